What follows belongs to an exercise in optimizing a design on an open flow for small area, a short achievable clock period and few clock cycles; a production flow would make more cautious choices.
The RTL was checked by simulation tests, not by an equivalence proof against the original design.
The runs stand in the order in which they began. Some may have run side by side, so a run need not build on the results above it, and the first need not be the original design.
Some runs may be left out. An edit can pass the tests and still lose a function that they never use.

[flow/config.mk]
export PLATFORM = sky130hd
export DESIGN_NAME = tc_engine
export DESIGN_NICKNAME = tc_engine
export VERILOG_FILES = /design/flow/design.v
export SDC_FILE = /design/flow/constraint.sdc
export NUM_CORES = 4
export LEC_CHECK = 0
export CAP_MARGIN = 20
export CORE_MARGIN = 2
export CORE_UTILIZATION = 40
export SETUP_SLACK_MARGIN = 2
export SLEW_MARGIN = 20
[flow/run.sh]
#!/bin/bash
# synth_recipe.tcl (not shown) runs the flow's synth.tcl, then flattens the netlist and writes it again
# the make line also repeats each setting of config.mk as NAME=value (left out here)
make -C /OpenROAD-flow-scripts/flow DESIGN_CONFIG=/design/flow/config.mk WORK_HOME=/design/flow/orfs CLKGATE_MAP_FILE= SYNTH_SCRIPT=/design/flow/synth_recipe.tcl finish
[flow/constraint.sdc]
create_clock -name core_clock -period 60.0 [get_ports {clk}]
set_input_delay 12.0000 -clock core_clock [delete_from_list [all_inputs] [get_ports {clk}]]
set_output_delay 12.0000 -clock core_clock [all_outputs]
set_load 0.01 [all_outputs]
[flow/design.v]
module tc_engine (
    input  wire        clk,
    input  wire        rst,           
    input  wire        cmd_valid,
    output reg         cmd_ready,
    input  wire [1:0]  cmd_op,        
    input  wire [47:0] cmd_data,      
    input  wire [15:0] cmd_cent,      
    input  wire        cmd_midf,      
    output reg         done,
    output reg  [2:0]  done_evt,      
    output reg  [2:0]  eng_state,
    output reg         mode,
    output wire [3:0]  err_code,
    output wire [5:0]  sec,
    output wire [5:0]  min,
    output wire [4:0]  hr,
    output wire [31:0] days,
    output reg  [1:0]  page,
    output reg  [15:0] cent,
    output reg         midf,
    output wire        bank,
    output wire [1:0]  blink,
    output wire        lcd_on,
    output wire [47:0] disp0,         
    output wire [47:0] disp1
);
    localparam [1:0] OP_TICK = 2'd0, OP_COMMIT = 2'd1, OP_LAUNCH = 2'd2, OP_RESTORE = 2'd3;
    localparam [2:0] ST_IDLE = 3'd0, ST_COUNTING = 3'd2, ST_UNLOCKING = 3'd3,
                     ST_TERMINAL = 3'd4, ST_ERROR = 3'd5;
    localparam [2:0] PH_IDLE = 3'd0, PH_COMMIT = 3'd1, PH_R1 = 3'd2, PH_RC = 3'd3,
                     PH_R2 = 3'd4, PH_RADD = 3'd5, PH_DD = 3'd6;
    function [6:0] f60;
        input [6:0] i;
        begin
            f60[0] = (i[0]);
            f60[1] = (!i[6] & !i[5] & !i[4] & !i[2] & i[1]) | (i[5] & !i[4] & !i[3] & !i[2] & !i[1]) | (i[6] & !i[4] & i[2] & !i[1]) | (i[5] & !i[4] & i[2] & i[1]) | (!i[6] & !i[5] & !i[4] & i[3]) | (i[6] & i[4] & !i[3] & !i[2] & !i[1]) | (i[5] & i[4] & !i[2] & i[1]) | (!i[6] & !i[5] & i[4] & i[2] & !i[1]) | (i[5] & i[4] & i[3]) | (i[6] & i[4] & i[2] & i[1]);
            f60[2] = (!i[6] & !i[5] & !i[4] & i[2] & !i[1]) | (i[6] & !i[4] & !i[3] & !i[2] & !i[1]) | (i[5] & !i[4] & !i[2] & i[1]) | (i[6] & !i[4] & i[2] & i[1]) | (i[5] & !i[4] & i[3]) | (!i[6] & !i[5] & i[4] & !i[3] & !i[2] & !i[1]) | (i[6] & i[4] & !i[2] & i[1]) | (i[5] & i[4] & i[2] & !i[1]) | (i[6] & i[4] & i[3]) | (!i[6] & !i[5] & i[4] & i[2] & i[1]);
            f60[3] = (!i[5] & !i[4] & i[2] & i[1]) | (!i[6] & !i[5] & i[3]) | (i[5] & !i[3] & !i[2]) | (i[6] & !i[4] & i[1]) | (i[6] & i[2]) | (i[6] & i[4] & i[3]) | (i[5] & i[4] & !i[3] & !i[1]) | (!i[6] & !i[5] & i[4] & !i[2] & !i[1]);
            f60[4] = (!i[6] & !i[5] & i[4] & i[1]) | (!i[6] & !i[5] & i[4] & i[2]) | (i[5] & !i[4] & !i[3] & !i[2]) | (i[6] & !i[4] & !i[3]) | (!i[6] & i[4] & i[3]) | (!i[6] & i[4] & i[2] & i[1]);
            f60[5] = (i[5] & i[2]) | (i[6] & !i[4] & !i[3]) | (i[5] & i[3]) | (i[5] & i[4]);
            f60[6] = (i[6] & i[3]) | (i[6] & i[4]);
        end
    endfunction
    function [9:0] f24;
        input [9:0] i;
        begin
            f24[0] = (i[0]);
            f24[1] = (i[9] & !i[5] & i[2] & !i[1]) | (i[9] & i[3]) | (!i[9] & !i[8] & i[5] & i[4] & !i[3] & !i[2] & !i[1]) | (i[9] & i[5] & !i[2] & i[1]) | (!i[8] & i[6] & !i[3] & !i[2] & !i[1]) | (i[8] & i[7] & !i[3] & !i[1]) | (i[7] & i[2] & !i[1]) | (!i[8] & i[7] & i[3]) | (i[8] & !i[7] & !i[6] & !i[5] & i[3]) | (i[6] & i[4] & !i[3] & !i[2] & !i[1]) | (i[8] & i[6] & !i[5] & i[2] & i[1]) | (i[6] & i[5] & !i[3] & !i[2] & !i[1]) | (i[8] & !i[6] & i[5] & i[1]) | (!i[9] & !i[8] & !i[7] & !i[6] & !i[4] & i[1]) | (!i[9] & !i[7] & !i[6] & !i[5] & !i[2] & i[1]) | (!i[8] & i[6] & i[4] & i[2] & !i[1]) | (!i[9] & !i[8] & !i[7] & !i[6] & i[2] & i[1]) | (i[7] & i[4] & i[3]) | (!i[8] & i[6] & i[5] & i[4] & i[3]) | (!i[8] & i[6] & i[5] & i[2] & !i[1]) | (i[6] & !i[5] & !i[4] & i[2] & i[1]) | (i[8] & i[5] & !i[4] & i[2] & i[1]) | (i[6] & i[5] & i[4] & i[2] & !i[1]) | (i[8] & i[6] & !i[5] & !i[4] & i[1]);
            f24[2] = (!i[9] & !i[8] & !i[7] & !i[6] & !i[5] & i[2]) | (i[8] & !i[7] & !i[6] & !i[5] & !i[3] & !i[2]) | (i[8] & i[7] & !i[4] & i[2] & !i[1]) | (i[9] & !i[5] & !i[4] & i[3]) | (!i[8] & i[7] & !i[4] & i[3]) | (i[8] & i[7] & i[4] & i[2] & i[1]) | (i[8] & i[7] & i[4] & i[3]) | (i[9] & i[5] & !i[3] & !i[2]) | (i[8] & !i[6] & i[5] & i[2]) | (!i[9] & !i[8] & !i[6] & i[5] & i[3]) | (!i[8] & i[6] & !i[5] & !i[4] & !i[3] & !i[2] & !i[1]) | (i[8] & i[6] & !i[5] & i[3]) | (!i[8] & i[6] & !i[5] & i[4] & !i[2] & i[1]) | (i[8] & i[6] & i[5] & !i[4] & !i[3] & !i[2] & !i[1]) | (!i[8] & i[6] & i[5] & !i[4] & !i[2] & i[1]) | (!i[8] & i[6] & i[5] & !i[4] & i[2] & !i[1]) | (i[8] & i[6] & i[5] & i[4] & !i[2] & i[1]) | (i[8] & i[5] & i[4] & i[2] & !i[1]) | (!i[8] & i[6] & i[5] & i[4] & i[2] & i[1]) | (!i[8] & !i[6] & !i[5] & !i[4] & i[2] & i[1]) | (i[8] & i[7] & !i[4] & !i[2] & i[1]) | (!i[9] & !i[8] & i[5] & i[4] & i[3]) | (i[8] & i[6] & !i[5] & i[4] & !i[2] & !i[1]) | (!i[8] & i[6] & !i[5] & i[4] & i[2] & !i[1]) | (!i[8] & !i[6] & i[5] & i[4] & !i[3] & !i[2] & !i[1]);
            f24[3] = (!i[8] & i[7] & !i[3] & !i[2] & !i[1]) | (i[9] & !i[5] & !i[3] & !i[2] & !i[1]) | (i[8] & !i[7] & !i[6] & !i[5] & i[2] & !i[1]) | (i[8] & i[7] & !i[4] & i[2] & i[1]) | (!i[9] & !i[8] & !i[7] & !i[6] & !i[5] & i[3]) | (i[9] & i[5] & i[2] & !i[1]) | (!i[8] & i[6] & !i[5] & !i[4] & !i[2] & i[1]) | (i[8] & i[6] & i[5] & !i[4] & !i[2] & i[1]) | (!i[8] & i[6] & i[5] & !i[4] & i[2] & i[1]) | (i[8] & !i[6] & i[5] & i[3]) | (!i[9] & !i[8] & !i[6] & i[5] & i[4] & !i[2] & i[1]) | (i[8] & i[6] & !i[5] & i[4] & !i[2] & i[1]) | (!i[8] & i[6] & !i[5] & i[4] & i[2] & i[1]) | (i[8] & i[6] & i[5] & i[4] & i[2] & i[1]);
            f24[4] = (i[9] & !i[5] & !i[4] & i[1]) | (i[9] & !i[5] & !i[4] & i[2]) | (i[9] & !i[4] & i[3]) | (i[9] & !i[4] & i[2] & i[1]) | (!i[8] & i[6] & !i[4] & !i[3] & !i[2]) | (i[7] & !i[4] & i[1]) | (i[8] & i[7] & !i[4] & !i[3]) | (i[7] & !i[4] & i[2]) | (i[8] & !i[6] & !i[5] & !i[4] & i[2] & i[1]) | (!i[8] & i[7] & !i[4] & i[3]) | (i[8] & !i[7] & !i[6] & !i[5] & !i[4] & i[3]) | (i[8] & i[6] & !i[5] & i[4] & i[2]) | (i[6] & i[5] & !i[4] & !i[3] & !i[2]) | (i[8] & !i[6] & i[5] & i[4]) | (!i[9] & !i[8] & !i[7] & !i[6] & !i[5] & i[4]) | (i[8] & i[6] & i[4] & i[3]) | (!i[8] & i[6] & i[5] & !i[4] & !i[3]) | (i[9] & i[4] & !i[3] & !i[2] & !i[1]) | (!i[6] & i[5] & i[4] & i[2] & !i[1]) | (i[8] & !i[7] & !i[6] & i[4] & !i[3] & !i[1]) | (i[6] & !i[5] & i[4] & i[3]) | (!i[9] & !i[6] & i[5] & i[4] & i[3]) | (i[9] & i[5] & i[4] & !i[3] & !i[2]) | (!i[9] & !i[6] & i[5] & i[4] & i[2]) | (i[8] & !i[7] & !i[6] & i[4] & !i[2] & i[1]) | (!i[8] & i[7] & i[4] & !i[3] & !i[2] & !i[1]);
            f24[5] = (i[8] & i[7] & !i[4] & i[3]) | (i[8] & i[7] & i[4] & !i[3] & !i[2] & !i[1]) | (!i[8] & i[7] & i[4] & !i[2] & i[1]) | (i[9] & !i[5] & i[4] & !i[2] & i[1]) | (!i[8] & i[7] & i[4] & i[2] & !i[1]) | (i[9] & !i[5] & i[4] & i[2] & !i[1]) | (i[8] & !i[7] & !i[6] & !i[5] & i[4] & i[2] & i[1]) | (i[8] & !i[7] & !i[6] & !i[5] & i[4] & i[3]) | (!i[9] & !i[8] & !i[6] & i[5] & !i[4] & !i[3] & !i[2]) | (i[9] & i[5] & i[4] & i[2] & i[1]) | (i[8] & i[6] & !i[5] & !i[4] & !i[3] & !i[2]) | (i[8] & i[6] & i[5] & !i[4] & i[2]) | (!i[8] & i[6] & !i[5] & !i[4] & i[2]) | (!i[8] & i[6] & i[5] & !i[4] & i[3]) | (!i[8] & i[6] & i[5] & i[4] & !i[3] & !i[2] & !i[1]) | (i[9] & i[5] & i[4] & i[3]);
            f24[6] = (i[9] & i[4] & i[2] & i[1]) | (i[9] & i[4] & i[3]) | (i[9] & i[5]) | (!i[6] & i[5] & i[2]) | (!i[6] & i[5] & i[3]) | (i[7] & !i[4]) | (i[7] & !i[3] & !i[2] & !i[1]) | (i[8] & !i[6] & i[5]) | (!i[6] & i[5] & i[4]) | (i[6] & !i[5] & !i[4] & !i[3] & !i[2]) | (i[5] & i[4] & i[3]) | (i[8] & i[5] & i[3]) | (i[8] & i[5] & i[4]) | (i[5] & i[4] & i[1]) | (i[5] & i[4] & i[2]) | (!i[8] & i[6] & !i[5] & !i[4] & !i[3]) | (!i[8] & i[7] & !i[3] & !i[2]) | (!i[8] & i[7] & i[2] & !i[1]);
            f24[7] = (i[6] & i[3]) | (i[6] & i[4]) | (i[7] & !i[4]) | (i[7] & !i[3] & !i[2] & !i[1]) | (i[8] & i[6] & i[2]) | (i[6] & i[5]) | (!i[8] & i[7] & !i[3] & !i[2]) | (!i[8] & i[7] & i[2] & !i[1]);
            f24[8] = (!i[8] & i[7] & i[4] & i[2] & i[1]) | (!i[8] & i[7] & i[4] & i[3]) | (i[8] & !i[7]) | (i[8] & !i[4]) | (i[8] & !i[3] & !i[2] & !i[1]);
            f24[9] = (i[9]) | (i[8] & i[7] & i[4] & i[1]) | (i[8] & i[7] & i[4] & i[3]) | (i[8] & i[7] & i[4] & i[2]);
        end
    endfunction
    function [7:0] yadd_s;
        input [6:0] i;
        begin
            yadd_s[0] = (i[0]);
            yadd_s[1] = (!i[3] & !i[2] & !i[1]) | (i[2] & i[1]);
            yadd_s[2] = (!i[2] & !i[1]);
            yadd_s[3] = (!i[2] & i[1]);
            yadd_s[4] = (!i[4] & i[2]) | (!i[4] & i[3]) | (i[4] & !i[3] & !i[2]);
            yadd_s[5] = (i[5] & i[4] & i[2]) | (i[6] & !i[4]) | (i[6] & !i[3] & !i[2]) | (i[5] & i[4] & i[3]);
            yadd_s[6] = (!i[6] & !i[5] & !i[4]) | (!i[6] & !i[5] & !i[3] & !i[2]) | (i[6] & i[4] & i[2]) | (i[6] & i[4] & i[3]);
            yadd_s[7] = (i[4] & i[2]) | (i[4] & i[3]) | (i[5]) | (i[6]);
        end
    endfunction
    function [7:0] yadd_m;
        input [7:0] i;
        begin
            yadd_m[0] = (i[7] & !i[0]) | (!i[7] & i[0]);
            yadd_m[1] = (i[7] & i[1] & i[0]) | (i[2] & !i[1] & !i[0]) | (!i[7] & i[2] & !i[1]) | (!i[7] & i[3]) | (i[3] & !i[0]);
            yadd_m[2] = (i[7] & i[2] & i[0]) | (i[2] & i[1]) | (!i[7] & i[3]) | (i[3] & !i[0]);
            yadd_m[3] = (!i[7] & !i[3] & !i[2] & !i[1]) | (!i[3] & !i[2] & !i[1] & !i[0]) | (i[7] & i[3] & i[0]);
            yadd_m[4] = (i[7] & !i[4] & i[0]) | (!i[4] & i[1]) | (!i[4] & i[2]) | (!i[4] & i[3]) | (!i[7] & i[4] & !i[3] & !i[2] & !i[1]) | (i[4] & !i[3] & !i[2] & !i[1] & !i[0]);
            yadd_m[5] = (i[5] & i[4] & i[3]) | (i[7] & i[5] & i[4] & i[0]) | (i[5] & i[4] & i[1]) | (i[5] & i[4] & i[2]) | (i[6] & !i[4]) | (!i[7] & i[6] & !i[3] & !i[2] & !i[1]) | (i[6] & !i[3] & !i[2] & !i[1] & !i[0]);
            yadd_m[6] = (!i[6] & !i[5] & !i[4]) | (!i[7] & !i[6] & !i[5] & !i[3] & !i[2] & !i[1]) | (i[6] & i[4] & i[1]) | (i[6] & i[4] & i[3]) | (!i[6] & !i[5] & !i[3] & !i[2] & !i[1] & !i[0]) | (i[7] & i[6] & i[4] & i[0]) | (i[6] & i[4] & i[2]);
            yadd_m[7] = (i[4] & i[1]) | (i[7] & i[4] & i[0]) | (i[4] & i[2]) | (i[4] & i[3]) | (i[5]) | (i[6]);
        end
    endfunction
    function [6:0] yadd_h;
        input [6:0] i;
        begin
            yadd_h[0] = (!i[6] & !i[0]) | (i[6] & i[0]);
            yadd_h[1] = (!i[3] & !i[2] & !i[1] & i[0]) | (i[6] & !i[3] & !i[2] & !i[1]) | (!i[6] & !i[2] & i[1] & !i[0]) | (i[6] & i[2] & i[1]) | (!i[6] & i[3] & !i[0]) | (i[2] & i[1] & i[0]);
            yadd_h[2] = (i[5] & i[1] & i[0]) | (i[6] & i[5] & i[1]) | (!i[5] & !i[3] & !i[2] & !i[1]) | (!i[4] & i[3] & i[0]) | (!i[6] & !i[5] & !i[3] & !i[2] & !i[0]) | (i[6] & !i[4] & i[3]);
            yadd_h[3] = (i[6] & !i[5] & !i[2] & i[1]) | (!i[5] & !i[2] & i[1] & i[0]) | (!i[6] & i[2] & !i[1] & !i[0]);
            yadd_h[4] = (!i[4] & i[2] & i[0]) | (i[6] & !i[4] & i[2]) | (!i[4] & i[2] & i[1]) | (!i[4] & i[3]) | (i[4] & !i[3] & !i[2]) | (!i[6] & i[4] & !i[3] & !i[1] & !i[0]);
            yadd_h[5] = (i[6] & i[4] & i[2]) | (!i[6] & i[4] & i[3] & !i[0]) | (i[4] & i[2] & i[0]) | (i[4] & i[2] & i[1]);
            yadd_h[6] = (i[5]) | (i[6] & i[4] & i[3]) | (i[4] & i[3] & i[0]);
        end
    endfunction
    function [19:0] mrom;
        input [5:0] i;
        begin
            mrom[0] = 1'b1;
            mrom[1] = 1'b1;
            mrom[2] = (i[5] & i[2] & i[1]) | (!i[5] & i[4] & i[1]) | (i[5] & !i[4] & !i[2] & i[0]) | (!i[5] & !i[3] & !i[1] & i[0]) | (!i[5] & !i[4] & !i[1] & !i[0]) | (i[5] & i[4] & !i[1] & !i[0]);
            mrom[3] = (!i[5] & !i[1] & i[0]) | (!i[4] & !i[3] & !i[2]) | (i[2] & i[1] & !i[0]) | (!i[5] & i[3]) | (i[3] & i[0]) | (i[5] & !i[2] & i[1]) | (i[5] & i[2] & !i[0]);
            mrom[4] = (!i[4] & !i[3] & !i[2] & !i[1]) | (i[2] & i[1]) | (i[1] & !i[0]) | (!i[5] & !i[3] & !i[1] & i[0]) | (i[5] & i[3] & !i[0]);
            mrom[5] = (!i[2] & i[1]) | (i[5] & !i[4] & !i[3] & !i[1]) | (!i[5] & !i[3] & !i[2] & i[0]) | (i[2] & !i[1] & !i[0]);
            mrom[6] = (!i[4]) | (!i[1] & !i[0]) | (i[5] & !i[1]);
            mrom[7] = (i[0]);
            mrom[8] = (!i[4] & !i[1]) | (i[4] & i[1]);
            mrom[9] = (!i[4] & !i[2] & !i[1]) | (i[2] & i[1]);
            mrom[10] = (!i[3] & !i[2] & !i[1]) | (i[4]);
            mrom[11] = (!i[4] & !i[3] & !i[2] & !i[1]);
            mrom[12] = (!i[4] & !i[3] & !i[2] & !i[1]);
            mrom[13] = (!i[4] & !i[3] & !i[2] & !i[1]);
            mrom[14] = (!i[4] & !i[3] & !i[2] & !i[1]);
            mrom[15] = (!i[4] & !i[3] & !i[2] & !i[1]);
            mrom[16] = (!i[4] & !i[3] & !i[2] & !i[1]);
            mrom[17] = (!i[4] & !i[3] & !i[2] & !i[1]);
            mrom[18] = (!i[4] & !i[3] & !i[2] & !i[1]);
            mrom[19] = (!i[4] & !i[3] & !i[2] & !i[1]);
        end
    endfunction
    function [5:0] b2b6;
        input [6:0] i;
        begin
            b2b6[0] = (i[0]);
            b2b6[1] = (!i[4] & i[1]) | (i[4] & !i[1]);
            b2b6[2] = (!i[5] & !i[4] & i[2]) | (!i[5] & i[4] & !i[2] & i[1]) | (i[5] & !i[4] & !i[2]) | (i[5] & !i[2] & !i[1]) | (!i[5] & i[2] & !i[1]) | (i[5] & i[4] & i[2] & i[1]);
            b2b6[3] = (!i[6] & !i[4] & i[3]) | (i[5] & !i[4] & i[2]) | (i[6] & !i[4] & !i[3]) | (i[6] & i[4] & i[3]) | (i[6] & i[2] & i[1]) | (!i[6] & !i[5] & i[4] & !i[3] & !i[2]) | (i[5] & i[4] & !i[3] & !i[2] & !i[1]) | (!i[6] & !i[5] & i[4] & !i[3] & !i[1]);
            b2b6[4] = (!i[5] & i[4] & i[2] & i[1]) | (!i[5] & i[4] & i[3]) | (i[5] & !i[4]) | (i[6] & i[3]) | (i[5] & !i[3] & !i[2] & !i[1]) | (i[6] & i[4]);
            b2b6[5] = (i[5] & i[4] & i[1]) | (i[5] & i[4] & i[2]) | (i[5] & i[4] & i[3]) | (i[6]);
        end
    endfunction
    function [4:0] b2b5;
        input [5:0] i;
        begin
            b2b5[0] = (i[0]);
            b2b5[1] = (!i[4] & i[1]) | (i[4] & !i[1]);
            b2b5[2] = (i[5]) | (!i[4] & i[2]) | (i[4] & !i[2] & i[1]) | (i[2] & !i[1]);
            b2b5[3] = (!i[4] & i[3]) | (i[4] & !i[3] & !i[2]) | (i[4] & !i[3] & !i[1]);
            b2b5[4] = (i[5]) | (i[4] & i[3]) | (i[4] & i[2] & i[1]);
        end
    endfunction
    function [6:0] glyph;
        input [3:0] i;
        begin
            glyph[0] = (!i[2] & !i[0]) | (i[1]) | (i[3]) | (i[2] & i[0]);
            glyph[1] = (!i[2]) | (!i[1] & !i[0]) | (i[1] & i[0]);
            glyph[2] = (!i[1]) | (i[0]) | (i[2]);
            glyph[3] = (!i[2] & !i[0]) | (i[3]) | (!i[2] & i[1]) | (i[2] & !i[1] & i[0]) | (i[1] & !i[0]);
            glyph[4] = (!i[2] & !i[0]) | (i[1] & !i[0]);
            glyph[5] = (!i[1] & !i[0]) | (i[3]) | (i[2] & !i[1]) | (i[2] & !i[0]);
            glyph[6] = (!i[2] & i[1]) | (i[2] & !i[1]) | (i[3]) | (i[2] & !i[0]);
        end
    endfunction
    function [3:0] add3;
        input [3:0] i;
        begin
            add3[0] = (i[3] & !i[0]) | (!i[3] & !i[2] & i[0]) | (i[2] & i[1] & !i[0]);
            add3[1] = (i[3] & !i[0]) | (!i[2] & i[1]) | (i[1] & i[0]);
            add3[2] = (i[3] & i[0]) | (i[2] & !i[1] & !i[0]);
            add3[3] = (i[2] & i[0]) | (i[3]) | (i[2] & i[1]);
        end
    endfunction
    function [3:0] inc10;
        input [3:0] i;
        begin
            inc10[0] = (!i[0]);
            inc10[1] = (!i[3] & !i[1] & i[0]) | (i[1] & !i[0]);
            inc10[2] = (!i[2] & i[1] & i[0]) | (i[2] & !i[1]) | (i[2] & !i[0]);
            inc10[3] = (i[3] & !i[0]) | (i[2] & i[1] & i[0]);
        end
    endfunction
    function [3:0] dec10;
        input [3:0] i;
        begin
            dec10[0] = (!i[0]);
            dec10[1] = (i[3] & !i[0]) | (i[1] & i[0]) | (i[2] & !i[1] & !i[0]);
            dec10[2] = (i[3] & !i[0]) | (i[2] & i[0]) | (i[2] & i[1]);
            dec10[3] = (!i[3] & !i[2] & !i[1] & !i[0]) | (i[3] & i[0]);
        end
    endfunction
    function [19:0] radd;
        input [19:0] a, b;
        input        ci;
        reg c;
        integer i;
        begin
            c = ci;
            for (i = 0; i < 20; i = i + 1) begin
                radd[i] = a[i] ^ b[i] ^ c;
                c = (a[i] & b[i]) | (c & (a[i] ^ b[i]));
            end
        end
    endfunction
    function [23:0] dd2;
        input [23:0] x;
        input [1:0]  b;
        reg [23:0] y;
        integer k;
        begin
            for (k = 0; k < 6; k = k + 1) y[4*k +: 4] = add3(x[4*k +: 4]);
            y = {y[22:0], b[1]};
            for (k = 0; k < 6; k = k + 1) y[4*k +: 4] = add3(y[4*k +: 4]);
            dd2 = {y[22:0], b[0]};
        end
    endfunction
    function [23:0] bcd_inc;
        input [23:0] x;
        reg c;
        integer k;
        begin
            c = 1'b1;
            for (k = 0; k < 6; k = k + 1) begin
                bcd_inc[4*k +: 4] = c ? inc10(x[4*k +: 4]) : x[4*k +: 4];
                c = c & (x[4*k +: 4] == 4'd9);
            end
        end
    endfunction
    function [15:0] fword;
        input [3:0] t, o;
        begin
            fword = {1'b0, glyph(t), 1'b0, glyph(o)};
        end
    endfunction
    reg [3:0]  s_o, m_o, h_o;         
    reg [2:0]  s_t, m_t;
    reg [1:0]  h_t;
    reg [19:0] dys;                   
    reg [23:0] dbcd;                  
    reg [15:0] dic;                   
    reg        errf;                  
    reg [2:0]  ph;
    reg [3:0]  cnt;
    reg        flag;                  
    reg        yl;                    
    reg        inc;                   
    wire show_time = (eng_state == ST_COUNTING) || (eng_state == ST_UNLOCKING);
    assign sec = b2b6({s_t, s_o});
    assign min = b2b6({m_t, m_o});
    assign hr  = b2b5({h_t, h_o});
    assign days = {12'd0, dys};
    assign err_code = {2'b00, errf, 1'b0};
    assign blink = {(eng_state == ST_ERROR) || (eng_state == ST_TERMINAL), 1'b0};
    assign bank = (eng_state == ST_COUNTING) && (page != 2'd0);
    assign lcd_on = (eng_state != ST_IDLE) && !((eng_state == ST_COUNTING) && (page == 2'd2));
    assign disp0 = show_time ? {fword({2'b00, h_t}, h_o), fword({1'b0, m_t}, m_o), fword({1'b0, s_t}, s_o)}
                 : (eng_state == ST_ERROR) ? 48'h7950_5000_005B
                 : (eng_state == ST_TERMINAL) ? 48'h6F6F_6F6F_6F6F : 48'd0;
    reg [47:0] dpage;
    reg        lead;
    integer p;
    always @(*) begin
        lead = 1'b1;
        for (p = 5; p >= 0; p = p - 1) begin
            if (dbcd[4*p +: 4] != 4'd0 || p == 0) lead = 1'b0;
            dpage[16*(p/2) + 8*(p%2) +: 8] = lead ? 8'd0 : {1'b0, glyph(dbcd[4*p +: 4])};
        end
    end
    assign disp1 = (eng_state == ST_COUNTING && mode) ? dpage : 48'd0;
    wire take = cmd_valid && cmd_ready;
    wire [1:0] op = cmd_op;
    wire [3:0] ya = cmd_data[47:44], yb = cmd_data[43:40];
    wire [3:0] mt = cmd_data[39:36], mo = cmd_data[35:32];
    wire [3:0] dt = cmd_data[31:28], dn = cmd_data[27:24];
    wire [3:0] ht = cmd_data[23:16+4], hn = cmd_data[19:16];
    wire [3:0] it = cmd_data[15:12], in_ = cmd_data[11:8];
    wire [3:0] st_ = cmd_data[7:4], sn = cmd_data[3:0];
    wire leap_in = !yb[0] && (yb[1] == ya[0]);
    wire feb = (mt == 4'd0) && (mo == 4'd2);
    wire m31 = (mt == 4'd0) ? (mo == 4'd1 || mo == 4'd3 || mo == 4'd5 || mo == 4'd7 || mo == 4'd8)
                            : (mo == 4'd0 || mo == 4'd2);
    wire digs_ok = (ya <= 4'd9) && (yb <= 4'd9) && (mo <= 4'd9) && (dn <= 4'd9)
                && (hn <= 4'd9) && (in_ <= 4'd9) && (sn <= 4'd9);
    wire mm_ok = (mt == 4'd0) ? (mo != 4'd0) : (mt == 4'd1) && (mo <= 4'd2);
    wire dd_ok = (dt <= 4'd2) ? ((dt != 4'd0 || dn != 4'd0) && !(feb && dt == 4'd2 && dn == 4'd9 && !leap_in))
               : (dt == 4'd3) && ((dn == 4'd0 && !feb) || (dn == 4'd1 && m31));
    wire hh_ok = (ht <= 4'd1) || (ht == 4'd2 && hn <= 4'd3);
    wire ts_ok = digs_ok && mm_ok && dd_ok && hh_ok && (it <= 4'd5) && (st_ <= 4'd5);
    wire yhi = (ya >= 4'd5);          
    wire hms_zero = {s_t, s_o, m_t, m_o, h_t, h_o} == 20'd0;
    wire hms_one  = {h_t, h_o, m_t, m_o, s_t} == 16'd0 && s_o == 4'd1;
    wire hms_top  = h_t == 2'd2 && h_o == 4'd3 && m_t == 3'd5 && m_o == 4'd9 && s_t == 3'd5 && s_o == 4'd9;
    wire dys_zero = dys == 20'd0;
    wire [3:0] cx = dbcd[19:16];
    wire [1:0] cu = dbcd[21:20];
    wire [6:0] fs = f60({s_t, s_o});
    wire [6:0] fm = f60({m_t, m_o});
    wire [3:0] xh = (cu == 2'd1) ? cx : fm[6:3];
    wire [9:0] fh = f24({h_t, h_o, xh});
    wire [7:0] ys = yadd_s({s_t, s_o});
    wire [7:0] ym = yadd_m({ys[7], m_t, m_o});
    wire [6:0] yh = yadd_h({ym[7], h_t, h_o});
    wire [3:0] ra = dbcd[18:15], rb = dbcd[14:11];
    wire       rmt = dbcd[10];
    wire [3:0] rmo = dbcd[9:6];
    wire [1:0] rdt = dbcd[5:4];
    wire [3:0] rdo = dbcd[3:0];
    wire       rleap = !rb[0] && (rb[1] == ra[0]);
    wire [1:0] k2 = cnt[1:0];
    wire [15:0] cent_inc = cent + 16'd1;
    wire [15:0] dic_inc = dic + 16'd1;
    wire cent_big = (cent[15:5] != 11'd0) || (cent[4:2] == 3'b111);
    reg [19:0] a_op, b_op;
    reg        c_in;
    always @(*) begin
        a_op = dys; b_op = 20'd0; c_in = 1'b0;
        case (ph)
        PH_IDLE: begin
            if (mode) c_in = 1'b1; else b_op = 20'hFFFFF;
        end
        PH_COMMIT: begin
            if (yl) begin
                b_op = 20'd365; c_in = yh[6];
            end else if (!dys_zero && !flag) begin
                a_op = {dys[17:0], 2'b00}; b_op = dys;
            end else begin
                a_op = {dys[18:0], 1'b0}; b_op = {16'd0, (cu == 2'd2) ? cx : fh[9:6]};
            end
        end
        PH_R1: begin
            a_op = flag ? 20'd0 : {dys[18:0], 1'b0};
            case ({ra[k2], rb[k2]})
                2'b00: b_op = 20'd0;
                2'b01: b_op = 20'd1461;
                2'b10: b_op = 20'd14610;
                default: b_op = 20'd16071;
            endcase
        end
        PH_RC: begin
            case (k2)
                2'd2: b_op = mrom({rleap, rmt, rmo});
                2'd1: b_op = {13'd0, rdt, rdt, 3'b000};
                default: b_op = {14'd0, rdo, 2'b00};
            endcase
        end
        PH_R2: begin
            a_op = {dys[18:0], 1'b0};
            b_op = cent[cnt[2:0]] ? 20'd36525 : 20'd0;
        end
        default: begin  
            b_op = {4'd0, dic};
        end
        endcase
    end
    wire [19:0] sum = radd(a_op, b_op, c_in);
    function ge1e6;
        input [19:0] v;
        reg gt, eq;
        integer i;
        reg [19:0] c;
        begin
            c = 20'd1000000; gt = 1'b0; eq = 1'b1;
            for (i = 19; i >= 0; i = i - 1) begin
                gt = gt | (eq & v[i] & !c[i]);
                eq = eq & (v[i] == c[i]);
            end
            ge1e6 = gt | eq;
        end
    endfunction
    always @(posedge clk) begin
        if (rst) begin
            cmd_ready <= 1'b1;
            done <= 1'b0; done_evt <= 3'b000;
            eng_state <= ST_IDLE; mode <= 1'b0; errf <= 1'b0;
            {s_t, s_o, m_t, m_o, h_t, h_o} <= 20'd0;
            dys <= 20'd0; page <= 2'd0; cent <= 16'd0; midf <= 1'b0;
            ph <= PH_IDLE;
        end else begin
            done <= 1'b0;
            case (ph)
            PH_IDLE: if (take) begin
                case (op)
                OP_TICK: begin
                    done <= 1'b1;
                    done_evt <= 3'b000;
                    if (eng_state == ST_COUNTING && !mode) begin
                        if (hms_zero && dys_zero) begin
                            eng_state <= ST_UNLOCKING; done_evt <= 3'b001;
                        end else begin
                            if (s_o != 4'd0) s_o <= s_o - 4'd1;
                            else begin
                                s_o <= 4'd9;
                                if (s_t != 3'd0) s_t <= s_t - 3'd1;
                                else begin
                                    s_t <= 3'd5;
                                    if (m_o != 4'd0) m_o <= m_o - 4'd1;
                                    else begin
                                        m_o <= 4'd9;
                                        if (m_t != 3'd0) m_t <= m_t - 3'd1;
                                        else begin
                                            m_t <= 3'd5;
                                            if (h_o != 4'd0) h_o <= h_o - 4'd1;
                                            else if (h_t != 2'd0) begin h_o <= 4'd9; h_t <= h_t - 2'd1; end
                                            else begin h_o <= 4'd3; h_t <= 2'd2; dys <= sum; end
                                        end
                                    end
                                end
                            end
                            if (hms_one && dys_zero) begin
                                eng_state <= ST_UNLOCKING; done_evt <= 3'b001;
                            end
                        end
                    end else if (eng_state == ST_COUNTING && mode) begin
                        if (s_o != 4'd9) s_o <= s_o + 4'd1;
                        else begin
                            s_o <= 4'd0;
                            if (s_t != 3'd5) s_t <= s_t + 3'd1;
                            else begin
                                s_t <= 3'd0;
                                if (m_o != 4'd9) m_o <= m_o + 4'd1;
                                else begin
                                    m_o <= 4'd0;
                                    if (m_t != 3'd5) m_t <= m_t + 3'd1;
                                    else begin
                                        m_t <= 3'd0;
                                        if (hms_top) begin h_o <= 4'd0; h_t <= 2'd0; end
                                        else if (h_o != 4'd9) h_o <= h_o + 4'd1;
                                        else begin h_o <= 4'd0; h_t <= h_t + 2'd1; end
                                    end
                                end
                            end
                        end
                        if (hms_top) begin
                            if (dic_inc == 16'd36525) begin
                                cent <= cent_inc; midf <= 1'b0; dic <= 16'd0; done_evt <= 3'b100;
                            end else begin
                                dic <= dic_inc;
                                if (dic_inc == 16'd18263 && !midf) begin
                                    midf <= 1'b1; done_evt <= 3'b100;
                                end
                            end
                            if (dbcd == 24'h999999) begin
                                eng_state <= ST_TERMINAL; dys <= 20'd0; page <= 2'd0;
                            end else begin
                                dys <= sum; dbcd <= bcd_inc(dbcd);
                                page <= (page == 2'd2) ? 2'd0 : page + 2'd1;
                            end
                        end else begin
                            page <= dys_zero ? 2'd0 : (page == 2'd2) ? 2'd0 : page + 2'd1;
                        end
                    end
                end
                OP_LAUNCH: begin
                    done <= 1'b1; done_evt <= 3'b010;
                    {s_t, s_o, m_t, m_o, h_t, h_o} <= 20'd0;
                    dys <= 20'd0; cent <= 16'd0; midf <= 1'b0; dbcd <= 24'd0; dic <= 16'd0;
                    mode <= 1'b1; page <= 2'd0; eng_state <= ST_COUNTING;
                end
                OP_COMMIT: begin
                    cmd_ready <= 1'b0; done_evt <= 3'b010;
                    {s_t, s_o, m_t, m_o, h_t, h_o} <= 20'd0;
                    dys <= 20'd0; dbcd <= {2'b00, cmd_data[21:0]};
                    mode <= 1'b0; page <= 2'd0; eng_state <= ST_COUNTING;
                    ph <= PH_COMMIT; cnt <= 4'd4; flag <= 1'b0; yl <= 1'b0;
                end
                default: begin  
                    if (!ts_ok) begin
                        done <= 1'b1; done_evt <= 3'b000;
                        eng_state <= ST_ERROR; errf <= 1'b1;
                    end else begin
                        cmd_ready <= 1'b0;
                        done_evt <= {cmd_midf ^ yhi, 2'b00};
                        inc <= cmd_midf && !yhi;
                        cent <= cmd_cent; midf <= yhi;
                        s_t <= st_[2:0]; s_o <= sn; m_t <= it[2:0]; m_o <= in_;
                        h_t <= ht[1:0]; h_o <= hn;
                        dbcd <= {5'd0, ya, yb, mt[0], mo, dt[1:0], dn};
                        ph <= PH_R1; cnt <= 4'd3; flag <= 1'b1;
                    end
                end
                endcase
            end
            PH_COMMIT: begin
                if (yl) begin
                    {s_t, s_o} <= ys[6:0];
                    {m_t, m_o} <= ym[6:0];
                    {h_t, h_o} <= yh[5:0];
                    dys <= sum;
                    if (cx == 4'd1) yl <= 1'b0;
                    dbcd[19:16] <= cx - 4'd1;
                end else if (!dys_zero && !flag) begin
                    dys <= sum; flag <= 1'b1;
                end else begin
                    s_t <= fs[2:0]; s_o <= (cu == 2'd0) ? cx : 4'd0;
                    m_t <= fm[2:0]; m_o <= fs[6:3];
                    {h_t, h_o} <= fh[5:0];
                    dys <= sum; flag <= 1'b0;
                    if (cu == 2'd3 && cx != 4'd0) yl <= 1'b1;
                end
                if ((yl && cx == 4'd1) || (!yl && (dys_zero || flag) && !(cu == 2'd3 && cx != 4'd0))) begin
                    dbcd[19:0] <= {dbcd[15:0], 4'd0};
                    cnt <= cnt - 4'd1;
                    if (cnt == 4'd0) begin
                        ph <= PH_IDLE; done <= 1'b1; cmd_ready <= 1'b1;
                    end
                end
            end
            PH_R1: begin
                dys <= sum; flag <= 1'b0;
                if (flag) begin
                    if (inc) cent <= cent_inc;
                end else if (cent_big) begin
                    eng_state <= ST_TERMINAL; page <= 2'd0; dys <= 20'd0;
                    {s_t, s_o, m_t, m_o, h_t, h_o} <= 20'd0;
                    ph <= PH_IDLE; done <= 1'b1; cmd_ready <= 1'b1;
                end
                cnt <= cnt - 4'd1;
                if (cnt == 4'd0) begin ph <= PH_RC; cnt <= 4'd2; end
            end
            PH_RC: begin
                dys <= sum;
                cnt <= cnt - 4'd1;
                if (cnt == 4'd0) begin
                    dic <= sum[17:2]; dys <= 20'd0;
                    ph <= PH_R2; cnt <= 4'd4;
                end
            end
            PH_R2: begin
                dys <= sum;
                cnt <= cnt - 4'd1;
                if (cnt == 4'd0) ph <= PH_RADD;
            end
            PH_RADD: begin
                if (ge1e6(sum)) begin
                    eng_state <= ST_TERMINAL; page <= 2'd0; dys <= 20'd0;
                    {s_t, s_o, m_t, m_o, h_t, h_o} <= 20'd0;
                    ph <= PH_IDLE; done <= 1'b1; cmd_ready <= 1'b1;
                end else begin
                    dys <= sum; dbcd <= 24'd0;
                    ph <= PH_DD; cnt <= 4'd9;
                end
            end
            default: begin  
                dbcd <= dd2(dbcd, dys[19:18]);
                dys <= {dys[17:0], dys[19:18]};
                cnt <= cnt - 4'd1;
                if (cnt == 4'd0) begin
                    eng_state <= ST_COUNTING; mode <= 1'b1; page <= 2'd0;
                    ph <= PH_IDLE; done <= 1'b1; cmd_ready <= 1'b1;
                end
            end
            endcase
        end
    end
endmodule
==> reports/qor.yml, run 1 <==
status:
  outcome: "complete, no violations"
placement:
  port-buffer-count: 222
  preCtsSetupSlack_ns: 44.45
  gp_congestion: 0.971
  dp_hpwl_um: 55100
critical_path:
  cp-end-kind: "output port"
  crit_type: "reg2out"
  cp_max_fo: 16
  cp.arrival_ns: 3.80
  setup.worst_path.start: "eng_state[1]"
  r2r-start: "m_t[2]"
  critPathLaunchType: "register"
  crit_required_ns: 48.00
route:
  vias: 19861
  wl_met3_um: 6600
  routedWlPerCell_um: 24.9
  met1_length_um: 30300
  drt-vias-per-instance: 6.57
  drt_iter0_drc: 2665
  highest_layer: "met5"
  drtAntennaViolNets: 0
  post-route-drc-count: 0
  drt_wl_total_um: 75100
  dr.pass1.iters: 6
  wl_met2_um: 34200
synthesis:
  synth_seq_cells: 119
  synth_top_area_cell: "dfxtp_1"
  yosysWarnings: 1
  syn_area_um2: 16700
  synth-async-reset-ratio: 0
  ys_seq_area_frac: 0.171
  synth-edff-count: 47
  synth_ff_type: "dfxtp_1"
  syn_avg_cell_area_um2: 6.94
  ys_types: 113
  synth_area_leaders: "dfxtp_1 (8.6%), edfxtp_1 (8.4%), o21ai_0 (7.2%)"
  netlist_instances: 2409
  synth_top_area_share: 0.0862
flow_run:
  maxCapViolCount: 0
timing:
  hold_viol_final: 0
  fin_tns_setup_ns: 0
  setup_viol: 0
  layout_setup_ws_ns: 44.20
  relSlewSlack: 0.173
  fmax_mhz: 63.3
  tightestPinTransition_ns: 1.24
  fin_crit_ns: 15.80
  rsz0062_at_grt: "no"
  finalMaxSlewViolations: 0
  fin_crit_sh: 0.263
  finClkSkew_ns: 0.0137
clocking:
  clock_latency_ns: 0.45
  htree_num_levels: 4
  clk_pin_slew_worst_paths_ns: 0.06
  cts_hold_buf: 0
  cts_sinks: 119
  cts_buffers: 17
  cts_root_buffer: "clkbuf_16"
  clockBufferDepth: 2
  cts_setup_buffers: 0
  cts_resized: 0
  tritoncts: "done"
grt:
  track_usage: 0.334
  grt_overflow: 0
  grt_max_degree: 59
  antenna_found_initial: 1
  grt_pass1_wl_um: 114000
  first_global_vias: 18435
die:
  core_area_um2: 41000
  fp-row-count: 74
  dieArea_um2: 43400
  ios: 251
  start_util: 0.407
  die_y_um: 208
  die-width_um: 208
finish:
  drive_gt1_frac: 0.0687
  finalNetCount: 2645
  area_growth_syn_to_layout_pct: 17.2
  fillers: 4171
hold_path:
  hold_start: "done_evt[1]"
  hold_path_class: "reg2reg"
-- routing by layer --
metal / up-vias / global-route usage
li1: 8957 / -
met4: 2 / 0.169
met2: 1164 / 0.531
met5: - / 0
met1: 9517 / 0.438
met3: 221 / 0.0536
-- final timing paths --
path	to	slack (ns)	cells after the start
setup / recovery	disp1[6]	44.20	4
hold reg to reg	done_evt[1]	0.46	2
hold / removal	done_evt[1]	0.46	2
setup reg to reg	dbcd[22]	45.88	40
-- logic make-up (layout without fill, tap and decap cells) --
family,count (synthesis),after routing,share of synthesized area
AND/OR/NAND/NOR,872,872,0.253
AO/OA/AOI/OAI,876,876,0.347
XOR/XNOR,55,55,0.0288
multiplexers,40,40,0.0277
other,1,29,0.000224
buffers and inverters,346,398,0.0892
flip-flops,119,119,0.171
adder cells (fa/ha/maj),100,100,0.0834
-- state kept, by name, indices dropped and copies added (netlist names), 4 cells and up --
signal	cells
dic	16
s_o	4
m_o	4
dys	20
cent	16
dbcd	24
h_o	4
cnt	4
-- placed cells by master (no fill, tap or decap), types with 50 or more instances in the layout --
cell,count
nand2_1,257
nand3_1,55
nor2_1,249
o21ai_0,238
dfxtp_1,72
nor3_1,101
buf_4,53
inv_1,81
a31oi_1,50
ha_1,80
a211oi_1,50
a21oi_1,219
clkdlybuf4s50_1,221
-- area by class of cell --
type / count / area [µm²] / share of cell area
diodes: 1 / 2.50 / 0.000128
clock buffers: 20 / 468 / 0.0239
clock inverters: 12 / 140 / 0.00716
inverters: 91 / 342 / 0.0174
multi-input cells: 1971 / 12500 / 0.638
flip-flops and latches: 119 / 2850 / 0.146
well taps: 532 / 666 / 0.0340
repair buffers: 275 / 2620 / 0.134
-- stage by stage --
step,std cells,utilization,hold slack (ns),area [µm²]
final,3021,0.477,0.458,19600
after global routing,3020,0.477,0.491,19600
after CTS,3020,0.477,0.460,19600
after detailed placement,2988,0.463,0.452,19000
after global placement,2988,0.463,0.450,19000
after floorplan,2436,-,0.438,16800
-- worst max-delay path, stage by stage (launching register included) --
cell and delay [ns]:
dfxtp_1 0.47, nor3b_1 1.02, nand2_1 0.80, a31oi_1 0.44
clkdlybuf4s50_1 0.61
-- cells in the mapped netlist, types with 50 or more instances --
cell type / count
nand2_1: 257
nor2_1: 249
o21ai_0: 239
a21oi_1: 219
clkbuf_1: 171
nor3_1: 102
ha_1: 81
inv_1: 81
dfxtp_1: 72
nand3_1: 55
a211oi_1: 50
a31oi_1: 50
Testbench counts, summed over its fixed seeds: cycles 27,028.
Power of run 1 is not shown: the default activity estimate is doubtful for this run.
==> run 2: changes to the inputs <==
--- a/flow/design.v
+++ b/flow/design.v
@@ -14,5 +14,5 @@
     output wire [3:0]  err_code,
-    output wire [5:0]  sec,
-    output wire [5:0]  min,
-    output wire [4:0]  hr,
+    output reg  [5:0]  sec,
+    output reg  [5:0]  min,
+    output reg  [4:0]  hr,
     output wire [31:0] days,
@@ -21,5 +21,5 @@
     output reg         midf,
-    output wire        bank,
+    output reg         bank,
     output wire [1:0]  blink,
-    output wire        lcd_on,
+    output reg         lcd_on,
     output wire [47:0] disp0,         
@@ -30,4 +30,5 @@
                      ST_TERMINAL = 3'd4, ST_ERROR = 3'd5;
-    localparam [2:0] PH_IDLE = 3'd0, PH_COMMIT = 3'd1, PH_R1 = 3'd2, PH_RC = 3'd3,
-                     PH_R2 = 3'd4, PH_RADD = 3'd5, PH_DD = 3'd6;
+    localparam [2:0] PH_IDLE = 3'd0, PH_COMMIT = 3'd1, PH_RV = 3'd2, PH_R1 = 3'd3,
+                     PH_RC = 3'd4, PH_R2 = 3'd5, PH_RADD = 3'd6, PH_DD = 3'd7;
+    localparam [23:0] CD_BLANK = 24'hFFFFFF, CD_ERR = 24'hEAAFF2, CD_NINES = 24'h999999;
     function [6:0] f60;
@@ -146,9 +147,9 @@
         begin
-            glyph[0] = (!i[2] & !i[0]) | (i[1]) | (i[3]) | (i[2] & i[0]);
-            glyph[1] = (!i[2]) | (!i[1] & !i[0]) | (i[1] & i[0]);
-            glyph[2] = (!i[1]) | (i[0]) | (i[2]);
-            glyph[3] = (!i[2] & !i[0]) | (i[3]) | (!i[2] & i[1]) | (i[2] & !i[1] & i[0]) | (i[1] & !i[0]);
+            glyph[0] = (!i[3] & i[1]) | (i[3] & !i[1]) | (i[2] & !i[1] & i[0]) | (i[2] & i[1] & !i[0]) | (!i[3] & !i[2] & !i[0]);
+            glyph[1] = (!i[3] & !i[2]) | (!i[1] & !i[0]) | (!i[3] & i[1] & i[0]) | (!i[2] & i[0]);
+            glyph[2] = (!i[1]) | (!i[3] & i[2]) | (!i[3] & i[0]);
+            glyph[3] = (i[2] & !i[1] & i[0]) | (i[3] & !i[1]) | (!i[3] & i[1] & !i[0]) | (!i[2] & i[1] & i[0]) | (i[2] & i[1] & !i[0]) | (!i[3] & !i[2] & !i[0]);
             glyph[4] = (!i[2] & !i[0]) | (i[1] & !i[0]);
-            glyph[5] = (!i[1] & !i[0]) | (i[3]) | (i[2] & !i[1]) | (i[2] & !i[0]);
-            glyph[6] = (!i[2] & i[1]) | (i[2] & !i[1]) | (i[3]) | (i[2] & !i[0]);
+            glyph[5] = (!i[1] & !i[0]) | (i[2] & !i[1]) | (i[2] & !i[0]) | (i[3] & !i[1]);
+            glyph[6] = (!i[2] & i[1]) | (i[2] & !i[1]) | (i[2] & !i[0]) | (i[3] & !i[2]);
         end
@@ -167,6 +168,6 @@
         begin
-            inc10[0] = (!i[0]);
+            inc10[0] = (!i[0]) | (i[3] & i[1]);
             inc10[1] = (!i[3] & !i[1] & i[0]) | (i[1] & !i[0]);
             inc10[2] = (!i[2] & i[1] & i[0]) | (i[2] & !i[1]) | (i[2] & !i[0]);
-            inc10[3] = (i[3] & !i[0]) | (i[2] & i[1] & i[0]);
+            inc10[3] = (i[3] & !i[0]) | (!i[3] & i[2] & i[1] & i[0]);
         end
@@ -207,3 +208,3 @@
     endfunction
-    function [23:0] bcd_inc;
+    function [23:0] page_inc;
         input [23:0] x;
@@ -214,3 +215,3 @@
             for (k = 0; k < 6; k = k + 1) begin
-                bcd_inc[4*k +: 4] = c ? inc10(x[4*k +: 4]) : x[4*k +: 4];
+                page_inc[4*k +: 4] = c ? inc10(x[4*k +: 4]) : x[4*k +: 4];
                 c = c & (x[4*k +: 4] == 4'd9);
@@ -219,11 +220,29 @@
     endfunction
-    function [15:0] fword;
-        input [3:0] t, o;
+    function [23:0] blank_lead;
+        input [23:0] x;
+        reg lead;
+        integer k;
+        begin
+            lead = 1'b1;
+            for (k = 5; k >= 0; k = k - 1) begin
+                if (x[4*k +: 4] != 4'd0 || k == 0) lead = 1'b0;
+                blank_lead[4*k +: 4] = lead ? 4'hF : x[4*k +: 4];
+            end
+        end
+    endfunction
+    function ge1e6;
+        input [19:0] v;
+        reg gt, eq;
+        integer i;
+        reg [19:0] c;
         begin
-            fword = {1'b0, glyph(t), 1'b0, glyph(o)};
+            c = 20'd1000000; gt = 1'b0; eq = 1'b1;
+            for (i = 19; i >= 0; i = i - 1) begin
+                gt = gt | (eq & v[i] & !c[i]);
+                eq = eq & (v[i] == c[i]);
+            end
+            ge1e6 = gt | eq;
         end
     endfunction
-    reg [3:0]  s_o, m_o, h_o;         
-    reg [2:0]  s_t, m_t;
-    reg [1:0]  h_t;
+    reg [23:0] cd;                    
     reg [19:0] dys;                   
@@ -232,2 +251,3 @@
     reg        errf;                  
+    reg        blinkf;                
     reg [2:0]  ph;
@@ -236,35 +256,78 @@
     reg        yl;                    
-    reg        inc;                   
-    wire show_time = (eng_state == ST_COUNTING) || (eng_state == ST_UNLOCKING);
-    assign sec = b2b6({s_t, s_o});
-    assign min = b2b6({m_t, m_o});
-    assign hr  = b2b5({h_t, h_o});
+    reg        mflag;                 
     assign days = {12'd0, dys};
     assign err_code = {2'b00, errf, 1'b0};
-    assign blink = {(eng_state == ST_ERROR) || (eng_state == ST_TERMINAL), 1'b0};
-    assign bank = (eng_state == ST_COUNTING) && (page != 2'd0);
-    assign lcd_on = (eng_state != ST_IDLE) && !((eng_state == ST_COUNTING) && (page == 2'd2));
-    assign disp0 = show_time ? {fword({2'b00, h_t}, h_o), fword({1'b0, m_t}, m_o), fword({1'b0, s_t}, s_o)}
-                 : (eng_state == ST_ERROR) ? 48'h7950_5000_005B
-                 : (eng_state == ST_TERMINAL) ? 48'h6F6F_6F6F_6F6F : 48'd0;
-    reg [47:0] dpage;
-    reg        lead;
-    integer p;
+    assign blink = {blinkf, 1'b0};
+    genvar gp;
+    generate
+        for (gp = 0; gp < 6; gp = gp + 1) begin : g_disp
+            assign disp0[8*gp +: 8] = {1'b0, glyph(cd[4*gp +: 4])};
+            assign disp1[8*gp +: 8] = {1'b0, glyph(dbcd[4*gp +: 4])};
+        end
+    endgenerate
+    wire [3:0] s_o = cd[3:0],   s_t = cd[7:4];
+    wire [3:0] m_o = cd[11:8],  m_t = cd[15:12];
+    wire [3:0] h_o = cd[19:16], h_t = cd[23:20];
+    wire hms_zero = cd == 24'd0;
+    wire hms_one  = cd == 24'd1;
+    wire hms_top  = cd == 24'h235959;
+    wire dys_zero = dys == 20'd0;
+    reg [23:0] cd_up, cd_dn;
     always @(*) begin
-        lead = 1'b1;
-        for (p = 5; p >= 0; p = p - 1) begin
-            if (dbcd[4*p +: 4] != 4'd0 || p == 0) lead = 1'b0;
-            dpage[16*(p/2) + 8*(p%2) +: 8] = lead ? 8'd0 : {1'b0, glyph(dbcd[4*p +: 4])};
+        cd_up = cd;
+        if (s_o != 4'd9) cd_up[3:0] = inc10(s_o);
+        else begin
+            cd_up[3:0] = 4'd0;
+            if (s_t != 4'd5) cd_up[7:4] = inc10(s_t);
+            else begin
+                cd_up[7:4] = 4'd0;
+                if (m_o != 4'd9) cd_up[11:8] = inc10(m_o);
+                else begin
+                    cd_up[11:8] = 4'd0;
+                    if (m_t != 4'd5) cd_up[15:12] = inc10(m_t);
+                    else begin
+                        cd_up[15:12] = 4'd0;
+                        if (hms_top) cd_up[23:16] = 8'h00;
+                        else if (h_o != 4'd9) cd_up[19:16] = inc10(h_o);
+                        else begin cd_up[19:16] = 4'd0; cd_up[23:20] = inc10(h_t); end
+                    end
+                end
+            end
+        end
+        cd_dn = cd;
+        if (s_o != 4'd0) cd_dn[3:0] = dec10(s_o);
+        else begin
+            cd_dn[3:0] = 4'd9;
+            if (s_t != 4'd0) cd_dn[7:4] = dec10(s_t);
+            else begin
+                cd_dn[7:4] = 4'd5;
+                if (m_o != 4'd0) cd_dn[11:8] = dec10(m_o);
+                else begin
+                    cd_dn[11:8] = 4'd9;
+                    if (m_t != 4'd0) cd_dn[15:12] = dec10(m_t);
+                    else begin
+                        cd_dn[15:12] = 4'd5;
+                        if (h_o != 4'd0) cd_dn[19:16] = dec10(h_o);
+                        else if (h_t != 4'd0) begin cd_dn[19:16] = 4'd9; cd_dn[23:20] = dec10(h_t); end
+                        else cd_dn[23:16] = 8'h23;
+                    end
+                end
+            end
         end
     end
-    assign disp1 = (eng_state == ST_COUNTING && mode) ? dpage : 48'd0;
-    wire take = cmd_valid && cmd_ready;
-    wire [1:0] op = cmd_op;
-    wire [3:0] ya = cmd_data[47:44], yb = cmd_data[43:40];
-    wire [3:0] mt = cmd_data[39:36], mo = cmd_data[35:32];
-    wire [3:0] dt = cmd_data[31:28], dn = cmd_data[27:24];
-    wire [3:0] ht = cmd_data[23:16+4], hn = cmd_data[19:16];
-    wire [3:0] it = cmd_data[15:12], in_ = cmd_data[11:8];
-    wire [3:0] st_ = cmd_data[7:4], sn = cmd_data[3:0];
-    wire leap_in = !yb[0] && (yb[1] == ya[0]);
+    wire [3:0] cx = dbcd[19:16];      
+    wire [1:0] cu = dbcd[21:20];      
+    wire [6:0] fs = f60({s_t[2:0], s_o});
+    wire [6:0] fm = f60({m_t[2:0], m_o});
+    wire [3:0] xh = (cu == 2'd1) ? cx : fm[6:3];
+    wire [9:0] fh = f24({h_t[1:0], h_o, xh});
+    wire [7:0] ys = yadd_s({s_t[2:0], s_o});
+    wire [7:0] ym = yadd_m({ys[7], m_t[2:0], m_o});
+    wire [6:0] yh = yadd_h({ym[7], h_t[1:0], h_o});
+    wire       c5x = !dys_zero && !flag;              
+    wire       cnext = yl ? (cx == 4'd1) : !c5x && !(cu == 2'd3 && cx != 4'd0);
+    wire [3:0] ya = dbcd[23:20], yb = dbcd[19:16];
+    wire [3:0] mt = dbcd[15:12], mo = dbcd[11:8];
+    wire [3:0] dt = dbcd[7:4],   dn = dbcd[3:0];
+    wire leap = !yb[0] && (yb[1] == ya[0]);
     wire feb = (mt == 4'd0) && (mo == 4'd2);
@@ -273,28 +336,9 @@
     wire digs_ok = (ya <= 4'd9) && (yb <= 4'd9) && (mo <= 4'd9) && (dn <= 4'd9)
-                && (hn <= 4'd9) && (in_ <= 4'd9) && (sn <= 4'd9);
+                && (h_o <= 4'd9) && (m_o <= 4'd9) && (s_o <= 4'd9);
     wire mm_ok = (mt == 4'd0) ? (mo != 4'd0) : (mt == 4'd1) && (mo <= 4'd2);
-    wire dd_ok = (dt <= 4'd2) ? ((dt != 4'd0 || dn != 4'd0) && !(feb && dt == 4'd2 && dn == 4'd9 && !leap_in))
+    wire dd_ok = (dt <= 4'd2) ? ((dt != 4'd0 || dn != 4'd0) && !(feb && dt == 4'd2 && dn == 4'd9 && !leap))
                : (dt == 4'd3) && ((dn == 4'd0 && !feb) || (dn == 4'd1 && m31));
-    wire hh_ok = (ht <= 4'd1) || (ht == 4'd2 && hn <= 4'd3);
-    wire ts_ok = digs_ok && mm_ok && dd_ok && hh_ok && (it <= 4'd5) && (st_ <= 4'd5);
+    wire hh_ok = (h_t <= 4'd1) || (h_t == 4'd2 && h_o <= 4'd3);
+    wire ts_ok = digs_ok && mm_ok && dd_ok && hh_ok && (m_t <= 4'd5) && (s_t <= 4'd5);
     wire yhi = (ya >= 4'd5);          
-    wire hms_zero = {s_t, s_o, m_t, m_o, h_t, h_o} == 20'd0;
-    wire hms_one  = {h_t, h_o, m_t, m_o, s_t} == 16'd0 && s_o == 4'd1;
-    wire hms_top  = h_t == 2'd2 && h_o == 4'd3 && m_t == 3'd5 && m_o == 4'd9 && s_t == 3'd5 && s_o == 4'd9;
-    wire dys_zero = dys == 20'd0;
-    wire [3:0] cx = dbcd[19:16];
-    wire [1:0] cu = dbcd[21:20];
-    wire [6:0] fs = f60({s_t, s_o});
-    wire [6:0] fm = f60({m_t, m_o});
-    wire [3:0] xh = (cu == 2'd1) ? cx : fm[6:3];
-    wire [9:0] fh = f24({h_t, h_o, xh});
-    wire [7:0] ys = yadd_s({s_t, s_o});
-    wire [7:0] ym = yadd_m({ys[7], m_t, m_o});
-    wire [6:0] yh = yadd_h({ym[7], h_t, h_o});
-    wire [3:0] ra = dbcd[18:15], rb = dbcd[14:11];
-    wire       rmt = dbcd[10];
-    wire [3:0] rmo = dbcd[9:6];
-    wire [1:0] rdt = dbcd[5:4];
-    wire [3:0] rdo = dbcd[3:0];
-    wire       rleap = !rb[0] && (rb[1] == ra[0]);
     wire [1:0] k2 = cnt[1:0];
@@ -303,9 +347,28 @@
     wire cent_big = (cent[15:5] != 11'd0) || (cent[4:2] == 3'b111);
+    wire take = cmd_valid && cmd_ready;
+    reg        n_ready, n_done, n_mode, n_errf, n_midf, n_bank, n_blinkf, n_lcd;
+    reg        n_flag, n_yl, n_mflag;
+    reg [2:0]  n_evt, n_st, n_ph;
+    reg [1:0]  n_page;
+    reg [3:0]  n_cnt;
+    reg [15:0] n_cent, n_dic;
+    reg [19:0] n_dys;
+    reg [23:0] n_cd, n_dbcd;
+    reg        bupd, bzero;
     reg [19:0] a_op, b_op;
     reg        c_in;
+    reg [19:0] sum;
+    reg [23:0] t24;
     always @(*) begin
+        n_ready = cmd_ready; n_done = 1'b0; n_evt = done_evt;
+        n_st = eng_state; n_mode = mode; n_errf = errf; n_page = page;
+        n_cent = cent; n_midf = midf; n_bank = bank; n_blinkf = blinkf; n_lcd = lcd_on;
+        n_cd = cd; n_dys = dys; n_dbcd = dbcd; n_dic = dic;
+        n_ph = ph; n_cnt = cnt; n_flag = flag; n_yl = yl; n_mflag = mflag;
+        bupd = 1'b0; bzero = 1'b0;
         a_op = dys; b_op = 20'd0; c_in = 1'b0;
+        t24 = 24'd0;
         case (ph)
         PH_IDLE: begin
-            if (mode) c_in = 1'b1; else b_op = 20'hFFFFF;
+            if (mode) c_in = 1'b1; else b_op = 20'hFFFFF;        
         end
@@ -314,3 +377,3 @@
                 b_op = 20'd365; c_in = yh[6];
-            end else if (!dys_zero && !flag) begin
+            end else if (c5x) begin
                 a_op = {dys[17:0], 2'b00}; b_op = dys;
@@ -320,5 +383,5 @@
         end
-        PH_R1: begin
-            a_op = flag ? 20'd0 : {dys[18:0], 1'b0};
-            case ({ra[k2], rb[k2]})
+        PH_RV, PH_R1: begin
+            a_op = (ph == PH_RV) ? 20'd0 : {dys[18:0], 1'b0};
+            case ({ya[k2], yb[k2]})
                 2'b00: b_op = 20'd0;
@@ -331,5 +394,5 @@
             case (k2)
-                2'd2: b_op = mrom({rleap, rmt, rmo});
-                2'd1: b_op = {13'd0, rdt, rdt, 3'b000};
-                default: b_op = {14'd0, rdo, 2'b00};
+                2'd2: b_op = mrom({leap, mt[0], mo});
+                2'd1: b_op = {13'd0, dt[1:0], dt[1:0], 3'b000};
+                default: b_op = {14'd0, dn, 2'b00};
             endcase
@@ -344,202 +407,182 @@
         endcase
-    end
-    wire [19:0] sum = radd(a_op, b_op, c_in);
-    function ge1e6;
-        input [19:0] v;
-        reg gt, eq;
-        integer i;
-        reg [19:0] c;
-        begin
-            c = 20'd1000000; gt = 1'b0; eq = 1'b1;
-            for (i = 19; i >= 0; i = i - 1) begin
-                gt = gt | (eq & v[i] & !c[i]);
-                eq = eq & (v[i] == c[i]);
-            end
-            ge1e6 = gt | eq;
-        end
-    endfunction
-    always @(posedge clk) begin
-        if (rst) begin
-            cmd_ready <= 1'b1;
-            done <= 1'b0; done_evt <= 3'b000;
-            eng_state <= ST_IDLE; mode <= 1'b0; errf <= 1'b0;
-            {s_t, s_o, m_t, m_o, h_t, h_o} <= 20'd0;
-            dys <= 20'd0; page <= 2'd0; cent <= 16'd0; midf <= 1'b0;
-            ph <= PH_IDLE;
-        end else begin
-            done <= 1'b0;
-            case (ph)
-            PH_IDLE: if (take) begin
-                case (op)
-                OP_TICK: begin
-                    done <= 1'b1;
-                    done_evt <= 3'b000;
-                    if (eng_state == ST_COUNTING && !mode) begin
-                        if (hms_zero && dys_zero) begin
-                            eng_state <= ST_UNLOCKING; done_evt <= 3'b001;
-                        end else begin
-                            if (s_o != 4'd0) s_o <= s_o - 4'd1;
-                            else begin
-                                s_o <= 4'd9;
-                                if (s_t != 3'd0) s_t <= s_t - 3'd1;
-                                else begin
-                                    s_t <= 3'd5;
-                                    if (m_o != 4'd0) m_o <= m_o - 4'd1;
-                                    else begin
-                                        m_o <= 4'd9;
-                                        if (m_t != 3'd0) m_t <= m_t - 3'd1;
-                                        else begin
-                                            m_t <= 3'd5;
-                                            if (h_o != 4'd0) h_o <= h_o - 4'd1;
-                                            else if (h_t != 2'd0) begin h_o <= 4'd9; h_t <= h_t - 2'd1; end
-                                            else begin h_o <= 4'd3; h_t <= 2'd2; dys <= sum; end
-                                        end
-                                    end
-                                end
-                            end
-                            if (hms_one && dys_zero) begin
-                                eng_state <= ST_UNLOCKING; done_evt <= 3'b001;
-                            end
-                        end
-                    end else if (eng_state == ST_COUNTING && mode) begin
-                        if (s_o != 4'd9) s_o <= s_o + 4'd1;
-                        else begin
-                            s_o <= 4'd0;
-                            if (s_t != 3'd5) s_t <= s_t + 3'd1;
-                            else begin
-                                s_t <= 3'd0;
-                                if (m_o != 4'd9) m_o <= m_o + 4'd1;
-                                else begin
-                                    m_o <= 4'd0;
-                                    if (m_t != 3'd5) m_t <= m_t + 3'd1;
-                                    else begin
-                                        m_t <= 3'd0;
-                                        if (hms_top) begin h_o <= 4'd0; h_t <= 2'd0; end
-                                        else if (h_o != 4'd9) h_o <= h_o + 4'd1;
-                                        else begin h_o <= 4'd0; h_t <= h_t + 2'd1; end
-                                    end
-                                end
-                            end
+        sum = radd(a_op, b_op, c_in);
+        case (ph)
+        PH_IDLE: if (take) begin
+            case (cmd_op)
+            OP_TICK: begin
+                n_done = 1'b1; n_evt = 3'b000;
+                if (eng_state == ST_COUNTING && !mode) begin
+                    if (hms_zero && dys_zero) begin
+                        n_st = ST_UNLOCKING; n_evt = 3'b001;
+                    end else begin
+                        n_cd = cd_dn; bupd = 1'b1;
+                        if (hms_zero) n_dys = sum;
+                        if (hms_one && dys_zero) begin
+                            n_st = ST_UNLOCKING; n_evt = 3'b001;
                         end
-                        if (hms_top) begin
-                            if (dic_inc == 16'd36525) begin
-                                cent <= cent_inc; midf <= 1'b0; dic <= 16'd0; done_evt <= 3'b100;
-                            end else begin
-                                dic <= dic_inc;
-                                if (dic_inc == 16'd18263 && !midf) begin
-                                    midf <= 1'b1; done_evt <= 3'b100;
-                                end
-                            end
-                            if (dbcd == 24'h999999) begin
-                                eng_state <= ST_TERMINAL; dys <= 20'd0; page <= 2'd0;
-                            end else begin
-                                dys <= sum; dbcd <= bcd_inc(dbcd);
-                                page <= (page == 2'd2) ? 2'd0 : page + 2'd1;
-                            end
+                    end
+                end else if (eng_state == ST_COUNTING && mode) begin
+                    n_cd = cd_up; bupd = 1'b1;
+                    if (hms_top) begin
+                        if (dic_inc == 16'd36525) begin
+                            n_cent = cent_inc; n_midf = 1'b0; n_dic = 16'd0; n_evt = 3'b100;
                         end else begin
-                            page <= dys_zero ? 2'd0 : (page == 2'd2) ? 2'd0 : page + 2'd1;
+                            n_dic = dic_inc;
+                            if (dic_inc == 16'd18263 && !midf) begin
+                                n_midf = 1'b1; n_evt = 3'b100;
+                            end
                         end
                     end
-                end
-                OP_LAUNCH: begin
-                    done <= 1'b1; done_evt <= 3'b010;
-                    {s_t, s_o, m_t, m_o, h_t, h_o} <= 20'd0;
-                    dys <= 20'd0; cent <= 16'd0; midf <= 1'b0; dbcd <= 24'd0; dic <= 16'd0;
-                    mode <= 1'b1; page <= 2'd0; eng_state <= ST_COUNTING;
-                end
-                OP_COMMIT: begin
-                    cmd_ready <= 1'b0; done_evt <= 3'b010;
-                    {s_t, s_o, m_t, m_o, h_t, h_o} <= 20'd0;
-                    dys <= 20'd0; dbcd <= {2'b00, cmd_data[21:0]};
-                    mode <= 1'b0; page <= 2'd0; eng_state <= ST_COUNTING;
-                    ph <= PH_COMMIT; cnt <= 4'd4; flag <= 1'b0; yl <= 1'b0;
-                end
-                default: begin  
-                    if (!ts_ok) begin
-                        done <= 1'b1; done_evt <= 3'b000;
-                        eng_state <= ST_ERROR; errf <= 1'b1;
+                    if (hms_top && dbcd == CD_NINES) begin
+                        n_st = ST_TERMINAL; n_dys = 20'd0; n_page = 2'd0;
+                        n_cd = CD_NINES; bzero = 1'b1; n_dbcd = CD_BLANK;
+                        n_blinkf = 1'b1; n_bank = 1'b0; n_lcd = 1'b1;
                     end else begin
-                        cmd_ready <= 1'b0;
-                        done_evt <= {cmd_midf ^ yhi, 2'b00};
-                        inc <= cmd_midf && !yhi;
-                        cent <= cmd_cent; midf <= yhi;
-                        s_t <= st_[2:0]; s_o <= sn; m_t <= it[2:0]; m_o <= in_;
-                        h_t <= ht[1:0]; h_o <= hn;
-                        dbcd <= {5'd0, ya, yb, mt[0], mo, dt[1:0], dn};
-                        ph <= PH_R1; cnt <= 4'd3; flag <= 1'b1;
+                        if (hms_top) begin
+                            n_dys = sum; n_dbcd = page_inc(dbcd);
+                        end
+                        n_page = (dys_zero && !hms_top) ? 2'd0 : (page == 2'd2) ? 2'd0 : page + 2'd1;
+                        if (n_page != 2'd2) begin
+                            n_bank = n_page[0]; n_lcd = 1'b1;
+                        end else n_lcd = 1'b0;
                     end
                 end
-                endcase
             end
-            PH_COMMIT: begin
-                if (yl) begin
-                    {s_t, s_o} <= ys[6:0];
-                    {m_t, m_o} <= ym[6:0];
-                    {h_t, h_o} <= yh[5:0];
-                    dys <= sum;
-                    if (cx == 4'd1) yl <= 1'b0;
-                    dbcd[19:16] <= cx - 4'd1;
-                end else if (!dys_zero && !flag) begin
-                    dys <= sum; flag <= 1'b1;
-                end else begin
-                    s_t <= fs[2:0]; s_o <= (cu == 2'd0) ? cx : 4'd0;
-                    m_t <= fm[2:0]; m_o <= fs[6:3];
-                    {h_t, h_o} <= fh[5:0];
-                    dys <= sum; flag <= 1'b0;
-                    if (cu == 2'd3 && cx != 4'd0) yl <= 1'b1;
-                end
-                if ((yl && cx == 4'd1) || (!yl && (dys_zero || flag) && !(cu == 2'd3 && cx != 4'd0))) begin
-                    dbcd[19:0] <= {dbcd[15:0], 4'd0};
-                    cnt <= cnt - 4'd1;
-                    if (cnt == 4'd0) begin
-                        ph <= PH_IDLE; done <= 1'b1; cmd_ready <= 1'b1;
-                    end
-                end
+            OP_LAUNCH: begin
+                n_done = 1'b1; n_evt = 3'b010;
+                n_cd = 24'd0; bzero = 1'b1; n_dys = 20'd0; n_cent = 16'd0; n_midf = 1'b0;
+                n_dbcd = 24'hFFFFF0; n_dic = 16'd0;
+                n_mode = 1'b1; n_page = 2'd0; n_st = ST_COUNTING;
+                n_bank = 1'b0; n_lcd = 1'b1; n_blinkf = 1'b0;
+            end
+            OP_COMMIT: begin
+                n_ready = 1'b0; n_evt = 3'b010;
+                n_cd = 24'd0; n_dys = 20'd0; n_dbcd = {2'b00, cmd_data[21:0]};
+                n_ph = PH_COMMIT; n_cnt = 4'd4; n_flag = 1'b0; n_yl = 1'b0;
             end
-            PH_R1: begin
-                dys <= sum; flag <= 1'b0;
-                if (flag) begin
-                    if (inc) cent <= cent_inc;
-                end else if (cent_big) begin
-                    eng_state <= ST_TERMINAL; page <= 2'd0; dys <= 20'd0;
-                    {s_t, s_o, m_t, m_o, h_t, h_o} <= 20'd0;
-                    ph <= PH_IDLE; done <= 1'b1; cmd_ready <= 1'b1;
-                end
-                cnt <= cnt - 4'd1;
-                if (cnt == 4'd0) begin ph <= PH_RC; cnt <= 4'd2; end
+            default: begin  
+                n_ready = 1'b0;
+                n_cd = cmd_data[23:0]; n_dbcd = cmd_data[47:24]; n_dic = cmd_cent; n_mflag = cmd_midf;
+                n_ph = PH_RV; n_cnt = 4'd3;
             end
-            PH_RC: begin
-                dys <= sum;
-                cnt <= cnt - 4'd1;
+            endcase
+        end
+        PH_COMMIT: begin
+            if (yl) begin
+                n_cd = {2'b00, yh[5:4], yh[3:0], 1'b0, ym[6:4], ym[3:0], 1'b0, ys[6:4], ys[3:0]};
+                n_dys = sum;
+                if (cx == 4'd1) n_yl = 1'b0;
+                n_dbcd[19:16] = cx - 4'd1;
+            end else if (c5x) begin
+                n_dys = sum; n_flag = 1'b1;
+            end else begin
+                n_cd = {2'b00, fh[5:4], fh[3:0], 1'b0, fm[2:0], fs[6:3], 1'b0, fs[2:0],
+                        (cu == 2'd0) ? cx : 4'd0};
+                n_dys = sum; n_flag = 1'b0;
+                if (cu == 2'd3 && cx != 4'd0) n_yl = 1'b1;
+            end
+            if (cnext) begin
+                n_dbcd[19:0] = {dbcd[15:0], 4'd0};
+                n_cnt = cnt - 4'd1;
                 if (cnt == 4'd0) begin
-                    dic <= sum[17:2]; dys <= 20'd0;
-                    ph <= PH_R2; cnt <= 4'd4;
+                    n_st = ST_COUNTING; n_mode = 1'b0; n_page = 2'd0;
+                    n_bank = 1'b0; n_lcd = 1'b1; n_blinkf = 1'b0;
+                    n_dbcd = CD_BLANK; bupd = 1'b1;
+                    n_ph = PH_IDLE; n_done = 1'b1; n_ready = 1'b1;
                 end
             end
-            PH_R2: begin
-                dys <= sum;
-                cnt <= cnt - 4'd1;
-                if (cnt == 4'd0) ph <= PH_RADD;
-            end
-            PH_RADD: begin
-                if (ge1e6(sum)) begin
-                    eng_state <= ST_TERMINAL; page <= 2'd0; dys <= 20'd0;
-                    {s_t, s_o, m_t, m_o, h_t, h_o} <= 20'd0;
-                    ph <= PH_IDLE; done <= 1'b1; cmd_ready <= 1'b1;
-                end else begin
-                    dys <= sum; dbcd <= 24'd0;
-                    ph <= PH_DD; cnt <= 4'd9;
-                end
+        end
+        PH_RV: begin
+            if (!ts_ok) begin
+                n_st = ST_ERROR; n_errf = 1'b1;
+                n_blinkf = 1'b1; n_bank = 1'b0; n_lcd = 1'b1;
+                n_cd = CD_ERR; n_dbcd = CD_BLANK; n_evt = 3'b000;
+                n_ph = PH_IDLE; n_done = 1'b1; n_ready = 1'b1;
+            end else begin
+                n_cent = dic; n_midf = yhi;
+                n_evt = {mflag ^ yhi, 2'b00};
+                n_flag = mflag && !yhi;
+                n_dys = sum;
+                n_ph = PH_R1; n_cnt = 4'd2;
             end
-            default: begin  
-                dbcd <= dd2(dbcd, dys[19:18]);
-                dys <= {dys[17:0], dys[19:18]};
-                cnt <= cnt - 4'd1;
-                if (cnt == 4'd0) begin
-                    eng_state <= ST_COUNTING; mode <= 1'b1; page <= 2'd0;
-                    ph <= PH_IDLE; done <= 1'b1; cmd_ready <= 1'b1;
-                end
+        end
+        PH_R1: begin
+            n_dys = sum; n_flag = 1'b0;
+            if (cnt == 4'd2) begin
+                if (flag) n_cent = cent_inc;
+            end else if (cent_big) begin
+                n_st = ST_TERMINAL; n_dys = 20'd0; n_page = 2'd0;
+                n_cd = CD_NINES; bzero = 1'b1; n_dbcd = CD_BLANK;
+                n_blinkf = 1'b1; n_bank = 1'b0; n_lcd = 1'b1;
+                n_ph = PH_IDLE; n_done = 1'b1; n_ready = 1'b1;
+            end
+            if (!(cnt != 4'd2 && cent_big)) begin
+                n_cnt = cnt - 4'd1;
+                if (cnt == 4'd0) begin n_ph = PH_RC; n_cnt = 4'd2; end
+            end
+        end
+        PH_RC: begin
+            n_dys = sum;
+            n_cnt = cnt - 4'd1;
+            if (cnt == 4'd0) begin
+                n_dic = sum[17:2]; n_dys = 20'd0;
+                n_ph = PH_R2; n_cnt = 4'd4;
+            end
+        end
+        PH_R2: begin
+            n_dys = sum;
+            n_cnt = cnt - 4'd1;
+            if (cnt == 4'd0) n_ph = PH_RADD;
+        end
+        PH_RADD: begin
+            if (ge1e6(sum)) begin
+                n_st = ST_TERMINAL; n_dys = 20'd0; n_page = 2'd0;
+                n_cd = CD_NINES; bzero = 1'b1; n_dbcd = CD_BLANK;
+                n_blinkf = 1'b1; n_bank = 1'b0; n_lcd = 1'b1;
+                n_ph = PH_IDLE; n_done = 1'b1; n_ready = 1'b1;
+            end else begin
+                n_dys = sum; n_dbcd = 24'd0;
+                n_ph = PH_DD; n_cnt = 4'd9;
+            end
+        end
+        default: begin  
+            t24 = dd2(dbcd, dys[19:18]);
+            n_dbcd = t24;
+            n_dys = {dys[17:0], dys[19:18]};
+            n_cnt = cnt - 4'd1;
+            if (cnt == 4'd0) begin
+                n_dbcd = blank_lead(t24);
+                n_st = ST_COUNTING; n_mode = 1'b1; n_page = 2'd0;
+                n_bank = 1'b0; n_lcd = 1'b1; n_blinkf = 1'b0; bupd = 1'b1;
+                n_ph = PH_IDLE; n_done = 1'b1; n_ready = 1'b1;
+            end
+        end
+        endcase
+    end
+    always @(posedge clk) begin
+        if (rst) begin
+            cmd_ready <= 1'b1;
+            done <= 1'b0; done_evt <= 3'b000;
+            eng_state <= ST_IDLE; mode <= 1'b0; errf <= 1'b0;
+            sec <= 6'd0; min <= 6'd0; hr <= 5'd0;
+            dys <= 20'd0; page <= 2'd0; cent <= 16'd0; midf <= 1'b0;
+            bank <= 1'b0; blinkf <= 1'b0; lcd_on <= 1'b0;
+            cd <= CD_BLANK; dbcd <= CD_BLANK;
+            ph <= PH_IDLE;
+        end else begin
+            cmd_ready <= n_ready; done <= n_done; done_evt <= n_evt;
+            eng_state <= n_st; mode <= n_mode; errf <= n_errf;
+            page <= n_page; cent <= n_cent; midf <= n_midf;
+            bank <= n_bank; blinkf <= n_blinkf; lcd_on <= n_lcd;
+            cd <= n_cd; dys <= n_dys; dbcd <= n_dbcd;
+            ph <= n_ph;
+            if (bzero) begin
+                sec <= 6'd0; min <= 6'd0; hr <= 5'd0;
+            end else if (bupd) begin
+                sec <= b2b6({n_cd[6:4], n_cd[3:0]});
+                min <= b2b6({n_cd[14:12], n_cd[11:8]});
+                hr  <= b2b5({n_cd[21:20], n_cd[19:16]});
             end
-            endcase
         end
+        dic <= n_dic; cnt <= n_cnt; flag <= n_flag; yl <= n_yl; mflag <= n_mflag;
     end
==> reports/qor.yml, run 2 <==
clocking:
  tritoncts: "done"
  cts_hold_buf: 0  # unchanged
  clockBufferDepth: 2  # unchanged
  clk_pin_slew_worst_paths_ns: 0.08  # +0.02 ns
  clock_latency_ns: 0.52  # +0.07 ns
  cts_resized: 0  # unchanged
  htree_num_levels: 4  # unchanged
  cts_buffers: 17  # unchanged
  cts_setup_buffers: 0  # unchanged
  cts_root_buffer: "clkbuf_16"
  cts_sinks: 143  # +20%
grt:
  grtUsageMet2: 0.571  # +0.0400
  track_usage: 0.394  # +0.0596
  grt_pass1_wl_um: 149000  # +31%
  antenna_found_initial: 4  # +3
  top_usage_layer: "met2"
  grt_use_met3: 0.106  # +0.0528
  first_global_vias: 22620  # +23%
  grt_max_degree: 65  # +10%
  grt_overflow: 0  # unchanged
  grt_use_met1: 0.528  # +0.0894
critical_path:
  cp_max_fo: 33  # +17
  cp.arrival_ns: 16.55  # +12.75 ns
  cp-end-kind: "register"
  critPathLaunchType: "input port"
  crit_required_ns: 60.42  # +12.42 ns
  crit_type: "in2reg"
  rr_worst_depth: 42  # +5.0%
timing:
  relSlewSlack: 0.0733  # -0.0995
  fin_tns_setup_ns: 0  # unchanged
  tightestPinTransition_ns: 1.38  # +0.139 ns
  rsz0062_at_grt: "no"
  fmax_mhz: 62.0  # -2.0%
  fin_crit_ns: 16.13  # +0.323 ns
  hold_viol_final: 0  # unchanged
  finalMaxSlewViolations: 0  # unchanged
  fin_crit_sh: 0.269  # +0.00538
  finClkSkew_ns: 0.0192  # +0.00547 ns
  setup_viol: 0  # unchanged
finish:
  area_growth_syn_to_layout_pct: 16.0
  final_cell_mix: "nor2_1 (313), a21oi_1 (276), o21ai_0 (247)"
  finalNonFillerCells: 3507  # +16%
  finalNetCount: 3076  # +16%
  final_common_cell: "nor2_1"
  largestRegisters: "cd (24), dbcd (24), dys (20)"
  drive_gt1_frac: 0.0647  # -0.00405
  fin_area_um2: 22500  # +15%
synthesis:
  synthAdderAreaFrac: 0.0900  # +0.00659
  synthMuxAreaShare: 0.0251  # -0.00259
  ys_seq_area_frac: 0.160  # -0.0111
  netlist_instances: 2827  # +17%
  synth_top_area_share: 0.124  # +0.0377
  synth_comb_area_leader: "compound AO/OA/AOI/OAI gates"
  syn_area_um2: 19400  # +16%
  yosysMostFrequentCell: "nor2_1"
  syn_avg_cell_area_um2: 6.86  # -1.2%
  synth_compound_area_frac: 0.367  # +0.0196
  synthXorXnorAreaFrac: 0.0194  # -0.00939
  synth-async-reset-ratio: 0  # unchanged
  synthSimpleGateAreaFrac: 0.256  # +0.00362
  synth_seq_cells: 143  # +20%
  synth_top_area_cell: "dfxtp_1"
  synth_ff_type: "dfxtp_1"
  synth-edff-count: 23  # -51%
  synth_commonest_cells: "nor2_1 (314), a21oi_1 (278), o21ai_0 (248), nand2_1 (245), clkbuf_1 (202)"
  yosysWarnings: 1  # unchanged
  synth_area_leaders: "dfxtp_1 (12%), a21oi_1 (7.2%), ha_1 (7.0%)"
  ys_types: 108  # -4.4%
route:
  routedWlPerCell_um: 29.0  # +17%
  vias: 24512  # +23%
  drt-vias-per-instance: 6.99  # +6.3%
  drt_wl_total_um: 102000  # +36%
  post-route-drc-count: 0  # unchanged
  dr.pass1.iters: 7  # +1
  drt_iter0_drc: 3537  # +33%
  drtAntennaViolNets: 0  # unchanged
status:
  outcome: "complete, no violations"
placement:
  port-buffer-count: 222  # unchanged
  place_area_um2: 21800  # +15%
  placed_cells: 3474  # +16%
  dp_hpwl_um: 73300  # +33%
  gp_congestion: 1.03  # +6.3%
hold_path:
  hold_path_class: "reg2reg"
  whs_path_depth: 2  # unchanged
die:
  die_y_um: 224  # +7.5%
  core_area_um2: 47700  # +16%
  ios: 251  # unchanged
  start_util: 0.406  # -0.00153
  fp-row-count: 80  # +8.1%
  dieArea_um2: 50200  # +16%
  die-width_um: 224  # +7.5%
flow_run:
  maxCapViolCount: 0  # unchanged
[run 2: layout make-up]
class	count	area, µm²
diodes	1	2.50
flip-flops and latches	143	3090
clock buffers	20	468
fillers	4920	25300
inverters	90	338
repair buffers	299	2800
well taps	615	769
multi-input cells	2327	14800
clock inverters	12	173
[run 2: path summary, 6_finish.rpt]
kind,to,slack [ns],start
max,sec[3],43.87,cmd_op[0]
max reg2reg,cd[22],44.87,cd[13]
min,sec[2],0.47,sec[2]
min reg2reg,sec[2],0.47,sec[2]
[run 2: kinds of logic (layout without fill, tap and decap cells)]
logic type / after synthesis / in the layout
flops: 143 / 143
compound gates: 1077 / 1077
other cells: 1 / 29
xor+xnor: 43 / 43
fa+ha+maj: 128 / 128
buf+inv: 384 / 421
simple gates: 1009 / 1009
mux: 42 / 42
[run 2: through the flow]
stage          worst slack [ns]   util  hold WS, ns
4_1_cts                   44.09  0.471        0.467
5_1_grt                   43.71  0.471        0.505
3_3_place_gp              43.59  0.457        0.457
6_report                  43.87  0.471        0.469
2_1_floorplan             45.37      -        0.442
3_5_place_dp              43.52  0.457        0.455
[run 2: critical path, stage by stage]
cell,delay (ns)
clkdlybuf4s50_1,0.46
inv_1,0.10
ha_1,0.15
buf_4,0.46
or4b_2,0.74
nor3_1,0.89
o21ai_0,0.23
a21oi_1,0.16
o21ai_0,0.09
o211ai_1,0.20
o22ai_1,0.29
nor4b_1,0.38
o2bb2ai_1,0.11
a311oi_1,0.24
[run 2: layer usage]
layer / part of all wire / vias to the layer above
met5: 0 / -
met4: 0.062 / 0
met3: 0.13 / 398
met2: 0.41 / 1856
met1: 0.40 / 11628
li1: - / 10630
Testbench counts for the RTL of run 2, summed over its fixed seeds: cycles 27,091.
Power of run 2 is not shown: the default activity estimate is doubtful for this run.
==> run 3: changes to the inputs <==
==> flow/design.v: back to that of run 1 <==
==> flow/flow/run.sh (new file) <==
#!/bin/bash
# The standard layout, with plain sky130 buf_1 cells as the port buffers
# (buffer_ports otherwise picks clkdlybuf4s50_1). Everything else is
# standard.sh: the standard synthesis, floorplan, power grid, tap
# cells, placement, clock tree, routing and finishing.
set -euo pipefail
export BUFFER_PORTS_ARGS="-buffer_cell sky130_fd_sc_hd__buf_1"
bash standard.sh > standard.log 2>&1
==> flow/standard.sh (new file) <==
#!/bin/bash
# synth_recipe.tcl (not shown) runs the flow's synth.tcl, then flattens the netlist and writes it again
# the make line also repeats each setting of config.mk as NAME=value (left out here)
make -C /OpenROAD-flow-scripts/flow DESIGN_CONFIG=/design/flow/config.mk WORK_HOME=/design/flow/orfs CLKGATE_MAP_FILE= SYNTH_SCRIPT=/design/flow/synth_recipe.tcl "${@:-finish}"
removed: flow/run.sh
==> reports/qor.yml, run 3 <==
grt:
  grtUsageMet2: 0.525  # -0.0457
  top_usage_layer: "met2"
  grt_use_met3: 0.0521  # -0.0543
  grt_pass1_wl_um: 111000  # -26%
  grt_overflow: 0  # unchanged
  track_usage: 0.323  # -0.0709
  grt_max_degree: 58  # -11%
  first_global_vias: 18070  # -20%
  antenna_found_initial: 2  # -2
  grt_use_met1: 0.417  # -0.110
timing:
  fin_tns_setup_ns: 0  # unchanged
  finalMaxSlewViolations: 0  # unchanged
  finClkSkew_ns: 0.0151  # -0.00404 ns
  fin_crit_sh: 0.257  # -0.0122
  setup_viol: 0  # unchanged
  relSlewSlack: 0.162  # +0.0889
  fin_crit_ns: 15.39  # -0.734 ns
  hold_viol_final: 0  # unchanged
  layout_setup_ws_ns: 44.61  # +0.734 ns
  rsz0062_at_grt: "no"
  fmax_mhz: 65.0  # +4.8%
  tightestPinTransition_ns: 1.25  # -0.130 ns
route:
  vias: 19791  # -19%
  dr.pass1.iters: 8  # +1
  drtAntennaViolNets: 0  # unchanged
  drt_wl_total_um: 73500  # -28%
  drt_iter0_drc: 2639  # -25%
  post-route-drc-count: 0  # unchanged
  drt-vias-per-instance: 6.55  # -6.3%
  routedWlPerCell_um: 24.3  # -16%
placement:
  gp_congestion: 1.01  # -1.7%
  preCtsSetupSlack_ns: 44.49  # +0.971 ns
  port-buffer-count: 222  # unchanged
  place_area_um2: 17600  # -19%
  dp_hpwl_um: 53800  # -27%
synthesis:
  synth_commonest_cells: "nand2_1 (257), nor2_1 (249), o21ai_0 (239), a21oi_1 (219), clkbuf_1 (171)"
  synth-async-reset-ratio: 0  # unchanged
  yosysWarnings: 1  # unchanged
  synth-edff-count: 47  # +100%
  synth_ff_type: "dfxtp_1"
  ys_seq_area_frac: 0.171  # +0.0111
  synth_seq_cells: 119  # -17%
  netlist_instances: 2409  # -15%
  synth_top_area_cell: "dfxtp_1"
  yosysMostFrequentCell: "nand2_1"
  synth_area_leaders: "dfxtp_1 (8.6%), edfxtp_1 (8.4%), o21ai_0 (7.2%)"
  syn_area_um2: 16700  # -14%
  syn_avg_cell_area_um2: 6.94  # +1.2%
  ys_types: 113  # +4.6%
  synth_top_area_share: 0.0862  # -0.0377
finish:
  area_growth_syn_to_layout_pct: 8.46
  finalNetCount: 2645  # -14%
  largestRegisters: "dbcd (24), dys (20)"
  fin_area_um2: 18100  # -19%
  drive_gt1_frac: 0.0687  # +0.00405
  final_common_cell: "nand2_1"
  final_cell_mix: "nand2_1 (257), nor2_1 (249), o21ai_0 (238)"
  regMostFlops: "dbcd"
  largest_register_ffs: 24
  final_util: 0.442  # -0.0291
  fillers: 4339  # -12%
clocking:
  cts_setup_buffers: 0  # unchanged
  clockBufferDepth: 2  # unchanged
  cts_sinks: 119  # -17%
  clk_pin_slew_worst_paths_ns: 0.06  # -0.02 ns
  cts_buffers: 17  # unchanged
  htree_num_levels: 4  # unchanged
  tritoncts: "done"
  cts_resized: 0  # unchanged
  cts_hold_buf: 0  # unchanged
  cts_root_buffer: "clkbuf_16"
  clock_latency_ns: 0.44  # -0.08 ns
critical_path:
  cp.arrival_ns: 3.39  # -13.16 ns
  crit_chain: "nor2_1, nand4_1, nand4b_1, nor4b_1, nand2b_1, a21oi_1, buf_1"
  setup.worst_path.start: "dbcd[20]"
  crit_required_ns: 48.00  # -12.42 ns
  cp_max_fo: 23  # -30%
  critPathSlowestCell: "edfxtp_1"
  cp-end-kind: "output port"
  r2r-start: "dbcd[20]"
  slowest_delay_ns: 0.70  # -0.19 ns
  critPathLaunchType: "register"
  crit_type: "reg2out"
die:
  core_area_um2: 41000  # -14%
  dieArea_um2: 43400  # -14%
  die-width_um: 208  # -7.0%
  die_y_um: 208  # -7.0%
  fp-row-count: 74  # -7.5%
  ios: 251  # unchanged
  start_util: 0.407  # +0.00153
hold_path:
  hold_start: "done_evt[1]"
  hold_path_class: "reg2reg"
flow_run:
  maxCapViolCount: 0  # unchanged
status:
  outcome: "complete, no violations"
run 3: cell count changes in the layout (fill, tap and decap cells not counted), moves of 29 or more:
| cell | change |
|---|---|
| dfxtp_1 | -47 |
| ha_1 | -29 |
| buf_1 | +221 |
| nor2_1 | -64 |
| a21oi_1 | -57 |
| clkdlybuf4s50_1 | -221 |
run 3: kinds of logic after synthesis:
kind of cell	Yosys count	synth area share
AO/OA/AOI/OAI	876	0.347
AND/OR/NAND/NOR	872	0.253
buffers and inverters	346	0.0892
flip-flops	119	0.171
adder cells (fa/ha/maj)	100	0.0834
XOR/XNOR	55	0.0288
multiplexers	40	0.0277
other	1	0.000224
run 3: cell type report:
class | count | area (µm²) | area share
clock buffers | 17 | 425 | 0.0235
inverters | 91 | 342 | 0.0188
flip-flops and latches | 119 | 2850 | 0.157
diodes | 2 | 5.00 | 0.000276
clock inverters | 15 | 108 | 0.00594
repair buffers | 275 | 1230 | 0.0680
well taps | 532 | 666 | 0.0367
multi-input cells | 1971 | 12500 | 0.689
run 3: per-layer routing:
metal  vias up  share of wire
met3       211          0.094
li1       8976              -
met4         0          0.054
met5         -              0
met1      9429           0.40
met2      1175           0.45
run 3: metrics by stage:
stage | hold slack (ns) | instances
final | 0.459 | 3022
after CTS | 0.461 | 3020
after floorplan | 0.438 | 2436
after detailed placement | 0.455 | 2988
after global routing | 0.486 | 3020
after global placement | 0.445 | 2988
run 3: path summary, 6_finish.rpt:
path,end,slack (ns),depth (start not counted)
worst max-delay path,disp1[17],44.61,7
worst min-delay path,done_evt[1],0.46,2
worst max register to register,dbcd[23],45.72,36
worst min register to register,done_evt[1],0.46,2
run 3: critical path: cells and delay by family, from the launching register on:
kind	cells	cell delay, ns
simple gates	5	1.97
flops	1	0.70
buf+inv	1	0.17
compound gates	1	0.11
Testbench counts for the RTL of run 3, summed over its fixed seeds: cycles 27,028.
Power of run 3 is not shown: the default activity estimate is doubtful for this run.
==> run 4: changes to the inputs <==
--- a/flow/design.v
+++ b/flow/design.v
@@ -14,5 +14,5 @@
     output wire [3:0]  err_code,
-    output wire [5:0]  sec,
-    output wire [5:0]  min,
-    output wire [4:0]  hr,
+    output reg  [5:0]  sec,
+    output reg  [5:0]  min,
+    output reg  [4:0]  hr,
     output wire [31:0] days,
@@ -21,5 +21,5 @@
     output reg         midf,
-    output wire        bank,
+    output reg         bank,
     output wire [1:0]  blink,
-    output wire        lcd_on,
+    output reg         lcd_on,
     output wire [47:0] disp0,         
@@ -30,4 +30,6 @@
                      ST_TERMINAL = 3'd4, ST_ERROR = 3'd5;
-    localparam [2:0] PH_IDLE = 3'd0, PH_COMMIT = 3'd1, PH_R1 = 3'd2, PH_RC = 3'd3,
-                     PH_R2 = 3'd4, PH_RADD = 3'd5, PH_DD = 3'd6;
+    localparam [3:0] PH_IDLE = 4'd0, PH_COMMIT = 4'd1, PH_RV = 4'd2, PH_R1 = 4'd3,
+                     PH_RC = 4'd4, PH_R2 = 4'd5, PH_RADD = 4'd6, PH_DD = 4'd7,
+                     PH_DAY = 4'd8, PH_CENT = 4'd9, PH_CFIN = 4'd10;
+    localparam [23:0] CD_BLANK = 24'hFFFFFF, CD_ERR = 24'hEAAFF2, CD_NINES = 24'h999999;
     function [6:0] f60;
@@ -146,9 +148,9 @@
         begin
-            glyph[0] = (!i[2] & !i[0]) | (i[1]) | (i[3]) | (i[2] & i[0]);
-            glyph[1] = (!i[2]) | (!i[1] & !i[0]) | (i[1] & i[0]);
-            glyph[2] = (!i[1]) | (i[0]) | (i[2]);
-            glyph[3] = (!i[2] & !i[0]) | (i[3]) | (!i[2] & i[1]) | (i[2] & !i[1] & i[0]) | (i[1] & !i[0]);
+            glyph[0] = (!i[3] & i[1]) | (i[3] & !i[1]) | (i[2] & !i[1] & i[0]) | (i[2] & i[1] & !i[0]) | (!i[3] & !i[2] & !i[0]);
+            glyph[1] = (!i[3] & !i[2]) | (!i[1] & !i[0]) | (!i[3] & i[1] & i[0]) | (!i[2] & i[0]);
+            glyph[2] = (!i[1]) | (!i[3] & i[2]) | (!i[3] & i[0]);
+            glyph[3] = (i[2] & !i[1] & i[0]) | (i[3] & !i[1]) | (!i[3] & i[1] & !i[0]) | (!i[2] & i[1] & i[0]) | (i[2] & i[1] & !i[0]) | (!i[3] & !i[2] & !i[0]);
             glyph[4] = (!i[2] & !i[0]) | (i[1] & !i[0]);
-            glyph[5] = (!i[1] & !i[0]) | (i[3]) | (i[2] & !i[1]) | (i[2] & !i[0]);
-            glyph[6] = (!i[2] & i[1]) | (i[2] & !i[1]) | (i[3]) | (i[2] & !i[0]);
+            glyph[5] = (!i[1] & !i[0]) | (i[2] & !i[1]) | (i[2] & !i[0]) | (i[3] & !i[1]);
+            glyph[6] = (!i[2] & i[1]) | (i[2] & !i[1]) | (i[2] & !i[0]) | (i[3] & !i[2]);
         end
@@ -167,6 +169,6 @@
         begin
-            inc10[0] = (!i[0]);
+            inc10[0] = (!i[0]) | (i[3] & i[1]);
             inc10[1] = (!i[3] & !i[1] & i[0]) | (i[1] & !i[0]);
             inc10[2] = (!i[2] & i[1] & i[0]) | (i[2] & !i[1]) | (i[2] & !i[0]);
-            inc10[3] = (i[3] & !i[0]) | (i[2] & i[1] & i[0]);
+            inc10[3] = (i[3] & !i[0]) | (!i[3] & i[2] & i[1] & i[0]);
         end
@@ -182,2 +184,33 @@
     endfunction
+    function [4:0] ud9;
+        input [4:0] i;
+        begin
+            ud9[0] = (!i[0]);
+            ud9[1] = (!i[4] & i[1] & i[0]) | (!i[4] & i[2] & !i[1] & !i[0]) | (!i[4] & i[3] & !i[0]) | (i[4] & !i[3] & !i[1] & i[0]) | (i[4] & i[1] & !i[0]);
+            ud9[2] = (!i[4] & i[3] & !i[0]) | (i[4] & !i[2] & i[1] & i[0]) | (i[2] & !i[1] & i[0]) | (i[2] & i[1] & !i[0]) | (i[4] & i[2] & !i[0]) | (!i[4] & i[2] & i[0]);
+            ud9[3] = (!i[4] & !i[3] & !i[2] & !i[1] & !i[0]) | (i[4] & i[3] & !i[0]) | (!i[4] & i[3] & i[0]) | (i[4] & i[2] & i[1] & i[0]);
+            ud9[4] = (!i[4] & !i[3] & !i[2] & !i[1] & !i[0]) | (i[4] & i[3] & i[0]);
+        end
+    endfunction
+    function [3:0] ud5;
+        input [3:0] i;
+        begin
+            ud5[0] = (!i[0]);
+            ud5[1] = (i[3] & !i[2] & !i[1] & i[0]) | (i[3] & i[1] & !i[0]) | (!i[3] & i[1] & i[0]) | (!i[3] & i[2] & !i[0]);
+            ud5[2] = (!i[3] & !i[2] & !i[1] & !i[0]) | (i[3] & i[1] & i[0]) | (i[3] & i[2] & !i[0]) | (!i[3] & i[2] & i[0]);
+            ud5[3] = (!i[3] & !i[2] & !i[1] & !i[0]) | (i[3] & i[2] & i[0]);
+        end
+    endfunction
+    function [6:0] udh;
+        input [6:0] i;
+        begin
+            udh[0] = (!i[0]);
+            udh[1] = (!i[6] & !i[5] & !i[4] & !i[1] & !i[0]) | (i[6] & !i[3] & !i[1] & i[0]) | (i[6] & i[1] & !i[0]) | (!i[6] & i[1] & i[0]) | (!i[6] & i[3] & !i[0]) | (!i[6] & i[2] & !i[1] & !i[0]);
+            udh[2] = (i[6] & !i[5] & !i[2] & i[1] & i[0]) | (!i[6] & i[3] & !i[0]) | (!i[6] & i[2] & i[1]) | (i[2] & !i[1] & i[0]) | (i[6] & i[2] & !i[0]);
+            udh[3] = (!i[6] & i[5] & !i[1] & !i[0]) | (i[6] & i[2] & i[1] & i[0]) | (i[6] & i[3] & !i[0]) | (!i[6] & i[4] & !i[3] & !i[2] & !i[1] & !i[0]) | (!i[6] & i[3] & i[0]);
+            udh[4] = (i[4] & i[1]) | (!i[6] & i[5] & !i[1] & !i[0]) | (i[6] & !i[4] & i[3] & i[0]) | (i[4] & i[2]) | (!i[6] & i[4] & i[0]) | (i[6] & i[4] & !i[0]) | (i[6] & i[4] & !i[3]) | (!i[6] & i[4] & i[3]);
+            udh[5] = (!i[6] & !i[5] & !i[4] & !i[3] & !i[2] & !i[1] & !i[0]) | (i[6] & i[4] & i[3] & i[0]) | (i[6] & i[5] & !i[0]) | (!i[6] & i[5] & i[1]) | (i[5] & !i[1] & i[0]);
+            udh[6] = (!i[6] & !i[5] & !i[4] & !i[3] & !i[2] & !i[1] & !i[0]) | (i[6] & i[5] & i[1] & i[0]);
+        end
+    endfunction
     function [19:0] radd;
@@ -207,3 +240,3 @@
     endfunction
-    function [23:0] bcd_inc;
+    function [23:0] page_inc;
         input [23:0] x;
@@ -214,3 +247,3 @@
             for (k = 0; k < 6; k = k + 1) begin
-                bcd_inc[4*k +: 4] = c ? inc10(x[4*k +: 4]) : x[4*k +: 4];
+                page_inc[4*k +: 4] = c ? inc10(x[4*k +: 4]) : x[4*k +: 4];
                 c = c & (x[4*k +: 4] == 4'd9);
@@ -219,11 +252,29 @@
     endfunction
-    function [15:0] fword;
-        input [3:0] t, o;
+    function [23:0] blank_lead;
+        input [23:0] x;
+        reg lead;
+        integer k;
+        begin
+            lead = 1'b1;
+            for (k = 5; k >= 0; k = k - 1) begin
+                if (x[4*k +: 4] != 4'd0 || k == 0) lead = 1'b0;
+                blank_lead[4*k +: 4] = lead ? 4'hF : x[4*k +: 4];
+            end
+        end
+    endfunction
+    function ge1e6;
+        input [19:0] v;
+        reg gt, eq;
+        integer i;
+        reg [19:0] c;
         begin
-            fword = {1'b0, glyph(t), 1'b0, glyph(o)};
+            c = 20'd1000000; gt = 1'b0; eq = 1'b1;
+            for (i = 19; i >= 0; i = i - 1) begin
+                gt = gt | (eq & v[i] & !c[i]);
+                eq = eq & (v[i] == c[i]);
+            end
+            ge1e6 = gt | eq;
         end
     endfunction
-    reg [3:0]  s_o, m_o, h_o;         
-    reg [2:0]  s_t, m_t;
-    reg [1:0]  h_t;
+    reg [23:0] cd;                    
     reg [19:0] dys;                   
@@ -232,39 +283,54 @@
     reg        errf;                  
-    reg [2:0]  ph;
+    reg        blinkf;                
+    reg [3:0]  ph;
     reg [3:0]  cnt;
     reg        flag;                  
+    reg [3:0]  qreg;                  
     reg        yl;                    
-    reg        inc;                   
-    wire show_time = (eng_state == ST_COUNTING) || (eng_state == ST_UNLOCKING);
-    assign sec = b2b6({s_t, s_o});
-    assign min = b2b6({m_t, m_o});
-    assign hr  = b2b5({h_t, h_o});
+    reg        mflag;                 
     assign days = {12'd0, dys};
     assign err_code = {2'b00, errf, 1'b0};
-    assign blink = {(eng_state == ST_ERROR) || (eng_state == ST_TERMINAL), 1'b0};
-    assign bank = (eng_state == ST_COUNTING) && (page != 2'd0);
-    assign lcd_on = (eng_state != ST_IDLE) && !((eng_state == ST_COUNTING) && (page == 2'd2));
-    assign disp0 = show_time ? {fword({2'b00, h_t}, h_o), fword({1'b0, m_t}, m_o), fword({1'b0, s_t}, s_o)}
-                 : (eng_state == ST_ERROR) ? 48'h7950_5000_005B
-                 : (eng_state == ST_TERMINAL) ? 48'h6F6F_6F6F_6F6F : 48'd0;
-    reg [47:0] dpage;
-    reg        lead;
-    integer p;
-    always @(*) begin
-        lead = 1'b1;
-        for (p = 5; p >= 0; p = p - 1) begin
-            if (dbcd[4*p +: 4] != 4'd0 || p == 0) lead = 1'b0;
-            dpage[16*(p/2) + 8*(p%2) +: 8] = lead ? 8'd0 : {1'b0, glyph(dbcd[4*p +: 4])};
-        end
-    end
-    assign disp1 = (eng_state == ST_COUNTING && mode) ? dpage : 48'd0;
-    wire take = cmd_valid && cmd_ready;
-    wire [1:0] op = cmd_op;
-    wire [3:0] ya = cmd_data[47:44], yb = cmd_data[43:40];
-    wire [3:0] mt = cmd_data[39:36], mo = cmd_data[35:32];
-    wire [3:0] dt = cmd_data[31:28], dn = cmd_data[27:24];
-    wire [3:0] ht = cmd_data[23:16+4], hn = cmd_data[19:16];
-    wire [3:0] it = cmd_data[15:12], in_ = cmd_data[11:8];
-    wire [3:0] st_ = cmd_data[7:4], sn = cmd_data[3:0];
-    wire leap_in = !yb[0] && (yb[1] == ya[0]);
+    assign blink = {blinkf, 1'b0};
+    genvar gp;
+    generate
+        for (gp = 0; gp < 6; gp = gp + 1) begin : g_disp
+            assign disp0[8*gp +: 8] = {1'b0, glyph(cd[4*gp +: 4])};
+            assign disp1[8*gp +: 8] = {1'b0, glyph(dbcd[4*gp +: 4])};
+        end
+    endgenerate
+    wire [3:0] s_o = cd[3:0],   s_t = cd[7:4];
+    wire [3:0] m_o = cd[11:8],  m_t = cd[15:12];
+    wire [3:0] h_o = cd[19:16], h_t = cd[23:20];
+    wire hms_one  = cd == 24'd1;
+    wire dys_zero = dys == 20'd0;
+    wire [4:0] t0 = ud9({mode, s_o});
+    wire [3:0] t1 = ud5({mode, s_t[2:0]});
+    wire [4:0] t2 = ud9({mode, m_o});
+    wire [3:0] t3 = ud5({mode, m_t[2:0]});
+    wire [6:0] th = udh({mode, h_t[1:0], h_o});
+    wire e1 = t0[4], e2 = e1 & t1[3], e3 = e2 & t2[4], e4 = e3 & t3[3];
+    wire full = e4 & th[6];
+    wire [23:0] cd_tick = {e4 ? {2'b00, th[5:0]} : cd[23:16],
+                           e3 ? {1'b0, t3[2:0]} : m_t, e2 ? t2[3:0] : m_o,
+                           e1 ? {1'b0, t1[2:0]} : s_t, t0[3:0]};
+    wire [23:0] bsrc = (ph == PH_IDLE) ? cd_tick : cd;
+    wire [5:0]  b_sec = b2b6({bsrc[6:4], bsrc[3:0]});
+    wire [5:0]  b_min = b2b6({bsrc[14:12], bsrc[11:8]});
+    wire [4:0]  b_hr  = b2b5({bsrc[21:20], bsrc[19:16]});
+    wire [1:0] pg_rot = (dys_zero && !full) ? 2'd0 : (page == 2'd2) ? 2'd0 : page + 2'd1;
+    wire [3:0] cx = dbcd[19:16];      
+    wire [1:0] cu = dbcd[21:20];      
+    wire [6:0] fs = f60({s_t[2:0], s_o});
+    wire [6:0] fm = f60({m_t[2:0], m_o});
+    wire [3:0] xh = (cu == 2'd1) ? cx : fm[6:3];
+    wire [9:0] fh = f24({h_t[1:0], h_o, xh});
+    wire [7:0] ys = yadd_s({s_t[2:0], s_o});
+    wire [7:0] ym = yadd_m({ys[7], m_t[2:0], m_o});
+    wire [6:0] yh = yadd_h({ym[7], h_t[1:0], h_o});
+    wire [3:0] cq = (cu == 2'd2) ? cx : fh[9:6];     
+    wire       c5x = !dys_zero && !flag;              
+    wire [3:0] ya = dbcd[23:20], yb = dbcd[19:16];
+    wire [3:0] mt = dbcd[15:12], mo = dbcd[11:8];
+    wire [3:0] dt = dbcd[7:4],   dn = dbcd[3:0];
+    wire leap = !yb[0] && (yb[1] == ya[0]);
     wire feb = (mt == 4'd0) && (mo == 4'd2);
@@ -273,39 +339,46 @@
     wire digs_ok = (ya <= 4'd9) && (yb <= 4'd9) && (mo <= 4'd9) && (dn <= 4'd9)
-                && (hn <= 4'd9) && (in_ <= 4'd9) && (sn <= 4'd9);
+                && (h_o <= 4'd9) && (m_o <= 4'd9) && (s_o <= 4'd9);
     wire mm_ok = (mt == 4'd0) ? (mo != 4'd0) : (mt == 4'd1) && (mo <= 4'd2);
-    wire dd_ok = (dt <= 4'd2) ? ((dt != 4'd0 || dn != 4'd0) && !(feb && dt == 4'd2 && dn == 4'd9 && !leap_in))
+    wire dd_ok = (dt <= 4'd2) ? ((dt != 4'd0 || dn != 4'd0) && !(feb && dt == 4'd2 && dn == 4'd9 && !leap))
                : (dt == 4'd3) && ((dn == 4'd0 && !feb) || (dn == 4'd1 && m31));
-    wire hh_ok = (ht <= 4'd1) || (ht == 4'd2 && hn <= 4'd3);
-    wire ts_ok = digs_ok && mm_ok && dd_ok && hh_ok && (it <= 4'd5) && (st_ <= 4'd5);
+    wire hh_ok = (h_t <= 4'd1) || (h_t == 4'd2 && h_o <= 4'd3);
+    wire ts_ok = digs_ok && mm_ok && dd_ok && hh_ok && (m_t <= 4'd5) && (s_t <= 4'd5);
     wire yhi = (ya >= 4'd5);          
-    wire hms_zero = {s_t, s_o, m_t, m_o, h_t, h_o} == 20'd0;
-    wire hms_one  = {h_t, h_o, m_t, m_o, s_t} == 16'd0 && s_o == 4'd1;
-    wire hms_top  = h_t == 2'd2 && h_o == 4'd3 && m_t == 3'd5 && m_o == 4'd9 && s_t == 3'd5 && s_o == 4'd9;
-    wire dys_zero = dys == 20'd0;
-    wire [3:0] cx = dbcd[19:16];
-    wire [1:0] cu = dbcd[21:20];
-    wire [6:0] fs = f60({s_t, s_o});
-    wire [6:0] fm = f60({m_t, m_o});
-    wire [3:0] xh = (cu == 2'd1) ? cx : fm[6:3];
-    wire [9:0] fh = f24({h_t, h_o, xh});
-    wire [7:0] ys = yadd_s({s_t, s_o});
-    wire [7:0] ym = yadd_m({ys[7], m_t, m_o});
-    wire [6:0] yh = yadd_h({ym[7], h_t, h_o});
-    wire [3:0] ra = dbcd[18:15], rb = dbcd[14:11];
-    wire       rmt = dbcd[10];
-    wire [3:0] rmo = dbcd[9:6];
-    wire [1:0] rdt = dbcd[5:4];
-    wire [3:0] rdo = dbcd[3:0];
-    wire       rleap = !rb[0] && (rb[1] == ra[0]);
     wire [1:0] k2 = cnt[1:0];
-    wire [15:0] cent_inc = cent + 16'd1;
-    wire [15:0] dic_inc = dic + 16'd1;
     wire cent_big = (cent[15:5] != 11'd0) || (cent[4:2] == 3'b111);
+    wire take = cmd_valid && cmd_ready;
+    reg        n_ready, n_done, n_mode, n_errf, n_midf, n_bank, n_blinkf, n_lcd;
+    reg        n_flag, n_yl, n_mflag;
+    reg [3:0]  n_qreg;
+    reg        n_bin;                 
+    reg [2:0]  n_evt, n_st;
+    reg [3:0]  n_ph;
+    reg [1:0]  n_page;
+    reg [3:0]  n_cnt;
+    reg [15:0] n_cent, n_dic;
+    reg [19:0] n_dys;
+    reg [23:0] n_cd, n_dbcd;
+    reg        bzero;
     reg [19:0] a_op, b_op;
     reg        c_in;
+    reg [19:0] sum;
+    reg [23:0] t24;
     always @(*) begin
+        n_ready = cmd_ready; n_done = 1'b0; n_evt = done_evt;
+        n_st = eng_state; n_mode = mode; n_errf = errf; n_page = page;
+        n_cent = cent; n_midf = midf; n_bank = bank; n_blinkf = blinkf; n_lcd = lcd_on;
+        n_cd = cd; n_dys = dys; n_dbcd = dbcd; n_dic = dic;
+        n_ph = ph; n_cnt = cnt; n_flag = flag; n_yl = yl; n_mflag = mflag; n_qreg = qreg;
+        n_bin = 1'b0; bzero = 1'b0;
         a_op = dys; b_op = 20'd0; c_in = 1'b0;
+        t24 = 24'd0;
         case (ph)
         PH_IDLE: begin
-            if (mode) c_in = 1'b1; else b_op = 20'hFFFFF;
+            if (mode) c_in = 1'b1; else b_op = 20'hFFFFF;        
+        end
+        PH_DAY: begin
+            a_op = {4'd0, dic}; c_in = 1'b1;
+        end
+        PH_CENT: begin
+            a_op = {4'd0, cent}; c_in = 1'b1;
         end
@@ -314,11 +387,14 @@
                 b_op = 20'd365; c_in = yh[6];
-            end else if (!dys_zero && !flag) begin
+            end else if (c5x) begin
                 a_op = {dys[17:0], 2'b00}; b_op = dys;
             end else begin
-                a_op = {dys[18:0], 1'b0}; b_op = {16'd0, (cu == 2'd2) ? cx : fh[9:6]};
+                a_op = {dys[18:0], 1'b0}; b_op = {16'd0, qreg};
             end
         end
+        PH_RV: begin
+            a_op = {4'd0, dic}; c_in = mflag && !yhi;
+        end
         PH_R1: begin
-            a_op = flag ? 20'd0 : {dys[18:0], 1'b0};
-            case ({ra[k2], rb[k2]})
+            a_op = (cnt == 4'd3) ? 20'd0 : {dys[18:0], 1'b0};
+            case ({ya[k2], yb[k2]})
                 2'b00: b_op = 20'd0;
@@ -331,5 +407,5 @@
             case (k2)
-                2'd2: b_op = mrom({rleap, rmt, rmo});
-                2'd1: b_op = {13'd0, rdt, rdt, 3'b000};
-                default: b_op = {14'd0, rdo, 2'b00};
+                2'd2: b_op = mrom({leap, mt[0], mo});
+                2'd1: b_op = {13'd0, dt[1:0], dt[1:0], 3'b000};
+                default: b_op = {14'd0, dn, 2'b00};
             endcase
@@ -344,202 +420,187 @@
         endcase
-    end
-    wire [19:0] sum = radd(a_op, b_op, c_in);
-    function ge1e6;
-        input [19:0] v;
-        reg gt, eq;
-        integer i;
-        reg [19:0] c;
-        begin
-            c = 20'd1000000; gt = 1'b0; eq = 1'b1;
-            for (i = 19; i >= 0; i = i - 1) begin
-                gt = gt | (eq & v[i] & !c[i]);
-                eq = eq & (v[i] == c[i]);
-            end
-            ge1e6 = gt | eq;
-        end
-    endfunction
-    always @(posedge clk) begin
-        if (rst) begin
-            cmd_ready <= 1'b1;
-            done <= 1'b0; done_evt <= 3'b000;
-            eng_state <= ST_IDLE; mode <= 1'b0; errf <= 1'b0;
-            {s_t, s_o, m_t, m_o, h_t, h_o} <= 20'd0;
-            dys <= 20'd0; page <= 2'd0; cent <= 16'd0; midf <= 1'b0;
-            ph <= PH_IDLE;
-        end else begin
-            done <= 1'b0;
-            case (ph)
-            PH_IDLE: if (take) begin
-                case (op)
-                OP_TICK: begin
-                    done <= 1'b1;
-                    done_evt <= 3'b000;
-                    if (eng_state == ST_COUNTING && !mode) begin
-                        if (hms_zero && dys_zero) begin
-                            eng_state <= ST_UNLOCKING; done_evt <= 3'b001;
-                        end else begin
-                            if (s_o != 4'd0) s_o <= s_o - 4'd1;
-                            else begin
-                                s_o <= 4'd9;
-                                if (s_t != 3'd0) s_t <= s_t - 3'd1;
-                                else begin
-                                    s_t <= 3'd5;
-                                    if (m_o != 4'd0) m_o <= m_o - 4'd1;
-                                    else begin
-                                        m_o <= 4'd9;
-                                        if (m_t != 3'd0) m_t <= m_t - 3'd1;
-                                        else begin
-                                            m_t <= 3'd5;
-                                            if (h_o != 4'd0) h_o <= h_o - 4'd1;
-                                            else if (h_t != 2'd0) begin h_o <= 4'd9; h_t <= h_t - 2'd1; end
-                                            else begin h_o <= 4'd3; h_t <= 2'd2; dys <= sum; end
-                                        end
-                                    end
-                                end
-                            end
-                            if (hms_one && dys_zero) begin
-                                eng_state <= ST_UNLOCKING; done_evt <= 3'b001;
-                            end
-                        end
-                    end else if (eng_state == ST_COUNTING && mode) begin
-                        if (s_o != 4'd9) s_o <= s_o + 4'd1;
-                        else begin
-                            s_o <= 4'd0;
-                            if (s_t != 3'd5) s_t <= s_t + 3'd1;
-                            else begin
-                                s_t <= 3'd0;
-                                if (m_o != 4'd9) m_o <= m_o + 4'd1;
-                                else begin
-                                    m_o <= 4'd0;
-                                    if (m_t != 3'd5) m_t <= m_t + 3'd1;
-                                    else begin
-                                        m_t <= 3'd0;
-                                        if (hms_top) begin h_o <= 4'd0; h_t <= 2'd0; end
-                                        else if (h_o != 4'd9) h_o <= h_o + 4'd1;
-                                        else begin h_o <= 4'd0; h_t <= h_t + 2'd1; end
-                                    end
-                                end
-                            end
-                        end
-                        if (hms_top) begin
-                            if (dic_inc == 16'd36525) begin
-                                cent <= cent_inc; midf <= 1'b0; dic <= 16'd0; done_evt <= 3'b100;
-                            end else begin
-                                dic <= dic_inc;
-                                if (dic_inc == 16'd18263 && !midf) begin
-                                    midf <= 1'b1; done_evt <= 3'b100;
-                                end
-                            end
-                            if (dbcd == 24'h999999) begin
-                                eng_state <= ST_TERMINAL; dys <= 20'd0; page <= 2'd0;
-                            end else begin
-                                dys <= sum; dbcd <= bcd_inc(dbcd);
-                                page <= (page == 2'd2) ? 2'd0 : page + 2'd1;
-                            end
-                        end else begin
-                            page <= dys_zero ? 2'd0 : (page == 2'd2) ? 2'd0 : page + 2'd1;
+        sum = radd(a_op, b_op, c_in);
+        case (ph)
+        PH_IDLE: if (take) begin
+            case (cmd_op)
+            OP_TICK: begin
+                n_done = 1'b1; n_evt = 3'b000;
+                if (eng_state == ST_COUNTING && !mode) begin
+                    if (full && dys_zero) begin
+                        n_st = ST_UNLOCKING; n_evt = 3'b001;
+                    end else begin
+                        n_cd = cd_tick; n_bin = 1'b1;
+                        if (full) n_dys = sum;
+                        if (hms_one && dys_zero) begin
+                            n_st = ST_UNLOCKING; n_evt = 3'b001;
                         end
                     end
-                end
-                OP_LAUNCH: begin
-                    done <= 1'b1; done_evt <= 3'b010;
-                    {s_t, s_o, m_t, m_o, h_t, h_o} <= 20'd0;
-                    dys <= 20'd0; cent <= 16'd0; midf <= 1'b0; dbcd <= 24'd0; dic <= 16'd0;
-                    mode <= 1'b1; page <= 2'd0; eng_state <= ST_COUNTING;
-                end
-                OP_COMMIT: begin
-                    cmd_ready <= 1'b0; done_evt <= 3'b010;
-                    {s_t, s_o, m_t, m_o, h_t, h_o} <= 20'd0;
-                    dys <= 20'd0; dbcd <= {2'b00, cmd_data[21:0]};
-                    mode <= 1'b0; page <= 2'd0; eng_state <= ST_COUNTING;
-                    ph <= PH_COMMIT; cnt <= 4'd4; flag <= 1'b0; yl <= 1'b0;
-                end
-                default: begin  
-                    if (!ts_ok) begin
-                        done <= 1'b1; done_evt <= 3'b000;
-                        eng_state <= ST_ERROR; errf <= 1'b1;
+                end else if (eng_state == ST_COUNTING && mode) begin
+                    n_cd = cd_tick; n_bin = 1'b1;
+                    if (full) begin
+                        n_done = 1'b0; n_ready = 1'b0; n_ph = PH_DAY;
+                    end
+                    if (full && dbcd == CD_NINES) begin
+                        n_st = ST_TERMINAL; n_dys = 20'd0; n_page = 2'd0;
+                        n_cd = CD_NINES; bzero = 1'b1; n_dbcd = CD_BLANK;
+                        n_blinkf = 1'b1; n_bank = 1'b0; n_lcd = 1'b1;
                     end else begin
-                        cmd_ready <= 1'b0;
-                        done_evt <= {cmd_midf ^ yhi, 2'b00};
-                        inc <= cmd_midf && !yhi;
-                        cent <= cmd_cent; midf <= yhi;
-                        s_t <= st_[2:0]; s_o <= sn; m_t <= it[2:0]; m_o <= in_;
-                        h_t <= ht[1:0]; h_o <= hn;
-                        dbcd <= {5'd0, ya, yb, mt[0], mo, dt[1:0], dn};
-                        ph <= PH_R1; cnt <= 4'd3; flag <= 1'b1;
+                        if (full) begin
+                            n_dys = sum; n_dbcd = page_inc(dbcd);
+                        end
+                        n_page = pg_rot;
+                        if (pg_rot != 2'd2) begin
+                            n_bank = pg_rot[0]; n_lcd = 1'b1;
+                        end else n_lcd = 1'b0;
                     end
                 end
-                endcase
             end
-            PH_COMMIT: begin
-                if (yl) begin
-                    {s_t, s_o} <= ys[6:0];
-                    {m_t, m_o} <= ym[6:0];
-                    {h_t, h_o} <= yh[5:0];
-                    dys <= sum;
-                    if (cx == 4'd1) yl <= 1'b0;
-                    dbcd[19:16] <= cx - 4'd1;
-                end else if (!dys_zero && !flag) begin
-                    dys <= sum; flag <= 1'b1;
+            OP_LAUNCH: begin
+                n_done = 1'b1; n_evt = 3'b010;
+                n_cd = 24'd0; bzero = 1'b1; n_dys = 20'd0; n_cent = 16'd0; n_midf = 1'b0;
+                n_dbcd = 24'hFFFFF0; n_dic = 16'd0;
+                n_mode = 1'b1; n_page = 2'd0; n_st = ST_COUNTING;
+                n_bank = 1'b0; n_lcd = 1'b1; n_blinkf = 1'b0;
+            end
+            OP_COMMIT: begin
+                n_ready = 1'b0; n_evt = 3'b010;
+                n_cd = 24'd0; n_dys = 20'd0; n_dbcd = {2'b00, cmd_data[21:0]};
+                n_ph = PH_COMMIT; n_cnt = 4'd4; n_flag = 1'b0; n_yl = 1'b0;
+            end
+            default: begin  
+                n_ready = 1'b0;
+                n_cd = cmd_data[23:0]; n_dbcd = cmd_data[47:24]; n_dic = cmd_cent; n_mflag = cmd_midf;
+                n_ph = PH_RV; n_cnt = 4'd3;
+            end
+            endcase
+        end
+        PH_COMMIT: begin
+            if (yl) begin
+                n_cd = {2'b00, yh[5:4], yh[3:0], 1'b0, ym[6:4], ym[3:0], 1'b0, ys[6:4], ys[3:0]};
+                n_dys = sum;
+                if (cx == 4'd1) n_yl = 1'b0;
+                n_dbcd[19:16] = cx - 4'd1;
+            end else if (flag) begin
+                n_dys = sum; n_flag = 1'b0;
+                if (cu == 2'd3 && cx != 4'd0) n_yl = 1'b1;
+            end else begin
+                n_cd = {2'b00, fh[5:4], fh[3:0], 1'b0, fm[2:0], fs[6:3], 1'b0, fs[2:0],
+                        (cu == 2'd0) ? cx : 4'd0};
+                if (c5x) begin
+                    n_dys = sum; n_flag = 1'b1; n_qreg = cq;
                 end else begin
-                    s_t <= fs[2:0]; s_o <= (cu == 2'd0) ? cx : 4'd0;
-                    m_t <= fm[2:0]; m_o <= fs[6:3];
-                    {h_t, h_o} <= fh[5:0];
-                    dys <= sum; flag <= 1'b0;
-                    if (cu == 2'd3 && cx != 4'd0) yl <= 1'b1;
-                end
-                if ((yl && cx == 4'd1) || (!yl && (dys_zero || flag) && !(cu == 2'd3 && cx != 4'd0))) begin
-                    dbcd[19:0] <= {dbcd[15:0], 4'd0};
-                    cnt <= cnt - 4'd1;
-                    if (cnt == 4'd0) begin
-                        ph <= PH_IDLE; done <= 1'b1; cmd_ready <= 1'b1;
-                    end
+                    n_dys = {16'd0, cq};
+                    if (cu == 2'd3 && cx != 4'd0) n_yl = 1'b1;
                 end
             end
-            PH_R1: begin
-                dys <= sum; flag <= 1'b0;
-                if (flag) begin
-                    if (inc) cent <= cent_inc;
-                end else if (cent_big) begin
-                    eng_state <= ST_TERMINAL; page <= 2'd0; dys <= 20'd0;
-                    {s_t, s_o, m_t, m_o, h_t, h_o} <= 20'd0;
-                    ph <= PH_IDLE; done <= 1'b1; cmd_ready <= 1'b1;
-                end
-                cnt <= cnt - 4'd1;
-                if (cnt == 4'd0) begin ph <= PH_RC; cnt <= 4'd2; end
+            if (yl ? (cx == 4'd1) : (flag || !c5x) && !(cu == 2'd3 && cx != 4'd0)) begin
+                n_dbcd[19:0] = {dbcd[15:0], 4'd0};
+                n_cnt = cnt - 4'd1;
+                if (cnt == 4'd0) n_ph = PH_CFIN;
+            end
+        end
+        PH_CFIN: begin
+            n_st = ST_COUNTING; n_mode = 1'b0; n_page = 2'd0;
+            n_bank = 1'b0; n_lcd = 1'b1; n_blinkf = 1'b0;
+            n_dbcd = CD_BLANK; n_bin = 1'b1;
+            n_ph = PH_IDLE; n_done = 1'b1; n_ready = 1'b1;
+        end
+        PH_RV: begin
+            if (!ts_ok) begin
+                n_st = ST_ERROR; n_errf = 1'b1;
+                n_blinkf = 1'b1; n_bank = 1'b0; n_lcd = 1'b1;
+                n_cd = CD_ERR; n_dbcd = CD_BLANK; n_evt = 3'b000;
+                n_ph = PH_IDLE; n_done = 1'b1; n_ready = 1'b1;
+            end else begin
+                n_cent = sum[15:0]; n_midf = yhi;
+                n_evt = {mflag ^ yhi, 2'b00};
+                n_ph = PH_R1; n_cnt = 4'd3;
             end
-            PH_RC: begin
-                dys <= sum;
-                cnt <= cnt - 4'd1;
-                if (cnt == 4'd0) begin
-                    dic <= sum[17:2]; dys <= 20'd0;
-                    ph <= PH_R2; cnt <= 4'd4;
-                end
+        end
+        PH_R1: begin
+            n_dys = sum;
+            if (cnt != 4'd3 && cent_big) begin
+                n_st = ST_TERMINAL; n_dys = 20'd0; n_page = 2'd0;
+                n_cd = CD_NINES; bzero = 1'b1; n_dbcd = CD_BLANK;
+                n_blinkf = 1'b1; n_bank = 1'b0; n_lcd = 1'b1;
+                n_ph = PH_IDLE; n_done = 1'b1; n_ready = 1'b1;
+            end
+            if (!(cnt != 4'd3 && cent_big)) begin
+                n_cnt = cnt - 4'd1;
+                if (cnt == 4'd0) begin n_ph = PH_RC; n_cnt = 4'd2; end
             end
-            PH_R2: begin
-                dys <= sum;
-                cnt <= cnt - 4'd1;
-                if (cnt == 4'd0) ph <= PH_RADD;
-            end
-            PH_RADD: begin
-                if (ge1e6(sum)) begin
-                    eng_state <= ST_TERMINAL; page <= 2'd0; dys <= 20'd0;
-                    {s_t, s_o, m_t, m_o, h_t, h_o} <= 20'd0;
-                    ph <= PH_IDLE; done <= 1'b1; cmd_ready <= 1'b1;
-                end else begin
-                    dys <= sum; dbcd <= 24'd0;
-                    ph <= PH_DD; cnt <= 4'd9;
-                end
+        end
+        PH_RC: begin
+            n_dys = sum;
+            n_cnt = cnt - 4'd1;
+            if (cnt == 4'd0) begin
+                n_dic = sum[17:2]; n_dys = 20'd0;
+                n_ph = PH_R2; n_cnt = 4'd4;
             end
-            default: begin  
-                dbcd <= dd2(dbcd, dys[19:18]);
-                dys <= {dys[17:0], dys[19:18]};
-                cnt <= cnt - 4'd1;
-                if (cnt == 4'd0) begin
-                    eng_state <= ST_COUNTING; mode <= 1'b1; page <= 2'd0;
-                    ph <= PH_IDLE; done <= 1'b1; cmd_ready <= 1'b1;
-                end
+        end
+        PH_R2: begin
+            n_dys = sum;
+            n_cnt = cnt - 4'd1;
+            if (cnt == 4'd0) n_ph = PH_RADD;
+        end
+        PH_RADD: begin
+            n_dys = sum; n_dbcd = 24'd0;
+            n_ph = PH_DD; n_cnt = 4'd9;
+        end
+        PH_DAY: begin
+            n_dic = sum[15:0];
+            n_ph = PH_IDLE; n_done = 1'b1; n_ready = 1'b1;
+            if (sum[15:0] == 16'd36525) begin
+                n_dic = 16'd0; n_midf = 1'b0; n_evt = 3'b100;
+                n_ph = PH_CENT; n_done = 1'b0; n_ready = 1'b0;
+            end else if (sum[15:0] == 16'd18263 && !midf) begin
+                n_midf = 1'b1; n_evt = 3'b100;
+            end
+        end
+        PH_CENT: begin
+            n_cent = sum[15:0];
+            n_ph = PH_IDLE; n_done = 1'b1; n_ready = 1'b1;
+        end
+        default: begin  
+            t24 = dd2(dbcd, dys[19:18]);
+            n_dbcd = t24;
+            n_dys = {dys[17:0], dys[19:18]};
+            n_cnt = cnt - 4'd1;
+            if (cnt == 4'd9 && ge1e6(dys)) begin
+                n_st = ST_TERMINAL; n_dys = 20'd0; n_page = 2'd0;
+                n_cd = CD_NINES; bzero = 1'b1; n_dbcd = CD_BLANK;
+                n_blinkf = 1'b1; n_bank = 1'b0; n_lcd = 1'b1;
+                n_ph = PH_IDLE; n_done = 1'b1; n_ready = 1'b1;
+            end else if (cnt == 4'd0) begin
+                n_dbcd = blank_lead(t24);
+                n_st = ST_COUNTING; n_mode = 1'b1; n_page = 2'd0;
+                n_bank = 1'b0; n_lcd = 1'b1; n_blinkf = 1'b0; n_bin = 1'b1;
+                n_ph = PH_IDLE; n_done = 1'b1; n_ready = 1'b1;
+            end
+        end
+        endcase
+    end
+    always @(posedge clk) begin
+        if (rst) begin
+            cmd_ready <= 1'b1;
+            done <= 1'b0; done_evt <= 3'b000;
+            eng_state <= ST_IDLE; mode <= 1'b0; errf <= 1'b0;
+            sec <= 6'd0; min <= 6'd0; hr <= 5'd0;
+            dys <= 20'd0; page <= 2'd0; cent <= 16'd0; midf <= 1'b0;
+            bank <= 1'b0; blinkf <= 1'b0; lcd_on <= 1'b0;
+            cd <= CD_BLANK; dbcd <= CD_BLANK;
+            ph <= PH_IDLE;
+        end else begin
+            cmd_ready <= n_ready; done <= n_done; done_evt <= n_evt;
+            eng_state <= n_st; mode <= n_mode; errf <= n_errf;
+            page <= n_page; cent <= n_cent; midf <= n_midf;
+            bank <= n_bank; blinkf <= n_blinkf; lcd_on <= n_lcd;
+            cd <= n_cd; dys <= n_dys; dbcd <= n_dbcd;
+            ph <= n_ph;
+            if (bzero) begin
+                sec <= 6'd0; min <= 6'd0; hr <= 5'd0;
+            end else if (n_bin) begin
+                sec <= b_sec; min <= b_min; hr <= b_hr;
             end
-            endcase
         end
+        dic <= n_dic; cnt <= n_cnt; flag <= n_flag; yl <= n_yl; mflag <= n_mflag; qreg <= n_qreg;
     end
==> flow/run.sh (new file) <==
#!/bin/bash
# synth_recipe.tcl (not shown) runs the flow's synth.tcl, then flattens the netlist and writes it again
# the make line also repeats each setting of config.mk as NAME=value (left out here)
make -C /OpenROAD-flow-scripts/flow DESIGN_CONFIG=/design/flow/config.mk WORK_HOME=/design/flow/orfs CLKGATE_MAP_FILE= SYNTH_SCRIPT=/design/flow/synth_recipe.tcl finish
removed: flow/flow/run.sh
removed: flow/standard.sh
==> reports/qor.yml, run 4 <==
synthesis:
  syn_area_um2: 17600  # +5.5%
  yosysWarnings: 1  # unchanged
  synth_commonest_cells: "nand2_1 (278), nor2_1 (255), a21oi_1 (250), o21ai_0 (244), clkbuf_1 (165)"
  ys_seq_area_frac: 0.183  # +0.0127
  yosysMostFrequentCell: "nand2_1"
  synth_top_area_cell: "dfxtp_1"
  synth_top_area_share: 0.137  # +0.0512
  synth-edff-count: 27  # -43%
  netlist_instances: 2530  # +5.0%
  synth_seq_cells: 148  # +24%
  synth_ff_type: "dfxtp_1"
  synth-async-reset-ratio: 0  # unchanged
  syn_avg_cell_area_um2: 6.97  # +0.42%
  ys_types: 96  # -15%
  synth_area_leaders: "dfxtp_1 (14%), a21oi_1 (7.1%), o21ai_0 (6.9%)"
hold_path:
  hold-path-endpoint: "min[1]"
  whs_path_depth: 2  # unchanged
  hold_start: "min[1]"
  hold_path_class: "reg2reg"
clocking:
  tritoncts: "done"
  cts_root_buffer: "clkbuf_16"
  cts_setup_buffers: 0  # unchanged
  htree_num_levels: 4  # unchanged
  cts_buffers: 17  # unchanged
  clock_latency_ns: 0.47  # +0.03 ns
  cts_hold_buf: 0  # unchanged
  clk_pin_slew_worst_paths_ns: 0.07  # about the same
  cts_resized: 0  # unchanged
  cts_sinks: 148  # +24%
  clockBufferDepth: 2  # unchanged
critical_path:
  cp_max_fo: 35  # +52%
  cp.arrival_ns: 15.53  # +12.14 ns
  crit_type: "in2reg"
  r2r-start: "cd[8]"
  r2r-end: "done_evt[1]"
  crit_required_ns: 60.36  # +12.36 ns
  rr_worst_depth: 31  # -14%
  rrSetupSlack_ns: 48.74  # +3.02 ns
  cp-end-kind: "register"
  critPathLaunchType: "input port"
finish:
  area_growth_syn_to_layout_pct: 17.2
  regArea_um2: 3230  # +13%
  fillers: 4465  # +2.9%
  drive_gt1_frac: 0.0544  # -0.0143
  finalNetCount: 2798  # +5.8%
  n_antenna_cell: 0  # -2
  final_cell_mix: "nand2_1 (278), nor2_1 (255), a21oi_1 (249)"
  multi_input_area_um2: 13100  # +5.1%
  final_common_cell: "nand2_1"
  largestRegisters: "cd (24), dbcd (24), dys (20)"
timing:
  rsz0062_at_grt: "no"
  whs_ns: 0.453  # -0.00627 ns
  finClkSkew_ns: 0.0136  # -0.00148 ns
  relSlewSlack: 0.227  # +0.0646
  tightestPinTransition_ns: 1.15  # -0.102 ns
  fmax_mhz: 65.9  # +1.5%
  fin_crit_ns: 15.17  # -0.223 ns
  setup_viol: 0  # unchanged
  fin_tns_setup_ns: 0  # unchanged
  fin_crit_sh: 0.253  # -0.00372
  hold_viol_final: 0  # unchanged
  finalMaxSlewViolations: 0  # unchanged
placement:
  port-buffer-count: 222  # unchanged
  dp_hpwl_um: 62100  # +15%
  gp_congestion: 1.00  # -1.4%
die:
  die_y_um: 214  # +2.6%
  start_util: 0.407  # about the same
  fp-row-count: 76  # +2.7%
  die-width_um: 214  # +2.6%
  dieArea_um2: 45800  # +5.4%
  core_area_um2: 43300  # +5.5%
  ios: 251  # unchanged
route:
  drt-vias-per-instance: 6.60  # +0.74%
  routedWlPerCell_um: 26.1  # +7.4%
  dr.pass1.iters: 8  # unchanged
  post-route-drc-count: 0  # unchanged
  drt_wl_total_um: 83900  # +14%
  drt_iter0_drc: 2658  # +0.72%
  vias: 21192  # +7.1%
  drtAntennaViolNets: 0  # unchanged
grt:
  grt_overflow: 0  # unchanged
  grt_pass1_wl_um: 126000  # +14%
  track_usage: 0.352  # +0.0291
  antenna_found_initial: 1  # -1
  first_global_vias: 19632  # +8.6%
  grt_max_degree: 76  # +31%
status:
  outcome: "complete, no violations"
flow_run:
  maxCapViolCount: 0  # unchanged
run 4: changes by cell type in the layout (fill, tap and decap cells not counted), sizes merged, moves of 20 or more:
| cell | before | now |
|---|---|---|
| clkdlybuf4s50 | 0 | 221 |
| buf | 274 | 63 |
| dfxtp | 72 | 121 |
| nor3 | 103 | 58 |
| or3 | 9 | 52 |
| a21oi | 219 | 250 |
| a211o | 9 | 36 |
| and2 | 6 | 28 |
| edfxtp | 47 | 27 |
| nand2 | 258 | 278 |
run 4: worst max-delay path, cell delays in order:
cell and delay [ns]:
clkdlybuf4s50_1 0.53, inv_1 0.08, ha_1 0.20, buf_4 0.23, clkinv_1 0.23, or3_1 0.19
o41ai_4 0.13, a211oi_1 0.37, nand3_2 0.64, or4_1 0.74, a21o_1 0.17
run 4: stage by stage:
stage,cells,util,setup WS (ns),instance area (µm²)
3_5_place_dp,3180,0.464,44.44,20100
6_report,3212,0.478,44.83,20700
5_1_grt,3212,0.478,44.60,20700
2_1_floorplan,2557,-,45.86,17700
3_3_place_gp,3178,0.464,44.54,20100
4_1_cts,3212,0.478,44.83,20700
run 4: worst max path at each step:
stage                     startpoint        end  slack, ns  cells past startpoint
final                      cmd_op[0]     cd[21]      44.83                     11
after global routing       cmd_op[0]     cd[21]      44.60                     11
after CTS                      cd[6]  disp0[11]      44.83                      6
after detailed placement   cmd_op[0]     cd[21]      44.44                     11
after global placement     cmd_op[0]     cd[21]      44.54                     11
after floorplan            cmd_op[0]   dbcd[13]      45.86                     11
run 4: layer usage:
layer,wire (µm),GRT usage
met3,7250,0.0581
met2,38500,0.565
met1,34600,0.466
met4,3550,0.150
met5,0,0
run 4: cells by family (layout without fill, tap and decap cells):
family,Yosys count,after routing,synth area share
adder cells (fa/ha/maj),114,114,0.0890
AND/OR/NAND/NOR,893,893,0.242
buffers and inverters,322,392,0.0781
AO/OA/AOI/OAI,981,981,0.365
other,1,28,0.000213
flip-flops,148,148,0.183
multiplexers,35,35,0.0231
XOR/XNOR,36,36,0.0187
run 4: final cells by class:
type / count / share of cell area
Sequential cell: 148 / 0.157
Multi-Input combinational cell: 2087 / 0.636
Clock buffer: 19 / 0.0220
Timing Repair Buffer: 284 / 0.130
Tap cell: 585 / 0.0354
Clock inverter: 13 / 0.00666
Inverter: 76 / 0.0138
Testbench counts for the RTL of run 4, summed over its fixed seeds: cycles 27,336.
Power of run 4 is not shown: the default activity estimate is doubtful for this run.
==> run 5: changes to the inputs <==
==> flow/flow/run.sh (new file) <==
#!/bin/bash
# Layout flow: the standard synthesis (standard.sh synth); then ABC maps the
# combinational logic of that netlist again, for area, with every register cell
# kept as it is (same cells, same instance names); then the standard layout
# (standard.sh) on that netlist, with sky130 buf_1 cells as the port buffers.
# Each tool's output goes to a log file of its own in this folder.
set -euo pipefail
R=orfs/results/${FLOW_PLATFORM}/tc_engine/base
LIB=${FLOW_HOME}/platforms/${FLOW_PLATFORM}/lib/sky130_fd_sc_hd__tt_025C_1v80.lib
YOSYS=${FLOW_HOME}/../tools/install/yosys/bin/yosys
export BUFFER_PORTS_ARGS="-buffer_cell sky130_fd_sc_hd__buf_1"

bash standard.sh synth > standard_synth.log 2>&1

cp "$R/1_2_yosys.v" standard_1_2_yosys.v
sed -e "s#LIB#$LIB#g" -e "s#NETLIST#standard_1_2_yosys.v#" -e "s#TOP#$FLOW_TOP#g" \
    -e "s#OUT#$R/1_2_yosys.v#" flow/resynth.ys > resynth_run.ys
"$YOSYS" -s resynth_run.ys > resynth.log 2>&1
rm -f "$R/1_synth.odb" "$R/1_synth.sdc"

bash standard.sh > standard_layout.log 2>&1
==> flow/flow/resynth.ys (new file) <==
read_liberty -ignore_miss_func LIB
read_verilog NETLIST
hierarchy -top TOP
setattr -mod -set blackbox 1 sky130_fd_sc_hd__*df*
flatten
opt -purge
abc -liberty LIB -dont_use sky130_fd_sc_hd__lpflow_* -dont_use sky130_fd_sc_hd__probe*
splitnets
opt_clean -purge
hilomap -singleton -hicell sky130_fd_sc_hd__conb_1 HI -locell sky130_fd_sc_hd__conb_1 LO
insbuf -buf sky130_fd_sc_hd__buf_4 A X
rename -hide w:*.*
rename -enumerate
select -module TOP
write_verilog -noattr -nohex -nodec -selected OUT
==> flow/standard.sh (new file) <==
#!/bin/bash
# synth_recipe.tcl (not shown) runs the flow's synth.tcl, then flattens the netlist and writes it again
# the make line also repeats each setting of config.mk as NAME=value (left out here)
make -C /OpenROAD-flow-scripts/flow DESIGN_CONFIG=/design/flow/config.mk WORK_HOME=/design/flow/orfs CLKGATE_MAP_FILE= SYNTH_SCRIPT=/design/flow/synth_recipe.tcl "${@:-finish}"
removed: flow/run.sh
==> reports/qor.yml, run 5 <==
synthesis:
  netlist_instances: 2293  # -9.4%
  syn_avg_cell_area_um2: 6.63  # -4.8%
  yosysWarnings: 1  # unchanged
  syn_area_um2: 15200  # -14%
finish:
  regArea_um2: 3230  # about the same
  multi_input_area_um2: 11300  # -14%
  drive_gt1_frac: 0.0359  # -0.0186
  finalNetCount: 2594  # -7.3%
  largestRegisters: "cd (24), dbcd (24), dys (20)"
  finalNonFillerCells: 3048  # -5.1%
  final_cell_mix: "nand2_1 (350), nor2_1 (274), a21oi_1 (272)"
  fillers: 4051  # -9.3%
  final_common_cell: "nand2_1"
  final_util: 0.458  # -0.0199
  area_growth_syn_to_layout_pct: 13.1
  n_antenna_cell: 0  # unchanged
clocking:
  clockBufferDepth: 2  # unchanged
  cts_buffers: 17  # unchanged
  htree_num_levels: 4  # unchanged
  cts_root_buffer: "clkbuf_16"
  cts_setup_buffers: 0  # unchanged
  clk_pin_slew_worst_paths_ns: 0.07  # about the same
  tritoncts: "done"
  cts_sinks: 148  # unchanged
  cts_hold_buf: 0  # unchanged
  clock_latency_ns: 0.47  # about the same
  cts_resized: 0  # unchanged
route:
  dr.pass1.iters: 10  # +2
  drt_iter0_drc: 2915  # +9.7%
  drt_wl_total_um: 77100  # -8.1%
  post-route-drc-count: 0  # unchanged
  drt-vias-per-instance: 6.70  # +1.5%
  routedWlPerCell_um: 25.3  # -3.2%
  vias: 20419  # -3.6%
  drtAntennaViolNets: 0  # unchanged
placement:
  port-buffer-count: 222  # unchanged
  dp_hpwl_um: 57200  # -8.0%
  placed_cells: 3016  # -5.2%
  gp_congestion: 0.980  # -2.1%
hold_path:
  hold_path_class: "reg2reg"
  whs_path_depth: 2  # unchanged
  hold_start: "hr[3]"
  hold-path-endpoint: "hr[3]"
flow_run:
  maxCapViolCount: 0  # unchanged
grt:
  track_usage: 0.377  # +0.0248
  first_global_vias: 18120  # -7.7%
  grt_overflow: 0  # unchanged
  grt_pass1_wl_um: 113000  # -10%
  antenna_found_initial: 5  # +4
  grt_max_degree: 48  # -37%
die:
  ios: 251  # unchanged
  dieArea_um2: 39600  # -13%
  die-width_um: 199  # -7.0%
  die_y_um: 199  # -7.0%
  start_util: 0.405  # -0.00258
  fp-row-count: 71  # -6.6%
  core_area_um2: 37600  # -13%
timing:
  finClkSkew_ns: 0.0174  # +0.00381 ns
  fin_tns_setup_ns: 0  # unchanged
  fmax_mhz: 66.1  # +0.20%
  rsz0062_at_grt: "no"
  fin_crit_ns: 15.14  # -0.0310 ns
  hold_viol_final: 0  # unchanged
  setup_viol: 0  # unchanged
  relSlewSlack: 0.254  # +0.0273
  whs_ns: 0.439  # -0.0134 ns
  finalMaxSlewViolations: 0  # unchanged
  fin_crit_sh: 0.252  # -0.000517
  tightestPinTransition_ns: 1.12  # -0.0265 ns
critical_path:
  slowest_delay_ns: 0.68  # -0.06 ns
  rr_worst_depth: 20  # -35%
  cp.arrival_ns: 15.49  # -0.04 ns
  crit_chain: "buf_1, or2_0, buf_4, nor2_1, buf_4, o21ai_0, o21ai_0, nor2_1, nand2_1, a31o_1, a21oi_1, o31ai_1"
  r2r-end: "done_evt[2]"
  critPathLaunchType: "input port"
  cp-end-kind: "register"
  rrSetupSlack_ns: 51.56  # +2.82 ns
  crit_type: "in2reg"
  crit_required_ns: 60.35  # about the same
  cp_max_fo: 13  # -63%
  critPathSlowestCell: "nor2_1"
  r2r-start: "cd[2]"
status:
  outcome: "complete, no violations"
==> run 5: cell count changes in the layout (fill, tap and decap cells not counted), moves of 25 or more <==
cell	change
and2_1	-27
and2_0	+29
inv_1	-69
a211oi_1	-31
ha_1	-95
or2_0	+25
nand2_1	+72
or3_1	-39
clkdlybuf4s50_1	-221
clkinv_1	+36
a211o_1	-30
nand2b_1	+25
buf_1	+221
==> run 5: routing by layer <==
metal	track usage	wire length [µm]	vias up
met5	0	47	-
met2	0.549	32500	1426
li1	-	-	9127
met3	0.117	10500	224
met1	0.505	30800	9636
met4	0.172	3290	6
==> run 5: metrics by stage <==
stage                     instance area, µm²  setup slack, ns
after floorplan                        15300            45.62
after detailed placement               16500            44.61
after CTS                              17200            45.08
final                                  17200            44.86
after global placement                 16500            44.73
after global routing                   17200            44.79
==> run 5: worst max-delay path by stage <==
stage | from | endpoint | slack, ns | cells past startpoint
finish | cmd_op[0] | dbcd[11] | 44.86 | 12
CTS | cmd_op[0] | dbcd[10] | 45.08 | 12
detailed placement | cmd_op[0] | dbcd[10] | 44.61 | 12
global route | cmd_op[0] | dbcd[11] | 44.79 | 12
global placement | cmd_op[0] | dbcd[11] | 44.73 | 12
floorplan | cmd_op[0] | dys[19] | 45.62 | 8
==> run 5: worst max-delay path, delay by kind of cell <==
kind / cells / cell delay, ns
AND/OR/NAND/NOR: 4 / 1.38
buffers and inverters: 3 / 1.04
AO/OA/AOI/OAI: 5 / 1.04
==> run 5: area by class of cell <==
class / instances / area share
tap: 511 / 0.0372
clock inverter: 11 / 0.0128
sequential: 148 / 0.188
timing repair buffer: 276 / 0.0721
multi-input combinational: 2038 / 0.655
inverter: 43 / 0.00938
clock buffer: 21 / 0.0256
Power of run 5 is not shown: the default activity estimate is doubtful for this run.
==> run 6: changes to the inputs <==
--- a/flow/flow/resynth.ys
+++ b/flow/flow/resynth.ys
@@ -6,3 +6,3 @@
 opt -purge
-abc -liberty LIB -dont_use sky130_fd_sc_hd__lpflow_* -dont_use sky130_fd_sc_hd__probe*
+abc -liberty LIB -script "+strash;dc2;dch,-f;map,-a;strash;dc2;dch,-f;map,-a;topo;" -dont_use sky130_fd_sc_hd__lpflow_* -dont_use sky130_fd_sc_hd__probe*
 splitnets
==> reports/qor.yml, run 6 <==
status:
  outcome: "complete, no violations"
route:
  drt_iter0_drc: 2700  # -7.4%
  post-route-drc-count: 0  # unchanged
  drt_wl_total_um: 83200  # +7.9%
  vias: 20774  # +1.7%
  drtAntennaViolNets: 0  # unchanged
  dr.pass1.iters: 7  # -3
  routedWlPerCell_um: 26.0  # +2.8%
  drt-vias-per-instance: 6.49  # -3.1%
die:
  dieArea_um2: 39100  # -1.2%
  die-width_um: 198  # -0.59%
  start_util: 0.403  # -0.00200
  die_y_um: 198  # -0.59%
  fp-row-count: 71  # unchanged
  ios: 251  # unchanged
  core_area_um2: 37300  # -0.71%
finish:
  finalNetCount: 2781  # +7.2%
  area_growth_syn_to_layout_pct: 11.3
  final_common_cell: "nor2_1"
  final_cell_mix: "nor2_1 (462), clkinv_1 (361), nand2_1 (327)"
  drive_gt1_frac: 0.0352  # -0.000627
  largestRegisters: "cd (24), dbcd (24), dys (20)"
  fillers: 4153  # +2.5%
critical_path:
  cp.arrival_ns: 16.21  # +0.72 ns
  path_common_cell: "nor2_1"
  critPathSlowestCell: "nor2_1"
  critPathLaunchType: "input port"
  cp-end-kind: "register"
  crit_type: "in2reg"
  crit_required_ns: 60.40  # +0.05 ns
  slowest_delay_ns: 0.73  # +0.05 ns
  cp_max_fo: 17  # +4
  crit_chain: "buf_1, nor2_1, buf_4, nand2_1, nor2_1, clkinv_1, nor2_1, nand2_1, nand2_1, clkinv_1, nor2_1, clkinv_1, a211oi_1, a31o_2"
grt:
  grt_pass1_wl_um: 122000  # +7.9%
  grt_max_degree: 39  # -19%
  grt_overflow: 0  # unchanged
  track_usage: 0.417  # +0.0399
  first_global_vias: 18846  # +4.0%
  antenna_found_initial: 1  # -4
clocking:
  tritoncts: "done"
  cts_root_buffer: "clkbuf_16"
  clk_pin_slew_worst_paths_ns: 0.07  # about the same
  cts_setup_buffers: 0  # unchanged
  clock_latency_ns: 0.47  # about the same
  cts_hold_buf: 0  # unchanged
  cts_buffers: 17  # unchanged
  cts_sinks: 148  # unchanged
  cts_resized: 0  # unchanged
  clockBufferDepth: 2  # unchanged
  htree_num_levels: 4  # unchanged
timing:
  finClkSkew_ns: 0.0212  # +0.00372 ns
  fin_tns_setup_ns: 0  # unchanged
  fin_crit_ns: 15.81  # +0.674 ns
  fin_crit_sh: 0.264  # +0.0112
  fmax_mhz: 63.2  # -4.3%
  hold_viol_final: 0  # unchanged
  relSlewSlack: 0.177  # -0.0772
  setup_viol: 0  # unchanged
  tightestPinTransition_ns: 1.22  # +0.103 ns
  finalMaxSlewViolations: 0  # unchanged
  rsz0062_at_grt: "no"
flow_run:
  maxCapViolCount: 0  # unchanged
placement:
  port-buffer-count: 222  # unchanged
  gp_congestion: 1.05  # +6.7%
  dp_hpwl_um: 65800  # +15%
synthesis:
  syn_area_um2: 15000  # -1.2%
  yosysWarnings: 1  # unchanged
  netlist_instances: 2502  # +9.1%
  syn_avg_cell_area_um2: 6.01  # -9.5%
hold_path:
  hold_path_class: "reg2reg"
run 6: worst paths after layout:
check,startpoint,slack [ns],to,depth (start not counted)
max,cmd_op[1],44.19,hr[3],14
max reg2reg,ph[0],49.68,done_evt[0],47
min,errf,0.48,errf,2
min reg2reg,errf,0.48,errf,2
run 6: stage by stage:
step | hold slack, ns | area [µm²] | util | std cells | worst slack [ns]
2_1_floorplan | 0.435 | 15100 | - | 2529 | 45.12
6_report | 0.480 | 16700 | 0.448 | 3199 | 44.19
4_1_cts | 0.480 | 16700 | 0.448 | 3198 | 44.35
3_3_place_gp | 0.455 | 16100 | 0.432 | 3166 | 44.09
5_1_grt | 0.507 | 16700 | 0.448 | 3198 | 43.84
3_5_place_dp | 0.467 | 16100 | 0.432 | 3166 | 43.92
run 6: area by class of cell:
cell class,count,area (µm²),area share
multi-input cells,1929,9870,0.590
well taps,474,593,0.0355
diodes,1,2.50,0.000150
inverters,361,1360,0.0810
clock buffers,21,482,0.0288
clock inverters,11,115,0.00688
repair buffers,254,1070,0.0642
flip-flops and latches,148,3230,0.193
run 6: layer usage:
metal	global-route usage	routed length, µm	up-vias
li1	-	-	9280
met1	0.561	33600	9734
met4	0.199	4410	0
met5	0	0	-
met3	0.0906	9810	272
met2	0.630	35400	1488
run 6: critical path, delay by kind of cell:
kind                   cells  cell delay, ns
and+or+nand+nor            7            1.95
AOI/OAI and AO/OA          2            0.38
buffers and inverters      5            1.85
Power of run 6 is not shown: the default activity estimate is doubtful for this run.
==> run 7: changes to the inputs <==
--- a/flow/config.mk
+++ b/flow/config.mk
@@ -9,3 +9,3 @@
 export CORE_MARGIN = 2
-export CORE_UTILIZATION = 40
+export CORE_UTILIZATION = 50
 export SETUP_SLACK_MARGIN = 2
==> reports/qor.yml, run 7 <==
finish:
  largestRegisters: "cd (24), dbcd (24), dys (20)"
  final_common_cell: "nor2_1"
  area_growth_syn_to_layout_pct: 10.4
  finalNetCount: 2782  # +0.036%
  final_cell_mix: "nor2_1 (460), clkinv_1 (361), nand2_1 (327)"
  drive_gt1_frac: 0.0363  # +0.00109
  final_util: 0.560  # +0.112
  fillers: 3131  # -25%
critical_path:
  rrSetupSlack_ns: 49.44  # -0.24 ns
  crit_required_ns: 60.40  # about the same
  cp-end-kind: "register"
  critPathLaunchType: "input port"
  crit_type: "in2reg"
  path_common_cell: "nor2_1"
  slowest_delay_ns: 0.86  # +0.13 ns
  cp.arrival_ns: 16.45  # +0.24 ns
  crit_chain: "buf_1, nor2_1, buf_4, nand2_1, nor2_1, clkinv_1, nor2_1, nand2_1, nand2_1, clkinv_1, nor2_1, clkinv_1, a211oi_1, a31o_2"
  cp_max_fo: 17  # unchanged
  critPathSlowestCell: "nor2_1"
  rr_worst_depth: 47  # unchanged
hold_path:
  hold_path_class: "reg2reg"
  whs_path_depth: 2  # unchanged
synthesis:
  netlist_instances: 2502  # unchanged
  yosysWarnings: 1  # unchanged
  syn_avg_cell_area_um2: 6.01  # unchanged
  syn_area_um2: 15000  # unchanged
grt:
  grt_overflow: 0  # unchanged
  antenna_found_initial: 4  # +3
  grt_pass1_wl_um: 113000  # -7.6%
  track_usage: 0.471  # +0.0542
  grt_max_degree: 41  # +5.1%
  first_global_vias: 18643  # -1.1%
timing:
  finClkSkew_ns: 0.0176  # -0.00359 ns
  finalMaxSlewViolations: 0  # unchanged
  hold_viol_final: 0  # unchanged
  fin_tns_setup_ns: 0  # unchanged
  fin_crit_sh: 0.267  # +0.00393
  tightestPinTransition_ns: 1.11  # -0.114 ns
  setup_viol: 0  # unchanged
  fmax_mhz: 62.3  # -1.5%
  fin_crit_ns: 16.05  # +0.236 ns
  rsz0062_at_grt: "no"
  relSlewSlack: 0.259  # +0.0822
route:
  dr.pass1.iters: 13  # +6
  drt-vias-per-instance: 6.80  # +4.8%
  drtAntennaViolNets: 0  # unchanged
  post-route-drc-count: 0  # unchanged
  vias: 21202  # +2.1%
  drt_iter0_drc: 3753  # +39%
  drt_wl_total_um: 76400  # -8.2%
  routedWlPerCell_um: 24.5  # -5.8%
clocking:
  clock_latency_ns: 0.46  # about the same
  cts_sinks: 148  # unchanged
  tritoncts: "done"
  cts_setup_buffers: 0  # unchanged
  cts_root_buffer: "clkbuf_16"
  clockBufferDepth: 2  # unchanged
  clk_pin_slew_worst_paths_ns: 0.07  # about the same
  cts_hold_buf: 0  # unchanged
  htree_num_levels: 4  # unchanged
  cts_resized: 0  # unchanged
  cts_buffers: 17  # unchanged
die:
  die_y_um: 177  # -10%
  dieArea_um2: 31500  # -20%
  ios: 251  # unchanged
  fp-row-count: 63  # -11%
  start_util: 0.507  # +0.104
  core_area_um2: 29600  # -21%
  die-width_um: 177  # -10%
flow_run:
  maxCapViolCount: 0  # unchanged
placement:
  port-buffer-count: 222  # unchanged
  dp_hpwl_um: 58800  # -11%
  gp_congestion: 1.06  # +1.6%
status:
  outcome: "complete, no violations"
==> run 7: worst paths after layout <==
| kind | startpoint | end |
|---|---|---|
| setup / recovery | cmd_op[1] | hr[3] |
| hold / removal | done_evt[0] | done_evt[0] |
| setup reg to reg | ph[0] | done_evt[0] |
| hold reg to reg | done_evt[0] | done_evt[0] |
==> run 7: critical path, delay by kind of cell <==
| kind | cells | cell delay [ns] |
|---|---|---|
| AO/OA/AOI/OAI | 2 | 0.41 |
| buffers and inverters | 5 | 1.99 |
| AND/OR/NAND/NOR | 7 | 2.03 |
==> run 7: area by class of cell <==
| class | count | area, µm² | area share |
|---|---|---|---|
| Timing Repair Buffer | 255 | 1080 | 0.0652 |
| Antenna cell | 1 | 2.50 | 0.000151 |
| Inverter | 361 | 1360 | 0.0816 |
| Tap cell | 390 | 488 | 0.0294 |
| Multi-Input combinational cell | 1929 | 9870 | 0.595 |
| Sequential cell | 148 | 3230 | 0.195 |
| Clock inverter | 13 | 113 | 0.00678 |
| Clock buffer | 19 | 453 | 0.0273 |
==> run 7: stage by stage <==
stage               instances  instance area [µm²]  setup slack [ns]  hold slack (ns)
floorplan                2529                15100             45.12            0.435
global placement         3083                16000             44.19            0.446
detailed placement       3083                16000             43.89            0.459
CTS                      3115                16600             44.37            0.470
global route             3116                16600             43.86            0.494
finish                   3116                16600             43.95            0.466
==> run 7: metal layers <==
metal | wire length (µm) | share of wire | up-vias | track usage
met3 | 13200 | 0.17 | 356 | 0.181
met4 | 4040 | 0.053 | 6 | 0.200
met5 | 44 | 0.00058 | - | 0
met2 | 29500 | 0.39 | 1959 | 0.644
li1 | - | - | 9269 | -
met1 | 29600 | 0.39 | 9612 | 0.651
Power of run 7 is not shown: the default activity estimate is doubtful for this run.
==> run 8: changes to the inputs <==
--- a/flow/flow/resynth.ys
+++ b/flow/flow/resynth.ys
@@ -6,3 +6,3 @@
 opt -purge
-abc -liberty LIB -script "+strash;dc2;dch,-f;map,-a;strash;dc2;dch,-f;map,-a;topo;" -dont_use sky130_fd_sc_hd__lpflow_* -dont_use sky130_fd_sc_hd__probe*
+abc -liberty LIB -dont_use sky130_fd_sc_hd__lpflow_* -dont_use sky130_fd_sc_hd__probe*
 splitnets
--- a/flow/config.mk
+++ b/flow/config.mk
@@ -9,3 +9,4 @@
 export CORE_MARGIN = 2
-export CORE_UTILIZATION = 50
+export CORE_UTILIZATION = 40
+export CTS_BUF_LIST = sky130_fd_sc_hd__clkbuf_4 sky130_fd_sc_hd__clkbuf_8
 export SETUP_SLACK_MARGIN = 2
==> reports/qor.yml, run 8 <==
status:
  outcome: "complete, no violations"
clocking:
  cts_root_buffer: "clkbuf_8"
  htree_num_levels: 4  # unchanged
  cts_resized: 0  # unchanged
  cts_hold_buf: 0  # unchanged
  clock_latency_ns: 0.52  # +0.06 ns
  tritoncts: "done"
  cts_setup_buffers: 0  # unchanged
  clockBufferDepth: 2  # unchanged
  cts_buffers: 17  # unchanged
  clk_pin_slew_worst_paths_ns: 0.09  # +0.02 ns
  cts_sinks: 148  # unchanged
critical_path:
  cp.arrival_ns: 15.44  # -1.01 ns
  setup.worst_path.start: "cmd_op[0]"
  cp-end-kind: "register"
  rr_worst_depth: 20  # -57%
  crit_family: "simple AND/OR/NAND/NOR gates"
  slowest_delay_ns: 0.67  # -0.19 ns
  crit_required_ns: 60.39  # about the same
  r2r-start: "cd[2]"
  crit_chain: "buf_1, or2_0, buf_4, nor2_1, buf_4, o21ai_0, o21ai_0, nor2_1, nand2_1, a31o_1, a21oi_1, o31ai_1"
  cp_max_fo: 13  # -4
  cp_num_buf_inv: 3  # -2
  path_depth: 12  # -2
  critPathLaunchType: "input port"
  critPathSlowestCell: "nor2_1"
  crit_type: "in2reg"
route:
  drtAntennaViolNets: 0  # unchanged
  dr.pass1.iters: 6  # -7
  drt_wl_total_um: 76900  # +0.68%
  drt-vias-per-instance: 6.71  # -1.4%
  drt_iter0_drc: 2869  # -24%
  routedWlPerCell_um: 25.2  # +2.9%
  post-route-drc-count: 0  # unchanged
  vias: 20470  # -3.5%
placement:
  port-buffer-count: 222  # unchanged
  dp_hpwl_um: 57200  # -2.7%
  gp_congestion: 0.980  # -7.8%
  placed_cells: 3016  # -2.2%
  preCtsSetupSlack_ns: 44.61  # +0.719 ns
grt:
  grt_max_degree: 48  # +17%
  first_global_vias: 18151  # -2.6%
  track_usage: 0.376  # -0.0943
  antenna_found_initial: 3  # -1
  grt_overflow: 0  # unchanged
  grt_pass1_wl_um: 113000  # +0.34%
timing:
  relSlewSlack: 0.262  # +0.00266
  whs_ns: 0.441  # -0.0249 ns
  hold_viol_final: 0  # unchanged
  fin_crit_ns: 15.05  # -1.00 ns
  rsz0062_at_grt: "no"
  fmax_mhz: 66.5  # +6.7%
  finClkSkew_ns: 0.0339  # +0.0163 ns
  layout_setup_ws_ns: 44.95  # +1.00 ns
  tightestPinTransition_ns: 1.10  # -0.0100 ns
  setup_viol: 0  # unchanged
  fin_tns_setup_ns: 0  # unchanged
  finalMaxSlewViolations: 0  # unchanged
  fin_crit_sh: 0.251  # -0.0167
die:
  die_y_um: 199  # +12%
  fp-row-count: 71  # +13%
  ios: 251  # unchanged
  dieArea_um2: 39600  # +26%
  start_util: 0.405  # -0.102
  die-width_um: 199  # +12%
  core_area_um2: 37600  # +27%
finish:
  largestRegisters: "cd (24), dbcd (24), dys (20)"
  final_common_cell: "nand2_1"
  finalNetCount: 2594  # -6.8%
  finalNonFillerCells: 3050  # -2.1%
  final_cell_mix: "nand2_1 (350), nor2_1 (274), a21oi_1 (272)"
  drive_gt1_frac: 0.0374  # +0.00112
  area_growth_syn_to_layout_pct: 11.9
synthesis:
  yosysWarnings: 1  # unchanged
  syn_area_um2: 15200  # +1.2%
  syn_avg_cell_area_um2: 6.63  # +10%
  netlist_instances: 2293  # -8.4%
hold_path:
  hold_path_class: "reg2reg"
  hold_start: "hr[3]"
  whs_path_depth: 2  # unchanged
flow_run:
  maxCapViolCount: 0  # unchanged
-- run 8: cell type report --
type / count / area, µm²
diodes: 2 / 5.00
flip-flops and latches: 148 / 3230
multi-input cells: 2038 / 11300
repair buffers: 276 / 1240
fillers: 4076 / 20500
clock inverters: 11 / 220
clock buffers: 21 / 264
inverters: 43 / 161
well taps: 511 / 639
-- run 8: routing by layer --
| layer | track usage | wire length (µm) |
|---|---|---|
| met4 | 0.174 | 3530 |
| met3 | 0.123 | 10600 |
| met2 | 0.546 | 32100 |
| met5 | 0 | 0 |
| met1 | 0.502 | 30800 |
-- run 8: worst reg2reg max path, cell delays in order, from the launching register on --
cell and delay, ns:
dfxtp_1 0.61, o21ai_0 0.65, a21oi_1 0.28, o21ai_0 0.73
a31oi_1 0.20, o21ai_0 0.74, o221ai_1 0.34, and3_1 0.31
o311a_1 0.31, o311a_1 0.33, o311a_1 0.32, o311a_1 0.34
o311ai_0 0.65, a311oi_1 0.27, o31ai_1 0.41, xor2_1 0.51
nor4_1 0.19, o32ai_1 0.75, nor2_1 0.22, o21ai_0 0.20
a21oi_1 0.07
-- run 8: path summary, 6_finish.rpt --
check                end  slack [ns]
min reg2reg        hr[3]        0.44
min                hr[3]        0.44
max reg2reg  done_evt[2]       51.44
max              dbcd[9]       44.95
-- run 8: stage by stage --
| step | area (µm²) | util |
|---|---|---|
| 2_1_floorplan | 15300 | - |
| 3_3_place_gp | 16500 | 0.440 |
| 3_5_place_dp | 16500 | 0.440 |
| 4_1_cts | 17000 | 0.453 |
| 5_1_grt | 17000 | 0.453 |
| 6_report | 17000 | 0.453 |
Power of run 8 is not shown: the default activity estimate is doubtful for this run.
==> run 9: changes to the inputs <==
--- a/flow/design.v
+++ b/flow/design.v
@@ -215,2 +215,52 @@
     endfunction
+    function [19:0] yrom;
+        input [3:0] i;
+        begin
+            yrom[0] = (i[0]);
+            yrom[1] = (!i[2] & i[1]) | (i[2] & !i[1]);
+            yrom[2] = (!i[3] & !i[2] & i[0]) | (!i[3] & !i[1] & i[0]) | (!i[3] & i[2] & i[1] & !i[0]) | (i[3] & !i[2] & !i[0]) | (i[3] & !i[1] & !i[0]) | (i[3] & i[2] & i[1] & i[0]);
+            yrom[3] = (!i[3] & !i[2] & i[1]) | (i[3] & !i[1] & i[0]) | (!i[2] & i[1] & !i[0]) | (!i[3] & i[1] & !i[0]);
+            yrom[4] = (!i[2] & !i[1] & i[0]) | (i[2] & !i[1] & !i[0]) | (i[2] & i[1] & i[0]) | (!i[3] & !i[2] & i[0]) | (!i[3] & i[2] & i[1]);
+            yrom[5] = (!i[3] & !i[2] & !i[1] & i[0]) | (!i[3] & i[1] & !i[0]) | (!i[3] & i[2] & i[1]) | (i[3] & !i[1] & !i[0]) | (i[3] & i[2] & !i[1]) | (i[3] & i[2] & !i[0]);
+            yrom[6] = (!i[3] & i[1] & !i[0]) | (i[2] & !i[1] & i[0]) | (i[3] & i[0]);
+            yrom[7] = (!i[1] & i[0]) | (i[3] & i[1] & !i[0]);
+            yrom[8] = (!i[2] & i[0]) | (!i[2] & i[1]) | (i[2] & !i[1] & !i[0]);
+            yrom[9] = (!i[3] & !i[2] & i[1] & !i[0]) | (!i[3] & i[2] & i[0]) | (i[3] & !i[2] & i[0]) | (i[3] & i[2] & !i[0]) | (i[3] & !i[1] & !i[0]);
+            yrom[10] = (!i[3] & !i[1] & i[0]) | (i[2] & i[1] & !i[0]) | (!i[2] & !i[1] & i[0]) | (i[3] & i[1] & !i[0]) | (i[3] & i[2] & i[1]);
+            yrom[11] = (!i[2] & i[1] & !i[0]) | (i[2] & !i[1] & !i[0]) | (i[2] & i[1] & i[0]) | (!i[3] & i[2] & i[0]);
+            yrom[12] = (!i[3] & !i[2] & i[1] & i[0]) | (!i[3] & i[2] & !i[1]) | (i[3] & !i[2] & !i[1]) | (i[3] & i[2] & i[1]) | (i[3] & i[1] & !i[0]) | (i[2] & !i[1] & i[0]);
+            yrom[13] = (i[2] & !i[1]) | (i[3] & !i[1]) | (i[3] & !i[0]) | (i[3] & i[2]);
+            yrom[14] = (!i[3] & i[2] & i[1]) | (i[3] & !i[2] & !i[1]) | (i[3] & !i[2] & !i[0]);
+            yrom[15] = (i[3] & i[1] & i[0]) | (i[3] & i[2]);
+            yrom[16] = 1'b0;
+            yrom[17] = 1'b0;
+            yrom[18] = 1'b0;
+            yrom[19] = 1'b0;
+        end
+    endfunction
+    function [19:0] crom;
+        input [1:0] i;
+        begin
+            crom[0] = (i[0]);
+            crom[1] = (i[1]);
+            crom[2] = (i[0]);
+            crom[3] = (!i[1] & i[0]) | (i[1] & !i[0]);
+            crom[4] = (i[1] & !i[0]);
+            crom[5] = (!i[1] & i[0]);
+            crom[6] = (i[1] & !i[0]);
+            crom[7] = (!i[1] & i[0]);
+            crom[8] = (i[1] & !i[0]);
+            crom[9] = (!i[1] & i[0]);
+            crom[10] = (i[0]) | (i[1]);
+            crom[11] = (i[0]) | (i[1]);
+            crom[12] = (i[1] & !i[0]);
+            crom[13] = (i[1] & i[0]);
+            crom[14] = 1'b0;
+            crom[15] = (i[0]);
+            crom[16] = (i[1]);
+            crom[17] = 1'b0;
+            crom[18] = 1'b0;
+            crom[19] = 1'b0;
+        end
+    endfunction
     function [19:0] radd;
@@ -456,14 +506,2 @@
             end
-            OP_LAUNCH: begin
-                n_done = 1'b1; n_evt = 3'b010;
-                n_cd = 24'd0; bzero = 1'b1; n_dys = 20'd0; n_cent = 16'd0; n_midf = 1'b0;
-                n_dbcd = 24'hFFFFF0; n_dic = 16'd0;
-                n_mode = 1'b1; n_page = 2'd0; n_st = ST_COUNTING;
-                n_bank = 1'b0; n_lcd = 1'b1; n_blinkf = 1'b0;
-            end
-            OP_COMMIT: begin
-                n_ready = 1'b0; n_evt = 3'b010;
-                n_cd = 24'd0; n_dys = 20'd0; n_dbcd = {2'b00, cmd_data[21:0]};
-                n_ph = PH_COMMIT; n_cnt = 4'd4; n_flag = 1'b0; n_yl = 1'b0;
-            end
             default: begin  
@@ -471,3 +509,3 @@
                 n_cd = cmd_data[23:0]; n_dbcd = cmd_data[47:24]; n_dic = cmd_cent; n_mflag = cmd_midf;
-                n_ph = PH_RV; n_cnt = 4'd3;
+                n_ph = PH_RV; n_cnt = {2'b00, cmd_op};
             end
@@ -507,3 +545,13 @@
         PH_RV: begin
-            if (!ts_ok) begin
+            if (cnt[1:0] == OP_LAUNCH) begin
+                n_done = 1'b1; n_evt = 3'b010; n_ready = 1'b1; n_ph = PH_IDLE;
+                n_cd = 24'd0; bzero = 1'b1; n_dys = 20'd0; n_cent = 16'd0; n_midf = 1'b0;
+                n_dbcd = 24'hFFFFF0; n_dic = 16'd0;
+                n_mode = 1'b1; n_page = 2'd0; n_st = ST_COUNTING;
+                n_bank = 1'b0; n_lcd = 1'b1; n_blinkf = 1'b0;
+            end else if (cnt[1:0] == OP_COMMIT) begin
+                n_evt = 3'b010;
+                n_cd = 24'd0; n_dys = 20'd0; n_dbcd = {2'b00, cd[21:0]};
+                n_ph = PH_COMMIT; n_cnt = 4'd4; n_flag = 1'b0; n_yl = 1'b0;
+            end else if (!ts_ok) begin
                 n_st = ST_ERROR; n_errf = 1'b1;
==> reports/qor.yml, run 9 <==
finish:
  final_util: 0.452  # -0.00124
  finalNetCount: 2618  # +0.93%
  drive_gt1_frac: 0.0348  # -0.00269
  area_growth_syn_to_layout_pct: 11.1
  multi_input_area_um2: 11300  # +0.49%
  fillers: 4072  # -0.098%
  largestRegisters: "cd (24), dbcd (24), dys (20)"
  final_cell_mix: "nand2_1 (341), nor2_1 (298), o21ai_0 (265)"
  regArea_um2: 3230  # about the same
  final_common_cell: "nand2_1"
placement:
  gp_congestion: 1.03  # +5.1%
  port-buffer-count: 222  # unchanged
  dp_hpwl_um: 56100  # -1.8%
critical_path:
  critPathSlowestCell: "dfxtp_1"
  path_depth: 6  # -6
  rr_worst_depth: 21  # +5.0%
  cp_max_fo: 18  # +5
  crit_chain: "clkinv_1, nand2_1, and2_0, o21ai_0, a221o_1, buf_1"
  cp-end-kind: "output port"
  crit_type: "reg2out"
  crit_family: "flip-flops"
  critPathLaunchType: "register"
  cp_num_buf_inv: 2  # -1
  crit_required_ns: 48.00  # -12.39 ns
  slowest_delay_ns: 0.82  # +0.15 ns
  cp.arrival_ns: 2.67  # -12.77 ns
synthesis:
  syn_avg_cell_area_um2: 6.62  # -0.23%
  yosysWarnings: 1  # unchanged
  netlist_instances: 2320  # +1.2%
  syn_area_um2: 15400  # +0.95%
clocking:
  cts_hold_buf: 0  # unchanged
  clock_latency_ns: 0.53  # about the same
  cts_sinks: 148  # unchanged
  tritoncts: "done"
  htree_num_levels: 4  # unchanged
  clk_pin_slew_worst_paths_ns: 0.09  # about the same
  cts_setup_buffers: 0  # unchanged
  cts_root_buffer: "clkbuf_8"
  cts_buffers: 17  # unchanged
  cts_resized: 0  # unchanged
  clockBufferDepth: 2  # unchanged
route:
  routedWlPerCell_um: 24.8  # -1.7%
  drt-vias-per-instance: 6.73  # +0.32%
  drt_wl_total_um: 76200  # -0.91%
  dr.pass1.iters: 8  # +2
  drtAntennaViolNets: 0  # unchanged
  vias: 20691  # +1.1%
  post-route-drc-count: 0  # unchanged
  drt_iter0_drc: 2911  # +1.5%
flow_run:
  maxCapViolCount: 0  # unchanged
die:
  dieArea_um2: 40000  # +0.93%
  ios: 251  # unchanged
  core_area_um2: 37800  # +0.47%
  die-width_um: 200  # +0.46%
  start_util: 0.407  # +0.00191
  die_y_um: 200  # +0.46%
  fp-row-count: 71  # unchanged
grt:
  track_usage: 0.370  # -0.00636
  first_global_vias: 18152  # +0.0055%
  antenna_found_initial: 0  # -3
  grt_overflow: 0  # unchanged
  grt_max_degree: 51  # +6.3%
  grt_pass1_wl_um: 113000  # -0.13%
timing:
  rsz0062_at_grt: "no"
  fmax_mhz: 68.2  # +2.6%
  finClkSkew_ns: 0.0234  # -0.0105 ns
  fin_crit_ns: 14.67  # -0.376 ns
  relSlewSlack: 0.268  # +0.00659
  tightestPinTransition_ns: 1.10  # +0.000234 ns
  fin_tns_setup_ns: 0  # unchanged
  hold_viol_final: 0  # unchanged
  setup_viol: 0  # unchanged
  fin_crit_sh: 0.244  # -0.00626
  finalMaxSlewViolations: 0  # unchanged
hold_path:
  whs_path_depth: 2  # unchanged
  hold_path_class: "reg2reg"
status:
  outcome: "complete, no violations"
run 9: layout make-up:
type / instances / area share
tap: 511 / 0.0375
multi-input combinational: 2040 / 0.663
inverter: 68 / 0.0150
timing repair buffer: 273 / 0.0714
sequential: 148 / 0.190
antenna: 1 / 0.000147
clock inverter: 11 / 0.00755
clock buffer: 21 / 0.0155
run 9: per-stage QoR:
stage | setup slack, ns | hold slack (ns) | instance area (µm²) | std cells
floorplan | 45.02 | 0.417 | 15500 | 2347
global placement | 45.36 | 0.436 | 16700 | 3039
detailed placement | 45.29 | 0.436 | 16700 | 3039
CTS | 45.39 | 0.453 | 17000 | 3071
global route | 45.19 | 0.485 | 17100 | 3072
finish | 45.33 | 0.447 | 17100 | 3073
run 9: worst paths after layout:
| check | start | end | slack (ns) |
|---|---|---|---|
| setup / recovery | cd[1] | disp0[3] | 45.33 |
| hold / removal | sec[5] | sec[5] | 0.45 |
| setup reg to reg | ph[3] | done_evt[2] | 51.78 |
| hold reg to reg | sec[5] | sec[5] | 0.45 |
run 9: routing by layer:
layer,global-route usage,share of wire
met4,0.184,0.050
met5,0,0
met3,0.0632,0.11
met2,0.553,0.43
met1,0.513,0.41
run 9: worst min-delay path: stages, from the launching register on:
cell and delay [ns]:
dfxtp_1 0.32, nand2_1 0.05, nand2_1 0.04
Testbench counts for the RTL of run 9, summed over its fixed seeds: cycles 27,498.
Power of run 9 is not shown: the default activity estimate is doubtful for this run.
==> run 10: changes to the inputs <==
--- a/flow/flow/resynth.ys
+++ b/flow/flow/resynth.ys
@@ -6,2 +6,4 @@
 opt -purge
+select -set oc o:disp0 o:disp1 %ci*:-sky130_fd_sc_hd__dfxtp_1[Q]:-sky130_fd_sc_hd__edfxtp_1[Q]
+abc -liberty LIB -dont_use sky130_fd_sc_hd__lpflow_* -dont_use sky130_fd_sc_hd__probe* @oc
 abc -liberty LIB -dont_use sky130_fd_sc_hd__lpflow_* -dont_use sky130_fd_sc_hd__probe*
==> reports/qor.yml, run 10 <==
status:
  outcome: "complete, no violations"
clocking:
  tritoncts: "done"
  cts_root_buffer: "clkbuf_8"
  cts_buffers: 17  # unchanged
  clockBufferDepth: 2  # unchanged
  cts_setup_buffers: 0  # unchanged
  cts_resized: 0  # unchanged
  clock_latency_ns: 0.55  # +0.02 ns
  clk_pin_slew_worst_paths_ns: 0.09  # about the same
  cts_sinks: 148  # unchanged
  htree_num_levels: 4  # unchanged
  cts_hold_buf: 0  # unchanged
finish:
  n_antenna_cell: 0  # -1
  area_growth_syn_to_layout_pct: 11.2  # about the same
  fin_area_um2: 17400  # +2.2%
  largestRegisters: "cd (24), dbcd (24), dys (20)"
  drive_gt1_frac: 0.0372  # +0.00241
  final_cell_mix: "nor2_1 (331), nand2_1 (311), o21ai_0 (249)"
  finalNetCount: 2694  # +2.9%
  final_common_cell: "nor2_1"
timing:
  fin_crit_ns: 14.73  # +0.0629 ns
  rsz0062_at_grt: "no"
  finClkSkew_ns: 0.0260  # +0.00264 ns
  fin_tns_setup_ns: 0  # unchanged
  finalMaxSlewViolations: 0  # unchanged
  tightestPinTransition_ns: 1.14  # +0.0382 ns
  layout_setup_ws_ns: 45.27  # -0.0629 ns
  fmax_mhz: 67.9  # -0.43%
  relSlewSlack: 0.240  # -0.0283
  fin_crit_sh: 0.246  # +0.00105
  hold_viol_final: 0  # unchanged
  setup_viol: 0  # unchanged
placement:
  dp_hpwl_um: 59400  # +5.9%
  port-buffer-count: 222  # unchanged
  place_area_um2: 17000  # +2.3%
  gp_congestion: 1.04  # +1.1%
  preCtsSetupSlack_ns: 45.07  # -0.220 ns
route:
  post-route-drc-count: 0  # unchanged
  routedWlPerCell_um: 25.4  # +2.5%
  drt-vias-per-instance: 6.71  # -0.35%
  drt_wl_total_um: 80200  # +5.2%
  wl_met3_um: 8700  # +3.3%
  vias: 21169  # +2.3%
  drt_iter0_drc: 3086  # +6.0%
  highest_layer: "met5"
  dr.pass1.iters: 7  # -1
  drtAntennaViolNets: 0  # unchanged
  met1_length_um: 32400  # +3.2%
  wl_met2_um: 34300  # +5.2%
grt:
  track_usage: 0.380  # +0.00943
  grt_max_degree: 59  # +16%
  grt_pass1_wl_um: 119000  # +5.9%
  antenna_found_initial: 3  # +3
  first_global_vias: 19338  # +6.5%
  grt_overflow: 0  # unchanged
die:
  core_area_um2: 38600  # +2.4%
  start_util: 0.406  # -0.000939
  die_y_um: 202  # +1.0%
  die-width_um: 202  # +1.0%
  ios: 251  # unchanged
  fp-row-count: 72  # +1.4%
  dieArea_um2: 40800  # +2.1%
hold_path:
  hold_path_class: "reg2reg"
  whs_path_depth: 2  # unchanged
synthesis:
  netlist_instances: 2394  # +3.2%
  yosysWarnings: 1  # unchanged
  syn_area_um2: 15700  # +2.1%
  syn_avg_cell_area_um2: 6.55  # -1.0%
critical_path:
  crit_type: "reg2out"
  cp_max_fo: 15  # -3
  cp-end-kind: "output port"
  critPathLaunchType: "register"
  crit_required_ns: 48.00  # about the same
  cp.arrival_ns: 2.73  # +0.06 ns
  rr_worst_depth: 20  # -4.8%
flow_run:
  maxCapViolCount: 0  # unchanged
## run 10: routing by layer
metal | vias up | GRT usage
met3 | 254 | 0.0721
met1 | 9996 | 0.504
met2 | 1464 | 0.573
met5 | - | 0
met4 | 2 | 0.221
li1 | 9453 | -
## run 10: layout make-up
| class | count | area, µm² |
|---|---|---|
| fill | 4231 | 21200 |
| multi-input combinational | 2079 | 11500 |
| sequential | 148 | 3230 |
| timing repair buffer | 275 | 1230 |
| tap | 518 | 648 |
| inverter | 103 | 387 |
| clock buffer | 19 | 249 |
| clock inverter | 13 | 135 |
## run 10: final timing paths
path | startpoint | to | slack, ns
setup / recovery | dbcd[21] | disp1[46] | 45.27
hold / removal | blinkf | blinkf | 0.47
setup reg to reg | ph[3] | dic[12] | 52.37
hold reg to reg | blinkf | blinkf | 0.47
## run 10: through the flow
| stage | utilization | cells | hold slack (ns) |
|---|---|---|---|
| floorplan | - | 2421 | 0.417 |
| global placement | 0.441 | 3123 | 0.445 |
| CTS | 0.451 | 3155 | 0.475 |
| finish | 0.451 | 3155 | 0.468 |
| detailed placement | 0.441 | 3123 | 0.461 |
| global route | 0.451 | 3155 | 0.484 |
## run 10: critical path, stage by stage, from the launching register on
cell and delay [ns]:
dfxtp_1 0.69, nor2b_1 0.68, clkinv_1 0.37, o211ai_1 0.25, buf_1 0.20
Power of run 10 is not shown: the default activity estimate is doubtful for this run.
==> run 11: changes to the inputs <==
--- a/flow/flow/resynth.ys
+++ b/flow/flow/resynth.ys
@@ -6,5 +6,3 @@
 opt -purge
-select -set oc o:disp0 o:disp1 %ci*:-sky130_fd_sc_hd__dfxtp_1[Q]:-sky130_fd_sc_hd__edfxtp_1[Q]
-abc -liberty LIB -dont_use sky130_fd_sc_hd__lpflow_* -dont_use sky130_fd_sc_hd__probe* @oc
-abc -liberty LIB -dont_use sky130_fd_sc_hd__lpflow_* -dont_use sky130_fd_sc_hd__probe*
+abc -liberty LIB -script "+strash;&get,-n;&fraig,-x;&put;scorr;dc2;dretime;strash;&get,-n;&dch,-f;&nf,-R,1000;&put;" -dont_use sky130_fd_sc_hd__lpflow_* -dont_use sky130_fd_sc_hd__probe*
 splitnets
==> reports/qor.yml, run 11 <==
finish:
  final_common_cell: "nand2_1"
  final_cell_mix: "nand2_1 (330), nor2_1 (297), a21oi_1 (273)"
  fin_area_um2: 16900  # -3.1%
  finalNetCount: 2602  # -3.4%
  area_growth_syn_to_layout_pct: 11.1  # about the same
  drive_gt1_frac: 0.0369  # -0.000228
  n_antenna_cell: 0  # unchanged
  largestRegisters: "cd (24), dbcd (24), dys (20)"
  fillers: 4082  # -3.5%
  final_util: 0.449  # -0.00161
placement:
  port-buffer-count: 222  # unchanged
  dp_hpwl_um: 54600  # -8.1%
  gp_congestion: 0.989  # -5.0%
  place_area_um2: 16500  # -3.0%
die:
  fp-row-count: 71  # -1.4%
  ios: 251  # unchanged
  die-width_um: 199  # -1.5%
  die_y_um: 199  # -1.5%
  dieArea_um2: 39600  # -3.0%
  start_util: 0.404  # -0.00137
  core_area_um2: 37600  # -2.8%
critical_path:
  cp-end-kind: "output port"
  rr_worst_depth: 35  # +75%
  crit_chain: "clkinv_1, nand2_1, and2_0, o21ai_0, a221o_1, buf_1"
  slowest_delay_ns: 0.78  # +0.09 ns
  cp.arrival_ns: 2.63  # -0.10 ns
  crit_type: "reg2out"
  crit_required_ns: 48.00  # about the same
  setup.worst_path.start: "cd[1]"
  critPathSlowestCell: "dfxtp_1"
  critPathLaunchType: "register"
  cp_max_fo: 18  # +3
  r2r-start: "ph[3]"
  endpoint: "disp0[3]"
  r2r-end: "done_evt[1]"
  rrSetupSlack_ns: 48.59  # -3.78 ns
clocking:
  tritoncts: "done"
  cts_buffers: 17  # unchanged
  htree_num_levels: 4  # unchanged
  clock_latency_ns: 0.52  # -0.03 ns
  cts_setup_buffers: 0  # unchanged
  clk_pin_slew_worst_paths_ns: 0.09  # about the same
  cts_hold_buf: 0  # unchanged
  cts_sinks: 148  # unchanged
  cts_resized: 0  # unchanged
  clockBufferDepth: 2  # unchanged
  cts_root_buffer: "clkbuf_8"
route:
  drt_iter0_drc: 2751  # -11%
  drt-vias-per-instance: 6.61  # -1.4%
  drt_wl_total_um: 73800  # -7.9%
  drtAntennaViolNets: 0  # unchanged
  vias: 20209  # -4.5%
  routedWlPerCell_um: 24.1  # -5.0%
  post-route-drc-count: 0  # unchanged
  dr.pass1.iters: 8  # +1
timing:
  rsz0062_at_grt: "no"
  fin_crit_ns: 14.63  # -0.100 ns
  fin_tns_setup_ns: 0  # unchanged
  finalMaxSlewViolations: 0  # unchanged
  fmax_mhz: 68.3  # +0.68%
  setup_viol: 0  # unchanged
  tightestPinTransition_ns: 1.18  # +0.0461 ns
  relSlewSlack: 0.205  # -0.0352
  hold_viol_final: 0  # unchanged
  fin_crit_sh: 0.244  # -0.00167
  finClkSkew_ns: 0.0260  # -0.0000134 ns
grt:
  first_global_vias: 17593  # -9.0%
  track_usage: 0.362  # -0.0174
  grt_overflow: 0  # unchanged
  grt_max_degree: 69  # +17%
  grt_pass1_wl_um: 110000  # -8.1%
  antenna_found_initial: 0  # -3
status:
  outcome: "complete, no violations"
synthesis:
  syn_avg_cell_area_um2: 6.60  # +0.73%
  netlist_instances: 2303  # -3.8%
  syn_area_um2: 15200  # -3.1%
  yosysWarnings: 1  # unchanged
hold_path:
  hold_path_class: "reg2reg"
flow_run:
  maxCapViolCount: 0  # unchanged
[run 11: stage by stage]
step	hold slack [ns]	worst slack, ns	cells
final	0.443	45.37	3056
after CTS	0.447	45.43	3056
after detailed placement	0.435	45.39	3024
after floorplan	0.417	44.88	2330
after global placement	0.428	45.46	3024
after global routing	0.467	45.19	3056
[run 11: per-layer routing]
layer | up-vias | GRT usage | wire length (µm)
li1 | 9103 | - | -
met1 | 9507 | 0.519 | 30400
met5 | - | 0 | 0
met4 | 0 | 0.143 | 3000
met2 | 1432 | 0.528 | 31000
met3 | 167 | 0.0721 | 9340
[run 11: layout make-up]
class	instances	area, µm²	area share
Multi-Input combinational cell	2029	11200	0.663
Tap cell	511	639	0.0379
Timing Repair Buffer	274	1230	0.0727
Clock inverter	8	50.0	0.00296
Clock buffer	24	312	0.0184
Inverter	62	233	0.0138
Sequential cell	148	3230	0.192
[run 11: worst min-delay path by stage]
stage | end | slack, ns | depth (start not counted) | startpoint
global route | sec[5] | 0.47 | 2 | sec[5]
global placement | min[5] | 0.43 | 2 | min[5]
detailed placement | sec[5] | 0.43 | 2 | sec[5]
CTS | sec[5] | 0.45 | 2 | sec[5]
finish | min[5] | 0.44 | 2 | min[5]
floorplan | hr[3] | 0.42 | 2 | hr[3]
[run 11: critical path: cells and delay by family, from the launching register on]
family                 cells  cell delay [ns]
buffers and inverters      2             0.55
flip-flops                 1             0.78
AO/OA/AOI/OAI              2             0.41
AND/OR/NAND/NOR            2             0.38
Power of run 11 is not shown: the default activity estimate is doubtful for this run.
==> run 12: changes to the inputs <==
--- a/flow/design.v
+++ b/flow/design.v
@@ -463,4 +463,4 @@
         PH_R2: begin
-            a_op = {dys[18:0], 1'b0};
-            b_op = cent[cnt[2:0]] ? 20'd36525 : 20'd0;
+            a_op = {dys[17:0], 2'b00};
+            b_op = crom((cnt[1:0] == 2'd2) ? cent[5:4] : (cnt[1:0] == 2'd1) ? cent[3:2] : cent[1:0]);
         end
@@ -584,3 +584,3 @@
                 n_dic = sum[17:2]; n_dys = 20'd0;
-                n_ph = PH_R2; n_cnt = 4'd4;
+                n_ph = PH_R2; n_cnt = 4'd2;
             end
--- a/flow/flow/resynth.ys
+++ b/flow/flow/resynth.ys
@@ -6,3 +6,3 @@
 opt -purge
-abc -liberty LIB -script "+strash;&get,-n;&fraig,-x;&put;scorr;dc2;dretime;strash;&get,-n;&dch,-f;&nf,-R,1000;&put;" -dont_use sky130_fd_sc_hd__lpflow_* -dont_use sky130_fd_sc_hd__probe*
+abc -liberty LIB -dont_use sky130_fd_sc_hd__lpflow_* -dont_use sky130_fd_sc_hd__probe*
 splitnets
==> reports/qor.yml, run 12 <==
critical_path:
  r2r-end: "midf"
  rrSetupSlack_ns: 51.94  # +3.35 ns
  crit_type: "reg2out"
  crit_chain: "clkinv_1, nand2_1, o21ai_0, buf_1"
  cp-end-kind: "output port"
  critPathLaunchType: "register"
  cp.arrival_ns: 2.55  # -0.08 ns
  cp_num_buf_inv: 2  # unchanged
  crit_family: "flip-flops"
  critPathSlowestCell: "dfxtp_1"
  r2r-start: "ph[1]"
  slowest_delay_ns: 0.80  # +0.02 ns
  rr_worst_depth: 20  # -43%
  cp_max_fo: 20  # +2
  crit_required_ns: 48.00  # about the same
placement:
  gp_congestion: 1.04  # +4.7%
  dp_hpwl_um: 55800  # +2.2%
  preCtsSetupSlack_ns: 44.96  # -0.428 ns
  port-buffer-count: 222  # unchanged
die:
  start_util: 0.404  # about the same
  fp-row-count: 71  # unchanged
  die_y_um: 198  # -0.27%
  ios: 251  # unchanged
  die-width_um: 198  # -0.27%
  dieArea_um2: 39400  # -0.55%
  core_area_um2: 37400  # -0.47%
route:
  post-route-drc-count: 0  # unchanged
  drt_iter0_drc: 3104  # +13%
  drtAntennaViolNets: 0  # unchanged
  dr.pass1.iters: 8  # unchanged
  vias: 20382  # +0.86%
  drt-vias-per-instance: 6.71  # +1.4%
  routedWlPerCell_um: 24.9  # +2.9%
  drt_wl_total_um: 75600  # +2.4%
clocking:
  clockBufferDepth: 2  # unchanged
  cts_root_buffer: "clkbuf_8"
  clock_latency_ns: 0.53  # about the same
  cts_setup_buffers: 0  # unchanged
  cts_sinks: 148  # unchanged
  tritoncts: "done"
  clk_pin_slew_worst_paths_ns: 0.10  # about the same
  cts_buffers: 17  # unchanged
  cts_resized: 0  # unchanged
  cts_hold_buf: 0  # unchanged
  htree_num_levels: 4  # unchanged
synthesis:
  syn_avg_cell_area_um2: 6.63  # +0.53%
  syn_area_um2: 15100  # -0.56%
  netlist_instances: 2278  # -1.1%
  yosysWarnings: 1  # unchanged
grt:
  track_usage: 0.371  # +0.00893
  antenna_found_initial: 1  # +1
  first_global_vias: 18122  # +3.0%
  grt_max_degree: 54  # -22%
  grt_pass1_wl_um: 111000  # +1.2%
  grt_overflow: 0  # unchanged
timing:
  fin_crit_ns: 14.55  # -0.0831 ns
  finalMaxSlewViolations: 0  # unchanged
  layout_setup_ws_ns: 45.45  # +0.0831 ns
  tightestPinTransition_ns: 1.16  # -0.0263 ns
  fmax_mhz: 68.7  # +0.57%
  setup_viol: 0  # unchanged
  hold_viol_final: 0  # unchanged
  rsz0062_at_grt: "no"
  fin_tns_setup_ns: 0  # unchanged
  finClkSkew_ns: 0.0234  # -0.00256 ns
  fin_crit_sh: 0.242  # -0.00139
  relSlewSlack: 0.210  # +0.00488
flow_run:
  maxCapViolCount: 0  # unchanged
hold_path:
  hold_path_class: "reg2reg"
  hold-path-endpoint: "min[5]"
  hold_start: "min[5]"
  whs_path_depth: 2  # unchanged
status:
  outcome: "complete, no violations"
finish:
  final_cell_mix: "nand2_1 (370), nor2_1 (261), o21ai_0 (252)"
  largestRegisters: "cd (24), dbcd (24), dys (20)"
  drive_gt1_frac: 0.0412  # +0.00422
  final_common_cell: "nand2_1"
  final_util: 0.452  # +0.00220
  fillers: 4059  # -0.56%
  finalNetCount: 2584  # -0.69%
  area_growth_syn_to_layout_pct: 11.8
## run 12: final cells by class
type                    instances  area (µm²)  share of cell area
inverters                      40         150             0.00889
well taps                     511         639              0.0379
diodes                          1        2.50            0.000148
flip-flops and latches        148        3230               0.191
multi-input cells            2026       11200               0.663
repair buffers                281        1280              0.0756
clock buffers                  19         249              0.0147
clock inverters                13         133             0.00785
## run 12: metal layers
metal	part of all wire	GRT usage	vias to the layer above
met1	0.41	0.519	9512
met4	0.048	0.171	0
met2	0.42	0.551	1527
met5	0	0	-
met3	0.12	0.0682	258
li1	-	-	9085
## run 12: metrics by stage
| step | hold slack (ns) | instances | instance area [µm²] |
|---|---|---|---|
| after floorplan | 0.426 | 2305 | 15200 |
| after detailed placement | 0.449 | 3006 | 16500 |
| final | 0.467 | 3039 | 16900 |
| after global placement | 0.443 | 3006 | 16500 |
| after CTS | 0.470 | 3038 | 16900 |
| after global routing | 0.502 | 3038 | 16900 |
## run 12: worst max path at each step
stage	startpoint	endpoint	depth (start not counted)
2_1_floorplan	cmd_op[1]	dbcd[14]	8
3_3_place_gp	cmd_op[1]	sec[1]	10
3_5_place_dp	cmd_op[1]	sec[1]	10
4_1_cts	cmd_op[1]	min[1]	10
5_1_grt	cd[10]	disp0[16]	5
6_report	dbcd[20]	disp1[44]	4
## run 12: tightest hold or removal path, stage by stage, from the launching register on
cell and delay, ns:
dfxtp_1 0.34, nand2_1 0.05, o21ai_0 0.05
Testbench counts for the RTL of run 12, summed over its fixed seeds: cycles 27,322.
Power of run 12 is not shown: the default activity estimate is doubtful for this run.
==> run 13: changes to the inputs <==
--- a/flow/flow/resynth.ys
+++ b/flow/flow/resynth.ys
@@ -6,3 +6,3 @@
 opt -purge
-abc -liberty LIB -dont_use sky130_fd_sc_hd__lpflow_* -dont_use sky130_fd_sc_hd__probe*
+abc -liberty LIB -script "+strash;&get,-n;&fraig,-x;&put;scorr;dc2;dretime;strash;&get,-n;&dch,-f;&nf,-R,1000;&put;" -dont_use sky130_fd_sc_hd__lpflow_* -dont_use sky130_fd_sc_hd__probe*
 splitnets
==> reports/qor.yml, run 13 <==
die:
  die_y_um: 198  # -0.37%
  dieArea_um2: 39100  # -0.74%
  fp-row-count: 70  # -1.4%
  die-width_um: 198  # -0.37%
  core_area_um2: 36800  # -1.6%
  ios: 251  # unchanged
  start_util: 0.408  # +0.00362
timing:
  setup_viol: 0  # unchanged
  tightestPinTransition_ns: 1.10  # -0.0562 ns
  finalMaxSlewViolations: 0  # unchanged
  hold_viol_final: 0  # unchanged
  fmax_mhz: 67.5  # -1.8%
  finClkSkew_ns: 0.0349  # +0.0115 ns
  fin_crit_sh: 0.247  # +0.00454
  fin_crit_ns: 14.82  # +0.273 ns
  relSlewSlack: 0.265  # +0.0547
  fin_tns_setup_ns: 0  # unchanged
  rsz0062_at_grt: "no"
critical_path:
  r2r-start: "ph[1]"
  crit_required_ns: 48.00  # about the same
  rr_worst_depth: 37  # +85%
  cp.arrival_ns: 2.82  # +0.27 ns
  r2r-end: "done_evt[0]"
  critPathLaunchType: "register"
  cp_max_fo: 16  # -20%
  crit_type: "reg2out"
  cp-end-kind: "output port"
  rrSetupSlack_ns: 49.45  # -2.49 ns
clocking:
  clock_latency_ns: 0.53  # about the same
  cts_setup_buffers: 0  # unchanged
  cts_buffers: 17  # unchanged
  cts_resized: 0  # unchanged
  cts_root_buffer: "clkbuf_8"
  clk_pin_slew_worst_paths_ns: 0.10  # about the same
  tritoncts: "done"
  htree_num_levels: 4  # unchanged
  clockBufferDepth: 2  # unchanged
  cts_sinks: 148  # unchanged
  cts_hold_buf: 0  # unchanged
synthesis:
  syn_area_um2: 15000  # -0.76%
  netlist_instances: 2271  # -0.31%
  syn_avg_cell_area_um2: 6.60  # -0.46%
  yosysWarnings: 1  # unchanged
route:
  drt-vias-per-instance: 6.70  # about the same
  routedWlPerCell_um: 24.8  # -0.43%
  drtAntennaViolNets: 0  # unchanged
  post-route-drc-count: 0  # unchanged
  drt_iter0_drc: 3303  # +6.4%
  dr.pass1.iters: 8  # unchanged
  drt_wl_total_um: 73800  # -2.3%
  vias: 19981  # -2.0%
status:
  outcome: "complete, no violations"
finish:
  final_common_cell: "nand2_1"
  drive_gt1_frac: 0.0366  # -0.00453
  fillers: 4026  # -0.81%
  final_cell_mix: "nand2_1 (358), o21ai_0 (273), nor2_1 (269)"
  finalNonFillerCells: 2982  # -1.9%
  finalNetCount: 2569  # -0.58%
  area_growth_syn_to_layout_pct: 11.4
  largestRegisters: "cd (24), dbcd (24), dys (20)"
hold_path:
  whs_path_depth: 2  # unchanged
  hold_path_class: "reg2reg"
  hold-path-endpoint: "hr[0]"
  hold_start: "hr[0]"
grt:
  grt_pass1_wl_um: 110000  # -0.81%
  grt_max_degree: 55  # +1.9%
  track_usage: 0.368  # -0.00357
  first_global_vias: 17860  # -1.4%
  antenna_found_initial: 3  # +2
  grt_overflow: 0  # unchanged
placement:
  dp_hpwl_um: 54200  # -2.8%
  placed_cells: 2948  # -1.9%
  gp_congestion: 1.04  # about the same
  port-buffer-count: 222  # unchanged
flow_run:
  maxCapViolCount: 0  # unchanged
==> run 13: critical path: stages (launching register included) <==
cell,delay [ns]
dfxtp_1,0.83
clkinv_1,0.51
nor2_1,0.35
nor2_1,0.11
nor2_1,0.13
a21oi_1,0.07
o21ai_0,0.12
buf_1,0.19
==> run 13: cell type report <==
type                            instances  area [µm²]  area share
Timing Repair Buffer                  273        1220      0.0729
Antenna cell                            2        5.00    0.000300
Tap cell                              468         586      0.0351
Multi-Input combinational cell       2009       11000       0.660
Inverter                               50         188      0.0112
Clock inverter                         14         201      0.0121
Sequential cell                       148        3240       0.194
Clock buffer                           18         241      0.0145
==> run 13: worst max-delay path by stage <==
| stage | startpoint | endpoint | slack, ns | depth (start not counted) |
|---|---|---|---|---|
| floorplan | cmd_op[1] | dbcd[14] | 45.05 | 8 |
| global placement | cmd_op[1] | sec[1] | 44.76 | 9 |
| detailed placement | cmd_op[1] | hr[2] | 44.63 | 9 |
| CTS | cmd_op[1] | hr[2] | 45.16 | 9 |
| global route | cmd_op[1] | cd[8] | 45.09 | 14 |
| finish | dbcd[18] | disp1[35] | 45.18 | 7 |
==> run 13: layer usage <==
metal	global-route usage	vias up	part of all wire
met5	0	-	0.00093
met4	0.177	4	0.051
met3	0.0763	263	0.12
met2	0.538	1480	0.42
met1	0.511	9284	0.41
li1	-	8950	-
==> run 13: metrics by stage <==
step                worst slack [ns]  cell area [µm²]  utilization  hold slack, ns
global placement               44.76            16200        0.441           0.440
global route                   45.09            16700        0.454           0.509
CTS                            45.16            16700        0.454           0.463
floorplan                      45.05            15100            -           0.426
detailed placement             44.63            16200        0.442           0.442
finish                         45.18            16700        0.454           0.457
Power of run 13 is not shown: the default activity estimate is doubtful for this run.

re-timing with driven ports:
No port has a modelled driver above. Below, the same layouts with a new extraction and two added sets of constraints. Step 1 (the two cells are an assumption about what drives the block):
set clk [get_ports {clk}]
set_driving_cell -lib_cell sky130_fd_sc_hd__clkbuf_16 $clk
set_driving_cell -lib_cell sky130_fd_sc_hd__buf_2 [delete_from_list [all_inputs] $clk]
Step 2 also shifts input and output timing later by t, the mid clock arrival at the registers, as if the neighbouring blocks saw the same clock. a / b / c = ideal / step 1 / step 2; a / b = the first two.
run	t, ns	setup WS [ns]	cell pins on the clock port's net
run 1	0.504	44.197 / 44.134 / 44.276	1
run 2	0.577	43.874 / 43.914 / 43.337	1
run 3	0.488	44.608 / 44.549 / 44.370	1
run 4	0.528	44.831 / 44.789 / 44.335	1
run 5	0.515	44.862 / 44.891 / 44.376	1
run 6	0.514	44.188 / 44.217 / 43.702	1
run 7	0.502	43.953 / 43.972 / 43.469	1
run 8	0.556	44.955 / 44.981 / 44.425	1
run 9	0.577	45.331 / 45.275 / 45.184	1
run 10	0.592	45.268 / 45.213 / 45.051	1
run 11	0.558	45.368 / 45.314 / 45.289	1
run 12	0.571	45.451 / 45.394 / 45.076	1
run 13	0.574	45.178 / 45.120 / 44.745	1
After both steps setup and hold are still met in every run listed. For run 2, which loses most, drivers alone change the setup slack by +0.040 ns; drivers and shift together by -0.537 ns.
